Source: an optimization exercise on an open RTL-to-GDS flow (aim: small area, a short achievable clock period and few clock cycles). Production flows keep margins and buffers that such runs may drop. At most, simulation tests tie the RTL to the original design; equivalence was not proved. Runs are listed by start time; runs that overlapped did not see each other's results, and the first one shown may already differ from the original design. Not every run is shown, and edits may drop behaviour that the tests do not exercise. No functional check of the RTL was part of runs 3 to 6, 11 and 12. Power figures rest on the tool's default switching activity, not on a simulated workload.

File: flow/design.v
module lz77_enc #(
    parameter LA_CAP = 20                
) (
    input  wire        clk,
    input  wire        rst,              
    input  wire        in_valid,
    output wire        in_ready,
    input  wire [23:0] in_pixel,         
    input  wire        in_last,          
    output wire        out_valid,
    input  wire        out_ready,
    output wire [7:0]  out_byte,
    output wire        out_last          
);
    localparam SW_N      = 17;           
    localparam MAX_MATCH = 9;
    localparam MIN_MATCH = 2;
    localparam S_SEED   = 2'd0,          
               S_FILL   = 2'd1,          
               S_SEARCH = 2'd2,          
               S_EMIT   = 2'd3;          
    reg [1:0]          state;
    reg [4*SW_N-1:0]   sw;               
    reg [4*LA_CAP-1:0] la;               
    reg [4:0]          la_cnt;           
    reg                eos;              
    reg [3:0]          off;              
    reg [3:0]          best_len;
    reg [3:0]          best_off;
    reg [7:0]          tok;
    reg                tok_last;
    reg [3:0]          tok_cnt;          
    wire [3:0] nib_r = in_pixel[23:20];
    wire [3:0] nib_g = in_pixel[15:12];
    wire [3:0] nib_b = in_pixel[7:4];
    wire [4*(SW_N+LA_CAP)-1:0] v = {la, sw};
    reg [3:0] cur_len;
    reg       run;
    integer   k;
    always @* begin
        cur_len = 4'd0;
        run     = 1'b1;
        for (k = 0; k < MAX_MATCH; k = k + 1) begin
            if (run && (k < la_cnt) && (v[4*(off+k) +: 4] == la[4*k +: 4]))
                cur_len = k + 1;
            else
                run = 1'b0;
        end
    end
    wire       take     = cur_len > best_len;
    wire [3:0] new_len  = take ? cur_len : best_len;
    wire [3:0] new_off  = take ? off     : best_off;
    wire       coded    = new_len >= MIN_MATCH;
    wire [3:0] new_cnt  = coded ? new_len : 4'd1;
    assign in_ready  = (state == S_SEED) ||
                       ((state == S_FILL) && !eos && (la_cnt <= LA_CAP - 3));
    assign out_valid = (state == S_EMIT);
    assign out_byte  = tok;
    assign out_last  = tok_last;
    always @(posedge clk) begin
        if (rst) begin
            state    <= S_SEED;
            sw       <= {4*SW_N{1'b0}};
            la       <= {4*LA_CAP{1'b0}};
            la_cnt   <= 5'd0;
            eos      <= 1'b0;
            off      <= 4'd0;
            best_len <= 4'd0;
            best_off <= 4'd0;
            tok      <= 8'd0;
            tok_last <= 1'b0;
            tok_cnt  <= 4'd0;
        end else begin
            case (state)
                S_SEED: begin
                    if (in_valid) begin
                        sw       <= {SW_N{nib_r}};
                        la       <= {{4*(LA_CAP-2){1'b0}}, nib_b, nib_g};
                        la_cnt   <= 5'd2;
                        eos      <= in_last;
                        tok      <= {1'b0, nib_r, 3'b000};
                        tok_last <= 1'b0;
                        tok_cnt  <= 4'd0;
                        state    <= S_EMIT;
                    end
                end
                S_FILL: begin
                    if (in_ready) begin
                        if (in_valid) begin
                            la     <= la | ({{4*(LA_CAP-3){1'b0}}, nib_b, nib_g, nib_r} << (4*la_cnt));
                            la_cnt <= la_cnt + 5'd3;
                            eos    <= in_last;
                        end
                    end else begin
                        off      <= 4'd15;
                        best_len <= 4'd0;
                        best_off <= 4'd0;
                        state    <= S_SEARCH;
                    end
                end
                S_SEARCH: begin
                    best_len <= new_len;
                    best_off <= new_off;
                    off      <= off - 4'd1;
                    if (off == 4'd0) begin
                        if (coded)
                            tok <= {1'b1, new_len[2:0] - 3'd2, new_off};
                        else
                            tok <= {1'b0, la[3:0], 3'b000};
                        tok_cnt  <= new_cnt;
                        tok_last <= eos && (la_cnt == {1'b0, new_cnt});
                        state    <= S_EMIT;
                    end
                end
                S_EMIT: begin
                    if (out_ready) begin
                        sw     <= v[4*tok_cnt +: 4*SW_N];
                        la     <= la >> (4*tok_cnt);
                        la_cnt <= la_cnt - {1'b0, tok_cnt};
                        state  <= tok_last ? S_SEED : S_FILL;
                    end
                end
            endcase
        end
    end
endmodule
File: flow/run.sh
#!/bin/bash
# synth_recipe.tcl (not shown) runs the flow's synth.tcl, then flattens the netlist and writes it again
# the make line also repeats each setting of config.mk as NAME=value (left out here)
make -C /OpenROAD-flow-scripts/flow DESIGN_CONFIG=/design/flow/config.mk WORK_HOME=/design/flow/orfs CLKGATE_MAP_FILE= SYNTH_SCRIPT=/design/flow/synth_recipe.tcl finish
File: flow/config.mk
export PLATFORM = sky130hd
export DESIGN_NAME = lz77_enc
export DESIGN_NICKNAME = lz77_enc
export VERILOG_FILES = /design/flow/design.v
export SDC_FILE = /design/flow/constraint.sdc
export NUM_CORES = 4
export LEC_CHECK = 0
export CAP_MARGIN = 20
export CORE_MARGIN = 2
export CORE_UTILIZATION = 40
export SLEW_MARGIN = 20
File: flow/constraint.sdc
create_clock -name core_clock -period 10.0 [get_ports {clk}]
set_input_delay 2.0000 -clock core_clock [delete_from_list [all_inputs] [get_ports {clk}]]
set_output_delay 2.0000 -clock core_clock [all_outputs]
set_load 0.01 [all_outputs]
==> results of run 1 <==
-- Yosys cell counts, types with 21 or more instances --
library cell	n	area share, %
a211oi_1	61	2.4
a21oi_1	167	4.3
a22oi_1	21	0.82
a311oi_1	64	2.9
buf_1	43	0.84
buf_2	21	0.54
clkbuf_1	194	3.8
dfxtp_1	181	19
mux2_2	46	2.7
mux2i_1	219	11
mux4_2	170	20
nand2_1	274	5.3
nand2b_1	21	0.68
nand3_1	27	0.70
nor2_1	271	5.3
nor2b_1	23	0.75
nor3_1	30	0.78
o211ai_1	53	2.1
o21ai_0	102	2.6
xnor2_1	26	1.2
xor2_1	25	1.1
-- cells by family (layout without fill, tap and decap cells) --
| family | Yosys count | in the layout |
|---|---|---|
| compound gates | 614 | 614 |
| simple gates | 703 | 703 |
| mux | 439 | 439 |
| fa+ha+maj | 14 | 14 |
| flops | 181 | 181 |
| buf+inv | 298 | 123 |
| xor+xnor | 51 | 51 |
-- layout make-up --
type | count | share of cell area, %
clock buffers | 17 | 2.114
clock inverters | 15 | 0.6342
inverters | 26 | 0.4975
multi-input cells | 1821 | 71.94
flip-flops and latches | 181 | 18.14
well taps | 615 | 3.824
repair buffers | 65 | 2.848
-- power groups by stage --
stage	sequential, mW	clock (mW)	combinational [mW]
after floorplan	1.15	0	3.43
after global placement	1.52	0	4.19
after detailed placement	1.53	0	4.26
after CTS	1.52	0.699	4.28
after global routing	1.59	0.726	4.69
final	1.54	0.689	4.38
-- metrics by stage --
step / util [%] / hold WS, ps / total power, mW
2_1_floorplan: - / 444.3 / 4.574
3_3_place_gp: 41.05 / 443.7 / 5.712
5_1_grt: 42.23 / 509.9 / 7.003
4_1_cts: 42.21 / 464.8 / 6.498
6_report: 42.23 / 466.1 / 6.612
3_5_place_dp: 41.05 / 450.8 / 5.797
-- registers in the layout, indices dropped and copies added, names as in the netlist --
register / flops
tok_last: 1
best_len: 4
eos: 1
best_off: 4
tok_cnt: 4
la_cnt: 5
la: 80
tok: 8
sw: 68
state: 2
off: 4
-- layer usage --
layer	routed length [um]	part of all wire (%)	track usage [%]
met1	29800	41	40.57
met3	8073	11	6.703
met4	2738	3.7	11.40
met2	32410	44	44.25
met5	13	0.018	0
-- critical path, stage by stage, from the launching register on --
cell       delay [ps]
dfxtp_4           550
buf_4             680
mux4_2            440
mux4_2            500
xor2_1            190
a21oi_1           340
nand4_1           250
a2111oi_2         760
nand4b_1          210
and3_1            290
inv_1              70
ha_1              230
a31oi_1           340
a21oi_1           140
a211oi_1          710
nor2_1             60
or3_1             340
a211oi_2          180
-- worst paths after layout --
kind | from | endpoint | slack (ps)
setup reg to reg | off[3] | tok[6] | 3550
hold / removal | tok[7] | tok[7] | 470
setup / recovery | off[3] | tok[6] | 3550
hold reg to reg | tok[7] | tok[7] | 470
==> flow_summary.json, run 1 <==
{
  "insertion_delay_ps": 480,
  "ios": 40,
  "yosys.area_share.simple_pct": 15.77,
  "finalWorstSetupSlack_ps": 3550,
  "port-buffer-count": 27,
  "required_ps": 10390,
  "finalCritPeriodShare_pct": 64.50,
  "p_leak_nw": 7.043,
  "ff_latch_area_mm2": 0.003651,
  "final_cell_mix": "nand2_1 (274), nor2_1 (270), mux2i_1 (219)",
  "grtUsageTotal_pct": 29.27,
  "synthAdderAreaFrac_pct": 0.9472,
  "fmax_ghz": 0.1550,
  "drt_wl_total_um": 73030,
  "synth.avg_cell_area_um2": 8.385,
  "syn_area_mm2": 0.01929,
  "intPower_mw": 3.100,
  "dr.pass1.iters": 9,
  "synth_edf_count": 0,
  "final_nets": 2155,
  "maxCapViolCount": 0,
  "area_growth_pct": 4.334,
  "multi_input_area_mm2": 0.01448,
  "vias": 18965,
  "cp.arrival_ps": 6840,
  "yosysSeqAreaShare_pct": 18.79,
  "skew_ps": 13.05,
  "ys.flop_type": "dfxtp_1",
  "hold_viol_final": 0,
  "grt_max_degree": 118,
  "postCtsHoldBufs": 0,
  "ys_ff_latch": 181,
  "p_sw_mw": 3.512,
  "grt_pass1_vias": 18189,
  "clkSlewWorstSetupHoldPaths_ps": 80,
  "drt_iter0_drc": 2863,
  "hold_path.class": "reg -> reg",
  "p_clk_share_pct": 10.4,
  "synth_comb_area_leader": "multiplexers",
  "place_area_mm2": 0.01956,
  "clockBufferDepth": 2,
  "stdcell_area_mm2": 0.02012,
  "p_sw_share_pct": 53.11,
  "die_y_um": 223.6,
  "rsz0062_at_grt": "false",
  "die_x_um": 223.6,
  "p_seq_share_pct": 23.3,
  "cts_tree": "built",
  "synthMuxAreaShare_pct": 34.22,
  "synthXorXnorAreaFrac_pct": 2.316,
  "hpwlAfterDp_um": 48920,
  "yosys_warnings": 1,
  "n_antenna_cell": 0,
  "worstSetupStartpointType": "flip-flop",
  "cts_root_buffer": "clkbuf_16",
  "min_path_cells": 2,
  "syn_nets": 2343,
  "fin_crit_ps": 6450,
  "power.density_mw_per_mm2": 328.6,
  "antenna_found_initial": 2,
  "status": "finished clean",
  "drive_above_1_share_pct": 14.92,
  "viasPerCell": 6.922,
  "tns_ps": 0,
  "h-tree-depth": 4,
  "max-slew-margin-rel_pct": 19.15,
  "ir_worst_vdd_v": 0.0002951,
  "routedWlPerCell_um": 26.65,
  "n_fill_cell": 4796,
  "reg2reg_depth": 17,
  "numCtsBuffers": 17,
  "drc": 0,
  "post_cts_buffers": 0,
  "netlist_instances": 2300,
  "yosys.cell_types.count": 79,
  "dieArea_mm2": 0.04999,
  "max_slew.worst_pin.slew_ps": 1208,
  "final_common_cell": "nand2_1",
  "ant_nets": 0,
  "placementRows": 80,
  "path_class": "reg -> reg",
  "grt_overflow_total": 0,
  "comb_power_share_pct": 66.3,
  "report.final.slew_viol_count": 0,
  "coreArea_mm2": 0.04765,
  "cts_resized": 0,
  "synthArstFlopShare_pct": 0,
  "worstPathMaxFanout": 61,
  "layout.cells.non_filler": 2740,
  "pre_cts_ws_ps": 3691,
  "start_util_pct": 40.48,
  "end_kind": "flip-flop",
  "setup_violations": 0,
  "placed_cells": 2707,
  "cts.sinks": 181,
  "grt_pass1_wl_um": 113400,
  "gp_congestion": 0.9341,
  "synth-compound-area-share_pct": 21.61
}
Testbench counts, summed over its fixed seeds: cycles 512,389.
==> run 2: changes to the inputs <==
==> flow/design.v (replaced) <==
module lz77_enc (
    input  wire        clk,
    input  wire        rst,              
    input  wire        in_valid,
    output wire        in_ready,
    input  wire [23:0] in_pixel,         
    input  wire        in_last,          
    output wire        out_valid,
    input  wire        out_ready,
    output wire [7:0]  out_byte,
    output wire        out_last          
);
    reg [11:0] pbuf;
    reg [1:0]  pcnt;                     
    reg        plast;                    
    reg        pfirst;                   
    reg        nfirst;                   
    reg [67:0] sw;                       
    reg [15:0] alive;                    
    reg [3:0]  cur_len;                  
    reg        flush;                    
    reg        o_valid, s_valid;
    reg [7:0]  o_byte,  s_byte;
    reg        o_last,  s_last;
    wire       stall   = s_valid;
    wire       have    = (pcnt != 2'd0);
    wire       step    = have && !stall;
    wire [3:0] x       = pbuf[11:8];
    wire       is_seed = pfirst;
    wire       is_end  = plast && (pcnt == 2'd1);
    reg [15:0] m;
    integer o;
    always @* begin
        for (o = 0; o < 16; o = o + 1)
            m[o] = (sw[4*o +: 4] == x);
    end
    wire [15:0] a      = alive & m;
    wire        ends   = (cur_len == 4'd9) || (a == 16'd0);
    reg [3:0] best;
    always @* begin
        best = 4'd0;
        for (o = 0; o < 16; o = o + 1)
            if (alive[o]) best = o;
    end
    wire [7:0] tok = (cur_len == 4'd1) ? {1'b0, sw[67:64], 3'b000}
                                       : {1'b1, cur_len[2:0] - 3'd2, best};
    wire emit = !stall && (flush || (have && !is_seed && cur_len != 4'd0 && ends));
    assign in_ready  = (pcnt == 2'd0) || (pcnt == 2'd1 && !stall);
    assign out_valid = o_valid;
    assign out_byte  = o_byte;
    assign out_last  = o_last;
    wire take_in  = in_valid && in_ready;
    wire o_free   = !o_valid || out_ready;
    always @(posedge clk) begin
        if (rst) begin
            pbuf    <= 12'd0;
            pcnt    <= 2'd0;
            plast   <= 1'b0;
            pfirst  <= 1'b0;
            nfirst  <= 1'b1;
            sw      <= 68'd0;
            alive   <= 16'd0;
            cur_len <= 4'd0;
            flush   <= 1'b0;
            o_valid <= 1'b0;
            o_byte  <= 8'd0;
            o_last  <= 1'b0;
            s_valid <= 1'b0;
            s_byte  <= 8'd0;
            s_last  <= 1'b0;
        end else begin
            if (take_in) begin
                pbuf   <= {in_pixel[23:20], in_pixel[15:12], in_pixel[7:4]};
                pcnt   <= 2'd3;
                plast  <= in_last;
                pfirst <= nfirst;
                nfirst <= in_last;
            end else if (step) begin
                pbuf   <= {pbuf[7:0], 4'd0};
                pcnt   <= pcnt - 2'd1;
                pfirst <= 1'b0;
                if (pcnt == 2'd1) plast <= 1'b0;
            end
            if (!stall) begin
                if (flush) begin
                    flush   <= 1'b0;
                    cur_len <= 4'd0;
                end
                if (have) begin
                    if (is_seed) begin
                        sw      <= {17{x}};
                        alive   <= 16'd0;
                        cur_len <= 4'd1;
                    end else begin
                        sw <= {x, sw[67:4]};
                        if (cur_len == 4'd0 || ends) begin
                            alive   <= m;
                            cur_len <= 4'd1;
                        end else begin
                            alive   <= a;
                            cur_len <= cur_len + 4'd1;
                        end
                        if (is_end) flush <= 1'b1;
                    end
                end
            end
            if (o_free) begin
                if (s_valid) begin
                    o_valid <= 1'b1;
                    o_byte  <= s_byte;
                    o_last  <= s_last;
                    s_valid <= 1'b0;
                end else begin
                    o_valid <= emit;
                    o_byte  <= tok;
                    o_last  <= flush;
                end
            end else if (emit) begin
                s_valid <= 1'b1;
                s_byte  <= tok;
                s_last  <= flush;
            end
        end
    end
endmodule
==> run 2 against run 1 <==
  * Core utilization rose by 5.2 points
  * Via count shrank 73%
  * Worst hold slack worse by 13 ps
  * Die area shrank 68%
  * Wire length shrank 80%
  * Sequential cell count shrank 55
  * Non-clock buffer count fell by 31
  * Setup slack better by 2200 ps
  * Synthesized cell count shrank 68%
  * Critical endpoint is now in_ready
==> flow_summary.json, run 2 <==
{
  "required_ps": 8000,
  "ff_latch_area_mm2": 0.002524,
  "path_class": "reg -> out",
  "hpwlAfterDp_um": 8970,
  "multi_input_area_mm2": 0.003173,
  "cp_slowest_cell": "dfxtp_1",
  "n_antenna_cell": 0,
  "skew_ps": 5.461,
  "critical-path-max-stage-delay_ps": 830,
  "grt_pass1_wl_um": 24360,
  "largest_reg_flops": 68,
  "drive_above_1_share_pct": 7.856,
  "finalCritPeriodShare_pct": 42.51,
  "reg_top3": "sw x68, alive x16, pbuf x12",
  "numCtsBuffers": 17,
  "rsz0062_at_grt": "false",
  "p_seq_share_pct": 30.8,
  "tns_ps": 0,
  "power.density_mw_per_mm2": 409.1,
  "clkSlewWorstSetupHoldPaths_ps": 60,
  "top_register": "sw",
  "ios": 40,
  "area_growth_pct": 15.32,
  "syn_nets": 776,
  "final_cell_mix": "dfxtp_1 (125), nor2_1 (115), a21oi_1 (98)",
  "ys.flop_type": "dfxtp_1",
  "p_sw_mw": 1.195,
  "drt_wl_total_um": 14400,
  "pre_cts_ws_ps": 6025,
  "cts_tree": "built",
  "drc": 0,
  "synth_edf_count": 0,
  "hold_path.class": "reg -> reg",
  "viasPerCell": 5.532,
  "status": "finished clean",
  "netlist_instances": 741,
  "worstPathMaxFanout": 21,
  "hold_viol_final": 0,
  "max-slew-margin-rel_pct": 32.82,
  "dr.pass1.iters": 4,
  "power.total_mw": 2.839,
  "worstSetupStartpointType": "flip-flop",
  "dieArea_mm2": 0.01604,
  "synthArstFlopShare_pct": 0,
  "grt_max_degree": 95,
  "synth_top_area_share_pct": 41.91,
  "post_cts_buffers": 0,
  "finalWorstSetupSlack_ps": 5749,
  "setup_violations": 0,
  "end_kind": "output pin",
  "coreArea_mm2": 0.01464,
  "report.final.slew_viol_count": 0,
  "p_clk_share_pct": 23.6,
  "cp.arrival_ps": 2250,
  "placementRows": 44,
  "fmax_ghz": 0.2352,
  "port-buffer-count": 27,
  "drt_iter0_drc": 422,
  "synth_top_area_cell": "dfxtp_1",
  "p_sw_share_pct": 42.09,
  "final_common_cell": "dfxtp_1",
  "start_util_pct": 41.10,
  "cts_root_buffer": "clkbuf_16",
  "place_area_mm2": 0.006287,
  "final_nets": 773,
  "p_leak_nw": 2.856,
  "comb_power_share_pct": 45.5,
  "vias": 5172,
  "path_buf_inv": 2,
  "die_y_um": 126.7,
  "yosys_warnings": 1,
  "postCtsHoldBufs": 0,
  "routedWlPerCell_um": 15.40,
  "ir_worst_vdd_v": 0.0001575,
  "crit_family": "flip-flops",
  "stdcell_area_mm2": 0.006940,
  "fin_crit_ps": 4251,
  "grt_pass1_vias": 5020,
  "placed_cells": 903,
  "n_fill_cell": 1440,
  "synth_common_cells": "dfxtp_1 (126), nor2_1 (116), a21oi_1 (98), xor2_1 (64), nor3_1 (61)",
  "intPower_mw": 1.644,
  "clockBufferDepth": 2,
  "cts.sinks": 126,
  "grtUsageTotal_pct": 18.58,
  "gp_congestion": 0.8680,
  "maxCapViolCount": 0,
  "cp_cell_sequence": "inv_1, a21o_1, clkdlybuf4s50_1",
  "layout.cells.non_filler": 935,
  "ant_nets": 0,
  "cts_resized": 0,
  "synthTopCellsByArea": "dfxtp_1 (42%), xor2_1 (9.3%), a21oi_1 (8.1%), nor2_1 (7.2%), nor3_1 (5.1%)",
  "h-tree-depth": 4,
  "post-synth-top-count-cell": "dfxtp_1",
  "die_x_um": 126.7,
  "antenna_found_initial": 0,
  "grt_overflow_total": 0,
  "syn_area_mm2": 0.006018,
  "max_slew.worst_pin.slew_ps": 1008,
  "ys_ff_latch": 126,
  "yosys.cell_types.count": 51,
  "synth.avg_cell_area_um2": 8.122,
  "yosysSeqAreaShare_pct": 41.91,
  "insertion_delay_ps": 420
}
==> run 2: worst paths after layout <==
kind / from / to / depth (start not counted) / slack (ps)
min reg2reg: s_byte[2] / s_byte[2] / 2 / 450
max: s_valid / in_ready / 3 / 5750
max reg2reg: s_valid / pcnt[0] / 5 / 6950
min: s_byte[2] / s_byte[2] / 2 / 450
==> run 2: final cells by class <==
| type | instances | share of cell area (%) |
|---|---|---|
| multi-input cells | 548 | 45.72 |
| flip-flops and latches | 126 | 36.36 |
| clock buffers | 22 | 7.121 |
| repair buffers | 34 | 4.615 |
| well taps | 184 | 3.317 |
| clock inverters | 10 | 2.271 |
| inverters | 11 | 0.5949 |
==> run 2: logic make-up (layout without fill, tap and decap cells) <==
kind of cell    Yosys count  count (layout)  share of synthesized area, %
buf+inv                  67              77                         5.488
compound gates          199             199                         20.29
fa+ha+maj                 6               6                         1.247
mux                       3               3                        0.4990
simple gates            276             276                         21.25
xor+xnor                 64              64                         9.314
flops                   126             126                         41.91
==> run 2: worst min-delay path, stage by stage, from the launching register on <==
cell	delay, ps
dfxtp_1	300
nand2_1	50
o21ai_1	50
==> run 2: layer usage <==
metal | GRT usage [%] | wire [um] | vias to the layer above
met3 | 4.091 | 618 | 23
met4 | 6.141 | 234 | 0
met1 | 24.22 | 6735 | 2450
li1 | - | - | 2584
met2 | 30.75 | 6806 | 115
met5 | 0 | 0 | -
==> run 2: metrics by stage <==
step	utilization (%)	hold slack, ps
2_1_floorplan	-	428.4
3_3_place_gp	42.93	439.7
3_5_place_dp	42.93	448.8
4_1_cts	47.39	457.1
5_1_grt	47.39	478.8
6_report	47.39	452.9
==> run 2: power groups by stage <==
stage          Sequential [mW]  Combinational, mW  Clock (mW)
2_1_floorplan            0.829               1.05           0
3_3_place_gp             0.874               1.27           0
3_5_place_dp             0.880               1.29           0
4_1_cts                  0.872               1.30       0.680
5_1_grt                  0.904               1.46       0.703
6_report                 0.876               1.29       0.671
Testbench counts for the RTL of run 2, summed over its fixed seeds: cycles 70,407.
==> run 3: changes to the inputs <==
==> flow/design.v (replaced) <==
module lz77_enc (
    input  wire        clk,
    input  wire        rst,              
    input  wire        in_valid,
    output wire        in_ready,
    input  wire [23:0] in_pixel,         
    input  wire        in_last,          
    output wire        out_valid,
    input  wire        out_ready,
    output wire [7:0]  out_byte,
    output wire        out_last          
);
    reg [11:0] pbuf;
    reg [1:0]  pcnt;                     
    reg        plast;                    
    reg        pfirst;                   
    reg        nfirst;                   
    reg        rdy;                      
    reg [67:0] sw;                       
    reg [15:0] alive;                    
    reg [3:0]  cur_len;                  
    reg        flush;                    
    reg        o_valid, s_valid;
    reg [7:0]  o_byte,  s_byte;
    reg        o_last,  s_last;
    wire       have    = (pcnt != 2'd0);
    wire       step    = have && !s_valid;
    wire [3:0] x       = pbuf[11:8];
    wire       is_end  = plast && (pcnt == 2'd1);
    reg [15:0] m;
    integer o;
    always @* begin
        for (o = 0; o < 16; o = o + 1)
            m[o] = (sw[4*o +: 4] == x);
    end
    wire [15:0] a      = alive & m;
    wire        ends   = (cur_len == 4'd9) || (a == 16'd0);
    reg [3:0] best;
    always @* begin
        best = 4'd0;
        for (o = 0; o < 16; o = o + 1)
            if (alive[o]) best = o;
    end
    wire [7:0] tok = (cur_len == 4'd1) ? {1'b0, sw[67:64], 3'b000}
                                       : {1'b1, cur_len[2:0] - 3'd2, best};
    wire emit = !s_valid && (flush || (have && !pfirst && cur_len != 4'd0 && ends));
    wire take_in = in_valid && rdy;
    wire o_free  = !o_valid || out_ready;
    wire [1:0] pcnt_n    = take_in ? 2'd3 : (step ? pcnt - 2'd1 : pcnt);
    wire       s_valid_n = s_valid ? !o_free : (emit && !o_free);
    assign in_ready  = rdy;
    assign out_valid = o_valid;
    assign out_byte  = o_byte;
    assign out_last  = o_last;
    always @(posedge clk) begin
        if (rst) begin
            pcnt    <= 2'd0;
            nfirst  <= 1'b1;
            rdy     <= 1'b1;
            flush   <= 1'b0;
            o_valid <= 1'b0;
            s_valid <= 1'b0;
        end else begin
            pcnt    <= pcnt_n;
            rdy     <= (pcnt_n == 2'd0) || (pcnt_n == 2'd1 && !s_valid_n);
            s_valid <= s_valid_n;
            if (take_in)
                nfirst <= in_last;
            if (!s_valid)
                flush <= step && !pfirst && is_end;
            if (o_free)
                o_valid <= s_valid || emit;
        end
    end
    always @(posedge clk) begin
        if (take_in) begin
            pbuf   <= {in_pixel[23:20], in_pixel[15:12], in_pixel[7:4]};
            plast  <= in_last;
            pfirst <= nfirst;
        end else if (step) begin
            pbuf   <= {pbuf[7:0], 4'd0};
            pfirst <= 1'b0;
        end
        if (step) begin
            if (pfirst) begin
                sw      <= {17{x}};
                alive   <= 16'd0;
                cur_len <= 4'd1;
            end else begin
                sw <= {x, sw[67:4]};
                if (cur_len == 4'd0 || ends) begin
                    alive   <= m;
                    cur_len <= 4'd1;
                end else begin
                    alive   <= a;
                    cur_len <= cur_len + 4'd1;
                end
            end
        end else if (flush && !s_valid) begin
            cur_len <= 4'd0;
        end
        if (o_free) begin
            o_byte <= s_valid ? s_byte : tok;
            o_last <= s_valid ? s_last : flush;
        end
        if (!s_valid) begin
            s_byte <= tok;
            s_last <= flush;
        end
    end
endmodule
==> run 3 against run 2 <==
  * Combinational power decreased by 28%
  * Final cell count decreased by 22%
  * Core utilization decreased by 0.61 points
  * Sequential share of layout area increased by 16 points
  * Register-to-register slack improved by 50 ps
  * Area after synthesis increased by 1.5%
  * Power decreased by 3.0%
  * Largest cell class is now registers
  * Highest routed layer unchanged
==> flow_summary.json, run 3 <==
{
  "cts_tree": "built",
  "ir_worst_vdd_v": 0.0002021,
  "clockBufferDepth": 2,
  "cts_resized": 0,
  "tns_ps": 0,
  "largest_reg_flops": 68,
  "fin_crit_ps": 3408,
  "hold_viol_final": 0,
  "skew_ps": 7.610,
  "path_depth": 1,
  "setup_violations": 0,
  "vias": 3754,
  "placementRows": 45,
  "required_ps": 8000,
  "cts.sinks": 127,
  "viasPerCell": 5.164,
  "layout.cells.non_filler": 727,
  "drt_iter0_drc": 319,
  "crit_end": "in_ready",
  "synthTopCellsByArea": "edfxtp_1 (55%), xor2_1 (9.3%), o21ai_0 (5.9%), dfxtp_1 (5.2%), inv_1 (4.7%)",
  "rsz0062_at_grt": "false",
  "comb_power_share_pct": 33.7,
  "drt_wl_total_um": 11570,
  "power.density_mw_per_mm2": 391.7,
  "n_antenna_cell": 0,
  "critical-path-max-stage-delay_ps": 580,
  "coreArea_mm2": 0.01503,
  "crit_family": "buffers and inverters",
  "placed_cells": 695,
  "grt_pass1_wl_um": 18910,
  "dr.pass1.iters": 4,
  "worstSetupStartpointType": "flip-flop",
  "synthArstFlopShare_pct": 0,
  "reg2reg_depth": 7,
  "routedWlPerCell_um": 15.91,
  "top_register": "sw",
  "crit_path_start": "rdy",
  "p_sw_mw": 1.056,
  "p_sw_share_pct": 38.33,
  "final_cell_mix": "edfxtp_1 (111), inv_1 (76), o21ai_0 (72)",
  "report.final.slew_viol_count": 0,
  "drive_above_1_share_pct": 11.50,
  "cp_slowest_cell": "clkdlybuf4s50_1",
  "postCtsHoldBufs": 0,
  "final_common_cell": "edfxtp_1",
  "status": "finished clean",
  "cp.arrival_ps": 1410,
  "grt_max_degree": 85,
  "end_kind": "output pin",
  "cp_cell_sequence": "clkdlybuf4s50_1",
  "syn_nets": 539,
  "p_clk_share_pct": 21.3,
  "final_nets": 561,
  "hpwlAfterDp_um": 7243,
  "cts_root_buffer": "clkbuf_16",
  "area_growth_pct": 15.14,
  "gp_congestion": 0.8484,
  "h-tree-depth": 4,
  "die_x_um": 127.6,
  "numCtsBuffers": 17,
  "netlist_instances": 504,
  "worstPathMaxFanout": 7,
  "finalCritPeriodShare_pct": 34.08,
  "synth_common_cells": "edfxtp_1 (111), inv_1 (77), o21ai_0 (72), xor2_1 (65), nand2_1 (18)",
  "dieArea_mm2": 0.01628,
  "synth_top_area_share_pct": 54.57,
  "insertion_delay_ps": 410,
  "p_leak_nw": 2.885,
  "maxCapViolCount": 0,
  "hold_path.class": "reg -> reg",
  "ys.flop_type": "edfxtp_1",
  "synth_top_area_cell": "edfxtp_1",
  "path_class": "reg -> out",
  "r2r_setup_slack_ps": 7000,
  "synth_edf_count": 111,
  "fmax_ghz": 0.2934,
  "reg_top3": "sw x68, alive x16, pbuf x12",
  "grt_overflow_total": 0,
  "start_util_pct": 40.63,
  "yosys.cell_types.count": 40,
  "post-synth-top-count-cell": "edfxtp_1",
  "whs_ps": 459.1,
  "ios": 40,
  "ys_ff_latch": 127,
  "drc": 0,
  "max-slew-margin-rel_pct": 26.22,
  "antenna_found_initial": 0,
  "die_y_um": 127.6,
  "timing.rr.start": "pbuf[10]",
  "ant_nets": 0,
  "grt_pass1_vias": 3728,
  "yosys_warnings": 1,
  "yosysSeqAreaShare_pct": 59.81,
  "post_cts_buffers": 0,
  "intPower_mw": 1.699,
  "port-buffer-count": 27,
  "synth.avg_cell_area_um2": 12.12,
  "path_buf_inv": 1,
  "clkSlewWorstSetupHoldPaths_ps": 60,
  "max_slew.worst_pin.slew_ps": 1107,
  "regToRegEndpoint": "cur_len[1]",
  "p_seq_share_pct": 45.0,
  "syn_area_mm2": 0.006108,
  "grtUsageTotal_pct": 15.06
}
[run 3: cell count changes in the layout (fill, tap and decap cells not counted), moves of 47 or more]
cell      delta
o21ai_0     +47
nor2_1     -105
edfxtp_1   +111
inv_1       +67
nor3_1      -59
a21oi_1     -86
dfxtp_1    -109
[run 3: final cells by class]
| class | instances | area [um2] |
|---|---|---|
| Multi-Input combinational cell | 274 | 2004 |
| Fill cell | 1343 | 8000 |
| Inverter | 77 | 289.0 |
| Timing Repair Buffer | 29 | 285.3 |
| Clock inverter | 15 | 140.1 |
| Tap cell | 188 | 235.2 |
| Clock buffer | 17 | 425.4 |
| Sequential cell | 127 | 3654 |
[run 3: how the worst min path moves through the flow]
| stage | from | endpoint | slack, ps | cells past startpoint |
|---|---|---|---|---|
| floorplan | s_byte[2] | s_byte[2] | 420 | 1 |
| global placement | s_byte[2] | s_byte[2] | 440 | 1 |
| detailed placement | s_byte[2] | s_byte[2] | 450 | 1 |
| CTS | s_byte[2] | s_byte[2] | 460 | 1 |
| global route | s_byte[7] | s_byte[7] | 500 | 1 |
| finish | s_byte[2] | s_byte[2] | 460 | 1 |
[run 3: metrics by stage]
step	area [um2]	power (mW)	setup slack, ps	util, %
after floorplan	6108	1.938	6546	-
after global placement	6467	2.155	6212	43.02
after detailed placement	6467	2.190	6138	43.02
after CTS	7033	2.786	6576	46.78
after global routing	7033	2.948	6483	46.78
final	7033	2.755	6592	46.78
[run 3: logic make-up after synthesis]
logic type	count (synthesis)	share of synthesized area, %
AO/OA/AOI/OAI	123	12.74
multiplexers	11	2.007
flip-flops	127	59.81
XOR/XNOR	67	9.607
AND/OR/NAND/NOR	67	7.231
adder cells (fa/ha/maj)	6	1.229
buffers and inverters	103	7.374
[run 3: metal layers]
metal / track usage (%) / share of wire [%] / vias to the layer above
met5: 0 / 0 / -
met4: 5.301 / 1.3 / 0
met3: 4.355 / 3.8 / 10
met2: 23.69 / 47 / 76
met1: 20.00 / 48 / 1842
li1: - / - / 1826
[run 3: power groups by stage]
stage	Sequential, mW	Combinational (mW)	Clock, mW
finish	1.24	0.928	0.586
global route	1.28	1.05	0.623
CTS	1.24	0.946	0.596
detailed placement	1.25	0.940	0
global placement	1.24	0.915	0
floorplan	1.14	0.795	0
==> run 4: changes to the inputs <==
--- a/flow/config.mk
+++ b/flow/config.mk
@@ -10,2 +10,5 @@
 export CORE_UTILIZATION = 40
+export CTS_BUF_LIST = sky130_fd_sc_hd__clkbuf_8
+export CTS_CLUSTER_DIAMETER = 80
+export CTS_CLUSTER_SIZE = 30
 export SLEW_MARGIN = 20
==> run 4 against run 3 <==
  * Critical path depth stayed put
  * Design area is 2.7% lower
  * Critical endpoint unchanged
  * Setup slack worse by 33 ps
  * Sequential share of layout area is 1.5 points higher
  * Combinational power hardly changed
  * Clock power is 28% lower
  * Clock-buffer cell count stayed put
  * Worst hold slack better by 3.1 ps
==> flow_summary.json, run 4 <==
{
  "drt_wl_total_um": 11710,
  "yosys_warnings": 1,
  "netlist_instances": 504,
  "ff_latch_area_mm2": 0.003654,
  "viasPerCell": 5.128,
  "area_growth_pct": 12.00,
  "max_slew.worst_pin.slew_ps": 1105,
  "grtUsageTotal_pct": 15.09,
  "layout.cells.non_filler": 727,
  "synthArstFlopShare_pct": 0,
  "post-synth-top-count-cell": "edfxtp_1",
  "worstSetupStartpointType": "flip-flop",
  "hold_viol_final": 0,
  "cts_tree": "built",
  "synth_top_area_cell": "edfxtp_1",
  "die_y_um": 127.6,
  "grt_pass1_vias": 3724,
  "antenna_found_initial": 0,
  "dieArea_mm2": 0.01628,
  "cts_root_buffer": "clkbuf_8",
  "path_class": "reg -> out",
  "power.density_mw_per_mm2": 378.2,
  "critical-path-max-stage-delay_ps": 580,
  "h-tree-depth": 4,
  "synth_top_area_share_pct": 54.57,
  "yosysSeqAreaShare_pct": 59.81,
  "rsz0062_at_grt": "false",
  "grt_max_degree": 85,
  "hold_path.class": "reg -> reg",
  "synth_edf_count": 111,
  "setup_violations": 0,
  "numCtsBuffers": 17,
  "synth.avg_cell_area_um2": 12.12,
  "yosys.cell_types.count": 40,
  "p_leak_nw": 2.798,
  "placed_cells": 695,
  "clkSlewWorstSetupHoldPaths_ps": 80,
  "gp_congestion": 0.8484,
  "placementRows": 45,
  "n_fill_cell": 1375,
  "max-slew-margin-rel_pct": 26.32,
  "final_nets": 561,
  "power.total_mw": 2.587,
  "hpwlAfterDp_um": 7243,
  "fmax_ghz": 0.2907,
  "ant_nets": 0,
  "coreArea_mm2": 0.01503,
  "ios": 40,
  "fin_crit_ps": 3441,
  "stdcell_area_mm2": 0.006842,
  "final_common_cell": "edfxtp_1",
  "insertion_delay_ps": 440,
  "cts.sinks": 127,
  "finalCritPeriodShare_pct": 34.41,
  "cts_resized": 0,
  "syn_nets": 539,
  "end_kind": "output pin",
  "clockBufferDepth": 2,
  "final_cell_mix": "edfxtp_1 (111), inv_1 (76), o21ai_0 (72)",
  "largest_reg_flops": 68,
  "top_register": "sw",
  "die_x_um": 127.6,
  "path_buf_inv": 1,
  "n_antenna_cell": 0,
  "grt_pass1_wl_um": 18910,
  "grt_overflow_total": 0,
  "worstPathMaxFanout": 7,
  "cp_slowest_cell": "clkdlybuf4s50_1",
  "cp_cell_sequence": "clkdlybuf4s50_1",
  "ys_ff_latch": 127,
  "vias": 3728,
  "drc": 0,
  "synthTopCellsByArea": "edfxtp_1 (55%), xor2_1 (9.3%), o21ai_0 (5.9%), dfxtp_1 (5.2%), inv_1 (4.7%)",
  "cp.arrival_ps": 1440,
  "ir_worst_vdd_v": 0.0002250,
  "finalWorstSetupSlack_ps": 6559,
  "status": "finished clean",
  "reg_top3": "sw x68, alive x16, pbuf x12",
  "drive_above_1_share_pct": 11.50,
  "tns_ps": 0,
  "post_cts_buffers": 0,
  "start_util_pct": 40.63,
  "place_area_mm2": 0.006467,
  "multi_input_area_mm2": 0.002004,
  "pre_cts_ws_ps": 6138,
  "skew_ps": 9.812,
  "postCtsHoldBufs": 0,
  "ys.flop_type": "edfxtp_1",
  "synth_common_cells": "edfxtp_1 (111), inv_1 (77), o21ai_0 (72), xor2_1 (65), nand2_1 (18)",
  "required_ps": 8000,
  "routedWlPerCell_um": 16.11,
  "dr.pass1.iters": 4,
  "report.final.slew_viol_count": 0,
  "crit_family": "buffers and inverters",
  "drt_iter0_drc": 389,
  "syn_area_mm2": 0.006108,
  "maxCapViolCount": 0,
  "port-buffer-count": 27
}
[run 4: area by class of cell]
type,count,area share [%]
flip-flops and latches,127,53.40
multi-input cells,274,29.30
inverters,77,4.225
repair buffers,29,4.170
well taps,188,3.438
clock buffers,17,3.420
clock inverters,15,2.048
[run 4: per-stage QoR]
stage	utilization, %	hold slack, ps
CTS	45.51	464.5
detailed placement	43.02	447.9
global placement	43.02	443.2
floorplan	-	423.6
global route	45.51	506.3
finish	45.51	462.2
[run 4: kinds of logic (layout without fill, tap and decap cells)]
| group | count (synthesis) | count (layout) | share of synthesized area [%] |
|---|---|---|---|
| buffers and inverters | 103 | 138 | 7.374 |
| and+or+nand+nor | 67 | 67 | 7.231 |
| muxes | 11 | 11 | 2.007 |
| adders and majority gates | 6 | 6 | 1.229 |
| DFF | 127 | 127 | 59.81 |
| xor gates and xnor gates | 67 | 67 | 9.607 |
| AOI/OAI and AO/OA | 123 | 123 | 12.74 |
[run 4: worst paths after layout]
path,startpoint,end,slack (ps),cells after the start
worst min-delay path,s_byte[2],s_byte[2],460,1
worst min register to register,s_byte[2],s_byte[2],460,1
worst max-delay path,rdy,in_ready,6560,1
worst max register to register,pbuf[8],alive[1],6950,6
[run 4: worst register-to-register path: stages (launching register included)]
cell	delay [ps]
edfxtp_1	1090
xor2_1	160
nor4_1	690
a22oi_1	220
nand4_2	170
o22ai_4	200
o211a_1	280
[run 4: report_power, final]
group	internal (mW)	total [mW]	switching, mW
Sequential	0.991	1.24	0.249
Clock	0.199	0.419	0.219
Combinational	0.362	0.929	0.567
Total	1.55	2.59	1.04
[run 4: routing by layer]
layer	GRT usage [%]	share of wire, %	vias up
met5	0	0	-
met4	5.495	0.95	0
met3	4.104	3.4	5
met2	23.75	49	66
met1	20.11	47	1835
li1	-	-	1822
==> run 5: changes to the inputs <==
==> flow/flow/run.sh (new file) <==
#!/bin/bash
# Custom flow: the standard layout, with timing repair aiming for
# 6.9 ns of setup slack instead of the flow default, so that the resizer
# also works on paths that already meet the clock. Logs are kept here.
bash standard.sh SETUP_SLACK_MARGIN=6.9 finish > standard.log 2>&1
==> flow/standard.sh (new file) <==
#!/bin/bash
# synth_recipe.tcl (not shown) runs the flow's synth.tcl, then flattens the netlist and writes it again
# the make line also repeats each setting of config.mk as NAME=value (left out here)
make -C /OpenROAD-flow-scripts/flow DESIGN_CONFIG=/design/flow/config.mk WORK_HOME=/design/flow/orfs CLKGATE_MAP_FILE= SYNTH_SCRIPT=/design/flow/synth_recipe.tcl "${@:-finish}"
removed: flow/run.sh
==> run 5 against run 4 <==
  * Setup slack better by 410 ps
  * Still clean on timing, DRC and antenna
  * Critical path type unchanged
  * Design area is 2.3% higher
  * First-iteration DRC count shrank 25%
  * Clock-buffer cell count rose by 5
  * Sequential cell count did not move
  * Power grew 2.6%
  * Sequential power shrank 6%
  * Global-route usage grew 0.22 points
  * Clock power barely moved
  * Largest cell class unchanged
  * Critical endpoint is now out_byte[7]
==> flow_summary.json, run 5 <==
{
  "p_sw_share_pct": 38.65,
  "n_fill_cell": 1355,
  "postCtsHoldBufs": 0,
  "coreArea_mm2": 0.01503,
  "yosys.cell_types.count": 40,
  "synth_common_cells": "edfxtp_1 (111), inv_1 (77), o21ai_0 (72), xor2_1 (65), nand2_1 (18)",
  "setup_violations": 0,
  "viasPerCell": 5.076,
  "worstSetupStartpointType": "flip-flop",
  "netlist_instances": 504,
  "cts_root_buffer": "clkbuf_8",
  "synthTopCellsByArea": "edfxtp_1 (55%), xor2_1 (9.3%), o21ai_0 (5.9%), dfxtp_1 (5.2%), inv_1 (4.7%)",
  "max-slew-margin-rel_pct": 50.42,
  "numCtsBuffers": 17,
  "fmax_ghz": 0.3296,
  "final_common_cell": "edfxtp_1",
  "synth.avg_cell_area_um2": 12.12,
  "p_leak_nw": 2.924,
  "synth_edf_count": 111,
  "grtUsageTotal_pct": 15.31,
  "finalCritPeriodShare_pct": 30.34,
  "layout.cells.non_filler": 740,
  "ir_worst_vdd_v": 0.0001666,
  "stdcell_area_mm2": 0.006998,
  "dr.max_layer_used": "met4",
  "worstPathMaxFanout": 1,
  "area_growth_pct": 14.56,
  "p_seq_share_pct": 43.9,
  "placed_cells": 695,
  "path_class": "reg -> out",
  "dieArea_mm2": 0.01628,
  "largest_reg_flops": 68,
  "wl_met3_um": 277,
  "final_nets": 574,
  "top_register": "sw",
  "ys.flop_type": "edfxtp_1",
  "grt_max_degree": 86,
  "maxCapViolCount": 0,
  "ant_nets": 0,
  "cp_slowest_cell": "edfxtp_1",
  "placementRows": 45,
  "multi_input_area_mm2": 0.002014,
  "final_cell_mix": "edfxtp_1 (111), inv_1 (80), o21ai_0 (72)",
  "grt_overflow_total": 0,
  "hold_path.class": "reg -> reg",
  "hpwlAfterDp_um": 7146,
  "comb_power_share_pct": 40.3,
  "p_sw_mw": 1.026,
  "syn_area_mm2": 0.006108,
  "start_util_pct": 40.63,
  "skew_ps": 10.68,
  "power.density_mw_per_mm2": 379.5,
  "dr.pass1.iters": 4,
  "ys_ff_latch": 127,
  "reg_top3": "sw x68, alive x16, pbuf x12",
  "synth_top_area_cell": "edfxtp_1",
  "dr_wl_met2_um": 5723,
  "insertion_delay_ps": 440,
  "antenna_found_initial": 0,
  "path_buf_inv": 1,
  "intPower_mw": 1.629,
  "cp.arrival_ps": 1030,
  "grt_pass1_vias": 3740,
  "hold_viol_final": 0,
  "whs_ps": 462.9,
  "critical-path-max-stage-delay_ps": 360,
  "yosysSeqAreaShare_pct": 59.81,
  "utilization_pct": 46.55,
  "drt_iter0_drc": 290,
  "ff_latch_area_mm2": 0.003657,
  "cp_cell_sequence": "clkdlybuf4s15_1",
  "synth_top_area_share_pct": 54.57,
  "die_x_um": 127.6,
  "place_area_mm2": 0.006474,
  "drt_wl_total_um": 11810,
  "die_y_um": 127.6,
  "n_antenna_cell": 0,
  "end_kind": "output pin",
  "syn_nets": 539,
  "routedWlPerCell_um": 15.96,
  "clockBufferDepth": 2,
  "yosys_warnings": 1,
  "crit_family": "flip-flops",
  "synthArstFlopShare_pct": 0,
  "status": "finished clean",
  "clkSlewWorstSetupHoldPaths_ps": 70,
  "report.final.slew_viol_count": 0,
  "gp_congestion": 0.8464,
  "ios": 40,
  "cts_tree": "built",
  "drc": 0,
  "tns_ps": 0,
  "vias": 3756,
  "max_slew.worst_pin.slew_ps": 742.0,
  "required_ps": 8000,
  "grt_pass1_wl_um": 19180,
  "h-tree-depth": 4,
  "drt-met1-wl_um": 5701,
  "drive_above_1_share_pct": 15.04,
  "cts.sinks": 127,
  "p_clk_share_pct": 15.8,
  "fin_crit_ps": 3034,
  "post-synth-top-count-cell": "edfxtp_1",
  "rsz0062_at_grt": "false",
  "port-buffer-count": 27
}
## run 5: cell counts after synthesis
Identical to the previous run, type by type.
## run 5: logic make-up after synthesis
| kind of cell | count (synthesis) | synth area share, % |
|---|---|---|
| xor gates and xnor gates | 67 | 9.607 |
| DFF | 127 | 59.81 |
| adders and majority gates | 6 | 1.229 |
| AOI/OAI and AO/OA | 123 | 12.74 |
| buffers and inverters | 103 | 7.374 |
| muxes | 11 | 2.007 |
| and+or+nand+nor | 67 | 7.231 |
## run 5: timing repair
action,CTS,global route
gates resized for setup,25,10
gates cloned,0,0
endpoints found under the setup margin,42,27
setup buffers,5,7
## run 5: path summary, 6_finish.rpt
check	start	endpoint	slack, ps	cells after the start
worst max-delay path	o_byte[7]	out_byte[7]	6970	1
worst min-delay path	s_byte[2]	s_byte[2]	460	1
worst max register to register	pbuf[8]	cur_len[1]	7490	9
worst min register to register	s_byte[2]	s_byte[2]	460	1
## run 5: layout make-up
cell class / instances / area share [%]
inverters: 77 / 4.184
repair buffers: 42 / 6.061
clock buffers: 22 / 4.327
well taps: 188 / 3.361
flip-flops and latches: 127 / 52.26
multi-input cells: 274 / 28.79
clock inverters: 10 / 1.019
## run 5: through the flow
stage	worst slack, ps	total power, mW
CTS	6849	2.635
floorplan	6940	1.936
finish	6966	2.656
global placement	6293	2.162
global route	6906	2.857
detailed placement	6344	2.186
## run 5: routing by layer
layer  track usage [%]  vias up
li1                  -     1847
met1             20.46     1851
met2             23.75       52
met3             3.518        6
met4             7.111        0
met5                 0        -
## run 5: power groups by stage
stage | logic, mW | registers, mW | clock network, mW
final | 1.07 | 1.16 | 0.420
after global routing | 1.21 | 1.20 | 0.453
after CTS | 0.979 | 1.22 | 0.431
after detailed placement | 0.935 | 1.25 | 0
after global placement | 0.920 | 1.24 | 0
after floorplan | 0.798 | 1.14 | 0
==> run 6: changes to the inputs <==
==> flow/flow/run.sh (replaced) <==
#!/bin/bash
# Custom flow: the standard layout, with timing repair aiming for
# 7.3 ns of setup slack instead of the flow default, so that the resizer
# also works on paths that already meet the clock. Logs are kept here.
bash standard.sh SETUP_SLACK_MARGIN=7.3 finish > standard.log 2>&1
==> run 6 against run 5 <==
  * Still clean
  * First-iteration DRC count shrank 35%
  * Area after synthesis unchanged
  * Wire length increased by 0.69%
  * Sequential share of layout area down 0.086 points
  * Synthesized cell count stayed put
  * Sequential power hardly changed
  * Clock skew is 0.98 ps lower
  * Design area is 0.23% higher
  * Combinational power about the same
  * Worst hold slack worse by 1.1 ps
  * Largest cell class unchanged
==> flow_summary.json, run 6 <==
{
  "status": "finished clean",
  "antenna_found_initial": 0,
  "path_class": "reg -> out",
  "synth_common_cells": "edfxtp_1 (111), inv_1 (77), o21ai_0 (72), xor2_1 (65), nand2_1 (18)",
  "gp_congestion": 0.7902,
  "synthAdderAreaFrac_pct": 1.229,
  "n_antenna_cell": 0,
  "power.total_mw": 2.690,
  "reg_top3": "sw x68, alive x16, pbuf x12",
  "hold_path.class": "reg -> reg",
  "drt_iter0_drc": 189,
  "syn_area_mm2": 0.006108,
  "cts_root_buffer": "clkbuf_8",
  "fin_crit_ps": 2953,
  "cp_cell_sequence": "buf_2",
  "end_kind": "output pin",
  "hpwlAfterDp_um": 7195,
  "place_area_mm2": 0.006528,
  "whs_ps": 461.8,
  "p_leak_nw": 2.924,
  "routedWlPerCell_um": 16.18,
  "final_nets": 569,
  "clkSlewWorstSetupHoldPaths_ps": 70,
  "syn_nets": 539,
  "cts_tree": "built",
  "crit_family": "flip-flops",
  "ios": 40,
  "ys_ff_latch": 127,
  "dieArea_mm2": 0.01628,
  "cts.sinks": 127,
  "h-tree-depth": 4,
  "cp.arrival_ps": 950,
  "grt_overflow_total": 0,
  "final_cell_mix": "edfxtp_1 (111), inv_1 (78), o21ai_0 (72)",
  "worstPathMaxFanout": 1,
  "post-synth-top-count-cell": "edfxtp_1",
  "path_buf_inv": 1,
  "hold_viol_final": 0,
  "drc": 0,
  "ys.flop_type": "edfxtp_1",
  "viasPerCell": 5.116,
  "yosys_warnings": 1,
  "vias": 3760,
  "area_growth_pct": 14.83,
  "insertion_delay_ps": 430,
  "finalCritPeriodShare_pct": 29.53,
  "dr.pass1.iters": 5,
  "synth_edf_count": 111,
  "final_common_cell": "edfxtp_1",
  "coreArea_mm2": 0.01503,
  "die_x_um": 127.6,
  "power.density_mw_per_mm2": 383.6,
  "synthXorXnorAreaFrac_pct": 9.607,
  "synth_comb_area_leader": "compound AO/OA/AOI/OAI gates",
  "ir_worst_vdd_v": 0.0002157,
  "largest_reg_flops": 68,
  "stdcell_area_mm2": 0.007014,
  "yosys.cell_types.count": 40,
  "grt_pass1_wl_um": 19220,
  "grtUsageTotal_pct": 15.31,
  "synthTopCellsByArea": "edfxtp_1 (55%), xor2_1 (9.3%), o21ai_0 (5.9%), dfxtp_1 (5.2%), inv_1 (4.7%)",
  "port-buffer-count": 27,
  "yosysSeqAreaShare_pct": 59.81,
  "synth_top_area_share_pct": 54.57,
  "worstSetupStartpointType": "flip-flop",
  "postCtsHoldBufs": 0,
  "cp_slowest_cell": "edfxtp_1",
  "start_util_pct": 40.63,
  "skew_ps": 9.694,
  "drive_above_1_share_pct": 16.09,
  "grt_pass1_vias": 3760,
  "synth.avg_cell_area_um2": 12.12,
  "fmax_ghz": 0.3386,
  "top_register": "sw",
  "synth_top_area_cell": "edfxtp_1",
  "drt_wl_total_um": 11890,
  "critical-path-max-stage-delay_ps": 370,
  "grt_max_degree": 87,
  "max-slew-margin-rel_pct": 45.49,
  "ant_nets": 0,
  "tns_ps": 0,
  "rsz0062_at_grt": "true",
  "maxCapViolCount": 0,
  "clockBufferDepth": 2,
  "report.final.slew_viol_count": 0,
  "setup_violations": 0,
  "max_slew.worst_pin.slew_ps": 817.7,
  "yosys.area_share.simple_pct": 7.231,
  "required_ps": 8000,
  "synthMuxAreaShare_pct": 2.007,
  "die_y_um": 127.6,
  "netlist_instances": 504,
  "synthArstFlopShare_pct": 0,
  "synth-compound-area-share_pct": 12.74,
  "numCtsBuffers": 17,
  "placementRows": 45
}
run 6: path summary, 6_finish.rpt:
path	from	end	slack [ps]	cells after the start
setup / recovery	o_byte[7]	out_byte[7]	7050	1
hold / removal	s_byte[2]	s_byte[2]	460	1
setup reg to reg	pbuf[8]	alive[15]	7430	8
hold reg to reg	s_byte[2]	s_byte[2]	460	1
run 6: layout make-up:
cell class	instances	area, um2
inverters	77	297.8
clock buffers	17	234.0
fillers	1340	8019
repair buffers	36	352.8
clock inverters	15	155.1
multi-input cells	275	2079
well taps	188	235.2
flip-flops and latches	127	3660
run 6: worst register-to-register path: cells and delay by family, from the launching register on:
kind            cells  cell delay [ps]
flops               1              420
xor+xnor            1              150
buf+inv             2              330
simple gates        2              730
compound gates      3              690
run 6: routing by layer:
| metal | GRT usage [%] | up-vias | routed length [um] |
|---|---|---|---|
| met1 | 20.60 | 1836 | 5659 |
| met5 | 0 | - | 0 |
| met4 | 5.107 | 0 | 133 |
| met3 | 4.146 | 12 | 424 |
| met2 | 24.10 | 72 | 5672 |
| li1 | - | 1840 | - |
run 6: report_power, final:
| group | switching [mW] | internal, mW | leakage (nW) |
|---|---|---|---|
| clock | 0.197 | 0.241 | 0.210 |
| sequential | 0.177 | 0.991 | 1.27 |
| combinational | 0.676 | 0.408 | 1.45 |
| total | 1.05 | 1.64 | 2.92 |
run 6: cells by family (layout without fill, tap and decap cells):
group | Yosys count | after routing
muxes | 11 | 11
DFF | 127 | 127
AOI/OAI and AO/OA | 123 | 124
xor gates and xnor gates | 67 | 67
and+or+nand+nor | 67 | 67
adders and majority gates | 6 | 6
buffers and inverters | 103 | 145
run 6: what timing repair did:
item | CTS | global route
pin swaps | 0 | 2
setup buffers | 7 | 0
gates cloned | 0 | 1
setup endpoints to repair | 66 | 13
gates resized for setup | 53 | 5
run 6: through the flow:
stage,setup slack [ps],cells,util (%)
detailed placement,6508,695,43.42
global placement,6560,695,43.42
global route,6973,735,46.66
floorplan,7255,504,-
CTS,7004,734,46.43
finish,7047,735,46.66
==> run 7: changes to the inputs <==
--- a/flow/design.v
+++ b/flow/design.v
@@ -74,33 +74,38 @@
     end
+    wire        sw_hold  = !step;
+    wire        sw_slide = step && !pfirst;
+    wire        sw_seed  = step && pfirst;
+    wire [67:0] sw_n = ({68{sw_hold}}  & sw)
+                     | ({68{sw_slide}} & {x, sw[67:4]})
+                     | ({68{sw_seed}}  & {17{x}});
+    wire        restart  = (cur_len == 4'd0) || ends;
+    wire [15:0] alive_n  = ({16{sw_hold}} & alive)
+                         | ({16{sw_slide}} & m & (alive | {16{restart}}));
+    wire        pb_load  = rdy;
+    wire        pb_shift = !rdy && step;
+    wire        pb_hold  = !rdy && !step;
+    wire [11:0] pbuf_n   = ({12{pb_load}}  & {in_pixel[23:20], in_pixel[15:12], in_pixel[7:4]})
+                         | ({12{pb_shift}} & {pbuf[7:0], 4'd0})
+                         | ({12{pb_hold}}  & pbuf);
+    wire        plast_n  = (pb_load & in_last) | (!pb_load & plast);
+    wire        pfirst_n = (pb_load & nfirst)  | (pb_hold & pfirst);
+    wire        cl_one   = step && (pfirst || restart);
+    wire        cl_inc   = step && !pfirst && !restart;
+    wire        cl_hold  = !step && !(flush && !s_valid);
+    wire [3:0]  cur_len_n = ({4{cl_one}}  & 4'd1)
+                          | ({4{cl_inc}}  & (cur_len + 4'd1))
+                          | ({4{cl_hold}} & cur_len);
+    wire        ob_skid  = o_free && s_valid;
+    wire        ob_tok   = o_free && !s_valid;
+    wire [7:0]  o_byte_n = ({8{ob_skid}} & s_byte) | ({8{ob_tok}} & tok) | ({8{!o_free}} & o_byte);
+    wire        o_last_n = (ob_skid & s_last) | (ob_tok & flush) | (!o_free & o_last);
     always @(posedge clk) begin
-        if (take_in) begin
-            pbuf   <= {in_pixel[23:20], in_pixel[15:12], in_pixel[7:4]};
-            plast  <= in_last;
-            pfirst <= nfirst;
-        end else if (step) begin
-            pbuf   <= {pbuf[7:0], 4'd0};
-            pfirst <= 1'b0;
-        end
-        if (step) begin
-            if (pfirst) begin
-                sw      <= {17{x}};
-                alive   <= 16'd0;
-                cur_len <= 4'd1;
-            end else begin
-                sw <= {x, sw[67:4]};
-                if (cur_len == 4'd0 || ends) begin
-                    alive   <= m;
-                    cur_len <= 4'd1;
-                end else begin
-                    alive   <= a;
-                    cur_len <= cur_len + 4'd1;
-                end
-            end
-        end else if (flush && !s_valid) begin
-            cur_len <= 4'd0;
-        end
-        if (o_free) begin
-            o_byte <= s_valid ? s_byte : tok;
-            o_last <= s_valid ? s_last : flush;
-        end
+        sw    <= sw_n;
+        alive <= alive_n;
+        pbuf    <= pbuf_n;
+        plast   <= plast_n;
+        pfirst  <= pfirst_n;
+        cur_len <= cur_len_n;
+        o_byte  <= o_byte_n;
+        o_last  <= o_last_n;
         if (!s_valid) begin
==> flow/flow/run.sh (replaced) <==
#!/bin/bash
# Custom flow: the standard layout, with timing repair aiming for
# 7.6 ns of setup slack instead of the flow default, so that the resizer
# also works on paths that already meet the clock. Logs are kept here.
bash standard.sh SETUP_SLACK_MARGIN=7.6 finish > standard.log 2>&1
==> run 7 against run 6 <==
  * Area after synthesis fell by 4.9%
  * First-iteration DRC count rose by 84%
  * Non-clock buffer count rose by 3
  * Final cell count rose by 19%
  * Critical path depth did not move
  * Highest routed layer unchanged
  * Setup slack improved by 25 ps
  * Largest cell class is now multi-input combinational cells
  * Critical path type unchanged
==> flow_summary.json, run 7 <==
{
  "status": "finished clean",
  "coreArea_mm2": 0.01437,
  "maxCapViolCount": 0,
  "intPower_mw": 1.585,
  "grt_pass1_wl_um": 21850,
  "syn_nets": 703,
  "final_common_cell": "nand2_1",
  "ios": 40,
  "power.density_mw_per_mm2": 404.0,
  "min_from": "pbuf[1]",
  "tns_ps": 0,
  "viasPerCell": 5.194,
  "postCtsHoldBufs": 0,
  "critical-path-max-stage-delay_ps": 360,
  "grt_max_degree": 136,
  "gp_congestion": 0.7873,
  "max_slew.worst_pin.slew_ps": 904.3,
  "required_ps": 8000,
  "netlist_instances": 668,
  "die_x_um": 124.5,
  "cts.sinks": 127,
  "setup_violations": 0,
  "finalCritPeriodShare_pct": 29.28,
  "antenna_found_initial": 0,
  "drive_above_1_share_pct": 14.83,
  "routedWlPerCell_um": 14.84,
  "cp_slowest_cell": "dfxtp_4",
  "area_growth_pct": 16.35,
  "numCtsBuffers": 17,
  "top_register": "sw",
  "hold_viol_final": 0,
  "p_sw_share_pct": 41.96,
  "fin_crit_ps": 2928,
  "p_seq_share_pct": 34.9,
  "dr.pass1.iters": 5,
  "hpwlAfterDp_um": 7807,
  "clkSlewWorstSetupHoldPaths_ps": 80,
  "grt_overflow_total": 0,
  "cp.arrival_ps": 930,
  "dieArea_mm2": 0.01550,
  "yosysSeqAreaShare_pct": 45.49,
  "path_class": "reg -> out",
  "p_leak_nw": 2.704,
  "synthArstFlopShare_pct": 0,
  "drt_iter0_drc": 348,
  "ant_nets": 0,
  "hold_path.class": "reg -> reg",
  "timing.rr.start": "pcnt[0]",
  "synth.avg_cell_area_um2": 8.697,
  "vias": 4529,
  "syn_area_mm2": 0.005809,
  "path_buf_inv": 1,
  "grtUsageTotal_pct": 17.35,
  "r2r_setup_slack_ps": 7750,
  "synth_edf_count": 10,
  "layout.cells.non_filler": 872,
  "synth_top_area_cell": "dfxtp_1",
  "report.final.slew_viol_count": 0,
  "worstPathMaxFanout": 2,
  "yosys_warnings": 1,
  "drt_wl_total_um": 12940,
  "comb_power_share_pct": 46.8,
  "ys.flop_type": "dfxtp_1",
  "max-slew-margin-rel_pct": 39.71,
  "p_clk_share_pct": 18.3,
  "synth_common_cells": "nand2_1 (125), dfxtp_1 (117), o21ai_1 (86), a21oi_1 (73), xor2_1 (64)",
  "crit_family": "flip-flops",
  "placementRows": 44,
  "n_antenna_cell": 0,
  "insertion_delay_ps": 460,
  "reg_top3": "sw x68, alive x16, pbuf x12",
  "cts_tree": "built",
  "crit_path_start": "rdy",
  "cp_cell_sequence": "buf_6",
  "clockBufferDepth": 2,
  "fmax_ghz": 0.3415,
  "post-synth-top-count-cell": "nand2_1",
  "port-buffer-count": 27,
  "p_sw_mw": 1.146,
  "rsz0062_at_grt": "true",
  "worstSetupStartpointType": "flip-flop",
  "final_nets": 710,
  "skew_ps": 11.57,
  "grt_pass1_vias": 4492,
  "synthTopCellsByArea": "dfxtp_1 (40%), xor2_1 (9.6%), nand2_1 (8.1%), o21ai_1 (7.4%), a21oi_1 (6.3%)",
  "die_y_um": 124.5,
  "drc": 0,
  "h-tree-depth": 4,
  "ir_worst_vdd_v": 0.0001696,
  "cts_root_buffer": "clkbuf_8",
  "start_util_pct": 40.43,
  "end_kind": "output pin",
  "largest_reg_flops": 68,
  "synth_top_area_share_pct": 40.32,
  "placed_cells": 834,
  "yosys.cell_types.count": 53,
  "final_cell_mix": "nand2_1 (124), dfxtp_1 (106), o21ai_1 (88)",
  "ys_ff_latch": 127
}
[run 7: changes by cell type after synthesis, moves of 15 or more]
cell	delta
nand2_1	+107
o21ai_0	-68
a21oi_1	+61
a2bb2oi_1	+16
clkbuf_1	+23
dfxtp_1	+101
mux2i_1	+15
o211a_1	-16
o21ai_1	+86
edfxtp_1	-101
inv_1	-66
[run 7: repair_timing]
item | in CTS | in global routing
resized for setup | 79 | 21
gates cloned | 0 | 1
endpoints found under the hold margin | 0 | 0
setup buffers | 2 | 3
setup endpoints to repair | 44 | 41
pin swaps | 0 | 4
[run 7: logic make-up after synthesis]
logic type	count (synthesis)	synth area share (%)
AOI/OAI and AO/OA	209	20.70
and+or+nand+nor	177	14.19
DFF	127	45.49
buffers and inverters	66	5.384
xor gates and xnor gates	65	9.800
muxes	18	3.144
adders and majority gates	6	1.292
[run 7: final timing paths]
kind / end / cells past startpoint
setup / recovery: in_ready / 1
setup reg to reg: cur_len[3] / 7
hold reg to reg: pbuf[1] / 2
hold / removal: pbuf[1] / 2
[run 7: per-layer routing]
layer / vias up / GRT usage [%] / part of all wire [%]
li1: 2322 / - / -
met1: 2108 / 22.66 / 49
met2: 85 / 27.16 / 46
met3: 14 / 4.467 / 3.0
met4: 0 / 7.535 / 1.7
met5: - / 0 / 0
[run 7: area by class of cell]
class,count,area (um2)
Clock buffer,21,289.0
Clock inverter,11,160.2
Fill cell,1360,7610
Inverter,14,52.55
Multi-Input combinational cell,476,2955
Sequential cell,127,2661
Tap cell,184,230.2
Timing Repair Buffer,39,410.4
[run 7: power groups by stage]
stage	combinational, mW	sequential [mW]	clock, mW
final	1.28	0.952	0.500
after global placement	1.16	0.952	0
after CTS	1.24	0.949	0.509
after detailed placement	1.19	0.960	0
after floorplan	0.975	0.914	0
after global routing	1.43	0.988	0.531
[run 7: stage by stage]
step	hold slack (ps)	setup WS, ps	util, %	power (mW)	cell area [um2]
after CTS	455.9	7047	46.33	2.699	6658
after detailed placement	443.7	6429	42.59	2.153	6120
after floorplan	426.4	7404	-	1.889	5836
after global placement	438.0	6439	42.59	2.108	6120
after global routing	474.2	7034	47.04	2.948	6759
final	451.2	7072	47.04	2.731	6759
Testbench counts for the RTL of run 7, summed over its fixed seeds: cycles 70,407.
==> run 8: changes to the inputs <==
==> flow/flow/run.sh (replaced) <==
#!/bin/bash
# Custom flow: the standard layout, with timing repair aiming for
# 7.3 ns of setup slack instead of the flow default, so that the resizer
# also works on paths that already meet the clock. Logs are kept here.
bash standard.sh SETUP_SLACK_MARGIN=7.3 finish > standard.log 2>&1
==> run 8 against run 7 <==
  * Clock skew shrank 0.52 ps
  * Clock-buffer cell count is the same
  * Final cell count shrank 0.11%
  * Still clean on timing, DRC and antenna
  * Critical path depth is the same
==> flow_summary.json, run 8 <==
{
  "cp_slowest_cell": "dfxtp_4",
  "skew_ps": 11.05,
  "synthArstFlopShare_pct": 0,
  "critical-path-max-stage-delay_ps": 360,
  "power.total_mw": 2.618,
  "worstPathMaxFanout": 2,
  "report.final.slew_viol_count": 0,
  "ys_ff_latch": 127,
  "port-buffer-count": 27,
  "hpwlAfterDp_um": 7745,
  "ant_nets": 0,
  "die_x_um": 124.5,
  "coreArea_mm2": 0.01437,
  "n_fill_cell": 1365,
  "final_cell_mix": "nand2_1 (124), dfxtp_1 (104), o21ai_1 (86)",
  "cp_cell_sequence": "buf_6",
  "synth_common_cells": "nand2_1 (125), dfxtp_1 (117), o21ai_1 (86), a21oi_1 (73), xor2_1 (64)",
  "end_kind": "output pin",
  "utilization_pct": 46.01,
  "final_common_cell": "nand2_1",
  "h-tree-depth": 4,
  "p_leak_nw": 2.678,
  "min_from": "pbuf[2]",
  "rsz0062_at_grt": "true",
  "max_slew.worst_pin.slew_ps": 894.6,
  "hold_viol_final": 0,
  "dr.pass1.iters": 5,
  "grt_max_degree": 136,
  "drc": 0,
  "viasPerCell": 5.239,
  "finalCritPeriodShare_pct": 29.07,
  "ir_worst_vdd_v": 0.0001678,
  "setup_violations": 0,
  "postCtsHoldBufs": 0,
  "grtUsageTotal_pct": 16.82,
  "grt_overflow_total": 0,
  "cts_tree": "built",
  "tns_ps": 0,
  "layout.cells.non_filler": 871,
  "antenna_found_initial": 0,
  "yosys.cell_types.count": 53,
  "synth.avg_cell_area_um2": 8.697,
  "insertion_delay_ps": 440,
  "synthTopCellsByArea": "dfxtp_1 (40%), xor2_1 (9.6%), nand2_1 (8.1%), o21ai_1 (7.4%), a21oi_1 (6.3%)",
  "worstSetupStartpointType": "flip-flop",
  "syn_nets": 703,
  "grt_pass1_wl_um": 21400,
  "drt_iter0_drc": 276,
  "placed_cells": 833,
  "clockBufferDepth": 2,
  "fmax_ghz": 0.3439,
  "status": "finished clean",
  "n_antenna_cell": 0,
  "cp.arrival_ps": 910,
  "post-synth-top-count-cell": "nand2_1",
  "maxCapViolCount": 0,
  "synth_top_area_cell": "dfxtp_1",
  "netlist_instances": 668,
  "top_register": "sw",
  "crit_path_start": "rdy",
  "path_class": "reg -> out",
  "syn_area_mm2": 0.005809,
  "crit_family": "flip-flops",
  "dieArea_mm2": 0.01550,
  "synth_edf_count": 10,
  "routedWlPerCell_um": 14.59,
  "gp_congestion": 0.8157,
  "cts.sinks": 127,
  "timing.rr.start": "pbuf[10]",
  "required_ps": 8000,
  "numCtsBuffers": 17,
  "largest_reg_flops": 68,
  "ios": 40,
  "fin_crit_ps": 2907,
  "yosysSeqAreaShare_pct": 45.49,
  "grt_pass1_vias": 4383,
  "path_buf_inv": 1,
  "power.density_mw_per_mm2": 396.0,
  "vias": 4563,
  "final_nets": 709,
  "synth_top_area_share_pct": 40.32,
  "hold_path.class": "reg -> reg",
  "die_y_um": 124.5,
  "start_util_pct": 40.43,
  "yosys_warnings": 1,
  "cts_root_buffer": "clkbuf_8",
  "ys.flop_type": "dfxtp_1",
  "drt_wl_total_um": 12710,
  "clkSlewWorstSetupHoldPaths_ps": 70,
  "reg_top3": "sw x68, alive x16, pbuf x12",
  "drive_above_1_share_pct": 13.10,
  "placementRows": 44,
  "max-slew-margin-rel_pct": 40.36,
  "area_growth_pct": 13.81
}
-- run 8: cell count changes in the layout (fill, tap and decap cells not counted), moves of 3 or more --
cell	delta
clkbuf_2	-3
nor4_2	-5
buf_4	+4
clkdlybuf4s50_1	+3
nor4_1	+5
buf_12	-3
inv_1	+4
-- run 8: final timing paths --
| check | endpoint | slack [ps] | cells after the start |
|---|---|---|---|
| worst max-delay path | in_ready | 7090 | 1 |
| worst min-delay path | pbuf[2] | 450 | 2 |
| worst max register to register | alive[11] | 7510 | 8 |
| worst min register to register | pbuf[2] | 450 | 2 |
-- run 8: layout make-up --
class	count	area [um2]	share of cell area, %
Multi-Input combinational cell	476	2904	43.93
Sequential cell	127	2664	40.29
Timing Repair Buffer	38	372.9	5.640
Clock buffer	21	289.0	4.372
Tap cell	184	230.2	3.482
Clock inverter	11	98.84	1.495
Inverter	14	52.55	0.7949
-- run 8: kinds of logic (layout without fill, tap and decap cells) --
kind of cell	count (synthesis)	in the layout	share of synthesized area, %
AOI/OAI and AO/OA	209	209	20.70
xor gates and xnor gates	65	65	9.800
adders and majority gates	6	6	1.292
buffers and inverters	66	84	5.384
DFF	127	127	45.49
muxes	18	18	3.144
and+or+nand+nor	177	178	14.19
-- run 8: what timing repair did --
action / in CTS / in global routing
endpoints found under the setup margin: 42 / 36
gates resized for setup: 69 / 11
setup buffers: 3 / 2
pin swaps: 0 / 2
cloned: 0 / 1
-- run 8: report_power, final --
| group | internal, mW | switching (mW) |
|---|---|---|
| sequential | 0.767 | 0.211 |
| combinational | 0.497 | 0.710 |
| clock | 0.242 | 0.192 |
| total | 1.51 | 1.11 |
-- run 8: layer usage --
metal | part of all wire, % | global-route usage (%) | wire (um) | vias up
met5 | 0 | 0 | 0 | -
met1 | 49 | 21.76 | 6176 | 2151
met3 | 3.2 | 4.424 | 409 | 12
li1 | - | - | - | 2331
met4 | 1.2 | 6.147 | 152 | 0
met2 | 47 | 27.07 | 5971 | 69
-- run 8: per-stage QoR --
step                      worst slack (ps)  cell area, um2  hold WS, ps
after floorplan                       7300            5814        426.4
after global routing                  7047            6611        475.7
after detailed placement              6027            6100        443.7
after global placement                6063            6100        436.1
after CTS                             7052            6543        456.3
final                                 7093            6611        452.2
==> run 9: changes to the inputs <==
==> flow/flow/run.sh (replaced) <==
#!/bin/bash
# Custom flow: the standard layout, with timing repair aiming for
# 7.3 ns of setup slack instead of the flow default, so that the resizer
# also works on paths that already meet the clock, and a clock tree built
# without dummy loads. Logs are kept here.
bash standard.sh SETUP_SLACK_MARGIN=7.3 \
  "CTS_ARGS=-sink_clustering_enable -repair_clock_nets -dont_use_dummy_load -sink_clustering_size 64 -sink_clustering_max_diameter 300 -buf_list sky130_fd_sc_hd__clkbuf_16" \
  finish > standard.log 2>&1
==> run 9 against run 8 <==
  * Fmax is 1.3% higher
  * Clock skew is 1.4 ps higher
  * Wire length is 0.68% lower
  * Sequential power barely moved
  * Area after synthesis stayed put
  * Synthesized cell count did not move
  * Die area is the same
  * Still clean on timing, DRC and antenna
  * Power grew 1.6%
  * Setup slack improved by 38 ps
  * Critical path depth did not move
==> flow_summary.json, run 9 <==
{
  "final_common_cell": "nand2_1",
  "top_register": "sw",
  "yosys_warnings": 1,
  "synthTopCellsByArea": "dfxtp_1 (40%), xor2_1 (9.6%), nand2_1 (8.1%), o21ai_1 (7.4%), a21oi_1 (6.3%)",
  "required_ps": 8000,
  "synthArstFlopShare_pct": 0,
  "n_antenna_cell": 0,
  "antenna_found_initial": 0,
  "ant_nets": 0,
  "synth.avg_cell_area_um2": 8.697,
  "setup_violations": 0,
  "grt_max_degree": 136,
  "cts_tree": "built",
  "critical-path-max-stage-delay_ps": 350,
  "cp_slowest_cell": "dfxtp_4",
  "ys.flop_type": "dfxtp_1",
  "port-buffer-count": 27,
  "grtUsageTotal_pct": 17.00,
  "finalCritPeriodShare_pct": 28.69,
  "status": "finished clean",
  "final_nets": 709,
  "syn_nets": 703,
  "syn_area_mm2": 0.005809,
  "rsz0062_at_grt": "true",
  "dieArea_mm2": 0.01550,
  "ir_worst_vdd_v": 0.0001655,
  "max_slew.worst_pin.slew_ps": 853.1,
  "ys_ff_latch": 127,
  "synth_common_cells": "nand2_1 (125), dfxtp_1 (117), o21ai_1 (86), a21oi_1 (73), xor2_1 (64)",
  "hpwlAfterDp_um": 7745,
  "min_from": "pbuf[2]",
  "maxCapViolCount": 0,
  "drc": 0,
  "hold_path.class": "reg -> reg",
  "die_x_um": 124.5,
  "drt_wl_total_um": 12620,
  "grt_pass1_vias": 4347,
  "grt_overflow_total": 0,
  "synth_top_area_share_pct": 40.32,
  "clkSlewWorstSetupHoldPaths_ps": 50,
  "placementRows": 44,
  "netlist_instances": 668,
  "placed_cells": 833,
  "insertion_delay_ps": 410,
  "viasPerCell": 5.303,
  "drive_above_1_share_pct": 11.76,
  "largest_reg_flops": 68,
  "reg_top3": "sw x68, alive x16, pbuf x12",
  "numCtsBuffers": 17,
  "fmax_ghz": 0.3485,
  "crit_family": "flip-flops",
  "synth_edf_count": 10,
  "gp_congestion": 0.8157,
  "report.final.slew_viol_count": 0,
  "path_buf_inv": 1,
  "skew_ps": 12.43,
  "dr.pass1.iters": 5,
  "worstPathMaxFanout": 2,
  "crit_path_start": "rdy",
  "power.density_mw_per_mm2": 399.9,
  "cp_cell_sequence": "buf_6",
  "cp.arrival_ps": 870,
  "worstSetupStartpointType": "flip-flop",
  "drt_iter0_drc": 315,
  "end_kind": "output pin",
  "yosys.cell_types.count": 53,
  "p_leak_nw": 2.684,
  "max-slew-margin-rel_pct": 43.12,
  "power.total_mw": 2.660,
  "h-tree-depth": 4,
  "layout.cells.non_filler": 856,
  "fin_crit_ps": 2869,
  "synth_top_area_cell": "dfxtp_1",
  "area_growth_pct": 14.47,
  "final_cell_mix": "nand2_1 (124), dfxtp_1 (104), o21ai_1 (86)",
  "timing.rr.start": "pbuf[10]",
  "die_y_um": 124.5,
  "cts.sinks": 127,
  "yosysSeqAreaShare_pct": 45.49,
  "vias": 4539,
  "routedWlPerCell_um": 14.75,
  "grt_pass1_wl_um": 21490,
  "path_class": "reg -> out",
  "whs_ps": 450.2,
  "coreArea_mm2": 0.01437,
  "n_fill_cell": 1356,
  "clockBufferDepth": 2,
  "cts_root_buffer": "clkbuf_16",
  "post-synth-top-count-cell": "nand2_1",
  "ios": 40,
  "tns_ps": 0,
  "postCtsHoldBufs": 0,
  "hold_viol_final": 0,
  "start_util_pct": 40.43
}
-- run 9: changes by cell type in the layout (fill, tap and decap cells not counted), sizes merged --
cell,delta
inv,-5
clkbuf,-4
clkinv,-4
bufinv,-2
clkdlybuf4s50,-2
dlymetal6s2s,+2
-- run 9: cell type report --
class	instances	area, um2	share of cell area (%)
clock buffer	17	425.4	6.397
timing repair buffer	38	377.9	5.682
multi-input combinational	476	2900	43.61
sequential	127	2664	40.06
tap	184	230.2	3.462
inverter	14	52.55	0.7902
-- run 9: worst paths after layout --
kind	end	slack, ps	depth (start not counted)
worst max-delay path	in_ready	7130	1
worst min-delay path	pbuf[2]	450	2
worst min register to register	pbuf[2]	450	2
worst max register to register	alive[2]	7510	8
-- run 9: cell families (layout without fill, tap and decap cells) --
logic type / Yosys count / after routing / share of synthesized area (%)
DFF: 127 / 127 / 45.49
muxes: 18 / 18 / 3.144
adders and majority gates: 6 / 6 / 1.292
and+or+nand+nor: 177 / 178 / 14.19
xor gates and xnor gates: 65 / 65 / 9.800
AOI/OAI and AO/OA: 209 / 209 / 20.70
buffers and inverters: 66 / 69 / 5.384
-- run 9: power by group --
part / leakage (nW) / switching [mW] / internal [mW]
registers: 1.09 / 0.210 / 0.768
clock network: 0.209 / 0.188 / 0.293
logic: 1.39 / 0.704 / 0.496
-- run 9: stage by stage --
stage	instance area (um2)	worst slack [ps]	utilization (%)
floorplan	5814	7300	-
global placement	6100	6063	42.45
detailed placement	6100	6027	42.45
CTS	6580	7050	45.79
global route	6650	7099	46.28
finish	6650	7131	46.28
-- run 9: metal layers --
layer  track usage [%]  vias to the layer above  part of all wire [%]
met1             21.79                     2111                    48
met3             3.737                       17                   3.4
met2             27.48                       90                    47
li1                  -                     2321                     -
met5                 0                        -                     0
met4             7.601                        0                   1.9
-- run 9: timing repair --
action                     CTS  global route
setup endpoints to repair   42            41
gates resized for setup     69            12
pin swaps                    0             1
cloned                       0             1
setup buffers                3             2
==> run 10: changes to the inputs <==
--- a/flow/flow/run.sh
+++ b/flow/flow/run.sh
@@ -6,3 +6,3 @@
 bash standard.sh SETUP_SLACK_MARGIN=7.3 \
-  "CTS_ARGS=-sink_clustering_enable -repair_clock_nets -dont_use_dummy_load -sink_clustering_size 64 -sink_clustering_max_diameter 300 -buf_list sky130_fd_sc_hd__clkbuf_16" \
+  "CTS_ARGS=-sink_clustering_enable -repair_clock_nets -dont_use_dummy_load -sink_clustering_size 30 -sink_clustering_max_diameter 80 -buf_list sky130_fd_sc_hd__clkbuf_8" \
   finish > standard.log 2>&1
==> run 10 against run 9 <==
  * Largest power group unchanged
  * Sequential power about the same
  * Critical endpoint unchanged
  * Register-to-register slack about the same
  * Setup slack worse by 35 ps
  * Final cell count unchanged
  * Critical path depth unchanged
==> flow_summary.json, run 10 <==
{
  "status": "finished clean",
  "grtUsageTotal_pct": 16.71,
  "p_leak_nw": 2.587,
  "grt_overflow_total": 0,
  "min_path_cells": 2,
  "n_fill_cell": 1380,
  "clockBufferDepth": 2,
  "coreArea_mm2": 0.01437,
  "syn_nets": 703,
  "power.density_mw_per_mm2": 386.1,
  "ios": 40,
  "synthArstFlopShare_pct": 0,
  "yosys_warnings": 1,
  "p_sw_mw": 1.081,
  "syn_area_mm2": 0.005809,
  "critical-path-max-stage-delay_ps": 350,
  "top_register": "sw",
  "cts.sinks": 127,
  "place_area_mm2": 0.006100,
  "insertion_delay_ps": 440,
  "hpwlAfterDp_um": 7745,
  "report.final.slew_viol_count": 0,
  "placementRows": 44,
  "cts_root_buffer": "clkbuf_8",
  "r2r_setup_slack_ps": 7510,
  "antenna_found_initial": 0,
  "synth_common_cells": "nand2_1 (125), dfxtp_1 (117), o21ai_1 (86), a21oi_1 (73), xor2_1 (64)",
  "cp_slowest_cell": "dfxtp_4",
  "grt_pass1_wl_um": 21210,
  "ys.flop_type": "dfxtp_1",
  "cp.arrival_ps": 900,
  "finalWorstSetupSlack_ps": 7096,
  "cts_tree": "built",
  "netlist_instances": 668,
  "worstSetupStartpointType": "flip-flop",
  "largest_reg_flops": 68,
  "pre_cts_ws_ps": 6027,
  "synth_top_area_share_pct": 40.32,
  "clkSlewWorstSetupHoldPaths_ps": 70,
  "die_y_um": 124.5,
  "fmax_ghz": 0.3443,
  "whs_ps": 451.3,
  "layout.cells.non_filler": 856,
  "fin_crit_ps": 2904,
  "p_seq_share_pct": 39.2,
  "required_ps": 8000,
  "path_class": "reg -> out",
  "max_slew.worst_pin.slew_ps": 886.1,
  "dieArea_mm2": 0.01550,
  "ys_ff_latch": 127,
  "n_antenna_cell": 0,
  "grt_pass1_vias": 4330,
  "synth_top_area_cell": "dfxtp_1",
  "stdcell_area_mm2": 0.006460,
  "viasPerCell": 5.290,
  "cp_cell_sequence": "buf_6",
  "numCtsBuffers": 17,
  "comb_power_share_pct": 48.1,
  "max-slew-margin-rel_pct": 40.93,
  "p_sw_share_pct": 43.36,
  "hold_path.class": "reg -> reg",
  "min_from": "o_byte[2]",
  "timing.rr.start": "pbuf[10]",
  "final_cell_mix": "nand2_1 (124), dfxtp_1 (104), o21ai_1 (86)",
  "finalCritPeriodShare_pct": 29.04,
  "worstPathMaxFanout": 2,
  "vias": 4528,
  "yosysSeqAreaShare_pct": 45.49,
  "port-buffer-count": 27,
  "hold_viol_final": 0,
  "intPower_mw": 1.413,
  "h-tree-depth": 4,
  "drive_above_1_share_pct": 11.90,
  "synth_edf_count": 10,
  "min_to": "o_byte[2]",
  "drc": 0,
  "maxCapViolCount": 0,
  "synth.avg_cell_area_um2": 8.697,
  "reg2reg_depth": 8,
  "gp_congestion": 0.8157,
  "grt_max_degree": 136,
  "final_common_cell": "nand2_1",
  "ant_nets": 0,
  "drt_iter0_drc": 305,
  "dr.pass1.iters": 4,
  "synthTopCellsByArea": "dfxtp_1 (40%), xor2_1 (9.6%), nand2_1 (8.1%), o21ai_1 (7.4%), a21oi_1 (6.3%)",
  "drt_wl_total_um": 12550,
  "post-synth-top-count-cell": "nand2_1",
  "path_buf_inv": 1,
  "die_x_um": 124.5,
  "skew_ps": 19.17,
  "crit_family": "flip-flops",
  "final_nets": 709,
  "tns_ps": 0,
  "rsz0062_at_grt": "true",
  "end_kind": "output pin",
  "start_util_pct": 40.43,
  "yosys.cell_types.count": 53,
  "area_growth_pct": 11.20,
  "p_clk_share_pct": 12.7,
  "reg_top3": "sw x68, alive x16, pbuf x12",
  "ir_worst_vdd_v": 0.0001542,
  "routedWlPerCell_um": 14.66,
  "regToRegEndpoint": "alive[11]",
  "setup_violations": 0,
  "placed_cells": 833
}
[run 10: changes by cell type in the layout (fill, tap and decap cells not counted)]
cell             delta
a21boi_1            -1
a21boi_2            +1
clkbuf_16          -17
clkbuf_8           +17
clkdlybuf4s50_1     +1
dlymetal6s2s_1      -1
[run 10: worst max-delay path by stage]
stage	from	to	slack (ps)	depth (start not counted)
floorplan	out_ready	rdy	7300	5
global placement	out_ready	o_byte[1]	6060	4
detailed placement	out_ready	o_byte[1]	6030	4
CTS	rdy	in_ready	7060	1
global route	rdy	in_ready	7050	1
finish	rdy	in_ready	7100	1
[run 10: power by group through the flow]
| stage | Combinational (mW) | Clock [mW] | Sequential [mW] |
|---|---|---|---|
| global placement | 1.13 | 0 | 0.975 |
| detailed placement | 1.16 | 0 | 0.985 |
| finish | 1.20 | 0.318 | 0.977 |
| CTS | 1.18 | 0.327 | 0.974 |
| floorplan | 0.972 | 0 | 0.914 |
| global route | 1.35 | 0.347 | 1.01 |
[run 10: layout make-up]
class / instances / area (um2) / share of cell area [%]
inverters: 14 / 52.55 / 0.8135
well taps: 184 / 230.2 / 3.564
multi-input cells: 476 / 2904 / 44.95
flip-flops and latches: 127 / 2664 / 41.24
repair buffers: 38 / 375.4 / 5.811
clock buffers: 17 / 234.0 / 3.622
[run 10: per-layer routing]
| layer | routed length [um] | track usage (%) | vias up |
|---|---|---|---|
| met5 | 0 | 0 | - |
| met2 | 5781 | 26.90 | 68 |
| met3 | 388 | 4.253 | 17 |
| met4 | 223 | 6.213 | 0 |
| li1 | - | - | 2314 |
| met1 | 6153 | 21.64 | 2129 |
[run 10: cell families (layout without fill, tap and decap cells)]
logic type | count (synthesis) | in the layout | synth area share, %
compound gates | 209 | 209 | 20.70
simple gates | 177 | 178 | 14.19
buf+inv | 66 | 69 | 5.384
fa+ha+maj | 6 | 6 | 1.292
mux | 18 | 18 | 3.144
flops | 127 | 127 | 45.49
xor+xnor | 65 | 65 | 9.800
[run 10: per-stage QoR]
step                util [%]  power [mW]
global placement       42.45       2.107
floorplan                  -       1.886
detailed placement     42.45       2.142
global route           44.96       2.704
finish                 44.96       2.494
CTS                    44.46       2.484
[run 10: what timing repair did]
| item | in CTS | in global routing |
|---|---|---|
| cloned | 0 | 1 |
| gates resized for setup | 69 | 12 |
| hold buffers | 0 | 0 |
| pin swaps | 0 | 2 |
| setup endpoints to repair | 42 | 39 |
| setup buffers | 3 | 2 |
==> run 11: changes to the inputs <==
==> flow/design.v (replaced) <==
module lz77_enc (
    input  wire        clk,
    input  wire        rst,              
    input  wire        in_valid,
    output wire        in_ready,
    input  wire [23:0] in_pixel,         
    input  wire        in_last,          
    output wire        out_valid,
    input  wire        out_ready,
    output wire [7:0]  out_byte,
    output wire        out_last          
);
    reg [23:0] nq;
    reg [2:0]  qc;                       
    reg        sf;                       
    reg        eos;                      
    reg        nfirst;                   
    reg        rdy;                      
    reg [67:0] sw;                       
    reg [15:0] alive;                    
    reg [3:0]  cur_len;                  
    reg        flush;                    
    reg        o_valid;
    reg [7:0]  o_byte;
    reg        o_last;
    wire [3:0] x0  = nq[3:0];
    wire [3:0] x1  = nq[7:4];
    wire [3:0] w16 = sw[67:64];
    wire       go    = !o_valid || out_ready;
    wire       have  = (qc != 3'd0);
    wire       two   = (qc >= 3'd2);
    wire       last0 = eos && (qc == 3'd1);      
    wire       step  = go && have;
    reg [15:0] m0, m1;
    integer o;
    always @* begin
        for (o = 0; o < 16; o = o + 1) begin
            m0[o] = (sw[4*o +: 4] == x0);
            m1[o] = (sw[4*(o+1) +: 4] == x1);
        end
    end
    wire [15:0] a0 = alive & m0;         
    wire [15:0] p  = m0 & m1;            
    wire [15:0] q  = a0 & m1;            
    wire len9 = (cur_len == 4'd9);
    wire len8 = (cur_len == 4'd8);
    wire e0 = len9 || (a0 == 16'd0);
    wire e1 = e0 ? (p == 16'd0) : (len8 || (q == 16'd0));
    wire take2 = !sf && two && !(e0 && e1);
    wire take1 = !take2;
    function [3:0] prio;
        input [15:0] v;
        integer i;
        begin
            prio = 4'd0;
            for (i = 0; i < 16; i = i + 1)
                if (v[i]) prio = i;
        end
    endfunction
    wire [3:0] len_m1 = cur_len - 4'd1;
    wire [7:0] tok0 = (cur_len == 4'd1) ? {1'b0, w16, 3'b000}
                                        : {1'b1, len_m1[2:0] - 3'd1, prio(alive)};
    wire [7:0] tok1 = {1'b1, len_m1[2:0], prio(a0)};
    wire [7:0] tok  = (flush || e0) ? tok0 : tok1;
    wire emit = go && (flush || (have && !sf && (e0 || (take2 && e1))));
    wire done = step && !sf && (last0 || (take2 && eos && qc == 3'd2));
    wire       take_in = in_valid && rdy;
    wire [2:0] qadd = take_in ? 3'd3 : 3'd0;
    wire [2:0] qc0 = qc + qadd;
    wire [2:0] qc1 = qc - 3'd1 + qadd;
    wire [2:0] qc2 = qc - 3'd2 + qadd;
    wire [2:0] qc_n = !step ? qc0 : (take2 ? qc2 : qc1);
    wire       eos_in = take_in && in_last;
    wire       eos_n  = (eos && !done) || eos_in;
    wire       rdy0 = (qc0 <= 3'd3) && !eos && !eos_in;
    wire       rdy1 = (qc1 <= 3'd3) && !(eos && !last0) && !eos_in;
    wire       rdy2 = (qc2 <= 3'd3) && !(eos && qc != 3'd2) && !eos_in;
    wire       rdy_n = !step ? rdy0 : (take2 ? rdy2 : (sf ? rdy1 && !eos : rdy1));
    assign in_ready  = rdy;
    assign out_valid = o_valid;
    assign out_byte  = o_byte;
    assign out_last  = o_last;
    always @(posedge clk) begin
        if (rst) begin
            qc      <= 3'd0;
            eos     <= 1'b0;
            rdy     <= 1'b1;
            nfirst  <= 1'b1;
            flush   <= 1'b0;
            o_valid <= 1'b0;
        end else begin
            qc      <= qc_n;
            eos     <= eos_n;
            rdy     <= rdy_n;
            if (take_in)
                nfirst <= in_last;
            if (go) begin
                flush   <= done;
                o_valid <= emit;
            end
        end
    end
    wire [11:0] pix = {in_pixel[7:4], in_pixel[15:12], in_pixel[23:20]};   
    wire [35:0] nq_ext = {12'd0, nq};
    reg  [23:0] nqc0, nqc1, nqc2;        
    integer i;
    always @* begin
        for (i = 0; i < 6; i = i + 1) begin
            nqc0[4*i +: 4] = (rdy && qc == i)             ? pix[3:0]  :
                             (rdy && qc + 3'd1 == i)      ? pix[7:4]  :
                             (rdy && qc + 3'd2 == i)      ? pix[11:8] : nq_ext[4*i +: 4];
            nqc1[4*i +: 4] = (rdy && qc == i + 1)         ? pix[3:0]  :
                             (rdy && qc == i)             ? pix[7:4]  :
                             (rdy && qc + 3'd1 == i)      ? pix[11:8] : nq_ext[4*(i+1) +: 4];
            nqc2[4*i +: 4] = (rdy && qc == i + 2)         ? pix[3:0]  :
                             (rdy && qc == i + 1)         ? pix[7:4]  :
                             (rdy && qc == i)             ? pix[11:8] : nq_ext[4*(i+2) +: 4];
        end
    end
    wire [23:0] nq_n = ({24{!step}} & nqc0) | ({24{step && take1}} & nqc1) | ({24{step && take2}} & nqc2);
    wire sf_n = (rdy && qc == 3'd0) ? nfirst : (sf && !step);
    wire        w_hold = !step;
    wire        w_seed = step && sf;
    wire        w_s1   = step && !sf && take1;
    wire        w_s2   = step && take2;
    wire [67:0] sw_n = ({68{w_hold}} & sw)
                     | ({68{w_seed}} & {17{x0}})
                     | ({68{w_s1}}   & {x0, sw[67:4]})
                     | ({68{w_s2}}   & {x1, x0, sw[67:8]});
    wire        c1e = w_s1 && e0;                
    wire        c1g = w_s1 && !e0;               
    wire        c2a = w_s2 && e0;                
    wire        c2b = w_s2 && !e0 && e1;         
    wire        c2c = w_s2 && !e0 && !e1;        
    wire [15:0] alive_n = ({16{w_hold}} & alive)
                        | ({16{c1e}} & m0) | ({16{c1g}} & a0)
                        | ({16{c2a}} & p)  | ({16{c2b}} & m1) | ({16{c2c}} & q);
    wire [3:0]  cur_len_n = ({4{w_hold}} & cur_len)
                          | ({4{w_seed | c1e | c2b}} & 4'd1)
                          | ({4{c2a}} & 4'd2)
                          | ({4{c1g}} & (cur_len + 4'd1))
                          | ({4{c2c}} & (cur_len + 4'd2));
    wire [7:0]  o_byte_n = ({8{go}} & tok) | ({8{!go}} & o_byte);
    wire        o_last_n = (go & flush) | (!go & o_last);
    always @(posedge clk) begin
        nq      <= nq_n;
        sf      <= sf_n;
        sw      <= sw_n;
        alive   <= alive_n;
        cur_len <= cur_len_n;
        o_byte  <= o_byte_n;
        o_last  <= o_last_n;
    end
endmodule
==> run 11 against run 10 <==
  * Clock power is about 10% higher
  * Via count grew to 2.5 times the previous value
  * Synthesized cell count rose by 100%
  * Combinational power grew to 3.9 times the previous value
  * Design area grew 120%
  * Wire length grew to 3.4 times the previous value
  * Final cell count up 110%
  * Clock-buffer cell count did not move
  * Setup slack got worse by 290 ps
  * Critical path type is now reg -> reg
==> flow_summary.json, run 11 <==
{
  "worstSetupStartpointType": "flip-flop",
  "synth_top_area_share_pct": 24.11,
  "skew_ps": 54.07,
  "die_y_um": 162.5,
  "numCtsBuffers": 17,
  "ys_ff_latch": 130,
  "port-buffer-count": 27,
  "drive_above_1_share_pct": 29.24,
  "top_register": "sw",
  "h-tree-depth": 4,
  "synth_common_cells": "nand2_1 (278), dfxtp_1 (121), a21oi_1 (87), clkbuf_1 (87), o21ai_0 (87)",
  "tns_ps": 0,
  "start_util_pct": 40.36,
  "final_common_cell": "nand2_1",
  "utilization_pct": 56.68,
  "min_from": "nfirst",
  "ios": 40,
  "crit_path_start": "sw[38]",
  "rsz0062_at_grt": "true",
  "area_growth_pct": 40.42,
  "placementRows": 58,
  "timing.rr.start": "sw[38]",
  "clockBufferDepth": 2,
  "path_class": "reg -> reg",
  "cp_slowest_cell": "or4_4",
  "p_seq_share_pct": 19.9,
  "die_x_um": 162.5,
  "largest_reg_flops": 68,
  "p_sw_share_pct": 50.07,
  "drt_wl_total_um": 42330,
  "required_ps": 10330,
  "antenna_found_initial": 1,
  "cts_tree": "built",
  "cts.sinks": 130,
  "maxCapViolCount": 0,
  "cp.arrival_ps": 3530,
  "place_area_mm2": 0.01053,
  "final_nets": 1492,
  "ir_worst_vdd_v": 0.0001494,
  "synth.avg_cell_area_um2": 7.515,
  "reg_top3": "sw x68, nq x24, alive x16",
  "hold_path.class": "reg -> reg",
  "clkSlewWorstSetupHoldPaths_ps": 70,
  "n_fill_cell": 2043,
  "worstPathMaxFanout": 5,
  "coreArea_mm2": 0.02489,
  "n_antenna_cell": 0,
  "grt_pass1_wl_um": 59480,
  "grt_pass1_vias": 10460,
  "ff_latch_area_mm2": 0.002721,
  "crit_family": "simple AND/OR/NAND/NOR gates",
  "power.total_mw": 6.209,
  "finalCritPeriodShare_pct": 31.99,
  "yosysSeqAreaShare_pct": 26.80,
  "comb_power_share_pct": 74.5,
  "vias": 11401,
  "synth_top_area_cell": "dfxtp_1",
  "drt_iter0_drc": 1508,
  "hold_viol_final": 0,
  "syn_nets": 1384,
  "path_buf_inv": 3,
  "dr.pass1.iters": 9,
  "synth_edf_count": 9,
  "report.final.slew_viol_count": 0,
  "end_kind": "flip-flop",
  "cp_cell_sequence": "xnor2_1, nand4_1, o22ai_2, or4_4, o21ba_4, o21a_4, buf_12, buf_12, buf_16, a221oi_2, nand2_1",
  "fmax_ghz": 0.3126,
  "synthTopCellsByArea": "dfxtp_1 (24%), nand2_1 (10%), xor2_1 (6.1%), xnor2_1 (5.5%), a221oi_1 (5.3%)",
  "routedWlPerCell_um": 23.87,
  "power.density_mw_per_mm2": 440.1,
  "gp_congestion": 0.9460,
  "multi_input_area_mm2": 0.008058,
  "yosys.cell_types.count": 70,
  "p_leak_nw": 5.676,
  "stdcell_area_mm2": 0.01411,
  "synthArstFlopShare_pct": 0,
  "critical-path-max-stage-delay_ps": 580,
  "insertion_delay_ps": 480,
  "p_clk_share_pct": 5.6,
  "finalWorstSetupSlack_ps": 6801,
  "postCtsHoldBufs": 0,
  "ant_nets": 0,
  "yosys_warnings": 1,
  "post-synth-top-count-cell": "nand2_1",
  "status": "finished clean",
  "setup_violations": 0,
  "netlist_instances": 1337,
  "max_slew.worst_pin.slew_ps": 941.4,
  "final_cell_mix": "nand2_1 (270), dfxtp_1 (110), buf_4 (87)",
  "grt_overflow_total": 0,
  "grt_max_degree": 38,
  "fin_crit_ps": 3199,
  "syn_area_mm2": 0.01005,
  "viasPerCell": 6.430,
  "cp_common_cell": "buf_12",
  "pre_cts_ws_ps": 5263,
  "p_sw_mw": 3.108,
  "cts_root_buffer": "clkbuf_8",
  "dieArea_mm2": 0.02640,
  "ys.flop_type": "dfxtp_1",
  "hpwlAfterDp_um": 21300,
  "drc": 0,
  "max-slew-margin-rel_pct": 36.97,
  "intPower_mw": 3.100,
  "grtUsageTotal_pct": 28.73
}
[run 11: cell types whose count changed after synthesis, moves of 44 or more]
cell      delta
o21ai_0     +83
clkbuf_1    +49
o21ai_1     -81
nor2_1      +44
xnor2_1     +62
nand2_1    +153
a221oi_1    +61
[run 11: power groups by stage]
stage	registers (mW)	clock network (mW)	logic, mW
after floorplan	1.02	0	2.24
after global placement	1.17	0	2.71
after detailed placement	1.18	0	2.74
after CTS	1.18	0.350	3.86
after global routing	1.26	0.378	4.88
final	1.23	0.350	4.63
[run 11: final timing paths]
kind,endpoint,slack (ps),cells past startpoint
setup / recovery,sw[33],6800,11
hold / removal,sf,480,2
setup reg to reg,sw[33],6800,11
hold reg to reg,sf,480,2
[run 11: kinds of logic (layout without fill, tap and decap cells)]
group | count (synthesis) | count (layout) | share of synthesized area, %
XOR/XNOR | 133 | 133 | 11.59
adder cells (fa/ha/maj) | 18 | 18 | 2.316
buffers and inverters | 151 | 252 | 6.812
AND/OR/NAND/NOR | 457 | 458 | 19.97
flip-flops | 130 | 130 | 26.80
AO/OA/AOI/OAI | 403 | 407 | 28.01
multiplexers | 45 | 45 | 4.496
[run 11: cell type report]
type | count | area share (%)
multi-input cells | 1061 | 57.11
well taps | 330 | 2.927
clock buffers | 17 | 1.658
inverters | 28 | 0.7893
flip-flops and latches | 130 | 19.29
repair buffers | 207 | 18.22
[run 11: repair_timing]
| item | 4_1_cts | 5_1_grt |
|---|---|---|
| setup buffers | 83 | 39 |
| resized for setup | 288 | 99 |
| pin swaps | 47 | 64 |
| setup endpoints to repair | 148 | 138 |
| cloned | 19 | 18 |
[run 11: routing by layer]
metal | vias up | wire, um | track usage [%]
met5 | - | 13 | 0
met4 | 2 | 2455 | 13.80
met3 | 201 | 4261 | 6.315
met2 | 724 | 19140 | 47.21
met1 | 5382 | 16460 | 35.75
li1 | 5092 | - | -
[run 11: tightest hold or removal path, delay by kind of cell (launching register included)]
family / cells / cell delay (ps)
and+or+nand+nor: 2 / 100
DFF: 1 / 330
[run 11: stage by stage]
stage,instances,hold WS (ps)
after floorplan,1337,415.9
after global placement,1597,458.2
after detailed placement,1597,456.7
after CTS,1716,472.4
after global routing,1773,497.8
final,1773,477.2
==> run 12: changes to the inputs <==
==> flow/design.v (replaced) <==
module lz77_enc (
    input  wire        clk,
    input  wire        rst,              
    input  wire        in_valid,
    output wire        in_ready,
    input  wire [23:0] in_pixel,         
    input  wire        in_last,          
    output wire        out_valid,
    input  wire        out_ready,
    output wire [7:0]  out_byte,
    output wire        out_last          
);
    reg [15:0] pbuf;
    reg [2:0]  pcnt;                     
    reg        plast;                    
    reg        pfirst;                   
    reg        nfirst;                   
    reg        rdy;                      
    reg [67:0] sw;                       
    reg [15:0] alive;                    
    reg [3:0]  cur_len;                  
    reg        flush;                    
    reg        o_valid;
    reg [7:0]  o_byte;
    reg        o_last;
    wire       go      = !o_valid || out_ready;
    wire       have    = (pcnt != 3'd0);
    wire       step    = go && have;
    wire [3:0] x       = pbuf[15:12];
    wire       is_end  = plast && (pcnt == 3'd1);
    reg [15:0] m;
    integer o;
    always @* begin
        for (o = 0; o < 16; o = o + 1)
            m[o] = (sw[4*o +: 4] == x);
    end
    wire [15:0] a      = alive & m;
    wire        ends   = (cur_len == 4'd9) || (a == 16'd0);
    reg [3:0] best;
    always @* begin
        best = 4'd0;
        for (o = 0; o < 16; o = o + 1)
            if (alive[o]) best = o;
    end
    wire [7:0] tok = (cur_len == 4'd1) ? {1'b0, sw[67:64], 3'b000}
                                       : {1'b1, cur_len[2:0] - 3'd2, best};
    wire emit = go && (flush || (have && !pfirst && ends));
    wire take_in = in_valid && rdy;
    wire [2:0] pcnt_s   = pcnt - {2'd0, step};
    wire [2:0] pcnt_n   = pcnt_s + (take_in ? 3'd3 : 3'd0);
    wire       nfirst_n = take_in ? in_last : nfirst;
    assign in_ready  = rdy;
    assign out_valid = o_valid;
    assign out_byte  = o_byte;
    assign out_last  = o_last;
    always @(posedge clk) begin
        if (rst) begin
            pcnt    <= 3'd0;
            nfirst  <= 1'b1;
            rdy     <= 1'b1;
            flush   <= 1'b0;
            o_valid <= 1'b0;
        end else begin
            pcnt    <= pcnt_n;
            nfirst  <= nfirst_n;
            rdy     <= (pcnt_n == 3'd0) || (pcnt_n == 3'd1 && !nfirst_n);
            if (go) begin
                flush   <= step && !pfirst && is_end;
                o_valid <= emit;
            end
        end
    end
    wire        sw_hold  = !step;
    wire        sw_slide = step && !pfirst;
    wire        sw_seed  = step && pfirst;
    wire [67:0] sw_n = ({68{sw_hold}}  & sw)
                     | ({68{sw_slide}} & {x, sw[67:4]})
                     | ({68{sw_seed}}  & {17{x}});
    wire [15:0] alive_n  = ({16{sw_hold}} & alive)
                         | ({16{sw_slide}} & m & (alive | {16{ends}}));
    wire [11:0] pix      = {in_pixel[23:20], in_pixel[15:12], in_pixel[7:4]};
    wire        pb_at0   = rdy && pcnt_s == 3'd0;
    wire        pb_at1   = rdy && pcnt_s != 3'd0;
    wire        pb_shift = !rdy && step;
    wire        pb_hold  = !rdy && !step;
    wire [15:0] pbuf_n   = ({16{pb_at0}}   & {pix, 4'd0})
                         | ({16{pb_at1}}   & {pbuf[15:12], pix})
                         | ({16{pb_shift}} & {pbuf[11:0], 4'd0})
                         | ({16{pb_hold}}  & pbuf);
    wire        plast_n  = (take_in & in_last) | (!take_in & plast);
    wire        pfirst_n = (pb_at0 & nfirst) | (pb_hold & pfirst);
    wire        cl_one   = step && (pfirst || ends);
    wire        cl_inc   = step && !pfirst && !ends;
    wire        cl_hold  = !step;
    wire [3:0]  cur_len_n = ({4{cl_one}}  & 4'd1)
                          | ({4{cl_inc}}  & (cur_len + 4'd1))
                          | ({4{cl_hold}} & cur_len);
    wire [7:0]  o_byte_n = ({8{go}} & tok) | ({8{!go}} & o_byte);
    wire        o_last_n = (go & flush) | (!go & o_last);
    always @(posedge clk) begin
        sw      <= sw_n;
        alive   <= alive_n;
        pbuf    <= pbuf_n;
        plast   <= plast_n;
        pfirst  <= pfirst_n;
        cur_len <= cur_len_n;
        o_byte  <= o_byte_n;
        o_last  <= o_last_n;
    end
endmodule
--- a/flow/flow/run.sh
+++ b/flow/flow/run.sh
@@ -6,3 +6,3 @@
 bash standard.sh SETUP_SLACK_MARGIN=7.3 \
-  "CTS_ARGS=-sink_clustering_enable -repair_clock_nets -dont_use_dummy_load -sink_clustering_size 30 -sink_clustering_max_diameter 80 -buf_list sky130_fd_sc_hd__clkbuf_8" \
+  "CTS_ARGS=-sink_clustering_enable -repair_clock_nets -dont_use_dummy_load -sink_clustering_size 30 -sink_clustering_max_diameter 80 -root_buf sky130_fd_sc_hd__clkbuf_16 -buf_list sky130_fd_sc_hd__clkbuf_8" \
   finish > standard.log 2>&1
==> run 12 against run 11 <==
  * Combinational power shrank about 60%
  * Wire length shrank 64%
  * Core utilization shrank 3.6 points
  * Sequential power shrank 19%
  * Critical path depth shrank 1
  * Sequential cell count shrank 8
  * Synthesized cell count shrank 52%
  * Highest routed layer is now met4
==> flow_summary.json, run 12 <==
{
  "post-synth-top-count-cell": "dfxtp_1",
  "synth_comb_area_leader": "compound AO/OA/AOI/OAI gates",
  "max_slew.worst_pin.slew_ps": 872.0,
  "grt_pass1_vias": 4573,
  "synthTopCellsByArea": "dfxtp_1 (41%), xnor2_1 (9.1%), o21ai_0 (7.5%), nand2_1 (6.7%), a21oi_1 (6.4%)",
  "drt_wl_total_um": 15290,
  "report.final.slew_viol_count": 0,
  "final_nets": 721,
  "die_y_um": 121.4,
  "synthArstFlopShare_pct": 0,
  "power.density_mw_per_mm2": 450.0,
  "synth_edf_count": 10,
  "h-tree-depth": 4,
  "hpwlAfterDp_um": 7743,
  "yosysSeqAreaShare_pct": 46.12,
  "min_to": "sw[67]",
  "worstSetupStartpointType": "primary input",
  "timing.rr.start": "pbuf[15]",
  "hold_path.class": "reg -> reg",
  "ir_worst_vdd_v": 0.0001702,
  "die_x_um": 121.4,
  "synth.avg_cell_area_um2": 8.600,
  "grt_pass1_wl_um": 23630,
  "drt_iter0_drc": 302,
  "dr.pass1.iters": 5,
  "gp_congestion": 0.8679,
  "vias": 4831,
  "synthMuxAreaShare_pct": 0.5901,
  "yosys_warnings": 1,
  "synth_common_cells": "dfxtp_1 (112), nand2_1 (98), o21ai_0 (83), a21oi_1 (70), xnor2_1 (57)",
  "cts_root_buffer": "clkbuf_16",
  "clkSlewWorstSetupHoldPaths_ps": 60,
  "finalCritPeriodShare_pct": 33.55,
  "port-buffer-count": 27,
  "final_cell_mix": "dfxtp_1 (106), nand2_1 (97), a21oi_1 (70)",
  "clockBufferDepth": 2,
  "ios": 40,
  "finalWorstSetupSlack_ps": 6645,
  "viasPerCell": 5.624,
  "fin_crit_ps": 3355,
  "min_from": "sw[67]",
  "yosys.cell_types.count": 43,
  "synth-compound-area-share_pct": 22.31,
  "tns_ps": 0,
  "ys.flop_type": "dfxtp_1",
  "insertion_delay_ps": 360,
  "required_ps": 10250,
  "n_antenna_cell": 0,
  "ant_nets": 0,
  "syn_area_mm2": 0.005513,
  "start_util_pct": 41.30,
  "setup_violations": 0,
  "fmax_ghz": 0.2980,
  "yosys.area_share.simple_pct": 12.71,
  "rsz0062_at_grt": "true",
  "reg_top3": "sw x68, alive x16, pbuf x16",
  "end_kind": "flip-flop",
  "cp.arrival_ps": 3610,
  "numCtsBuffers": 17,
  "cp_slowest_cell": "fa_2",
  "coreArea_mm2": 0.01335,
  "routedWlPerCell_um": 17.79,
  "grt_max_degree": 69,
  "top_register": "sw",
  "max-slew-margin-rel_pct": 41.87,
  "whs_ps": 467.2,
  "path_class": "in -> reg",
  "drc": 0,
  "cts_tree": "built",
  "r2r_setup_slack_ps": 7350,
  "min_path_cells": 2,
  "syn_nets": 677,
  "largest_reg_flops": 68,
  "cp_cell_sequence": "buf_6, nor2b_4, or2_4, clkinv_8, ha_4, inv_2, ha_4, fa_2, nor2b_4, nor3_2",
  "ys_ff_latch": 122,
  "reg2reg_depth": 7,
  "status": "finished clean",
  "p_leak_nw": 2.635,
  "dieArea_mm2": 0.01474,
  "critical-path-max-stage-delay_ps": 550,
  "grtUsageTotal_pct": 20.70,
  "maxCapViolCount": 0,
  "hold_viol_final": 0,
  "worstPathMaxFanout": 2,
  "synthXorXnorAreaFrac_pct": 10.49,
  "pre_cts_ws_ps": 4837,
  "synth_top_area_share_pct": 40.67,
  "n_fill_cell": 1168,
  "netlist_instances": 641,
  "skew_ps": 15.25,
  "area_growth_pct": 28.42,
  "regToRegEndpoint": "cur_len[0]",
  "synth_top_area_cell": "dfxtp_1",
  "synthAdderAreaFrac_pct": 1.725,
  "cts.sinks": 122,
  "placementRows": 42,
  "grt_overflow_total": 0,
  "drive_above_1_share_pct": 21.08,
  "antenna_found_initial": 0,
  "final_common_cell": "dfxtp_1"
}
[run 12: per-layer routing]
metal	part of all wire, %	vias to the layer above	track usage, %
met5	0	-	0
met2	46	133	32.51
met1	46	2358	27.28
met3	4.9	27	4.887
li1	-	2313	-
met4	2.6	0	8.693
[run 12: worst max-delay path by stage]
stage               startpoint  endpoint  depth (start not counted)
finish               out_ready       rdy                         10
detailed placement   out_ready  pbuf[11]                         11
global route         out_ready       rdy                         10
CTS                  out_ready       rdy                         10
floorplan            out_ready       rdy                         10
global placement     out_ready   pbuf[7]                         11
[run 12: worst max-delay path: cells and delay by family]
family,cells,cell delay (ps)
adder cells (fa/ha/maj),3,960
AND/OR/NAND/NOR,4,460
buffers and inverters,3,180
[run 12: layout make-up]
| class | count | area (um2) | share of cell area (%) |
|---|---|---|---|
| well taps | 176 | 220.2 | 3.111 |
| flip-flops and latches | 122 | 2552 | 36.06 |
| inverters | 24 | 105.1 | 1.485 |
| clock buffers | 17 | 245.2 | 3.464 |
| repair inverters | 1 | 16.27 | 0.2298 |
| repair buffers | 69 | 977.2 | 13.80 |
| multi-input cells | 450 | 2963 | 41.85 |
[run 12: metrics by stage]
step	cell area [um2]	total power, mW	instances	utilization, %
final	7079	3.186	859	53.04
after detailed placement	5902	2.182	797	44.22
after global placement	5891	2.135	796	44.13
after global routing	7079	3.389	859	53.04
after floorplan	5684	1.961	641	-
after CTS	6820	2.993	848	51.10
[run 12: cells by family (layout without fill, tap and decap cells)]
kind of cell / Yosys count / count (layout)
mux: 3 / 3
simple gates: 156 / 160
compound gates: 214 / 214
fa+ha+maj: 7 / 7
flops: 122 / 122
buf+inv: 73 / 111
xor+xnor: 66 / 66
[run 12: what timing repair did]
action | CTS | global route
hold buffers | 0 | 0
cloned | 14 | 6
pin swaps | 13 | 5
resized for setup | 140 | 37
setup buffers | 20 | 5
setup endpoints to repair | 131 | 121
[run 12: where the power goes]
group	switching, mW	leakage, nW	internal, mW
combinational	0.891	1.47	0.979
clock	0.164	0.127	0.160
sequential	0.253	1.04	0.740
total	1.31	2.63	1.88
==> run 13: changes to the inputs <==
==> flow/design.v: back to that of run 7 <==
==> run 13 against run 12 <==
  * Still clean on timing, DRC and antenna
  * Final cell count shrank 0.35%
  * Core utilization shrank 8.1 points
  * Critical path depth shrank 9
  * Worst hold slack lost 16 ps
  * Via count shrank 6.3%
  * Critical path type is now reg -> out
  * Critical endpoint is now in_ready
==> flow_summary.json, run 13 <==
{
  "status": "finished clean",
  "netlist_instances": 668,
  "dieArea_mm2": 0.01550,
  "area_growth_pct": 11.24,
  "h-tree-depth": 4,
  "clkSlewWorstSetupHoldPaths_ps": 70,
  "synth_edf_count": 10,
  "utilization_pct": 44.98,
  "yosys_warnings": 1,
  "ys_ff_latch": 127,
  "fmax_ghz": 0.3537,
  "maxCapViolCount": 0,
  "whs_ps": 451.0,
  "cts_tree": "built",
  "fin_crit_ps": 2827,
  "max-slew-margin-rel_pct": 41.42,
  "synthTopCellsByArea": "dfxtp_1 (40%), xor2_1 (9.6%), nand2_1 (8.1%), o21ai_1 (7.4%), a21oi_1 (6.3%)",
  "max_slew.worst_pin.slew_ps": 878.7,
  "port-buffer-count": 27,
  "crit_family": "flip-flops",
  "required_ps": 8000,
  "synth_top_area_share_pct": 40.32,
  "cp_cell_sequence": "buf_6",
  "drt_iter0_drc": 283,
  "cts.sinks": 127,
  "grt_overflow_total": 0,
  "insertion_delay_ps": 360,
  "coreArea_mm2": 0.01437,
  "hold_path.class": "reg -> reg",
  "die_y_um": 124.5,
  "path_class": "reg -> out",
  "grtUsageTotal_pct": 16.86,
  "vias": 4527,
  "final_nets": 709,
  "rsz0062_at_grt": "true",
  "synthArstFlopShare_pct": 0,
  "antenna_found_initial": 0,
  "routedWlPerCell_um": 14.63,
  "n_fill_cell": 1389,
  "synth.avg_cell_area_um2": 8.697,
  "ys.flop_type": "dfxtp_1",
  "grt_max_degree": 136,
  "setup_violations": 0,
  "yosysSeqAreaShare_pct": 45.49,
  "cp_slowest_cell": "dfxtp_4",
  "postCtsHoldBufs": 0,
  "top_register": "sw",
  "final_cell_mix": "nand2_1 (124), dfxtp_1 (104), o21ai_1 (86)",
  "stdcell_area_mm2": 0.006462,
  "yosys.cell_types.count": 53,
  "final_common_cell": "nand2_1",
  "clockBufferDepth": 2,
  "drive_above_1_share_pct": 11.90,
  "dr.pass1.iters": 6,
  "post-synth-top-count-cell": "nand2_1",
  "p_leak_nw": 2.578,
  "finalCritPeriodShare_pct": 28.27,
  "ant_nets": 0,
  "critical-path-max-stage-delay_ps": 350,
  "start_util_pct": 40.43,
  "gp_congestion": 0.8157,
  "hold_viol_final": 0,
  "finalWorstSetupSlack_ps": 7173,
  "tns_ps": 0,
  "place_area_mm2": 0.006100,
  "grt_pass1_wl_um": 21350,
  "ios": 40,
  "placementRows": 44,
  "ir_worst_vdd_v": 0.0001556,
  "syn_nets": 703,
  "skew_ps": 18.23,
  "largest_reg_flops": 68,
  "pre_cts_ws_ps": 6027,
  "cp.arrival_ps": 830,
  "die_x_um": 124.5,
  "viasPerCell": 5.289,
  "worstPathMaxFanout": 2,
  "synth_top_area_cell": "dfxtp_1",
  "synth_common_cells": "nand2_1 (125), dfxtp_1 (117), o21ai_1 (86), a21oi_1 (73), xor2_1 (64)",
  "report.final.slew_viol_count": 0,
  "grt_pass1_vias": 4346,
  "numCtsBuffers": 17,
  "worstSetupStartpointType": "flip-flop",
  "drt_wl_total_um": 12520,
  "syn_area_mm2": 0.005809,
  "drc": 0,
  "cts_root_buffer": "clkbuf_16",
  "reg_top3": "sw x68, alive x16, pbuf x12",
  "end_kind": "output pin",
  "n_antenna_cell": 0,
  "power.density_mw_per_mm2": 387.4,
  "path_buf_inv": 1,
  "hpwlAfterDp_um": 7745
}
==> run 13: cell types whose count changed after synthesis, moves of 13 or more <==
cell,change
o21ai_0,-79
o21ai_1,+86
a2bb2oi_1,+14
xor2_1,+55
o21a_1,-13
xnor2_1,-56
nand2_1,+27
mux2i_1,+15
==> run 13: routing by layer <==
layer / track usage, % / vias to the layer above / routed length [um]
met2: 27.45 / 62 / 5907
met5: 0 / - / 0
met3: 4.381 / 8 / 396
li1: - / 2313 / -
met4: 6.015 / 0 / 163
met1: 21.64 / 2144 / 6053
==> run 13: cell type report <==
cell class | count | area, um2 | share of cell area (%)
Clock buffer | 17 | 245.2 | 3.795
Inverter | 14 | 52.55 | 0.8132
Multi-Input combinational cell | 476 | 2904 | 44.94
Sequential cell | 127 | 2664 | 41.22
Tap cell | 184 | 230.2 | 3.562
Timing Repair Buffer | 38 | 366.6 | 5.673
==> run 13: final timing paths <==
path	startpoint	endpoint	slack [ps]	cells after the start
max	rdy	in_ready	7170	1
min	o_byte[2]	o_byte[2]	450	2
max reg2reg	pbuf[10]	alive[11]	7520	8
min reg2reg	o_byte[2]	o_byte[2]	450	2
==> run 13: cell families after synthesis <==
logic type	share of synthesized area, %
AND/OR/NAND/NOR	14.19
adder cells (fa/ha/maj)	1.292
buffers and inverters	5.384
AO/OA/AOI/OAI	20.70
flip-flops	45.49
XOR/XNOR	9.800
multiplexers	3.144
==> run 13: repair_timing <==
action / CTS / global route
pin swaps: 3 / 0
setup endpoints to repair: 42 / 29
gates resized for setup: 74 / 8
setup buffers: 5 / 0
gates cloned: 1 / 0
==> run 13: per-stage QoR <==
step                      power, mW  instances
after floorplan               1.886        668
after global placement        2.107        833
after detailed placement      2.142        833
after CTS                     2.503        856
after global routing          2.714        856
final                         2.504        856
==> run 13: report_power, final <==
group | internal [mW] | switching [mW] | total (mW)
Combinational | 0.496 | 0.704 | 1.20
Clock | 0.160 | 0.167 | 0.327
Sequential | 0.767 | 0.209 | 0.976
Total | 1.42 | 1.08 | 2.50
Testbench counts for the RTL of run 13, summed over its fixed seeds: cycles 70,407.
==> run 14: changes to the inputs <==
==> flow/flow/run.sh (replaced) <==
#!/bin/bash
# Custom flow: the standard layout, with timing repair aiming for
# 7.3 ns of setup slack instead of the flow default, so that the resizer
# also works on paths that already meet the clock, and a clock tree built
# without dummy loads. Logs are kept here.
bash standard.sh SETUP_SLACK_MARGIN=7.3 \
  "CTS_ARGS=-sink_clustering_enable -repair_clock_nets -dont_use_dummy_load -sink_clustering_size 30 -sink_clustering_max_diameter 80 -root_buf sky130_fd_sc_hd__clkbuf_16 -buf_list sky130_fd_sc_hd__clkbuf_4" \
  finish > standard.log 2>&1
==> run 14 against run 13 <==
  * Highest routed layer unchanged
  * Die area is the same
  * Design area shrank 1.4%
  * Largest power group unchanged
  * First-iteration DRC count is 8.1% higher
  * Critical path type unchanged
==> flow_summary.json, run 14 <==
{
  "fin_crit_ps": 2838,
  "path_depth": 1,
  "max-slew-margin-rel_pct": 42.48,
  "final_common_cell": "nand2_1",
  "reg_top3": "sw x68, alive x16, pbuf x12",
  "hpwlAfterDp_um": 7745,
  "fmax_ghz": 0.3523,
  "synthArstFlopShare_pct": 0,
  "crit_path_start": "rdy",
  "die_x_um": 124.5,
  "vias": 4522,
  "area_growth_pct": 9.649,
  "p_sw_mw": 1.070,
  "r2r_setup_slack_ps": 7530,
  "p_clk_share_pct": 10.3,
  "ir_worst_vdd_v": 0.0001567,
  "ios": 40,
  "drc": 0,
  "synth-compound-area-share_pct": 20.70,
  "min_from": "o_byte[2]",
  "yosysSeqAreaShare_pct": 45.49,
  "reg2reg_depth": 8,
  "ys_ff_latch": 127,
  "regToRegEndpoint": "cur_len[3]",
  "dr.pass1.iters": 5,
  "setup_violations": 0,
  "synth_comb_area_leader": "compound AO/OA/AOI/OAI gates",
  "drt_wl_total_um": 12570,
  "synth_top_area_cell": "dfxtp_1",
  "post-synth-top-count-cell": "nand2_1",
  "synthMuxAreaShare_pct": 3.145,
  "rsz0062_at_grt": "true",
  "status": "finished clean",
  "insertion_delay_ps": 360,
  "yosys.area_share.simple_pct": 14.19,
  "viasPerCell": 5.277,
  "cts_root_buffer": "clkbuf_16",
  "ys.flop_type": "dfxtp_1",
  "p_sw_share_pct": 44.09,
  "largest_reg_flops": 68,
  "comb_power_share_pct": 49.6,
  "final_nets": 710,
  "die_y_um": 124.5,
  "path_class": "reg -> out",
  "syn_area_mm2": 0.005809,
  "worstPathMaxFanout": 2,
  "hold_path.class": "reg -> reg",
  "utilization_pct": 44.33,
  "cts.sinks": 127,
  "grt_pass1_wl_um": 21380,
  "crit_end": "in_ready",
  "netlist_instances": 668,
  "grtUsageTotal_pct": 16.92,
  "power.density_mw_per_mm2": 380.9,
  "yosys_warnings": 1,
  "critical-path-max-stage-delay_ps": 370,
  "cp_cell_sequence": "buf_6",
  "final_cell_mix": "nand2_1 (124), dfxtp_1 (104), o21ai_1 (86)",
  "dieArea_mm2": 0.01550,
  "cts_tree": "built",
  "routedWlPerCell_um": 14.67,
  "placementRows": 44,
  "crit_family": "flip-flops",
  "maxCapViolCount": 0,
  "numCtsBuffers": 17,
  "intPower_mw": 1.356,
  "required_ps": 8000,
  "yosys.cell_types.count": 53,
  "timing.rr.start": "pbuf[11]",
  "synth_top_area_share_pct": 40.32,
  "synthXorXnorAreaFrac_pct": 9.800,
  "report.final.slew_viol_count": 0,
  "synthAdderAreaFrac_pct": 1.292,
  "end_kind": "output pin",
  "p_seq_share_pct": 40.2,
  "synthTopCellsByArea": "dfxtp_1 (40%), xor2_1 (9.6%), nand2_1 (8.1%), o21ai_1 (7.4%), a21oi_1 (6.3%)",
  "p_leak_nw": 2.542,
  "path_buf_inv": 1,
  "antenna_found_initial": 0,
  "syn_nets": 703,
  "gp_congestion": 0.8157,
  "synth_edf_count": 10,
  "ant_nets": 0,
  "skew_ps": 26.05,
  "finalCritPeriodShare_pct": 28.38,
  "postCtsHoldBufs": 0,
  "clkSlewWorstSetupHoldPaths_ps": 100,
  "worstSetupStartpointType": "flip-flop",
  "hold_viol_final": 0,
  "port-buffer-count": 27,
  "coreArea_mm2": 0.01437,
  "cp.arrival_ps": 840,
  "top_register": "sw",
  "drt_iter0_drc": 306,
  "n_antenna_cell": 0,
  "synth_common_cells": "nand2_1 (125), dfxtp_1 (117), o21ai_1 (86), a21oi_1 (73), xor2_1 (64)",
  "synth.avg_cell_area_um2": 8.697,
  "tns_ps": 0,
  "h-tree-depth": 4,
  "drive_above_1_share_pct": 12.04,
  "grt_max_degree": 136,
  "clockBufferDepth": 2,
  "max_slew.worst_pin.slew_ps": 862.9,
  "grt_pass1_vias": 4332,
  "cp_slowest_cell": "dfxtp_4",
  "start_util_pct": 40.43,
  "grt_overflow_total": 0
}
run 14: cell counts after synthesis:
Identical to the previous run, type by type.
run 14: power groups by stage:
stage / registers (mW) / logic [mW] / clock network (mW)
after floorplan: 0.914 / 0.972 / 0
after global placement: 0.975 / 1.13 / 0
after detailed placement: 0.985 / 1.16 / 0
after CTS: 0.973 / 1.19 / 0.259
after global routing: 1.01 / 1.35 / 0.281
final: 0.975 / 1.20 / 0.249
run 14: area by class of cell:
type / instances / area [um2]
Multi-Input combinational cell: 476 / 2904
Tap cell: 184 / 230.2
Clock buffer: 17 / 145.1
Timing Repair Buffer: 39 / 374.1
Inverter: 14 / 52.55
Sequential cell: 127 / 2664
Fill cell: 1404 / 7999
run 14: timing repair:
action / 4_1_cts / 5_1_grt
setup endpoints to repair: 42 / 29
gates resized for setup: 74 / 8
cloned: 1 / 0
pin swaps: 3 / 0
setup buffers: 5 / 1
run 14: worst min-delay path by stage:
stage,endpoint,slack [ps],cells past startpoint
CTS,o_byte[2],460,2
finish,o_byte[2],450,2
global placement,o_byte[4],440,2
global route,pbuf[0],480,2
detailed placement,o_byte[2],440,2
floorplan,pfirst,430,2
run 14: logic make-up (layout without fill, tap and decap cells):
| logic type | count (synthesis) | count (layout) |
|---|---|---|
| AO/OA/AOI/OAI | 209 | 209 |
| AND/OR/NAND/NOR | 177 | 178 |
| flip-flops | 127 | 127 |
| buffers and inverters | 66 | 70 |
| XOR/XNOR | 65 | 65 |
| multiplexers | 18 | 18 |
| adder cells (fa/ha/maj) | 6 | 6 |
run 14: layer usage:
metal  part of all wire (%)  track usage, %  vias up
met1                     48           21.56     2141
met5                      0               0        -
met3                    3.0           4.639        7
li1                       -               -     2319
met2                     48           27.48       55
met4                    1.2           6.147        0
run 14: through the flow:
step / setup slack [ps] / instance area, um2 / instances / hold WS, ps / power [mW]
6_report: 7162 / 6370 / 857 / 454.1 / 2.426
5_1_grt: 7119 / 6370 / 857 / 480.3 / 2.640
4_1_cts: 7032 / 6335 / 856 / 457.4 / 2.424
3_5_place_dp: 6027 / 6100 / 833 / 443.7 / 2.142
3_3_place_gp: 6063 / 6100 / 833 / 436.1 / 2.107
2_1_floorplan: 7300 / 5814 / 668 / 426.4 / 1.886
==> run 15: changes to the inputs <==
==> flow/flow/run.sh (replaced) <==
#!/bin/bash
# Custom flow: the standard layout, with timing repair aiming for
# 7.3 ns of setup slack instead of the flow default, so that the resizer
# also works on paths that already meet the clock, and a clock tree built
# without dummy loads. Logs are kept here.
bash standard.sh SETUP_SLACK_MARGIN=7.3 \
  "CTS_ARGS=-sink_clustering_enable -repair_clock_nets -dont_use_dummy_load -sink_clustering_size 30 -sink_clustering_max_diameter 80 -root_buf sky130_fd_sc_hd__clkbuf_16 -buf_list sky130_fd_sc_hd__clkbuf_8" \
  finish > standard.log 2>&1
--- a/flow/config.mk
+++ b/flow/config.mk
@@ -9,3 +9,3 @@
 export CORE_MARGIN = 2
-export CORE_UTILIZATION = 40
+export CORE_UTILIZATION = 65
 export CTS_BUF_LIST = sky130_fd_sc_hd__clkbuf_8
==> run 15 against run 14 <==
  * Still clean on timing, DRC and antenna
  * Worst hold slack got worse by 5.8 ps
  * Combinational power about the same
  * Setup slack better by 21 ps
  * Critical path type unchanged
  * Critical endpoint unchanged
  * Largest cell class unchanged
  * Largest power group unchanged
==> flow_summary.json, run 15 <==
{
  "finalCritPeriodShare_pct": 28.17,
  "skew_ps": 21.05,
  "grt_pass1_vias": 4167,
  "fmax_ghz": 0.3550,
  "viasPerCell": 5.869,
  "critical-path-max-stage-delay_ps": 350,
  "whs_ps": 448.2,
  "placed_cells": 756,
  "min_path_cells": 2,
  "syn_area_mm2": 0.005809,
  "drc": 0,
  "max-slew-margin-rel_pct": 41.40,
  "cp_cell_sequence": "buf_6",
  "power.density_mw_per_mm2": 394.3,
  "cp_slowest_cell": "dfxtp_4",
  "min_from": "pbuf[3]",
  "clockBufferDepth": 2,
  "routedWlPerCell_um": 15.98,
  "cts.sinks": 127,
  "reg_top3": "sw x68, alive x16, pbuf x12",
  "worstSetupStartpointType": "flip-flop",
  "synthTopCellsByArea": "dfxtp_1 (40%), xor2_1 (9.6%), nand2_1 (8.1%), o21ai_1 (7.4%), a21oi_1 (6.3%)",
  "setup_violations": 0,
  "drt_wl_total_um": 12480,
  "min_to": "pbuf[3]",
  "numCtsBuffers": 17,
  "n_antenna_cell": 0,
  "synth_top_area_share_pct": 40.32,
  "path_class": "reg -> out",
  "ant_nets": 0,
  "regToRegEndpoint": "cur_len[3]",
  "final_nets": 710,
  "tns_ps": 0,
  "place_area_mm2": 0.005997,
  "clkSlewWorstSetupHoldPaths_ps": 60,
  "postCtsHoldBufs": 0,
  "port-buffer-count": 27,
  "final_cell_mix": "nand2_1 (124), dfxtp_1 (103), o21ai_1 (86)",
  "fin_crit_ps": 2817,
  "area_growth_pct": 9.477,
  "required_ps": 8000,
  "final_common_cell": "nand2_1",
  "coreArea_mm2": 0.008678,
  "grt_max_degree": 136,
  "die_y_um": 98.54,
  "largest_reg_flops": 68,
  "ys.flop_type": "dfxtp_1",
  "path_buf_inv": 1,
  "r2r_setup_slack_ps": 7400,
  "crit_family": "flip-flops",
  "gp_congestion": 0.8911,
  "h-tree-depth": 4,
  "stdcell_area_mm2": 0.006360,
  "drive_above_1_share_pct": 11.74,
  "antenna_found_initial": 0,
  "hold_viol_final": 0,
  "yosys_warnings": 1,
  "worstPathMaxFanout": 2,
  "maxCapViolCount": 0,
  "rsz0062_at_grt": "true",
  "dr.pass1.iters": 4,
  "ios": 40,
  "cts_root_buffer": "clkbuf_16",
  "yosys.cell_types.count": 53,
  "drt_iter0_drc": 245,
  "synth.avg_cell_area_um2": 8.697,
  "synth_top_area_cell": "dfxtp_1",
  "reg2reg_depth": 8,
  "ir_worst_vdd_v": 0.0002691,
  "post-synth-top-count-cell": "nand2_1",
  "synth_edf_count": 10,
  "grt_overflow_total": 0,
  "timing.rr.start": "pbuf[10]",
  "cts_tree": "built",
  "hold_path.class": "reg -> reg",
  "top_register": "sw",
  "max_slew.worst_pin.slew_ps": 879.0,
  "placementRows": 34,
  "start_util_pct": 66.94,
  "grt_pass1_wl_um": 20640,
  "ys_ff_latch": 127,
  "end_kind": "output pin",
  "syn_nets": 703,
  "layout.cells.non_filler": 781,
  "cp.arrival_ps": 820,
  "insertion_delay_ps": 360,
  "status": "finished clean",
  "power.total_mw": 2.508,
  "die_x_um": 98.54,
  "report.final.slew_viol_count": 0,
  "vias": 4584,
  "grtUsageTotal_pct": 26.40,
  "netlist_instances": 668,
  "yosysSeqAreaShare_pct": 45.49,
  "hpwlAfterDp_um": 7678,
  "dieArea_mm2": 0.009709,
  "p_leak_nw": 2.583,
  "synth_common_cells": "nand2_1 (125), dfxtp_1 (117), o21ai_1 (86), a21oi_1 (73), xor2_1 (64)",
  "synthArstFlopShare_pct": 0
}
[run 15: layout make-up]
type | instances | area, um2
Sequential cell | 127 | 2668
Multi-Input combinational cell | 476 | 2885
Timing Repair Buffer | 39 | 374.1
Clock buffer | 17 | 245.2
Inverter | 14 | 52.55
Fill cell | 661 | 2318
Tap cell | 108 | 135.1
[run 15: layer usage]
layer	vias up	track usage, %	share of wire, %
li1	2323	-	-
met3	15	5.745	4.9
met1	2134	36.97	47
met5	-	0	0
met4	0	7.376	1.2
met2	112	41.60	47
[run 15: through the flow]
stage,utilization [%],setup WS [ps]
floorplan,-,7300
global placement,69.10,6089
detailed placement,69.10,5996
CTS,72.94,7162
global route,73.28,7157
finish,73.28,7183
[run 15: power by group]
group / leakage (nW) / total (mW) / internal (mW) / switching, mW
Combinational: 1.37 / 1.18 / 0.495 / 0.686
Clock: 0.127 / 0.326 / 0.160 / 0.167
Sequential: 1.09 / 1.00 / 0.768 / 0.232
[run 15: cell families (layout without fill, tap and decap cells)]
group / count (synthesis) / count (layout) / synth area share (%)
DFF: 127 / 127 / 45.49
xor gates and xnor gates: 65 / 65 / 9.800
AOI/OAI and AO/OA: 209 / 209 / 20.70
adders and majority gates: 6 / 6 / 1.292
and+or+nand+nor: 177 / 178 / 14.19
buffers and inverters: 66 / 70 / 5.384
muxes: 18 / 18 / 3.144
[run 15: how the worst max path moves through the flow]
stage / startpoint / endpoint / slack, ps / cells past startpoint
2_1_floorplan: out_ready / rdy / 7300 / 5
3_3_place_gp: out_ready / o_byte[1] / 6090 / 4
3_5_place_dp: out_ready / o_byte[1] / 6000 / 4
4_1_cts: rdy / in_ready / 7160 / 1
5_1_grt: rdy / in_ready / 7160 / 1
6_report: rdy / in_ready / 7180 / 1
[run 15: repair_timing]
action / 4_1_cts / 5_1_grt
resized for setup: 78 / 3
cloned: 1 / 0
setup endpoints to repair: 42 / 13
endpoints found under the hold margin: 0 / 0
pin swaps: 2 / 0
setup buffers: 5 / 2
==> run 16: changes to the inputs <==
==> flow/flow/run.sh (replaced) <==
#!/bin/bash
# Custom flow: the standard layout, with timing repair aiming for
# 7.45 ns of setup slack instead of the flow default, so that the resizer
# also works on paths that already meet the clock, and a clock tree built
# without dummy loads. Logs are kept here.
bash standard.sh SETUP_SLACK_MARGIN=7.45 \
  "CTS_ARGS=-sink_clustering_enable -repair_clock_nets -dont_use_dummy_load -sink_clustering_size 30 -sink_clustering_max_diameter 80 -root_buf sky130_fd_sc_hd__clkbuf_16 -buf_list sky130_fd_sc_hd__clkbuf_8" \
  finish > standard.log 2>&1
--- a/flow/config.mk
+++ b/flow/config.mk
@@ -9,3 +9,3 @@
 export CORE_MARGIN = 2
-export CORE_UTILIZATION = 65
+export CORE_UTILIZATION = 80
 export CTS_BUF_LIST = sky130_fd_sc_hd__clkbuf_8
==> run 16 against run 15 <==
  * Via count is 8.2% higher
  * Critical path depth unchanged
  * Final cell count is 1.2% lower
  * Sequential cell count unchanged
  * First-iteration DRC count up 130%
  * Area after synthesis unchanged
  * Sequential power barely moved
  * Register-to-register slack improved by 150 ps
  * Critical path type unchanged
  * Critical endpoint is now out_byte[0]
  * Highest routed layer unchanged
==> flow_summary.json, run 16 <==
{
  "status": "finished clean",
  "antenna_found_initial": 0,
  "yosys_warnings": 1,
  "ant_nets": 0,
  "yosys.cell_types.count": 53,
  "hold_path.class": "reg -> reg",
  "r2r_setup_slack_ps": 7550,
  "insertion_delay_ps": 370,
  "worstSetupStartpointType": "flip-flop",
  "rsz0062_at_grt": "true",
  "syn_area_mm2": 0.005809,
  "drt_iter0_drc": 567,
  "maxCapViolCount": 0,
  "largest_reg_flops": 68,
  "max_slew.worst_pin.slew_ps": 855.1,
  "gp_congestion": 0.8768,
  "grt_max_degree": 124,
  "drive_above_1_share_pct": 12.93,
  "grt.busiest_layer": "met2",
  "max-slew-margin-rel_pct": 42.99,
  "cts_root_buffer": "clkbuf_16",
  "finalCritPeriodShare_pct": 28.20,
  "grt_overflow_total": 0,
  "required_ps": 8000,
  "drt_wl_total_um": 14350,
  "cp.arrival_ps": 820,
  "skew_ps": 28.67,
  "dieArea_mm2": 0.007959,
  "h-tree-depth": 4,
  "grtUsageTotal_pct": 36.36,
  "regToRegEndpoint": "cur_len[3]",
  "synth_common_cells": "nand2_1 (125), dfxtp_1 (117), o21ai_1 (86), a21oi_1 (73), xor2_1 (64)",
  "layout.cells.non_filler": 772,
  "report.final.slew_viol_count": 0,
  "hold_viol_final": 0,
  "fmax_ghz": 0.3546,
  "timing.rr.start": "pbuf[11]",
  "placementRows": 31,
  "path_class": "reg -> out",
  "area_growth_pct": 10.19,
  "drc": 0,
  "grt_pass1_wl_um": 22020,
  "start_util_pct": 81.40,
  "routedWlPerCell_um": 18.59,
  "ys_ff_latch": 127,
  "use_met1_pct": 46.20,
  "n_antenna_cell": 0,
  "hpwlAfterDp_um": 8016,
  "clockBufferDepth": 2,
  "reg2reg_depth": 8,
  "power.density_mw_per_mm2": 407.8,
  "netlist_instances": 668,
  "end_kind": "output pin",
  "port-buffer-count": 27,
  "cts.sinks": 127,
  "clkSlewWorstSetupHoldPaths_ps": 70,
  "reg_top3": "sw x68, alive x16, pbuf x12",
  "ios": 40,
  "yosysSeqAreaShare_pct": 45.49,
  "die_y_um": 89.22,
  "top_register": "sw",
  "critical-path-max-stage-delay_ps": 360,
  "tns_ps": 0,
  "numCtsBuffers": 17,
  "final_nets": 710,
  "grt_pass1_vias": 4571,
  "syn_nets": 703,
  "cts_tree": "built",
  "synthArstFlopShare_pct": 0,
  "cp_slowest_cell": "dfxtp_2",
  "setup_violations": 0,
  "crit_family": "flip-flops",
  "whs_ps": 452.6,
  "final_common_cell": "nand2_1",
  "fin_crit_ps": 2820,
  "ys.flop_type": "dfxtp_1",
  "synth_edf_count": 10,
  "vias": 4961,
  "n_fill_cell": 360,
  "min_path_cells": 2,
  "placed_cells": 746,
  "post-synth-top-count-cell": "nand2_1",
  "final_cell_mix": "nand2_1 (124), dfxtp_1 (103), o21ai_1 (88)",
  "path_buf_inv": 1,
  "synth_top_area_cell": "dfxtp_1",
  "p_leak_nw": 2.592,
  "cp_cell_sequence": "buf_6",
  "synthTopCellsByArea": "dfxtp_1 (40%), xor2_1 (9.6%), nand2_1 (8.1%), o21ai_1 (7.4%), a21oi_1 (6.3%)",
  "worstPathMaxFanout": 2,
  "synth.avg_cell_area_um2": 8.697,
  "die_x_um": 89.22,
  "min_from": "nfirst",
  "utilization_pct": 89.69,
  "ir_worst_vdd_v": 0.0002560,
  "met3_usage_pct": 9.049,
  "met2_usage_pct": 59.39,
  "min_to": "pfirst",
  "viasPerCell": 6.426,
  "coreArea_mm2": 0.007137,
  "dr.pass1.iters": 5,
  "synth_top_area_share_pct": 40.32
}
==> run 16: changes by cell type in the layout (fill, tap and decap cells not counted), sizes merged <==
cell | previous run | this run
buf | 23 | 24
clkdlybuf4s50 | 13 | 12
==> run 16: cell families (layout without fill, tap and decap cells) <==
group / after synthesis / after routing / share of synthesized area, %
buffers and inverters: 66 / 70 / 5.384
AO/OA/AOI/OAI: 209 / 209 / 20.70
XOR/XNOR: 65 / 65 / 9.800
multiplexers: 18 / 18 / 3.144
adder cells (fa/ha/maj): 6 / 6 / 1.292
flip-flops: 127 / 127 / 45.49
AND/OR/NAND/NOR: 177 / 178 / 14.19
==> run 16: area by class of cell <==
| cell class | instances | area [um2] | share of cell area (%) |
|---|---|---|---|
| Sequential cell | 127 | 2670 | 41.71 |
| Clock buffer | 17 | 245.2 | 3.831 |
| Multi-Input combinational cell | 476 | 2928 | 45.74 |
| Inverter | 14 | 52.55 | 0.8210 |
| Tap cell | 99 | 123.9 | 1.935 |
| Timing Repair Buffer | 39 | 381.6 | 5.962 |
==> run 16: worst min-delay path, delay by kind of cell, from the launching register on <==
kind / cells / cell delay [ps]
AO/OA/AOI/OAI: 1 / 50
flip-flops: 1 / 330
AND/OR/NAND/NOR: 1 / 50
==> run 16: worst max-delay path by stage <==
stage / from / to / depth (start not counted)
floorplan: out_ready / rdy / 5
global placement: rdy / in_ready / 1
detailed placement: rdy / in_ready / 1
CTS: rdy / in_ready / 1
global route: o_byte[0] / out_byte[0] / 1
finish: o_byte[0] / out_byte[0] / 1
==> run 16: through the flow <==
step	total power, mW	cell area [um2]	worst slack, ps
2_1_floorplan	1.889	5831	7404
3_3_place_gp	2.062	5986	6460
3_5_place_dp	2.141	5986	6457
4_1_cts	2.518	6346	7186
5_1_grt	2.769	6401	7151
6_report	2.611	6401	7180
==> run 16: power by group <==
part	total (mW)	leakage [nW]	switching [mW]	internal, mW
sequential	1.02	1.09	0.253	0.770
combinational	1.26	1.37	0.755	0.505
clock	0.327	0.127	0.167	0.160
total	2.61	2.59	1.18	1.43
==> run 16: what timing repair did <==
action | CTS | global route
cloned | 1 | 0
setup buffers | 7 | 1
hold buffers | 0 | 0
pin swaps | 3 | 0
setup endpoints to repair | 45 | 31
gates resized for setup | 83 | 9
==> run 16: routing by layer <==
layer / up-vias / part of all wire (%) / wire length [um]
li1: 2325 / - / -
met1: 2335 / 40 / 5759
met2: 254 / 50 / 7105
met3: 47 / 7.5 / 1082
met4: 0 / 2.8 / 401
met5: - / 0 / 0
==> run 17: changes to the inputs <==
==> flow/flow/run.sh (replaced) <==
#!/bin/bash
# Custom flow: the standard layout, with timing repair aiming for
# 7.3 ns of setup slack instead of the flow default, so that the resizer
# also works on paths that already meet the clock, and a clock tree built
# without dummy loads. Logs are kept here.
bash standard.sh SETUP_SLACK_MARGIN=7.3 \
  "CTS_ARGS=-sink_clustering_enable -repair_clock_nets -dont_use_dummy_load -sink_clustering_size 30 -sink_clustering_max_diameter 80 -root_buf sky130_fd_sc_hd__clkbuf_16 -buf_list sky130_fd_sc_hd__clkbuf_4" \
  finish > standard.log 2>&1
--- a/flow/config.mk
+++ b/flow/config.mk
@@ -9,3 +9,3 @@
 export CORE_MARGIN = 2
-export CORE_UTILIZATION = 80
+export CORE_UTILIZATION = 55
 export CTS_BUF_LIST = sky130_fd_sc_hd__clkbuf_8
==> run 17 against run 16 <==
  * Still clean
  * Clock power shrank 22%
  * Sequential cell count unchanged
  * Critical path depth did not move
  * Wire length down 11%
  * Fmax shrank 0.38%
  * Clock-buffer cell count is the same
  * Register-to-register slack got worse by 50 ps
  * Combinational power shrank 3%
  * Worst hold slack better by 2.0 ps
  * First-iteration DRC count is 38% lower
  * Critical endpoint is now in_ready
  * Largest power group unchanged
  * Highest routed layer unchanged
==> flow_summary.json, run 17 <==
{
  "drt-met1-wl_um": 6300,
  "path_class": "reg -> out",
  "cts.sinks": 127,
  "multi_input_area_mm2": 0.002892,
  "clockBufferDepth": 2,
  "synth_top_area_share_pct": 40.32,
  "required_ps": 8000,
  "min_to": "o_byte[2]",
  "intPower_mw": 1.354,
  "grt_max_degree": 74,
  "setup_violations": 0,
  "synthArstFlopShare_pct": 0,
  "hpwlAfterDp_um": 7994,
  "synth_edf_count": 10,
  "largest_reg_flops": 68,
  "r2r_setup_slack_ps": 7500,
  "syn_nets": 703,
  "min_from": "o_byte[2]",
  "h-tree-depth": 4,
  "final_common_cell": "nand2_1",
  "ir_worst_vdd_v": 0.0003090,
  "coreArea_mm2": 0.01028,
  "drc": 0,
  "finalCritPeriodShare_pct": 28.31,
  "p_leak_nw": 2.550,
  "start_util_pct": 56.53,
  "routedWlPerCell_um": 15.80,
  "ios": 40,
  "worstSetupStartpointType": "flip-flop",
  "utilization_pct": 61.35,
  "dieArea_mm2": 0.01140,
  "wl_met3_um": 546,
  "cp.arrival_ps": 830,
  "dr.pass1.iters": 5,
  "grt_overflow_total": 0,
  "post-synth-top-count-cell": "nand2_1",
  "die_x_um": 106.8,
  "cp_slowest_cell": "dfxtp_4",
  "fin_crit_ps": 2831,
  "synth_common_cells": "nand2_1 (125), dfxtp_1 (117), o21ai_1 (86), a21oi_1 (73), xor2_1 (64)",
  "min_path_cells": 2,
  "reg_top3": "sw x68, alive x16, pbuf x12",
  "vias": 4541,
  "tns_ps": 0,
  "hold_viol_final": 0,
  "p_sw_share_pct": 44.36,
  "viasPerCell": 5.599,
  "max_slew.worst_pin.slew_ps": 870.3,
  "p_clk_share_pct": 10.4,
  "final_nets": 712,
  "synthTopCellsByArea": "dfxtp_1 (40%), xor2_1 (9.6%), nand2_1 (8.1%), o21ai_1 (7.4%), a21oi_1 (6.3%)",
  "placementRows": 37,
  "timing.rr.start": "pbuf[8]",
  "hold_path.class": "reg -> reg",
  "die_y_um": 106.8,
  "power.density_mw_per_mm2": 385.9,
  "cp_cell_sequence": "buf_6",
  "drt_wl_total_um": 12820,
  "cts_root_buffer": "clkbuf_16",
  "yosysSeqAreaShare_pct": 45.49,
  "synth_top_area_cell": "dfxtp_1",
  "syn_area_mm2": 0.005809,
  "path_buf_inv": 1,
  "clkSlewWorstSetupHoldPaths_ps": 90,
  "numCtsBuffers": 17,
  "gp_congestion": 0.7913,
  "ys.flop_type": "dfxtp_1",
  "report.final.slew_viol_count": 0,
  "dr.max_layer_used": "met4",
  "synth.avg_cell_area_um2": 8.697,
  "top_register": "sw",
  "status": "finished clean",
  "area_growth_pct": 8.529,
  "regToRegEndpoint": "cur_len[3]",
  "n_antenna_cell": 0,
  "grt_pass1_wl_um": 21520,
  "ant_nets": 0,
  "ys_ff_latch": 127,
  "skew_ps": 30.07,
  "postCtsHoldBufs": 0,
  "yosys.cell_types.count": 53,
  "drt_iter0_drc": 351,
  "final_cell_mix": "nand2_1 (124), dfxtp_1 (105), o21ai_1 (86)",
  "drive_above_1_share_pct": 11.85,
  "max-slew-margin-rel_pct": 41.98,
  "worstPathMaxFanout": 2,
  "netlist_instances": 668,
  "p_sw_mw": 1.079,
  "fmax_ghz": 0.3532,
  "critical-path-max-stage-delay_ps": 360,
  "power.total_mw": 2.433,
  "grtUsageTotal_pct": 24.18,
  "crit_family": "flip-flops",
  "end_kind": "output pin",
  "ff_latch_area_mm2": 0.002660,
  "rsz0062_at_grt": "true",
  "yosys_warnings": 1,
  "whs_ps": 454.6,
  "comb_power_share_pct": 50.1,
  "maxCapViolCount": 0,
  "dr_wl_met2_um": 5850,
  "cts_tree": "built",
  "reg2reg_depth": 8,
  "port-buffer-count": 27,
  "grt_pass1_vias": 4372,
  "insertion_delay_ps": 370,
  "antenna_found_initial": 0,
  "n_fill_cell": 985,
  "p_seq_share_pct": 39.5
}
[run 17: how the worst max path moves through the flow]
stage | from | end | slack, ps | depth (start not counted)
finish | rdy | in_ready | 7170 | 1
global route | rdy | in_ready | 7130 | 1
CTS | rdy | in_ready | 7150 | 1
detailed placement | out_ready | rdy | 6020 | 5
global placement | out_ready | o_byte[1] | 6040 | 4
floorplan | out_ready | rdy | 7300 | 5
[run 17: stage by stage]
step | cells | setup WS, ps | instance area [um2]
finish | 811 | 7169 | 6305
detailed placement | 786 | 6017 | 6047
global placement | 786 | 6040 | 6047
global route | 811 | 7129 | 6305
CTS | 811 | 7149 | 6297
floorplan | 668 | 7300 | 5814
[run 17: worst min-delay path: stages, from the launching register on]
cell	delay, ps
dfxtp_2	330
nand2_1	50
o21ai_1	50
[run 17: power by group through the flow]
stage                     combinational, mW  clock, mW  sequential, mW
after floorplan                       0.972          0           0.914
after global placement                 1.15          0           0.962
after detailed placement               1.18          0           0.970
after CTS                              1.22      0.261           0.959
after global routing                   1.37      0.281           0.994
final                                  1.22      0.254           0.960
[run 17: routing by layer]
| layer | GRT usage, % | up-vias |
|---|---|---|
| met2 | 37.40 | 91 |
| met3 | 6.505 | 11 |
| met1 | 33.57 | 2125 |
| li1 | - | 2314 |
| met5 | 0 | - |
| met4 | 6.401 | 0 |
[run 17: repair_timing]
item | 4_1_cts | 5_1_grt
endpoints found under the setup margin | 23 | 29
resized for setup | 76 | 2
setup buffers | 7 | 0
gates cloned | 1 | 0
endpoints found under the hold margin | 0 | 0
pin swaps | 3 | 0
[run 17: layout make-up]
cell class,count,share of cell area [%]
inverters,14,0.8335
repair buffers,41,6.112
multi-input cells,476,45.86
clock buffers,17,2.302
flip-flops and latches,127,42.19
well taps,136,2.699
[run 17: cells by family (layout without fill, tap and decap cells)]
kind of cell	count (synthesis)	in the layout	share of synthesized area (%)
compound gates	209	209	20.70
xor+xnor	65	65	9.800
buf+inv	66	72	5.384
simple gates	177	178	14.19
flops	127	127	45.49
mux	18	18	3.144
fa+ha+maj	6	6	1.292
==> run 18: changes to the inputs <==
--- a/flow/config.mk
+++ b/flow/config.mk
@@ -9,3 +9,3 @@
 export CORE_MARGIN = 2
-export CORE_UTILIZATION = 55
+export CORE_UTILIZATION = 65
 export CTS_BUF_LIST = sky130_fd_sc_hd__clkbuf_8
==> run 18 against run 17 <==
  * Non-clock buffer count shrank 2
  * Clock-buffer cell count unchanged
  * Power shrank 0.49%
  * Largest power group unchanged
==> flow_summary.json, run 18 <==
{
  "maxCapViolCount": 0,
  "multi_input_area_mm2": 0.002885,
  "report.final.slew_viol_count": 0,
  "finalWorstSetupSlack_ps": 7183,
  "largest_reg_flops": 68,
  "power.density_mw_per_mm2": 386.7,
  "synth_common_cells": "nand2_1 (125), dfxtp_1 (117), o21ai_1 (86), a21oi_1 (73), xor2_1 (64)",
  "yosysSeqAreaShare_pct": 45.49,
  "start_util_pct": 66.94,
  "end_kind": "output pin",
  "regToRegEndpoint": "cur_len[3]",
  "ff_latch_area_mm2": 0.002668,
  "layout.cells.non_filler": 781,
  "ios": 40,
  "top_register": "sw",
  "cts_root_buffer": "clkbuf_16",
  "netlist_instances": 668,
  "rsz0062_at_grt": "true",
  "h-tree-depth": 4,
  "reg_top3": "sw x68, alive x16, pbuf x12",
  "max-slew-margin-rel_pct": 41.32,
  "dr.pass1.iters": 5,
  "placementRows": 34,
  "coreArea_mm2": 0.008678,
  "clkSlewWorstSetupHoldPaths_ps": 90,
  "max_slew.worst_pin.slew_ps": 880.2,
  "synth_top_area_share_pct": 40.32,
  "cts_tree": "built",
  "ir_worst_vdd_v": 0.0002954,
  "setup_violations": 0,
  "path_buf_inv": 1,
  "cp_slowest_cell": "dfxtp_4",
  "numCtsBuffers": 17,
  "post-synth-top-count-cell": "nand2_1",
  "worstPathMaxFanout": 2,
  "gp_congestion": 0.8911,
  "ys.flop_type": "dfxtp_1",
  "ys_ff_latch": 127,
  "die_x_um": 98.54,
  "cp_cell_sequence": "buf_6",
  "port-buffer-count": 27,
  "drive_above_1_share_pct": 11.74,
  "timing.rr.start": "pbuf[10]",
  "crit_end": "in_ready",
  "synth.avg_cell_area_um2": 8.697,
  "worstSetupStartpointType": "flip-flop",
  "grt_overflow_total": 0,
  "r2r_setup_slack_ps": 7390,
  "vias": 4510,
  "placed_cells": 756,
  "area_growth_pct": 7.754,
  "p_leak_nw": 2.542,
  "cp.arrival_ps": 820,
  "synthArstFlopShare_pct": 0,
  "grt_pass1_vias": 4109,
  "die_y_um": 98.54,
  "critical-path-max-stage-delay_ps": 360,
  "synth_edf_count": 10,
  "antenna_found_initial": 0,
  "pre_cts_ws_ps": 5996,
  "clockBufferDepth": 2,
  "final_nets": 710,
  "tns_ps": 0,
  "syn_area_mm2": 0.005809,
  "grt_pass1_wl_um": 20370,
  "grtUsageTotal_pct": 25.96,
  "required_ps": 8000,
  "hold_path.class": "reg -> reg",
  "reg2reg_depth": 8,
  "grt_max_degree": 136,
  "routedWlPerCell_um": 15.65,
  "insertion_delay_ps": 360,
  "ant_nets": 0,
  "drc": 0,
  "synthTopCellsByArea": "dfxtp_1 (40%), xor2_1 (9.6%), nand2_1 (8.1%), o21ai_1 (7.4%), a21oi_1 (6.3%)",
  "path_class": "reg -> out",
  "syn_nets": 703,
  "hpwlAfterDp_um": 7678,
  "status": "finished clean",
  "n_antenna_cell": 0,
  "path_depth": 1,
  "crit_family": "flip-flops",
  "drt_iter0_drc": 267,
  "synth_top_area_cell": "dfxtp_1",
  "crit_path_start": "rdy",
  "yosys.cell_types.count": 53,
  "skew_ps": 39.14,
  "n_fill_cell": 674,
  "cts.sinks": 127,
  "hold_viol_final": 0,
  "fin_crit_ps": 2817,
  "final_common_cell": "nand2_1",
  "fmax_ghz": 0.3550,
  "finalCritPeriodShare_pct": 28.17,
  "drt_wl_total_um": 12220,
  "utilization_pct": 72.13,
  "dieArea_mm2": 0.009709,
  "final_cell_mix": "nand2_1 (124), dfxtp_1 (103), o21ai_1 (86)",
  "yosys_warnings": 1,
  "viasPerCell": 5.775
}
[run 18: cell counts after synthesis]
No cell type changed its count.
[run 18: logic make-up after synthesis]
| kind of cell | synth area share (%) |
|---|---|
| DFF | 45.49 |
| AOI/OAI and AO/OA | 20.70 |
| muxes | 3.144 |
| adders and majority gates | 1.292 |
| and+or+nand+nor | 14.19 |
| buffers and inverters | 5.384 |
| xor gates and xnor gates | 9.800 |
[run 18: repair_timing]
item	CTS	global route
pin swaps	2	0
hold buffers	0	0
gates cloned	1	0
resized for setup	78	3
setup endpoints to repair	42	19
setup buffers	5	2
[run 18: layout make-up]
cell class              count  share of cell area [%]
clock buffers              17                   2.319
repair buffers             39                   5.976
multi-input cells         476                   46.09
flip-flops and latches    127                   42.61
inverters                  14                  0.8395
well taps                 108                   2.159
[run 18: where the power goes]
group	internal [mW]	switching [mW]
combinational	0.494	0.680
clock	0.0929	0.154
sequential	0.767	0.233
total	1.35	1.07
[run 18: metal layers]
metal  GRT usage [%]  share of wire [%]
met4           5.796               0.87
met1           37.34                 50
met2           40.24                 46
met5               0                  0
met3           6.028                3.8
[run 18: per-stage QoR]
step	hold slack [ps]	cell area, um2	power [mW]
CTS	454.0	6230	2.411
global placement	434.3	5997	2.090
global route	478.8	6260	2.614
detailed placement	441.7	5997	2.138
floorplan	426.4	5814	1.886
finish	452.7	6260	2.421
[run 18: how the worst min path moves through the flow]
stage,startpoint,end,slack [ps],cells after the start
after floorplan,nfirst,pfirst,430,2
after detailed placement,pbuf[3],pbuf[3],440,2
final,pbuf[3],pbuf[3],450,2
after CTS,pbuf[3],pbuf[3],450,2
after global routing,pbuf[1],pbuf[1],480,2
after global placement,o_byte[2],o_byte[2],430,2
==> run 19: changes to the inputs <==
==> flow/flow/run.sh (replaced) <==
#!/bin/bash
# Custom flow: the standard layout, with timing repair aiming for
# 7.6 ns of setup slack instead of the flow default, so that the resizer
# also works on paths that already meet the clock, and a clock tree built
# without dummy loads. Logs are kept here.
bash standard.sh SETUP_SLACK_MARGIN=7.6 \
  "CTS_ARGS=-sink_clustering_enable -repair_clock_nets -dont_use_dummy_load -sink_clustering_size 30 -sink_clustering_max_diameter 80 -root_buf sky130_fd_sc_hd__clkbuf_16 -buf_list sky130_fd_sc_hd__clkbuf_4" \
  finish > standard.log 2>&1
==> run 19 against run 18 <==
  * Combinational power increased by 18%
  * Critical path depth unchanged
  * Still clean
  * Global-route usage increased by 0.24 points
  * Core utilization increased by 4.1 points
  * Via count increased by 5.5%
  * Non-clock buffer count increased by 22
  * Register-to-register slack improved by 300 ps
  * Setup slack improved by 5.6 ps
  * Synthesized cell count unchanged
  * Largest power group unchanged
  * Sequential cell count unchanged
  * Fmax increased by 0.20%
  * First-iteration DRC count increased by 7.1%
==> flow_summary.json, run 19 <==
{
  "status": "finished clean",
  "drc": 0,
  "routedWlPerCell_um": 16.55,
  "end_kind": "output pin",
  "path_class": "reg -> out",
  "area_growth_pct": 13.81,
  "ys.flop_type": "dfxtp_1",
  "start_util_pct": 66.94,
  "required_ps": 8000,
  "worstSetupStartpointType": "flip-flop",
  "top_register": "sw",
  "fmax_ghz": 0.3557,
  "grt_pass1_wl_um": 20590,
  "port-buffer-count": 27,
  "finalWorstSetupSlack_ps": 7189,
  "grt_overflow_total": 0,
  "power.total_mw": 2.601,
  "path_buf_inv": 1,
  "synth_common_cells": "nand2_1 (125), dfxtp_1 (117), o21ai_1 (86), a21oi_1 (73), xor2_1 (64)",
  "synth_edf_count": 10,
  "cts_tree": "built",
  "postCtsHoldBufs": 0,
  "insertion_delay_ps": 360,
  "cts.sinks": 127,
  "finalCritPeriodShare_pct": 28.11,
  "use_met1_pct": 37.27,
  "hold_viol_final": 0,
  "dieArea_mm2": 0.009709,
  "drt_iter0_drc": 286,
  "ant_nets": 0,
  "path_depth": 1,
  "ys_ff_latch": 127,
  "grtUsageTotal_pct": 26.20,
  "syn_area_mm2": 0.005809,
  "crit_family": "flip-flops",
  "intPower_mw": 1.453,
  "yosysSeqAreaShare_pct": 45.49,
  "synthArstFlopShare_pct": 0,
  "hold_path.class": "reg -> reg",
  "stdcell_area_mm2": 0.006611,
  "synth.avg_cell_area_um2": 8.697,
  "drt_wl_total_um": 13310,
  "met2_usage_pct": 40.45,
  "largest_reg_flops": 68,
  "final_cell_mix": "nand2_1 (124), dfxtp_1 (104), o21ai_1 (87)",
  "min_path_cells": 2,
  "dr.pass1.iters": 6,
  "synth_top_area_cell": "dfxtp_1",
  "p_leak_nw": 2.696,
  "hpwlAfterDp_um": 7603,
  "maxCapViolCount": 0,
  "cp_slowest_cell": "dfxtp_2",
  "ff_latch_area_mm2": 0.002666,
  "rsz0062_at_grt": "true",
  "ios": 40,
  "grt_max_degree": 85,
  "yosys.cell_types.count": 53,
  "viasPerCell": 5.915,
  "comb_power_share_pct": 53.1,
  "cp.arrival_ps": 810,
  "place_area_mm2": 0.006010,
  "die_y_um": 98.54,
  "die_x_um": 98.54,
  "pre_cts_ws_ps": 6430,
  "ir_worst_vdd_v": 0.0002173,
  "met3_usage_pct": 6.454,
  "placed_cells": 756,
  "layout.cells.non_filler": 804,
  "coreArea_mm2": 0.008678,
  "cp_cell_sequence": "buf_6",
  "syn_nets": 703,
  "grt_pass1_vias": 4302,
  "h-tree-depth": 4,
  "final_common_cell": "nand2_1",
  "n_antenna_cell": 0,
  "critical-path-max-stage-delay_ps": 350,
  "yosys_warnings": 1,
  "setup_violations": 0,
  "clkSlewWorstSetupHoldPaths_ps": 110,
  "netlist_instances": 668,
  "drive_above_1_share_pct": 16.81,
  "gp_congestion": 0.9109,
  "cts_root_buffer": "clkbuf_16",
  "p_seq_share_pct": 37.4,
  "synthTopCellsByArea": "dfxtp_1 (40%), xor2_1 (9.6%), nand2_1 (8.1%), o21ai_1 (7.4%), a21oi_1 (6.3%)",
  "whs_ps": 453.6,
  "n_fill_cell": 668,
  "vias": 4756,
  "clockBufferDepth": 2,
  "reg_top3": "sw x68, alive x16, pbuf x12",
  "antenna_found_initial": 0,
  "post-synth-top-count-cell": "nand2_1",
  "multi_input_area_mm2": 0.002980,
  "numCtsBuffers": 17,
  "p_sw_share_pct": 44.14,
  "grt.busiest_layer": "met2",
  "reg2reg_depth": 9,
  "p_sw_mw": 1.148,
  "synth_top_area_share_pct": 40.32,
  "max-slew-margin-rel_pct": 45.67,
  "worstPathMaxFanout": 2,
  "placementRows": 34,
  "fin_crit_ps": 2811,
  "power.density_mw_per_mm2": 393.5,
  "skew_ps": 44.81,
  "tns_ps": 0,
  "max_slew.worst_pin.slew_ps": 814.9,
  "final_nets": 733,
  "p_clk_share_pct": 9.5,
  "utilization_pct": 76.18,
  "report.final.slew_viol_count": 0
}
## run 19: cell counts after synthesis
No cell type changed its count.
## run 19: cell type report
type	instances	area share, %
multi-input cells	477	45.08
inverters	14	0.7949
clock buffers	17	2.195
well taps	108	2.044
repair buffers	61	9.557
flip-flops and latches	127	40.33
## run 19: logic make-up after synthesis
logic type / Yosys count / share of synthesized area, %
AOI/OAI and AO/OA: 209 / 20.70
and+or+nand+nor: 177 / 14.19
DFF: 127 / 45.49
buffers and inverters: 66 / 5.384
xor gates and xnor gates: 65 / 9.800
muxes: 18 / 3.144
adders and majority gates: 6 / 1.292
## run 19: path summary, 6_finish.rpt
| kind | from | to | slack, ps |
|---|---|---|---|
| setup / recovery | o_byte[6] | out_byte[6] | 7190 |
| hold / removal | pbuf[2] | pbuf[2] | 450 |
| setup reg to reg | pbuf[11] | cur_len[1] | 7690 |
| hold reg to reg | pbuf[2] | pbuf[2] | 450 |
## run 19: timing repair
item | 4_1_cts | 5_1_grt
cloned | 1 | 1
endpoints found under the hold margin | 0 | 0
resized for setup | 99 | 16
pin swaps | 5 | 19
setup buffers | 7 | 22
endpoints found under the setup margin | 47 | 32
## run 19: power by group through the flow
| stage | combinational [mW] | sequential (mW) | clock, mW |
|---|---|---|---|
| after floorplan | 0.975 | 0.914 | 0 |
| after global routing | 1.51 | 1.00 | 0.273 |
| final | 1.38 | 0.973 | 0.247 |
| after detailed placement | 1.14 | 0.997 | 0 |
| after global placement | 1.11 | 0.987 | 0 |
| after CTS | 1.20 | 0.987 | 0.250 |
## run 19: metal layers
layer | part of all wire, % | vias up | wire length [um]
met5 | 0 | - | 0
li1 | - | 2363 | -
met4 | 1.2 | 0 | 164
met2 | 46 | 127 | 6164
met3 | 5.3 | 18 | 705
met1 | 47 | 2248 | 6273
## run 19: tightest hold or removal path, delay by kind of cell (launching register included)
family	cells	cell delay, ps
and+or+nand+nor	1	50
DFF	1	320
AOI/OAI and AO/OA	1	50

## re-timing with driven ports
No port has a modelled driver above. Below, the same layouts with a new extraction and two added sets of constraints.
Step 1 assumes that a clkbuf_16 drives the clock port and a buf_2 every other input.
Step 2 moves the port delays by t, midway between the first and last clock arrival at a register: inputs arrive t later, outputs are due t later. That takes back most of the time a late clock gives input paths.
Three values: no drivers, after step 1, after step 2; two values: the first two.
run	t, ns	setup slack, ns	worst setup path after step 2
run 1	0.526	3.550 / 3.550 / 3.550	register to register
run 2	0.454	5.749 / 5.707 / 6.022	input to register
run 3	0.450	6.592 / 6.551 / 6.189	input to register
run 4	0.466	6.559 / 6.524 / 6.201	input to register
run 5	0.468	6.966 / 6.931 / 6.574	input to register
run 6	0.466	7.047 / 7.010 / 6.869	input to register
run 7	0.488	7.072 / 7.034 / 7.192	input to register
run 8	0.466	7.093 / 7.058 / 6.879	input to register
run 9	0.450	7.131 / 7.088 / 7.043	input to register
run 10	0.461	7.096 / 7.062 / 6.904	input to register
run 11	0.497	6.801 / 6.801 / 6.360	input to register
run 12	0.386	6.645 / 6.649 / 6.263	input to register
run 13	0.393	7.173 / 7.131 / 7.033	input to register
run 14	0.391	7.162 / 7.119 / 7.040	input to register
run 15	0.385	7.183 / 7.146 / 6.921	input to register
run 16	0.392	7.180 / 7.142 / 7.114	input to register
run 17	0.390	7.169 / 7.131 / 7.035	input to register
run 18	0.374	7.183 / 7.146 / 6.945	input to register
run 19	0.381	7.189 / 7.148 / 7.203	input to register
After both steps setup and hold are still met in every run listed. The setup slack of run 11, which loses most, moves by 0.000 ns with the drivers and by -0.441 ns with both steps.
